Context: an optimization exercise on an open-source flow, tuned for a short achievable clock period. The choices shown serve that exercise and are no tape-out recipe. RTL that was checked went through simulation tests only; none was proved equivalent to the original. The runs stand in the order in which they began. Some may have run side by side, so a run need not build on the results above it, and the first need not be the original design. The series may have gaps, and a smaller design here may also do less where the tests do not look. No functional check of the RTL was part of runs 5, 6 and 16. The clock port is modelled as an ideal driver; clocking choices that lean on that would not hold on a real chip. Power figures rest on the tool's default switching activity, not on a simulated workload.

===== constraint.sdc =====
create_clock -name core_clock -period 4.5 [get_ports {clk}]
set_input_delay 0.9000 -clock core_clock [delete_from_list [all_inputs] [get_ports {clk}]]
set_output_delay 0.9000 -clock core_clock [all_outputs]
set_load 0.01 [all_outputs]

===== run.sh =====
#!/bin/bash
# synth_recipe.tcl (not shown) runs the flow's synth.tcl, then flattens the netlist and writes it again
# the make line also repeats each setting of config.mk as NAME=value (left out here)
make -C /OpenROAD-flow-scripts/flow DESIGN_CONFIG=/design/flow/config.mk WORK_HOME=/design/flow/orfs CLKGATE_MAP_FILE= SYNTH_SCRIPT=/design/flow/synth_recipe.tcl finish

===== config.mk =====
export PLATFORM = sky130hd
export DESIGN_NAME = td4_core
export DESIGN_NICKNAME = td4_core
export VERILOG_FILES = /design/flow/design.v
export SDC_FILE = /design/flow/constraint.sdc
export NUM_CORES = 4
export LEC_CHECK = 0
export CAP_MARGIN = 20
export CORE_MARGIN = 2
export CORE_UTILIZATION = 40
export SLEW_MARGIN = 20

===== design.v =====
module td4_core (
    input  wire       clk,
    input  wire       rst,           
    input  wire       prog_we,
    input  wire [3:0] prog_addr,
    input  wire [7:0] prog_wdata,
    input  wire       start,
    input  wire [4:0] prog_size,     
    input  wire [3:0] in_data,
    output wire       in_rd,
    output reg  [3:0] out_data,
    output reg        out_we,
    output wire       running,
    output wire       halted,
    output wire       aborted,
    output reg  [7:0] err_byte,
    output reg  [3:0] err_pc,
    output reg  [3:0] reg_a,
    output reg  [3:0] reg_b,
    output reg        carry,
    output reg  [4:0] pc
);
    localparam [3:0] OP_ADDA   = 4'h0;
    localparam [3:0] OP_MOVB2A = 4'h1;
    localparam [3:0] OP_INA    = 4'h2;
    localparam [3:0] OP_MOVA   = 4'h3;
    localparam [3:0] OP_MOVA2B = 4'h4;
    localparam [3:0] OP_ADDB   = 4'h5;
    localparam [3:0] OP_INB    = 4'h6;
    localparam [3:0] OP_MOVB   = 4'h7;
    localparam [3:0] OP_OUTB   = 4'h9;
    localparam [3:0] OP_OUTIM  = 4'hB;
    localparam [3:0] OP_JNC    = 4'hE;
    localparam [3:0] OP_JMP    = 4'hF;
    localparam [1:0] S_IDLE  = 2'd0;
    localparam [1:0] S_RUN   = 2'd1;
    localparam [1:0] S_HALT  = 2'd2;
    localparam [1:0] S_ABORT = 2'd3;
    reg [7:0] mem [0:15];
    reg [1:0] state;
    reg [4:0] size;
    always @(posedge clk) begin
        if (prog_we)
            mem[prog_addr] <= prog_wdata;
    end
    wire [7:0] fetch_byte = (pc < size) ? mem[pc[3:0]] : 8'h00;
    wire [3:0] op  = fetch_byte[7:4];
    wire [3:0] imm = fetch_byte[3:0];
    reg legal;
    always @(*) begin
        case (op)
            OP_ADDA, OP_MOVB2A, OP_INA, OP_MOVA, OP_MOVA2B, OP_ADDB,
            OP_INB, OP_MOVB, OP_OUTB, OP_OUTIM, OP_JNC, OP_JMP:
                legal = 1'b1;
            default:
                legal = 1'b0;
        endcase
    end
    wire [4:0] sum_a = {1'b0, reg_a} + {1'b0, imm};
    wire [4:0] sum_b = {1'b0, reg_b} + {1'b0, imm};
    reg [3:0] next_a;
    reg [3:0] next_b;
    reg       next_c;
    reg [4:0] next_pc;
    reg       do_out;
    reg [3:0] out_val;
    always @(*) begin
        next_a  = reg_a;
        next_b  = reg_b;
        next_c  = 1'b0;
        next_pc = pc + 5'd1;
        do_out  = 1'b0;
        out_val = out_data;
        case (op)
            OP_MOVA:   next_a = imm;
            OP_MOVB:   next_b = imm;
            OP_MOVA2B: next_b = reg_a;
            OP_MOVB2A: next_a = reg_b;
            OP_ADDA: begin
                next_a = sum_a[3:0];
                next_c = sum_a[4];
            end
            OP_ADDB: begin
                next_b = sum_b[3:0];
                next_c = sum_b[4];
            end
            OP_JMP:    next_pc = {1'b0, imm};
            OP_JNC:    next_pc = carry ? pc : {1'b0, imm};
            OP_INA:    next_a = in_data;
            OP_INB:    next_b = in_data;
            OP_OUTB: begin
                do_out  = 1'b1;
                out_val = reg_b;
            end
            OP_OUTIM: begin
                do_out  = 1'b1;
                out_val = imm;
            end
            default: ;
        endcase
    end
    assign in_rd   = (state == S_RUN) && legal && (op == OP_INA || op == OP_INB);
    assign running = (state == S_RUN);
    assign halted  = (state == S_HALT);
    assign aborted = (state == S_ABORT);
    always @(posedge clk) begin
        if (rst) begin
            state    <= S_IDLE;
            size     <= 5'd0;
            reg_a    <= 4'd0;
            reg_b    <= 4'd0;
            carry    <= 1'b0;
            pc       <= 5'd0;
            out_data <= 4'd0;
            out_we   <= 1'b0;
            err_byte <= 8'd0;
            err_pc   <= 4'd0;
        end else if (start) begin
            state    <= S_RUN;
            size     <= prog_size;
            reg_a    <= 4'd0;
            reg_b    <= 4'd0;
            carry    <= 1'b0;
            pc       <= 5'd0;
            out_we   <= 1'b0;
            err_byte <= 8'd0;
            err_pc   <= 4'd0;
        end else if (state == S_RUN) begin
            if (!legal) begin
                state    <= S_ABORT;
                err_byte <= fetch_byte;
                err_pc   <= pc[3:0];
                out_we   <= 1'b0;
            end else begin
                reg_a    <= next_a;
                reg_b    <= next_b;
                carry    <= next_c;
                pc       <= next_pc;
                out_data <= out_val;
                out_we   <= do_out;
                if (next_pc >= size)
                    state <= S_HALT;
            end
        end else begin
            out_we <= 1'b0;
        end
    end
endmodule

==> qor.txt, run 1 <==
CTS root buf -> clkbuf_16
Top post-synthesis cells by count -> edfxtp_1 (128), nand2_1 (44), dfxtp_1 (42)
Most used routing layer -> met2
Initial Util -> 40.8%
Fin nets -> 653
Fmax -> 0.235 GHz
Ports -> 60
First-pass GRT wire length -> 27.0 mm
Grt total ovfl -> 0
Die height -> 142 µm
# H-tree levels -> 4
Vias -> 4,779
Overall Power -> 3590 µW
Via density -> 5.59
Gate Count Post-Synth -> 540
CTS tree -> built
WL per Instance -> 20.6 µm
Worst-Skew Late Latency -> 430 ps
Clk_skew -> 9.96 ps
Leak pwr -> 0.00307 µW
Placed cells -> 823
IO Port Bufs -> 59
Hold Fails Final Rpt -> 0
Hold crit path type -> reg -> reg
Met3 GRT Util -> 4.21%
Post-route clock period utilization -> 94.7%
FF+latch count, synth -> 170
Die width -> 142 µm
Drt initial violations -> 534
Vias in the first global route -> 4,648
Worst setup EP type -> output pin
Largest vdd supply drop -> 0.299 mV
Setup-failing EPs final -> 0
Worst Path Max Fanout -> 12
Most common flop cell mapped by yosys -> edfxtp_1
Aggregate routed wire length -> 17.6 mm
Tmin final -> 4260 ps
Pin count of the biggest net entering global routing -> 32
Syn Nets -> 585
P&R area growth vs syn -> 18.1%
Drt first pass iters -> 5
Fin cells -> 855
Yosys warns -> 1
WP data required -> 3600 ps
Most common cell in the netlist -> edfxtp_1
Worst slew margin -> 27.0%
EDFF count, synth -> 128
Row Count -> 50
Post-CTS Repair Setup Buffers -> 0
Avg Inst Size Synth -> 14.2 µm²
RD Place Congestion -> 0.875
Critical Setup Path Class -> reg -> out
Status -> complete, no violations
Fin area -> 9050 µm²
Crit path DAT -> 3360 ps
Yosys top cell by area -> edfxtp_1
Core ar. -> 18,800 µm²
Initial antenna violation count -> 0
Grt met2 use -> 28.2%
Top cell type's share of synthesized area -> 50.2%
Area after DPL -> 8480 µm²
Final HPWL DP -> 11.9 mm
Netlist cell types -> 67
Worst-Margin Slew -> 1090 ps
CTS Buf Count -> 17
Total inserted antenna cells -> 0
Startpoint types -> flip-flop
Met1 global-route usage -> 24.6%
Netlist Area Pre-Place -> 7660 µm²
Power density over the cells -> 397 nW/µm²
Max_cap viols -> 0
Top cells by area, synth -> edfxtp_1 (50%), dfxtp_1 (11%), mux4_2 (7.6%)
Final ANT Viol Nets -> 0
Setup TNS -> 0 ps
Async S/R FF share, synth -> 0%
Clk sinks -> 170
Clk pin slew, worst setup/hold paths -> 60 ps
GRT Total Usage -> 18.0%
CTS Hold Bufs -> 0
CTS max path bufs -> 2
Die area -> 20,300 µm²
Share of cells above drive strength 1 -> 17.1%
Seq/Total Area, Yosys -> 61.1%
Fin. max-slew vios -> 0
RSZ-0062 raised after global routing -> no
# DRC -> 0
-- final timing paths --
kind	start	to	slack, ps	cells after the start
min	err_pc[3]$_SDFFE_PP0P_	err_pc[3]$_SDFFE_PP0P_	450	2
max	pc[3]$_SDFFE_PP0P_	in_rd	240	9
max reg2reg	pc[3]$_SDFFE_PP0P_	state[0]$_SDFFE_PP0P_	580	16
min reg2reg	err_pc[3]$_SDFFE_PP0P_	err_pc[3]$_SDFFE_PP0P_	450	2
-- stage by stage --
step                      util [%]  hold slack, ps  setup slack, ps
after floorplan                  -             460             1050
after global placement        45.2             443              528
after detailed placement      45.2             449              491
after CTS                     48.2             458             19.8
after global routing          48.2             482             29.6
final                         48.2             455              237
-- layer usage --
layer	routed length (µm)	part of all wire, %	vias to the layer above
li1	-	-	2216
met1	7980	45	2368
met2	8280	47	168
met3	961	5.5	27
met4	365	2.1	0
met5	0	0	-
-- state kept, by name, indices dropped and copies added (netlist names), named ones only --
name and flops:
carry 1, out_we 1, reg_a 4, state 2, reg_b 4, out_data 4, size 5, err_byte 8
pc 5, mem 128, err_pc 4
-- power breakdown --
group / switching, µW / internal (µW)
clock network: 622 / 773
logic: 266 / 187
registers: 23.2 / 1720
total: 911 / 2680
-- repair_timing --
| item | CTS | global route |
|---|---|---|
| endpoints found under the setup margin | 0 | 1 |
| hold endpoints to repair | 0 | 0 |
| gates resized for setup | 0 | 1 |
-- logic make-up after synthesis --
kind of cell             count (synthesis)  synth area share [%]
AO/OA/AOI/OAI                           89                  8.10
flip-flops                             170                  61.1
multiplexers                            69                  14.0
buffers and inverters                   42                  3.23
AND/OR/NAND/NOR                        146                  9.59
XOR/XNOR                                 4                 0.457
adder cells (fa/ha/maj)                 20                  3.46
-- final cells by class --
class,instances,area [µm²]
Timing Repair Buffer,74,703
Clock inverter,14,136
Sequential cell,170,4690
Fill cell,1611,9720
Clock buffer,18,429
Inverter,17,63.8
Multi-Input combinational cell,328,2740
Tap cell,234,293
-- worst max-delay path: stages, from the launching register on --
cell             delay [ps]
dfxtp_1                 570
ha_1                    310
a21oi_1                 120
o21ai_0                  90
a21oi_1                 430
buf_4                   310
o211a_2                 330
nand2b_1                200
nor3b_1                  90
clkdlybuf4s50_1         490
-- placed cells by master (no fill, tap or decap), types with 4 or more instances in the layout --
cell type and n:
nor2b_1 7, mux4_2 26, a21oi_1 26, clkdlybuf4s50_1 59, nand3_1 13, buf_4 15, o21ai_0 7, clkbuf_16 17
o211ai_1 8, dfxtp_1 41, mux2_2 10, ha_1 18, a21o_1 6, o211a_1 4, nor2_1 38, a211oi_1 9
mux2i_1 27, nand2b_1 8, edfxtp_1 128, nand2_1 44, inv_1 15, nor3_1 7
==> inputs of run 2 (changes only) <==
==> design.v (replaced) <==
module td4_core (
    input  wire       clk,
    input  wire       rst,           
    input  wire       prog_we,
    input  wire [3:0] prog_addr,
    input  wire [7:0] prog_wdata,
    input  wire       start,
    input  wire [4:0] prog_size,     
    input  wire [3:0] in_data,
    output wire       in_rd,
    output reg  [3:0] out_data,
    output reg        out_we,
    output reg        running,
    output reg        halted,
    output reg        aborted,
    output reg  [7:0] err_byte,
    output reg  [3:0] err_pc,
    output reg  [3:0] reg_a,
    output reg  [3:0] reg_b,
    output reg        carry,
    output reg  [4:0] pc
);
    reg [7:0]  mem [0:15];
    reg [4:0]  size;
    reg [7:0]  ir;        
    reg [15:0] pc_oh;     
    integer k;
    always @(posedge clk) begin
        if (prog_we)
            mem[prog_addr] <= prog_wdata;
    end
    wire [3:0] op  = ir[7:4];
    wire [3:0] imm = ir[3:0];
    wire illegal = (op == 4'h8) || (op == 4'hA) || (op == 4'hC) || (op == 4'hD);
    wire is_jmp  = (op == 4'hF);
    wire is_jnc  = (op == 4'hE);
    wire take    = is_jmp || (is_jnc && !carry);    
    wire stay    = is_jnc && carry;                 
    assign in_rd = running && !ir[7] && ir[5] && !ir[4];    
    wire [4:0] pc_inc = pc + 5'd1;
    wire [4:0] pc_tgt = {1'b0, imm};
    wire h_inc  = (pc_inc >= size);
    wire h_tgt  = (pc_tgt >= size);
    wire h_stay = (pc >= size);
    wire h_next = take ? h_tgt : (stay ? h_stay : h_inc);
    wire [4:0] next_pc = take ? pc_tgt : (stay ? pc : pc_inc);
    reg [7:0] byte_inc;
    reg [7:0] byte_tgt;
    always @(*) begin
        byte_inc = 8'h00;
        for (k = 0; k < 16; k = k + 1)
            byte_inc = byte_inc | ({8{pc_oh[k]}} & mem[(k + 1) % 16]);
    end
    always @(*) byte_tgt = mem[imm];
    wire [7:0] byte_run = take ? byte_tgt : (stay ? ir : byte_inc);
    wire [3:0] tgt_lo   = next_pc[3:0];
    wire       hit_run  = prog_we && (prog_addr == tgt_lo);
    wire [7:0] fetch_run = hit_run ? prog_wdata : byte_run;
    wire       size_nz  = |prog_size;
    wire       hit_st   = prog_we && (prog_addr == 4'd0);
    wire [7:0] fetch_st = size_nz ? (hit_st ? prog_wdata : mem[0]) : 8'h00;
    wire [15:0] oh_tgt = 16'd1 << imm;
    wire [15:0] oh_inc = {pc_oh[14:0], pc_oh[15]};
    wire [4:0] sum_a = {1'b0, reg_a} + {1'b0, imm};
    wire [4:0] sum_b = {1'b0, reg_b} + {1'b0, imm};
    reg [3:0] next_a;
    reg [3:0] next_b;
    reg       next_c;
    reg       do_out;
    reg [3:0] out_val;
    always @(*) begin
        next_a  = reg_a;
        next_b  = reg_b;
        next_c  = 1'b0;
        do_out  = 1'b0;
        out_val = out_data;
        case (op)
            4'h3: next_a = imm;
            4'h7: next_b = imm;
            4'h4: next_b = reg_a;
            4'h1: next_a = reg_b;
            4'h0: begin
                next_a = sum_a[3:0];
                next_c = sum_a[4];
            end
            4'h5: begin
                next_b = sum_b[3:0];
                next_c = sum_b[4];
            end
            4'h2: next_a = in_data;
            4'h6: next_b = in_data;
            4'h9: begin
                do_out  = 1'b1;
                out_val = reg_b;
            end
            4'hB: begin
                do_out  = 1'b1;
                out_val = imm;
            end
            default: ;
        endcase
    end
    wire exec = running && !illegal;
    always @(posedge clk) begin
        if (rst) begin
            running  <= 1'b0;
            halted   <= 1'b0;
            aborted  <= 1'b0;
            size     <= 5'd0;
            reg_a    <= 4'd0;
            reg_b    <= 4'd0;
            carry    <= 1'b0;
            pc       <= 5'd0;
            out_data <= 4'd0;
            out_we   <= 1'b0;
            err_byte <= 8'd0;
            err_pc   <= 4'd0;
        end else if (start) begin
            running  <= 1'b1;
            halted   <= 1'b0;
            aborted  <= 1'b0;
            size     <= prog_size;
            reg_a    <= 4'd0;
            reg_b    <= 4'd0;
            carry    <= 1'b0;
            pc       <= 5'd0;
            out_we   <= 1'b0;
            err_byte <= 8'd0;
            err_pc   <= 4'd0;
        end else if (running) begin
            if (illegal) begin
                running  <= 1'b0;
                aborted  <= 1'b1;
                err_byte <= ir;
                err_pc   <= pc[3:0];
                out_we   <= 1'b0;
            end else begin
                reg_a    <= next_a;
                reg_b    <= next_b;
                carry    <= next_c;
                pc       <= next_pc;
                out_data <= out_val;
                out_we   <= do_out;
                if (h_next) begin
                    running <= 1'b0;
                    halted  <= 1'b1;
                end
            end
        end else begin
            out_we <= 1'b0;
        end
    end
    always @(posedge clk) begin
        if (start) begin
            ir    <= fetch_st;
            pc_oh <= 16'd1;
        end else if (exec) begin
            ir    <= fetch_run;
            pc_oh <= take ? oh_tgt : (stay ? pc_oh : oh_inc);
        end
    end
endmodule
--- a/config.mk
+++ b/config.mk
@@ -5,7 +5,10 @@
 export SDC_FILE = /design/flow/constraint.sdc
 export NUM_CORES = 4
 export LEC_CHECK = 0
+export ABC_CLOCK_PERIOD_IN_PS = 1500
 export CAP_MARGIN = 20
 export CORE_MARGIN = 2
-export CORE_UTILIZATION = 40
+export CORE_UTILIZATION = 55
+export SETUP_SLACK_MARGIN = 3.0
 export SLEW_MARGIN = 20
+export TNS_END_PERCENT = 100
==> run 2 against run 1 <==
Effect of this change:
- via count rose by 80%
- hold slack improved by 64 ps
- global-route usage rose by 17 points
- critical path depth did not move
- synthesized cell count rose by 42%
- flip-flop and latch count rose by 25
- first-iteration DRC count rose by 120%
- setup slack improved by 1700 ps
- cell count rose by 41%
==> qor.txt, run 2 <==
Die area -> 18,700 µm² (was 20,300 µm²)
Final ANT Viol Nets -> 0 (unchanged)
Largest vdd supply drop -> 0.347 mV (was 0.299 mV)
GRT Total Usage -> 35.3% (was 18.0%)
Initial Util -> 56.1% (was 40.8%)
Die width -> 137 µm (was 142 µm)
Most common flop cell mapped by yosys -> edfxtp_1 (unchanged)
Metal2 WL -> 17.1 mm (was 8.28 mm)
Avg Inst Size Synth -> 12.6 µm² (was 14.2 µm²)
Critical Setup Path Class -> reg -> reg (was reg -> out)
Aggregate routed wire length -> 36.5 mm (was 17.6 mm)
Post-route clock period utilization -> 56.4% (was 94.7%)
Worst-Skew Late Latency -> 440 ps (was 430 ps)
# H-tree levels -> 4 (unchanged)
Yosys warns -> 1 (unchanged)
CTS Hold Bufs -> 0 (unchanged)
Area after DPL -> 10,600 µm² (was 8480 µm²)
Fin. max-slew vios -> 0 (unchanged)
RSZ-0062 raised after global routing -> yes (was no)
P&R area growth vs syn -> 45.2% (was 18.1%)
Seq/Total Area, Yosys -> 54.4% (was 61.1%)
Hold Fails Final Rpt -> 0 (unchanged)
Commonest non-fill, non-tap cell in the layout -> edfxtp_1 (unchanged)
Clk sinks -> 195 (was 170)
Top cells by area, synth -> edfxtp_1 (42%), dfxtp_1 (12%), mux4_2 (10%) (was edfxtp_1 (50%), dfxtp_1 (11%), mux4_2 (7.6%))
Via density -> 7.13 (was 5.59)
Netlist Area Pre-Place -> 9680 µm² (was 7660 µm²)
Clk_skew -> 14.1 ps (was 9.96 ps)
Drt initial violations -> 1,175 (was 534)
Fin nets -> 1,016 (was 653)
Grt total ovfl -> 0 (unchanged)
Top cell type's share of synthesized area -> 42.2% (was 50.2%)
First-pass GRT wire length -> 47.5 mm (was 27.0 mm)
Met3 wire len -> 4.08 mm (was 961 µm)
Final HPWL DP -> 17.8 mm (was 11.9 mm)
Core ar. -> 17,200 µm² (was 18,800 µm²)
Gate Count Post-Synth -> 767 (was 540)
EDFF count, synth -> 136 (was 128)
Total inserted antenna cells -> 0 (unchanged)
Leak pwr -> 0.00506 µW (was 0.00307 µW)
DR top layer -> met4 (unchanged)
RD Place Congestion -> 0.899 (was 0.875)
Crit path DAT -> 2710 ps (was 3360 ps)
CTS Buf Count -> 17 (unchanged)
Clk pin slew, worst setup/hold paths -> 80 ps (was 60 ps)
Syn Nets -> 817 (was 585)
Worst slew margin -> 44.5% (was 27.0%)
Fmax -> 0.394 GHz (was 0.235 GHz)
Top post-synthesis cells by count -> edfxtp_1 (136), nor2_1 (88), dfxtp_1 (59) (was edfxtp_1 (128), nand2_1 (44), dfxtp_1 (42))
Hold crit path type -> reg -> reg (unchanged)
# DRC -> 0 (unchanged)
Max_cap viols -> 0 (unchanged)
Slowest stage delay, CP -> 420 ps (was 570 ps)
Vias in the first global route -> 8,069 (was 4,648)
IO Port Bufs -> 59 (unchanged)
Row Count -> 48 (was 50)
Final Util -> 81.5% (was 48.2%)
Setup TNS -> 0 ps (unchanged)
Ports -> 60 (unchanged)
Most common cell in the netlist -> edfxtp_1 (unchanged)
Setup-failing EPs final -> 0 (unchanged)
Power density over the cells -> 360 nW/µm² (was 397 nW/µm²)
WP data required -> 4670 ps (was 3600 ps)
Status -> complete, no violations (unchanged)
Netlist cell types -> 55 (was 67)
WL per Instance -> 30.3 µm (was 20.6 µm)
Max FFs per register -> 128 (unchanged)
Worst-Margin Slew -> 831 ps (was 1090 ps)
Yosys top cell by area -> edfxtp_1 (unchanged)
FF+latch count, synth -> 195 (was 170)
Worst Path Max Fanout -> 8 (was 12)
Async S/R FF share, synth -> 0% (unchanged)
Reg with most FFs -> mem (unchanged)
CTS max path bufs -> 2 (unchanged)
Worst setup EP type -> flip-flop (was output pin)
Vias -> 8,588 (was 4,779)
Initial antenna violation count -> 0 (unchanged)
Tmin final -> 2540 ps (was 4260 ps)
Startpoint types -> flip-flop (unchanged)
Drt first pass iters -> 8 (was 5)
Fin area -> 14,100 µm² (was 9050 µm²)
Wire length on met1 -> 12.1 mm (was 7.98 mm)
CTS root buf -> clkbuf_16 (unchanged)
CP max-delay cell -> edfxtp_1 (was dfxtp_1)
Most frequent cells in the layout -> edfxtp_1 (136), buf_4 (96), buf_6 (68) (was edfxtp_1 (128), clkdlybuf4s50_1 (59), nand2_1 (44))
Share of cells above drive strength 1 -> 49.5% (was 17.1%)
Largest regs -> mem (128), pc_oh (16) (was mem (128), err_byte (8))
CTS tree -> built (unchanged)
Pin count of the biggest net entering global routing -> 29 (was 32)
Die height -> 137 µm (was 142 µm)
CP Cell Sequence -> buf_6, buf_12, nor2b_4, nand2_1, a32o_2, a2111oi_4, nand3_4, mux2i_2, o21ai_1 (was ha_1, a21oi_1, o21ai_0, a21oi_1, buf_4, o211a_2, nand2b_1, nor3b_1, clkdlybuf4s50_1)
[run 2: final cells by class]
type / count / area [µm²]
Clock buffer: 17 / 425
Clock inverter: 15 / 181
Fill cell: 852 / 3180
Inverter: 11 / 51.3
Multi-Input combinational cell: 510 / 5150
Sequential cell: 195 / 5340
Tap cell: 225 / 282
Timing Repair Buffer: 230 / 2610
Timing Repair inverter: 1 / 6.26
[run 2: repair_timing]
action / 4_1_cts / 5_1_grt
setup buffers: 107 / 47
cloned: 12 / 3
pin swaps: 78 / 41
setup endpoints to repair: 366 / 196
gates resized for setup: 395 / 93
[run 2: metrics by stage]
| step | setup WS (ps) | total power, µW | hold slack, ps | instances |
|---|---|---|---|---|
| 2_1_floorplan | 1880 | 2740 | 460 | 767 |
| 3_3_place_gp | 1260 | 2910 | 461 | 1003 |
| 3_5_place_dp | 1190 | 2940 | 483 | 1003 |
| 4_1_cts | 2060 | 4770 | 485 | 1154 |
| 5_1_grt | 1910 | 5190 | 529 | 1204 |
| 6_report | 1960 | 5060 | 519 | 1204 |
[run 2: path summary, 6_finish.rpt]
path	from	endpoint	slack (ps)	depth (start not counted)
worst max-delay path	ir[4]$_DFFE_PP_	ir[3]$_DFFE_PP_	1960	9
worst min-delay path	err_byte[7]$_SDFFE_PP0P_	err_byte[7]$_SDFFE_PP0P_	520	2
worst max register to register	ir[4]$_DFFE_PP_	ir[3]$_DFFE_PP_	1960	9
worst min register to register	err_byte[7]$_SDFFE_PP0P_	err_byte[7]$_SDFFE_PP0P_	520	2
[run 2: per-layer routing]
layer / up-vias / GRT usage, %
li1: 3424 / -
met1: 4164 / 42.6
met2: 735 / 59.4
met3: 265 / 6.96
met4: 0 / 19.8
met5: - / 0
[run 2: where the power goes]
group          switching [µW]  total [µW]  internal, µW
clock                     771        1570           799
combinational             679        1390           708
sequential                120        2100          1980
total                    1570        5060          3490
[run 2: kinds of logic after synthesis]
kind of cell	after synthesis	synth area share [%]
AND/OR/NAND/NOR	203	10.2
multiplexers	91	15.2
AO/OA/AOI/OAI	176	13.0
buffers and inverters	69	3.13
XOR/XNOR	8	0.724
flip-flops	195	54.4
adder cells (fa/ha/maj)	25	3.39
[run 2: critical path, delay by kind of cell (launching register included)]
kind	cells	cell delay [ps]
AOI/OAI and AO/OA	3	810
buffers and inverters	2	280
DFF	1	420
muxes	1	290
and+or+nand+nor	3	470
==> inputs of run 3 (changes only) <==
--- a/design.v
+++ b/design.v
@@ -154,7 +154,7 @@
         if (start) begin
             ir    <= fetch_st;
             pc_oh <= 16'd1;
-        end else if (exec) begin
+        end else begin
             ir    <= fetch_run;
             pc_oh <= take ? oh_tgt : (stay ? pc_oh : oh_inc);
         end
==> run 3 against run 2 <==
Effect of this change:
- utilization down 2.8 points
- global-route usage down 0.28 points
- still clean
- flip-flop and latch count unchanged
- register-to-register slack worse by 120 ps
- area after synthesis down 0.48%
- count of clock-buffer cells in the layout up 1
- non-clock buffer count down 15
- critical path depth up 2
- clock skew down 2.8 ps
- maximum frequency down 4.7%
==> qor.txt, run 3 <==
Worst-Skew Late Latency -> 440 ps (about the same)
Die height -> 136 µm (was 137 µm)
Vias in the first global route -> 7,852 (was 8,069)
CTS Buf Count -> 17 (unchanged)
Clk sinks -> 195 (unchanged)
Netlist cell types -> 63 (was 55)
Final Util -> 78.8% (was 81.5%)
Storage cell area -> 5350 µm² (was 5340 µm²)
Commonest non-fill, non-tap cell in the layout -> edfxtp_1 (unchanged)
Post-route clock period utilization -> 59.2% (was 56.4%)
Fin cells -> 1,199 (was 1,204)
P&R area growth vs syn -> 40.9% (was 45.2%)
Syn Nets -> 834 (was 817)
Critical Setup Path Class -> reg -> reg (unchanged)
Yosys top cell by area -> edfxtp_1 (unchanged)
Slowest stage delay, CP -> 430 ps (was 420 ps)
Setup-failing EPs final -> 0 (unchanged)
RD Place Congestion -> 0.908 (was 0.899)
Leak pwr -> 0.00498 µW (was 0.00506 µW)
IO Port Bufs -> 59 (unchanged)
Ports -> 60 (unchanged)
CP startpoint -> ir[5]$_DFFE_PN_ (was ir[4]$_DFFE_PP_)
Most common flop cell mapped by yosys -> edfxtp_1 (unchanged)
Place WS -> 1050 ps (was 1190 ps)
RR Startpoint -> ir[5]$_DFFE_PN_ (was ir[4]$_DFFE_PP_)
Status -> complete, no violations (unchanged)
Most frequent cells in the layout -> edfxtp_1 (136), buf_4 (82), buf_6 (72) (was edfxtp_1 (136), buf_4 (96), buf_6 (68))
CP max-delay cell -> edfxtp_1 (unchanged)
Most common cell in the netlist -> edfxtp_1 (unchanged)
Async S/R FF share, synth -> 0% (unchanged)
Grt total ovfl -> 0 (unchanged)
Aggregate routed wire length -> 34.2 mm (was 36.5 mm)
# DRC -> 0 (unchanged)
Die area -> 18,600 µm² (was 18,700 µm²)
Tmin final -> 2660 ps (was 2540 ps)
Worst Path Max Fanout -> 7 (was 8)
Max FFs per register -> 128 (unchanged)
Core ar. -> 17,200 µm² (unchanged)
Clk pin slew, worst setup/hold paths -> 70 ps (was 80 ps)
Worst slew margin -> 46.4% (was 44.5%)
WP data required -> 4690 ps (was 4670 ps)
Max_cap viols -> 0 (unchanged)
Yosys warns -> 1 (unchanged)
CP Cell Sequence -> buf_12, and3_4, buf_4, buf_6, nor2_4, nor3_1, nand3b_1, nor4b_4, buf_6, nor3_1, a311o_1 (was buf_6, buf_12, nor2b_4, nand2_1, a32o_2, a2111oi_4, nand3_4, mux2i_2, o21ai_1)
Drt first pass iters -> 5 (was 8)
Final setup margin -> 1840 ps (was 1960 ps)
Die width -> 136 µm (was 137 µm)
Fin. max-slew vios -> 0 (unchanged)
CTS max path bufs -> 2 (unchanged)
CTS tree -> built (unchanged)
Total inserted antenna cells -> 0 (unchanged)
FF+latch count, synth -> 195 (unchanged)
EDFF count, synth -> 136 (unchanged)
Avg Inst Size Synth -> 12.3 µm² (was 12.6 µm²)
Hold_ws -> 462 ps (was 519 ps)
Gate Count Post-Synth -> 784 (was 767)
Hold crit path type -> reg -> reg (unchanged)
GRT Total Usage -> 35.0% (was 35.3%)
Final HPWL DP -> 18.2 mm (was 17.8 mm)
Largest regs -> mem (128), pc_oh (16) (unchanged)
Placed cells -> 1,023 (was 1,003)
Setup TNS -> 0 ps (unchanged)
Worst setup EP type -> flip-flop (unchanged)
WL per Instance -> 28.5 µm (was 30.3 µm)
Crit path DAT -> 2850 ps (was 2710 ps)
Reg with most FFs -> mem (unchanged)
Min-delay src -> err_byte[6]$_SDFFE_PP0P_ (was err_byte[7]$_SDFFE_PP0P_)
# H-tree levels -> 4 (unchanged)
Row Count -> 48 (unchanged)
Via density -> 7.00 (was 7.13)
Multi-input gate area -> 4930 µm² (was 5150 µm²)
Startpoint types -> flip-flop (unchanged)
CTS Hold Bufs -> 0 (unchanged)
CTS root buf -> clkbuf_16 (unchanged)
Fmax -> 0.375 GHz (was 0.394 GHz)
Share of cells above drive strength 1 -> 45.9% (was 49.5%)
Fin nets -> 1,011 (was 1,016)
Top cells by area, synth -> edfxtp_1 (42%), dfxtp_1 (12%), mux4_2 (8.4%) (was edfxtp_1 (42%), dfxtp_1 (12%), mux4_2 (10%))
Clk_skew -> 11.3 ps (was 14.1 ps)
Top cell type's share of synthesized area -> 42.4% (was 42.2%)
Final ANT Viol Nets -> 0 (unchanged)
Power density over the cells -> 455 nW/µm² (was 360 nW/µm²)
Top post-synthesis cells by count -> edfxtp_1 (136), nor2_1 (73), dfxtp_1 (59) (was edfxtp_1 (136), nor2_1 (88), dfxtp_1 (59))
Seq/Total Area, Yosys -> 54.7% (was 54.4%)
Worst-Margin Slew -> 804 ps (was 831 ps)
Drt initial violations -> 1,105 (was 1,175)
RSZ-0062 raised after global routing -> yes (unchanged)
Vias -> 8,392 (was 8,588)
Netlist Area Pre-Place -> 9630 µm² (was 9680 µm²)
Largest vdd supply drop -> 0.325 mV (was 0.347 mV)
Filler cell count -> 943 (was 852)
Pin count of the biggest net entering global routing -> 28 (was 29)
Initial antenna violation count -> 0 (unchanged)
Hold Fails Final Rpt -> 0 (unchanged)
Initial Util -> 55.9% (was 56.1%)
First-pass GRT wire length -> 47.1 mm (was 47.5 mm)
-- run 3: cell count changes after synthesis, moves of 8 or more --
| cell | change |
|---|---|
| a21oi_1 | +9 |
| a221oi_1 | +12 |
| nor2_1 | -15 |
| nor4_1 | -10 |
| a22oi_1 | -11 |
| nand2_1 | +30 |
| o21ai_0 | -14 |
| a211oi_1 | -8 |
| nand3_1 | +12 |
-- run 3: worst paths after layout --
path                                   end  slack, ps  cells past startpoint
hold / removal    err_byte[6]$_SDFFE_PP0P_        460                      2
setup / recovery           ir[6]$_DFFE_PN_       1840                     11
setup reg to reg           ir[6]$_DFFE_PN_       1840                     11
hold reg to reg   err_byte[6]$_SDFFE_PP0P_        460                      2
-- run 3: cells by family after synthesis --
| group | share of synthesized area, % |
|---|---|
| AND/OR/NAND/NOR | 10.8 |
| flip-flops | 54.7 |
| AO/OA/AOI/OAI | 14.3 |
| multiplexers | 12.6 |
| buffers and inverters | 3.21 |
| adder cells (fa/ha/maj) | 3.40 |
| XOR/XNOR | 0.909 |
-- run 3: worst max-delay path: cells and delay by family (launching register included) --
kind / cells / cell delay (ps)
AOI/OAI and AO/OA: 1 / 330
buffers and inverters: 4 / 590
DFF: 1 / 430
and+or+nand+nor: 6 / 1060
-- run 3: timing repair --
item / in CTS / in global routing
setup buffers: 89 / 46
endpoints found under the hold margin: 0 / 0
cloned: 3 / 6
endpoints found under the setup margin: 366 / 232
pin swaps: 52 / 68
resized for setup: 388 / 77
-- run 3: metrics by stage --
| step | power (µW) | area, µm² |
|---|---|---|
| 6_report | 6170 | 13600 |
| 5_1_grt | 6360 | 13600 |
| 4_1_cts | 5700 | 12800 |
| 3_5_place_dp | 3790 | 10600 |
| 3_3_place_gp | 3750 | 10600 |
| 2_1_floorplan | 3360 | 10100 |
-- run 3: cell type report --
cell class                 instances  share of cell area, %
timing repair buffer             215                   17.4
clock inverter                    14                   1.24
multi-input combinational        523                   36.4
clock buffer                      18                   3.16
inverter                           9                  0.424
sequential                       195                   39.4
tap                              225                   2.07
-- run 3: layer usage --
layer | global-route usage (%) | wire (µm) | up-vias
met1 | 44.1 | 12100 | 4129
li1 | - | - | 3444
met5 | 0 | 0 | -
met3 | 6.60 | 3410 | 165
met2 | 56.9 | 16600 | 654
met4 | 20.0 | 2110 | 0
-- run 3: report_power, final --
part / switching (µW) / leakage (µW) / internal [µW]
Sequential: 331 / 0.00174 / 2030
Combinational: 1090 / 0.00295 / 1170
Clock: 755 / 0.000285 / 796
==> inputs of run 4 (changes only) <==
--- a/design.v
+++ b/design.v
@@ -20,23 +20,40 @@
     output reg        carry,
     output reg  [4:0] pc
 );
-    reg [7:0]  mem [0:15];
-    reg [4:0]  size;
-    reg [7:0]  ir;        
-    reg [15:0] pc_oh;     
+    localparam FW = 4;
+    function [FW-1:0] predecode(input [7:0] b);
+        reg [3:0] o;
+        begin
+            o = b[7:4];
+            predecode = {(o == 4'h2) || (o == 4'h6),
+                         (o == 4'h8) || (o == 4'hA) || (o == 4'hC) || (o == 4'hD),
+                         (o == 4'hE),
+                         (o == 4'hF)};
+        end
+    endfunction
+    reg [7:0]    mem  [0:15];
+    reg [FW-1:0] memf [0:15];
+    reg [4:0]    size;
+    reg [7:0]    ir;        
+    reg [FW-1:0] irf;       
+    reg [15:0]   pc_oh;     
     integer k;
+    wire [FW-1:0] wflags = predecode(prog_wdata);
     always @(posedge clk) begin
-        if (prog_we)
-            mem[prog_addr] <= prog_wdata;
+        if (prog_we) begin
+            mem[prog_addr]  <= prog_wdata;
+            memf[prog_addr] <= wflags;
+        end
     end
     wire [3:0] op  = ir[7:4];
     wire [3:0] imm = ir[3:0];
-    wire illegal = (op == 4'h8) || (op == 4'hA) || (op == 4'hC) || (op == 4'hD);
-    wire is_jmp  = (op == 4'hF);
-    wire is_jnc  = (op == 4'hE);
-    wire take    = is_jmp || (is_jnc && !carry);    
-    wire stay    = is_jnc && carry;                 
-    assign in_rd = running && !ir[7] && ir[5] && !ir[4];    
+    wire f_jmp   = irf[0];
+    wire f_jnc   = irf[1];
+    wire illegal = irf[2];
+    wire f_in    = irf[3];
+    wire take = f_jmp || (f_jnc && !carry);    
+    wire stay = f_jnc && carry;                
+    assign in_rd = running && f_in;
     wire [4:0] pc_inc = pc + 5'd1;
     wire [4:0] pc_tgt = {1'b0, imm};
     wire h_inc  = (pc_inc >= size);
@@ -44,21 +61,26 @@
     wire h_stay = (pc >= size);
     wire h_next = take ? h_tgt : (stay ? h_stay : h_inc);
     wire [4:0] next_pc = take ? pc_tgt : (stay ? pc : pc_inc);
-    reg [7:0] byte_inc;
-    reg [7:0] byte_tgt;
+    reg [8+FW-1:0] w_inc, w_cur;
     always @(*) begin
-        byte_inc = 8'h00;
-        for (k = 0; k < 16; k = k + 1)
-            byte_inc = byte_inc | ({8{pc_oh[k]}} & mem[(k + 1) % 16]);
+        w_inc = 0;
+        w_cur = 0;
+        for (k = 0; k < 16; k = k + 1) begin
+            w_inc = w_inc | ({(8+FW){pc_oh[k]}} & {memf[(k + 1) % 16], mem[(k + 1) % 16]});
+            w_cur = w_cur | ({(8+FW){pc_oh[k]}} & {memf[k], mem[k]});
+        end
     end
-    always @(*) byte_tgt = mem[imm];
-    wire [7:0] byte_run = take ? byte_tgt : (stay ? ir : byte_inc);
-    wire [3:0] tgt_lo   = next_pc[3:0];
-    wire       hit_run  = prog_we && (prog_addr == tgt_lo);
-    wire [7:0] fetch_run = hit_run ? prog_wdata : byte_run;
-    wire       size_nz  = |prog_size;
-    wire       hit_st   = prog_we && (prog_addr == 4'd0);
-    wire [7:0] fetch_st = size_nz ? (hit_st ? prog_wdata : mem[0]) : 8'h00;
+    wire [8+FW-1:0] w_tgt = {memf[imm], mem[imm]};
+    wire [8+FW-1:0] w_run = take ? w_tgt : (stay ? w_cur : w_inc);
+    wire hit_run = prog_we && (take ? (prog_addr == imm) :
+                               stay ? (prog_addr == pc[3:0]) :
+                                      (prog_addr == pc_inc[3:0]));
+    wire [8+FW-1:0] w_new = {wflags, prog_wdata};
+    wire [8+FW-1:0] fetch_run = hit_run ? w_new : w_run;
+    wire size_nz = |prog_size;
+    wire hit_st  = prog_we && (prog_addr == 4'd0);
+    wire [8+FW-1:0] fetch_st = !size_nz ? {(8+FW){1'b0}} :
+                               hit_st   ? w_new : {memf[0], mem[0]};
     wire [15:0] oh_tgt = 16'd1 << imm;
     wire [15:0] oh_inc = {pc_oh[14:0], pc_oh[15]};
     wire [4:0] sum_a = {1'b0, reg_a} + {1'b0, imm};
@@ -100,7 +122,6 @@
             default: ;
         endcase
     end
-    wire exec = running && !illegal;
     always @(posedge clk) begin
         if (rst) begin
             running  <= 1'b0;
@@ -152,11 +173,11 @@
     end
     always @(posedge clk) begin
         if (start) begin
-            ir    <= fetch_st;
-            pc_oh <= 16'd1;
+            {irf, ir} <= fetch_st;
+            pc_oh     <= 16'd1;
         end else begin
-            ir    <= fetch_run;
-            pc_oh <= take ? oh_tgt : (stay ? pc_oh : oh_inc);
+            {irf, ir} <= fetch_run;
+            pc_oh     <= take ? oh_tgt : (stay ? pc_oh : oh_inc);
         end
     end
 endmodule
==> run 4 against run 3 <==
Effect of this change:
- still clean
- synthesized cell count up 38%
- count of clock-buffer cells in the layout is 17 higher
- total power is 28% higher
- flip-flop and latch count rose by 64
- area after synthesis is 39% higher
- combinational power up 14%
- sequential share of layout area shrank 0.13 points
- cell count rose by 34%
- setup slack better by 440 ps
- critical path type unchanged
- largest cell class unchanged
- largest power group unchanged
- highest routed layer unchanged
==> qor.txt, run 4 <==
Status -> complete, no violations (unchanged)
Power density over the cells -> 429 nW/µm² (was 455 nW/µm²)
Clk_skew -> 18.9 ps (was 11.3 ps)
Async S/R FF share, synth -> 0% (unchanged)
Commonest non-fill, non-tap cell in the layout -> edfxtp_1 (unchanged)
Die width -> 160 µm (was 136 µm)
Grt total ovfl -> 0 (unchanged)
Hold crit path type -> reg -> reg (unchanged)
Via density -> 7.46 (was 7.00)
RSZ-0062 raised after global routing -> yes (unchanged)
Placed cells -> 1,399 (was 1,023)
Post-route clock period utilization -> 49.3% (was 59.2%)
Initial Util -> 55.5% (was 55.9%)
Initial antenna violation count -> 0 (unchanged)
Top post-synthesis cells by count -> edfxtp_1 (192), a22oi_1 (144), clkbuf_1 (79) (was edfxtp_1 (136), nor2_1 (73), dfxtp_1 (59))
CTS Buf Count -> 29 (was 17)
Worst-Margin Slew -> 695 ps (was 804 ps)
Most common flop cell mapped by yosys -> edfxtp_1 (unchanged)
Syn Nets -> 1,133 (was 834)
Fin area -> 18,400 µm² (was 13,600 µm²)
Fin. max-slew vios -> 0 (unchanged)
WP data required -> 4920 ps (was 4690 ps)
Internal Power -> 5450 µW (was 3990 µW)
Yosys warns -> 1 (unchanged)
Row Count -> 57 (was 48)
Vias in the first global route -> 11,300 (was 7,852)
Largest regs -> mem (128), memf (64), pc_oh (16) (was mem (128), pc_oh (16))
Most frequent cells in the layout -> edfxtp_1 (192), a22oi_1 (144), buf_6 (88) (was edfxtp_1 (136), buf_4 (82), buf_6 (72))
Worst Hold Endpoint -> err_byte[5]$_SDFFE_PP0P_ (was err_byte[6]$_SDFFE_PP0P_)
Filler cell count -> 1,476 (was 943)
Netlist cell types -> 60 (was 63)
Critical Setup Path Class -> reg -> reg (unchanged)
Setup-failing EPs final -> 0 (unchanged)
# H-tree levels -> 1 (was 4)
Final ANT Viol Nets -> 0 (unchanged)
Most common cell in the netlist -> edfxtp_1 (unchanged)
Worst-Skew Late Latency -> 570 ps (was 440 ps)
GRT Total Usage -> 38.6% (was 35.0%)
Drt first pass iters -> 9 (was 5)
Fin cells -> 1,611 (was 1,199)
WL per Instance -> 32.6 µm (was 28.5 µm)
Power share of the clock group -> 31.6% (was 25.1%)
RD Place Congestion -> 0.917 (was 0.908)
Worst Path Max Fanout -> 6 (was 7)
Slowest stage delay, CP -> 380 ps (was 430 ps)
Setup TNS -> 0 ps (unchanged)
Power share of the sequential group -> 36.0% (was 38.3%)
CTS tree -> built (unchanged)
Net switching power -> 2450 µW (was 2180 µW)
Hold Fails Final Rpt -> 0 (unchanged)
Vias -> 12,000 (was 8,392)
Leak pwr -> 0.00636 µW (was 0.00498 µW)
Seq/Total Area, Yosys -> 53.2% (was 54.7%)
CTS max path bufs -> 3 (was 2)
P&R area growth vs syn -> 37.5% (was 40.9%)
CP max-delay cell -> dfxtp_4 (was edfxtp_1)
Bufs and invs on worst path -> 2 (was 4)
Reg with most FFs -> mem (unchanged)
Aggregate routed wire length -> 52.5 mm (was 34.2 mm)
Avg Inst Size Synth -> 12.3 µm² (about the same)
Share of cells above drive strength 1 -> 40.0% (was 45.9%)
Netlist Area Pre-Place -> 13,400 µm² (was 9630 µm²)
Ports -> 60 (unchanged)
FF+latch count, synth -> 259 (was 195)
Worst-case reg-to-reg path depth -> 9 (was 11)
Total inserted antenna cells -> 0 (unchanged)
Max_cap viols -> 0 (unchanged)
Hold path depth -> 2 (unchanged)
Gate Count Post-Synth -> 1,083 (was 784)
Reg2Reg Setup Slack -> 2280 ps (was 1840 ps)
R2r endpoint -> ir[5]$_DFF_P_ (was ir[6]$_DFFE_PN_)
CTS root buf -> clkbuf_16 (unchanged)
RR Startpoint -> pc[0]$_SDFFE_PP0P_ (was ir[5]$_DFFE_PN_)
Worst path top cell family by delay -> compound AO/OA/AOI/OAI gates (was simple AND/OR/NAND/NOR gates)
Min-delay src -> err_byte[5]$_SDFFE_PP0P_ (was err_byte[6]$_SDFFE_PP0P_)
Top cell type's share of synthesized area -> 43.1% (was 42.4%)
Sw frac -> 31.0% (was 35.3%)
Die height -> 160 µm (was 136 µm)
Startpoint types -> flip-flop (unchanged)
Yosys top cell by area -> edfxtp_1 (unchanged)
Worst setup EP type -> flip-flop (unchanged)
Worst slew margin -> 53.7% (was 46.4%)
Final HPWL DP -> 25.1 mm (was 18.2 mm)
CTS Hold Bufs -> 0 (unchanged)
EDFF count, synth -> 192 (was 136)
# DRC -> 0 (unchanged)
Tmin final -> 2220 ps (was 2660 ps)
IO Port Bufs -> 59 (unchanged)
Overall Power -> 7890 µW (was 6170 µW)
Largest vdd supply drop -> 0.375 mV (was 0.325 mV)
Top cells by area, synth -> edfxtp_1 (43%), mux4_2 (11%), dfxtp_1 (10%) (was edfxtp_1 (42%), dfxtp_1 (12%), mux4_2 (8.4%))
First-pass GRT wire length -> 72.8 mm (was 47.1 mm)
Fmax -> 0.451 GHz (was 0.375 GHz)
Combinational share of power -> 32.4% (was 36.5%)
Crit path DAT -> 2640 ps (was 2850 ps)
Pin count of the biggest net entering global routing -> 38 (was 28)
CP Cell Sequence -> buf_4, nand3_4, o41ai_4, a221oi_4, xor2_2, and4_4, buf_12, a31oi_1, o31ai_2 (was buf_12, and3_4, buf_4, buf_6, nor2_4, nor3_1, nand3b_1, nor4b_4, buf_6, nor3_1, a311o_1)
Drt initial violations -> 1,870 (was 1,105)
Die area -> 25,600 µm² (was 18,600 µm²)
Max FFs per register -> 128 (unchanged)
Clk pin slew, worst setup/hold paths -> 60 ps (was 70 ps)
Fin nets -> 1,315 (was 1,011)
Clk sinks -> 259 (was 195)
Core ar. -> 24,100 µm² (was 17,200 µm²)
Area after DPL -> 14,400 µm² (was 10,600 µm²)
run 4: cell types whose count changed after synthesis, sizes merged, moves of 15 or more:
cell     before  now
nand2        57   73
nand4         4   25
mux2i        39   24
clkbuf       42   79
edfxtp      136  192
a22o         24    0
a221oi       33    1
mux4         36   65
a222oi        0   24
o31ai         1   17
a22oi        17  144
a2111oi       0   24
run 4: repair_timing:
action,CTS,global route
setup buffers,95,40
gates cloned,19,5
pin swaps,77,49
endpoints found under the setup margin,406,300
resized for setup,459,105
run 4: how the worst max path moves through the flow:
stage	startpoint	end	slack, ps	cells after the start
floorplan	prog_addr[0]	mem[2][0]$_DFFE_PP_	2150	3
global placement	prog_we	ir[3]$_DFF_P_	1180	8
detailed placement	prog_we	ir[4]$_DFF_P_	1150	8
CTS	ir[0]$_DFF_P_	irf[3]$_DFF_P_	2360	5
global route	pc[0]$_SDFFE_PP0P_	ir[7]$_DFF_P_	2240	9
finish	pc[0]$_SDFFE_PP0P_	ir[5]$_DFF_P_	2280	9
run 4: cell families after synthesis:
family                   Yosys count  share of synthesized area [%]
AO/OA/AOI/OAI                    323                           17.8
XOR/XNOR                          10                          0.655
adder cells (fa/ha/maj)           25                           2.45
buffers and inverters            116                           3.86
flip-flops                       259                           53.2
multiplexers                      89                           12.8
AND/OR/NAND/NOR                  261                           9.26
run 4: power by group through the flow:
stage	clock [µW]	sequential [µW]	combinational, µW
finish	2490	2840	2560
detailed placement	0	2970	1530
floorplan	0	2770	1320
CTS	2490	2820	2260
global placement	0	2970	1520
global route	2600	2850	2650
run 4: cell type report:
class / count / area [µm²] / share of cell area, %
Clock buffer: 35 / 768 / 4.18
Clock inverter: 18 / 229 / 1.25
Inverter: 14 / 72.6 / 0.395
Multi-Input combinational cell: 710 / 6500 / 35.4
Sequential cell: 259 / 7220 / 39.2
Tap cell: 324 / 405 / 2.20
Timing Repair Buffer: 248 / 3160 / 17.2
Timing Repair inverter: 3 / 33.8 / 0.184
run 4: routing by layer:
| metal | global-route usage (%) | share of wire (%) | vias to the layer above |
|---|---|---|---|
| li1 | - | - | 4793 |
| met1 | 50.3 | 34 | 5720 |
| met2 | 59.1 | 44 | 1198 |
| met3 | 9.74 | 14 | 304 |
| met4 | 22.8 | 7.3 | 0 |
| met5 | 0 | 0 | - |
run 4: tightest hold or removal path: cells and delay by family (launching register included):
kind               cells  cell delay (ps)
AOI/OAI and AO/OA      1               50
DFF                    1              320
and+or+nand+nor        1               50
run 4: metrics by stage:
step,hold WS [ps],utilization [%],setup WS [ps]
floorplan,460,-,2150
global placement,443,59.6,1180
detailed placement,448,59.6,1150
CTS,461,72.7,2360
global route,474,76.3,2240
finish,457,76.3,2280
==> inputs of run 5 (changes only) <==
==> design.v (replaced) <==
module td4_core (
    input  wire       clk,
    input  wire       rst,           
    input  wire       prog_we,
    input  wire [3:0] prog_addr,
    input  wire [7:0] prog_wdata,
    input  wire       start,
    input  wire [4:0] prog_size,     
    input  wire [3:0] in_data,
    output reg        in_rd,
    output reg  [3:0] out_data,
    output reg        out_we,
    output reg        running,
    output reg        halted,
    output reg        aborted,
    output reg  [7:0] err_byte,
    output reg  [3:0] err_pc,
    output reg  [3:0] reg_a,
    output reg  [3:0] reg_b,
    output reg        carry,
    output reg  [4:0] pc
);
    localparam FW = 4;
    localparam WW = 8 + FW;
    function [FW-1:0] predecode(input [7:0] b);
        reg [3:0] o;
        begin
            o = b[7:4];
            predecode = {(o == 4'h2) || (o == 4'h6),
                         (o == 4'h8) || (o == 4'hA) || (o == 4'hC) || (o == 4'hD),
                         (o == 4'hE),
                         (o == 4'hF)};
        end
    endfunction
    reg [WW-1:0] mem [0:15];    
    reg [4:0]    size;
    reg [7:0]    ir;        
    reg [FW-1:0] irf;       
    reg [15:0]   pc_oh;     
    reg [3:0]    pc1;       
    integer k;
    wire [WW-1:0] w_new = {predecode(prog_wdata), prog_wdata};
    always @(posedge clk) begin
        if (prog_we)
            mem[prog_addr] <= w_new;
    end
    wire [3:0] op  = ir[7:4];
    wire [3:0] imm = ir[3:0];
    wire f_jmp   = irf[0];
    wire f_jnc   = irf[1];
    wire illegal = irf[2];
    wire take = f_jmp || (f_jnc && !carry);    
    wire stay = f_jnc && carry;                
    wire inc  = !take && !stay;                
    wire [4:0] pc_inc = pc + 5'd1;
    wire [4:0] pc_tgt = {1'b0, imm};
    wire h_inc  = (pc_inc >= size);
    wire h_tgt  = (pc_tgt >= size);
    wire h_stay = (pc >= size);
    wire h_next = take ? h_tgt : (stay ? h_stay : h_inc);
    wire [4:0] next_pc = take ? pc_tgt : (stay ? pc : pc_inc);
    reg [15:0] imm_oh;
    always @(*) begin
        for (k = 0; k < 16; k = k + 1)
            imm_oh[k] = (imm == k);
    end
    wire [15:0] oh_inc = {pc_oh[14:0], pc_oh[15]};
    wire [15:0] fa = ({16{take}} & imm_oh) | ({16{stay}} & pc_oh) |
                     ({16{inc}} & oh_inc);
    reg [WW-1:0] w_run;
    always @(*) begin
        w_run = {WW{1'b0}};
        for (k = 0; k < 16; k = k + 1)
            w_run = w_run | ({WW{fa[k]}} & mem[k]);
    end
    wire hit_tgt  = (prog_addr == imm);
    wire hit_stay = (prog_addr == pc[3:0]);
    wire hit_inc  = (prog_addr == pc1);
    wire hit_run  = prog_we && ((take && hit_tgt) || (stay && hit_stay) ||
                                (inc && hit_inc));
    wire [WW-1:0] fetch_run = hit_run ? w_new : w_run;
    wire size_nz = |prog_size;
    wire hit_st  = prog_we && (prog_addr == 4'd0);
    wire [WW-1:0] fetch_st = !size_nz ? {WW{1'b0}} :
                             hit_st   ? w_new : mem[0];
    wire [WW-1:0] fetch = start ? fetch_st : fetch_run;
    wire [3:0] pa = reg_a ^ imm, ga = reg_a & imm;
    wire [3:0] pb = reg_b ^ imm, gb = reg_b & imm;
    wire [4:0] ca, cb;
    assign ca[0] = 1'b0;
    assign ca[1] = ga[0];
    assign ca[2] = ga[1] | (pa[1] & ga[0]);
    assign ca[3] = ga[2] | (pa[2] & ga[1]) | (pa[2] & pa[1] & ga[0]);
    assign ca[4] = ga[3] | (pa[3] & ga[2]) | (pa[3] & pa[2] & ga[1]) |
                   (pa[3] & pa[2] & pa[1] & ga[0]);
    assign cb[0] = 1'b0;
    assign cb[1] = gb[0];
    assign cb[2] = gb[1] | (pb[1] & gb[0]);
    assign cb[3] = gb[2] | (pb[2] & gb[1]) | (pb[2] & pb[1] & gb[0]);
    assign cb[4] = gb[3] | (pb[3] & gb[2]) | (pb[3] & pb[2] & gb[1]) |
                   (pb[3] & pb[2] & pb[1] & gb[0]);
    wire [3:0] sum_a = pa ^ ca[3:0];
    wire [3:0] sum_b = pb ^ cb[3:0];
    reg [3:0] next_a;
    reg [3:0] next_b;
    reg       next_c;
    reg       do_out;
    reg [3:0] out_val;
    always @(*) begin
        next_a  = reg_a;
        next_b  = reg_b;
        next_c  = 1'b0;
        do_out  = 1'b0;
        out_val = out_data;
        case (op)
            4'h3: next_a = imm;
            4'h7: next_b = imm;
            4'h4: next_b = reg_a;
            4'h1: next_a = reg_b;
            4'h0: begin
                next_a = sum_a;
                next_c = ca[4];
            end
            4'h5: begin
                next_b = sum_b;
                next_c = cb[4];
            end
            4'h2: next_a = in_data;
            4'h6: next_b = in_data;
            4'h9: begin
                do_out  = 1'b1;
                out_val = reg_b;
            end
            4'hB: begin
                do_out  = 1'b1;
                out_val = imm;
            end
            default: ;
        endcase
    end
    reg run_next;
    always @(*) begin
        if (rst)
            run_next = 1'b0;
        else if (start)
            run_next = 1'b1;
        else
            run_next = running && !illegal && !h_next;
    end
    always @(posedge clk) begin
        running <= run_next;
        in_rd   <= run_next && fetch[8+3];
        if (rst) begin
            halted   <= 1'b0;
            aborted  <= 1'b0;
            size     <= 5'd0;
            reg_a    <= 4'd0;
            reg_b    <= 4'd0;
            carry    <= 1'b0;
            pc       <= 5'd0;
            out_data <= 4'd0;
            out_we   <= 1'b0;
            err_byte <= 8'd0;
            err_pc   <= 4'd0;
        end else if (start) begin
            halted   <= 1'b0;
            aborted  <= 1'b0;
            size     <= prog_size;
            reg_a    <= 4'd0;
            reg_b    <= 4'd0;
            carry    <= 1'b0;
            pc       <= 5'd0;
            out_we   <= 1'b0;
            err_byte <= 8'd0;
            err_pc   <= 4'd0;
        end else if (running) begin
            if (illegal) begin
                aborted  <= 1'b1;
                err_byte <= ir;
                err_pc   <= pc[3:0];
                out_we   <= 1'b0;
            end else begin
                reg_a    <= next_a;
                reg_b    <= next_b;
                carry    <= next_c;
                pc       <= next_pc;
                out_data <= out_val;
                out_we   <= do_out;
                if (h_next)
                    halted <= 1'b1;
            end
        end else begin
            out_we <= 1'b0;
        end
    end
    always @(posedge clk) begin
        {irf, ir} <= fetch;
        if (start) begin
            pc_oh <= 16'd1;
            pc1   <= 4'd1;
        end else begin
            pc_oh <= fa;
            pc1   <= next_pc[3:0] + 4'd1;
        end
    end
endmodule
--- a/config.mk
+++ b/config.mk
@@ -8,7 +8,7 @@
 export ABC_CLOCK_PERIOD_IN_PS = 1500
 export CAP_MARGIN = 20
 export CORE_MARGIN = 2
-export CORE_UTILIZATION = 55
-export SETUP_SLACK_MARGIN = 3.0
+export CORE_UTILIZATION = 35
+export SETUP_SLACK_MARGIN = 2.5
 export SLEW_MARGIN = 20
 export TNS_END_PERCENT = 100
==> run 5 against run 4 <==
Effect of this change:
- still clean
- count of clock-buffer cells in the layout is 4 higher
- cell count fell by 13%
- sequential power is 4% higher
- clock skew is 3.3 ps higher
- setup slack worse by 140 ps
- non-clock buffer count shrank 67
- combinational power shrank 3%
- first-iteration DRC count shrank 59%
- total power down 0.33%
- critical path type unchanged
- critical endpoint is now irf[0]$_DFF_P_
- highest routed layer unchanged
==> qor.txt, run 5 <==
Total inserted antenna cells -> 0 (unchanged)
Pin count of the biggest net entering global routing -> 29 (was 38)
Clk pin slew, worst setup/hold paths -> 60 ps (about the same)
Filler cell count -> 2,589 (was 1,476)
Crit path DAT -> 2790 ps (was 2640 ps)
Xor/xnor cell area share of the yosys netlist -> 1.70% (was 0.655%)
CP max-delay cell -> or4_4 (was dfxtp_4)
EDFF count, synth -> 192 (unchanged)
Power density over the cells -> 545 nW/µm² (was 429 nW/µm²)
Fin. max-slew vios -> 0 (unchanged)
RSZ-0062 raised after global routing -> yes (unchanged)
Hold crit path type -> reg -> reg (unchanged)
Avg Inst Size Synth -> 13.3 µm² (was 12.3 µm²)
Startpoint types -> flip-flop (unchanged)
Tmin final -> 2360 ps (was 2220 ps)
Die width -> 180 µm (was 160 µm)
Top post-synthesis cells by count -> edfxtp_1 (192), a22oi_1 (90), nand2_1 (77) (was edfxtp_1 (192), a22oi_1 (144), clkbuf_1 (79))
Most common cell in the netlist -> edfxtp_1 (unchanged)
FF+latch count, synth -> 263 (was 259)
Top cells by area, synth -> edfxtp_1 (53%), dfxtp_1 (13%), a22oi_1 (6.2%) (was edfxtp_1 (43%), mux4_2 (11%), dfxtp_1 (10%))
Leak pwr -> 0.00502 µW (was 0.00636 µW)
Worst setup EP type -> flip-flop (unchanged)
Final setup margin -> 2140 ps (was 2280 ps)
Compound-Gate Fraction of Synth Area -> 14.3% (was 17.8%)
Yosys top cell by area -> edfxtp_1 (unchanged)
Aggregate routed wire length -> 32.5 mm (was 52.5 mm)
Critical Setup Path Class -> reg -> reg (unchanged)
Max_cap viols -> 0 (unchanged)
Hold Fails Final Rpt -> 0 (unchanged)
Clk sinks -> 263 (was 259)
Via density -> 5.57 (was 7.46)
Final ANT Viol Nets -> 0 (unchanged)
Largest family of logic cells by synthesized area -> compound AO/OA/AOI/OAI gates (unchanged)
Initial Util -> 35.5% (was 55.5%)
Seq/Total Area, Yosys -> 66.4% (was 53.2%)
Syn Nets -> 864 (was 1,133)
CTS Hold Bufs -> 0 (unchanged)
Max FFs per register -> 192 (was 128)
Die area -> 32,300 µm² (was 25,600 µm²)
Worst slew margin -> 52.1% (was 53.7%)
Ports -> 60 (unchanged)
Post-route clock period utilization -> 52.5% (was 49.3%)
Power share of the sequential group -> 37.6% (was 36.0%)
Mux contribution to synthesized area -> 2.87% (was 12.8%)
Placed cells -> 1,254 (was 1,399)
Combinational share of power -> 31.5% (was 32.4%)
Vias in the first global route -> 7,764 (was 11,300)
WP data required -> 4930 ps (was 4920 ps)
Place WS -> 1230 ps (was 1150 ps)
Die height -> 180 µm (was 160 µm)
CTS Buf Count -> 27 (was 29)
GRT Total Usage -> 19.6% (was 38.6%)
Commonest non-fill, non-tap cell in the layout -> edfxtp_1 (unchanged)
WL per Instance -> 23.3 µm (was 32.6 µm)
Gate Count Post-Synth -> 813 (was 1,083)
Slowest stage delay, CP -> 550 ps (was 380 ps)
RD Place Congestion -> 0.809 (was 0.917)
Drt initial violations -> 775 (was 1,870)
Fin cells -> 1,398 (was 1,611)
Clk_skew -> 22.2 ps (was 18.9 ps)
Sw frac -> 31.2% (was 31.0%)
Largest regs -> mem (192), pc_oh (16) (was mem (128), memf (64), pc_oh (16))
Simple logic cell fraction of the synthesized area -> 8.98% (was 9.26%)
Row Count -> 64 (was 57)
Final HPWL DP -> 18.8 mm (was 25.1 mm)
Reg with most FFs -> mem (unchanged)
Share of cells above drive strength 1 -> 34.6% (was 40.0%)
Worst-Margin Slew -> 718 ps (was 695 ps)
Yosys warns -> 1 (unchanged)
# DRC -> 0 (unchanged)
First-pass GRT wire length -> 48.8 mm (was 72.8 mm)
Grt total ovfl -> 0 (unchanged)
Worst-Skew Late Latency -> 550 ps (was 570 ps)
Internal Power -> 5410 µW (was 5450 µW)
Async S/R FF share, synth -> 0% (unchanged)
# H-tree levels -> 1 (unchanged)
Largest vdd supply drop -> 0.366 mV (was 0.375 mV)
CTS tree -> built (unchanged)
Drt first pass iters -> 5 (was 9)
Top cell type's share of synthesized area -> 53.3% (was 43.1%)
Fmax -> 0.424 GHz (was 0.451 GHz)
Most frequent cells in the layout -> edfxtp_1 (192), buf_4 (84), nand2_1 (73) (was edfxtp_1 (192), a22oi_1 (144), buf_6 (88))
CTS root buf -> clkbuf_16 (unchanged)
CTS max path bufs -> 3 (unchanged)
Netlist cell types -> 58 (was 60)
Initial antenna violation count -> 0 (unchanged)
IO Port Bufs -> 59 (unchanged)
Status -> complete, no violations (unchanged)
Worst Path Max Fanout -> 7 (was 6)
Setup TNS -> 0 ps (unchanged)
Netlist Area Pre-Place -> 10,800 µm² (was 13,400 µm²)
P&R area growth vs syn -> 33.3% (was 37.5%)
Core ar. -> 30,500 µm² (was 24,100 µm²)
Most common flop cell mapped by yosys -> edfxtp_1 (unchanged)
Vias -> 7,790 (was 12,000)
CP Cell Sequence -> nor2b_4, o211ai_1, buf_4, buf_6, o21ai_4, a22oi_2, nand2_1, or4_4, a221o_1 (was buf_4, nand3_4, o41ai_4, a221oi_4, xor2_2, and4_4, buf_12, a31oi_1, o31ai_2)
Setup-failing EPs final -> 0 (unchanged)
Area share of fa/ha/maj cells after synthesis -> 3.14% (was 2.45%)
Net switching power -> 2460 µW (was 2450 µW)
Fin nets -> 1,032 (was 1,315)
Power share of the clock group -> 30.9% (was 31.6%)
-- run 5: power by group through the flow --
stage	clock network, µW	logic, µW	registers, µW
finish	2430	2480	2960
global route	2540	2630	2970
CTS	2450	2340	2940
detailed placement	0	1670	2990
global placement	0	1660	3000
floorplan	0	1140	2870
-- run 5: cell type report --
class / count / area (µm²) / share of cell area, %
Multi-Input combinational cell: 490 / 4020 / 27.8
Timing Repair Buffer: 181 / 1610 / 11.1
Tap cell: 396 / 495 / 3.43
Sequential cell: 263 / 7260 / 50.3
Inverter: 18 / 82.6 / 0.572
Clock buffer: 39 / 781 / 5.41
Clock inverter: 11 / 195 / 1.35
-- run 5: metrics by stage --
| stage | area (µm²) | hold WS [ps] | power (µW) | util, % |
|---|---|---|---|---|
| after floorplan | 11000 | 460 | 4010 | - |
| after global placement | 12100 | 444 | 4650 | 39.7 |
| after detailed placement | 12100 | 449 | 4660 | 39.7 |
| after CTS | 14300 | 457 | 7730 | 46.9 |
| after global routing | 14400 | 470 | 8140 | 47.3 |
| final | 14400 | 452 | 7870 | 47.3 |
-- run 5: final timing paths --
check                         start                     end  slack (ps)  cells after the start
max reg2reg          irf[1]$_DFF_P_          irf[0]$_DFF_P_        2140                      9
min          err_pc[1]$_SDFFE_PP0P_  err_pc[1]$_SDFFE_PP0P_         450                      2
max                  irf[1]$_DFF_P_          irf[0]$_DFF_P_        2140                      9
min reg2reg  err_pc[1]$_SDFFE_PP0P_  err_pc[1]$_SDFFE_PP0P_         450                      2
-- run 5: kinds of logic (layout without fill, tap and decap cells) --
group	count (synthesis)	count (layout)
compound gates	213	214
fa+ha+maj	26	26
buf+inv	63	249
xor+xnor	21	21
flops	263	263
simple gates	206	208
mux	21	21
-- run 5: repair_timing --
item / 4_1_cts / 5_1_grt
hold endpoints to repair: 0 / 0
setup buffers: 78 / 11
cloned: 5 / 0
setup endpoints to repair: 298 / 94
gates resized for setup: 317 / 30
pin swaps: 52 / 23
-- run 5: layer usage --
layer  vias to the layer above  share of wire, %  track usage [%]  routed length (µm)
met3                        73               8.0             3.83                2590
met1                      3862                42             26.2               13600
li1                       3500                 -                -                   -
met2                       355                47             32.0               15200
met4                         0               3.4             6.57                1110
met5                         -                 0                0                   0
-- run 5: critical path: cells and delay by family (launching register included) --
family	cells	cell delay (ps)
AO/OA/AOI/OAI	4	780
buffers and inverters	2	290
AND/OR/NAND/NOR	3	780
flip-flops	1	380
==> inputs of run 6 (changes only) <==
--- a/design.v
+++ b/design.v
@@ -20,70 +20,71 @@
     output reg        carry,
     output reg  [4:0] pc
 );
-    localparam FW = 4;
-    localparam WW = 8 + FW;
-    function [FW-1:0] predecode(input [7:0] b);
+    localparam WW = 16 + 4 + 8;
+    localparam F_JMP = 8, F_JNC = 9, F_ILL = 10, F_IN = 11, F_OH = 12;
+    function [WW-1:0] encode(input [7:0] b);
         reg [3:0] o;
+        reg [15:0] oh;
+        integer i;
         begin
             o = b[7:4];
-            predecode = {(o == 4'h2) || (o == 4'h6),
-                         (o == 4'h8) || (o == 4'hA) || (o == 4'hC) || (o == 4'hD),
-                         (o == 4'hE),
-                         (o == 4'hF)};
+            for (i = 0; i < 16; i = i + 1)
+                oh[i] = (b[3:0] == i);
+            encode = {oh,
+                      (o == 4'h2) || (o == 4'h6),
+                      (o == 4'h8) || (o == 4'hA) || (o == 4'hC) || (o == 4'hD),
+                      (o == 4'hE),
+                      (o == 4'hF),
+                      b};
         end
     endfunction
-    reg [WW-1:0] mem [0:15];    
+    reg [WW-1:0] mem [0:15];
     reg [4:0]    size;
-    reg [7:0]    ir;        
-    reg [FW-1:0] irf;       
+    reg [WW-1:0] ir_raw;    
+    reg          fwd;       
+    reg [WW-1:0] wq;        
     reg [15:0]   pc_oh;     
+    reg [15:0]   pc1_oh;    
     reg [3:0]    pc1;       
     integer k;
-    wire [WW-1:0] w_new = {predecode(prog_wdata), prog_wdata};
+    wire [WW-1:0] w_new = encode(prog_wdata);
     always @(posedge clk) begin
         if (prog_we)
             mem[prog_addr] <= w_new;
-    end
-    wire [3:0] op  = ir[7:4];
-    wire [3:0] imm = ir[3:0];
-    wire f_jmp   = irf[0];
-    wire f_jnc   = irf[1];
-    wire illegal = irf[2];
-    wire take = f_jmp || (f_jnc && !carry);    
-    wire stay = f_jnc && carry;                
-    wire inc  = !take && !stay;                
+        wq <= w_new;
+    end
+    wire [WW-1:0] ir = fwd ? wq : ir_raw;
+    wire [3:0]  op     = ir[7:4];
+    wire [3:0]  imm    = ir[3:0];
+    wire [15:0] imm_oh = ir[F_OH +: 16];
+    wire illegal = ir[F_ILL];
+    wire take = ir[F_JMP] || (ir[F_JNC] && !carry);    
+    wire stay = ir[F_JNC] && carry;                    
+    wire inc  = !take && !stay;                        
     wire [4:0] pc_inc = pc + 5'd1;
     wire [4:0] pc_tgt = {1'b0, imm};
     wire h_inc  = (pc_inc >= size);
-    wire h_tgt  = (pc_tgt >= size);
+    wire h_tgt  = fwd ? ({1'b0, wq[3:0]} >= size) : ({1'b0, ir_raw[3:0]} >= size);
     wire h_stay = (pc >= size);
     wire h_next = take ? h_tgt : (stay ? h_stay : h_inc);
     wire [4:0] next_pc = take ? pc_tgt : (stay ? pc : pc_inc);
-    reg [15:0] imm_oh;
+    reg [WW-1:0] w_tgt, w_cur, w_inc;
     always @(*) begin
-        for (k = 0; k < 16; k = k + 1)
-            imm_oh[k] = (imm == k);
-    end
-    wire [15:0] oh_inc = {pc_oh[14:0], pc_oh[15]};
-    wire [15:0] fa = ({16{take}} & imm_oh) | ({16{stay}} & pc_oh) |
-                     ({16{inc}} & oh_inc);
-    reg [WW-1:0] w_run;
-    always @(*) begin
-        w_run = {WW{1'b0}};
-        for (k = 0; k < 16; k = k + 1)
-            w_run = w_run | ({WW{fa[k]}} & mem[k]);
-    end
-    wire hit_tgt  = (prog_addr == imm);
-    wire hit_stay = (prog_addr == pc[3:0]);
-    wire hit_inc  = (prog_addr == pc1);
-    wire hit_run  = prog_we && ((take && hit_tgt) || (stay && hit_stay) ||
-                                (inc && hit_inc));
-    wire [WW-1:0] fetch_run = hit_run ? w_new : w_run;
+        w_tgt = {WW{1'b0}};
+        w_cur = {WW{1'b0}};
+        w_inc = {WW{1'b0}};
+        for (k = 0; k < 16; k = k + 1) begin
+            w_tgt = w_tgt | ({WW{imm_oh[k]}} & mem[k]);
+            w_cur = w_cur | ({WW{pc_oh[k]}}  & mem[k]);
+            w_inc = w_inc | ({WW{pc1_oh[k]}} & mem[k]);
+        end
+    end
     wire size_nz = |prog_size;
-    wire hit_st  = prog_we && (prog_addr == 4'd0);
-    wire [WW-1:0] fetch_st = !size_nz ? {WW{1'b0}} :
-                             hit_st   ? w_new : mem[0];
-    wire [WW-1:0] fetch = start ? fetch_st : fetch_run;
+    wire [WW-1:0] next_raw = start ? (size_nz ? mem[0] : {WW{1'b0}}) :
+                             take  ? w_tgt : (stay ? w_cur : w_inc);
+    wire [3:0] next_lo  = take ? imm : (stay ? pc[3:0] : pc1);
+    wire       next_fwd = prog_we && (start ? (size_nz && prog_addr == 4'd0)
+                                            : (prog_addr == next_lo));
     wire [3:0] pa = reg_a ^ imm, ga = reg_a & imm;
     wire [3:0] pb = reg_b ^ imm, gb = reg_b & imm;
     wire [4:0] ca, cb;
@@ -149,7 +150,7 @@
     end
     always @(posedge clk) begin
         running <= run_next;
-        in_rd   <= run_next && fetch[8+3];
+        in_rd   <= run_next && (next_fwd ? w_new[F_IN] : next_raw[F_IN]);
         if (rst) begin
             halted   <= 1'b0;
             aborted  <= 1'b0;
@@ -176,7 +177,7 @@
         end else if (running) begin
             if (illegal) begin
                 aborted  <= 1'b1;
-                err_byte <= ir;
+                err_byte <= ir[7:0];
                 err_pc   <= pc[3:0];
                 out_we   <= 1'b0;
             end else begin
@@ -194,13 +195,17 @@
         end
     end
     always @(posedge clk) begin
-        {irf, ir} <= fetch;
+        ir_raw <= next_raw;
+        fwd    <= next_fwd;
         if (start) begin
-            pc_oh <= 16'd1;
-            pc1   <= 4'd1;
+            pc_oh  <= 16'd1;
+            pc1_oh <= 16'd2;
+            pc1    <= 4'd1;
         end else begin
-            pc_oh <= fa;
-            pc1   <= next_pc[3:0] + 4'd1;
+            pc_oh  <= take ? imm_oh : (stay ? pc_oh : pc1_oh);
+            pc1_oh <= take ? {imm_oh[14:0], imm_oh[15]} :
+                      (stay ? pc1_oh : {pc1_oh[14:0], pc1_oh[15]});
+            pc1    <= next_pc[3:0] + 4'd1;
         end
     end
 endmodule
==> run 6 against run 5 <==
Effect of this change:
- still clean on timing, DRC and antenna
- cell count rose by 130%
- die area up 140%
- flip-flop and latch count is 300 higher
- combinational power rose by 12%
- setup slack lost 120 ps
- global-route usage rose by 12 points
- total power grew 78%
- first-iteration DRC count increased to 6.8 times the previous value
- clock power up 110%
- largest power group unchanged
- highest routed layer is now met5
==> qor.txt, run 6 <==
Worst-case reg-to-reg path depth -> 8 (was 9)
Die height -> 279 µm (was 180 µm)
Share of cells above drive strength 1 -> 29.5% (was 34.6%)
WL per Instance -> 39.3 µm (was 23.3 µm)
Power density over the cells -> 408 nW/µm² (was 545 nW/µm²)
Startpoint types -> flip-flop (unchanged)
Top cells by area, synth -> edfxtp_1 (51%), a22o_1 (9.7%), a221oi_1 (9.6%) (was edfxtp_1 (53%), dfxtp_1 (13%), a22oi_1 (6.2%))
Drt first pass iters -> 15 (was 5)
Pin count of the biggest net entering global routing -> 70 (was 29)
Tmin final -> 2480 ps (was 2360 ps)
Reg2Reg Setup Slack -> 2020 ps (was 2140 ps)
Yosys top cell by area -> edfxtp_1 (unchanged)
Place WS -> 1060 ps (was 1230 ps)
Largest regs -> mem (448), ir_raw (27), wq (27) (was mem (192), pc_oh (16))
Leak pwr -> 0.0111 µW (was 0.00502 µW)
Most frequent cells in the layout -> edfxtp_1 (448), a22o_1 (291), a221oi_1 (206) (was edfxtp_1 (192), buf_4 (84), nand2_1 (73))
Ports -> 60 (unchanged)
Combinational share of power -> 19.8% (was 31.5%)
Final setup margin -> 2020 ps (was 2140 ps)
Worst setup EP type -> flip-flop (unchanged)
Worst Path Max Fanout -> 8 (was 7)
Avg Inst Size Synth -> 13.0 µm² (was 13.3 µm²)
Status -> complete, no violations (unchanged)
# DRC -> 0 (unchanged)
Seq/Total Area, Yosys -> 59.7% (was 66.4%)
Vias -> 24,800 (was 7,790)
Netlist cell types -> 70 (was 58)
Async S/R FF share, synth -> 0% (unchanged)
Final HPWL DP -> 57.9 mm (was 18.8 mm)
Commonest non-fill, non-tap cell in the layout -> edfxtp_1 (unchanged)
Hold path depth -> 2 (unchanged)
Worst slew margin -> 26.2% (was 52.1%)
RSZ-0062 raised after global routing -> yes (unchanged)
Clk_skew -> 23.0 ps (was 22.2 ps)
Via density -> 7.60 (was 5.57)
Most common flop cell mapped by yosys -> edfxtp_1 (unchanged)
Fmax -> 0.403 GHz (was 0.424 GHz)
Filler cell count -> 6,418 (was 2,589)
P&R area growth vs syn -> 29.9% (was 33.3%)
Overall Power -> 14,000 µW (was 7870 µW)
Largest vdd supply drop -> 0.323 mV (was 0.366 mV)
GRT Total Usage -> 32.0% (was 19.6%)
Syn Nets -> 2,084 (was 864)
RD Place Congestion -> 0.947 (was 0.809)
CTS root buf -> clkbuf_16 (unchanged)
CTS max path bufs -> 3 (unchanged)
Row Count -> 100 (was 64)
Netlist Area Pre-Place -> 26,400 µm² (was 10,800 µm²)
Worst-Skew Late Latency -> 670 ps (was 550 ps)
Yosys warns -> 1 (unchanged)
Vias in the first global route -> 23,500 (was 7,764)
Critical Setup Path Class -> reg -> reg (unchanged)
Top cell type's share of synthesized area -> 51.0% (was 53.3%)
Min-delay src -> halted$_SDFFE_PP0P_ (was err_pc[1]$_SDFFE_PP0P_)
Max FFs per register -> 448 (was 192)
CTS tree -> built (unchanged)
Core ar. -> 74,600 µm² (was 30,500 µm²)
CTS Buf Count -> 58 (was 27)
EDFF count, synth -> 448 (was 192)
IO Port Bufs -> 59 (unchanged)
R2r endpoint -> ir_raw[2]$_DFF_P_ (was irf[0]$_DFF_P_)
WP data required -> 4970 ps (was 4930 ps)
RR Startpoint -> fwd$_DFF_P_ (was irf[1]$_DFF_P_)
FF+latch count, synth -> 563 (was 263)
Worst-Margin Slew -> 1110 ps (was 718 ps)
Power share of the clock group -> 36.2% (was 30.9%)
Final ANT Viol Nets -> 0 (unchanged)
Aggregate routed wire length -> 128 mm (was 32.5 mm)
# H-tree levels -> 2 (was 1)
Fin nets -> 2,296 (was 1,032)
Top post-synthesis cells by count -> edfxtp_1 (448), a22o_1 (292), a221oi_1 (290) (was edfxtp_1 (192), a22oi_1 (90), nand2_1 (77))
First-pass GRT wire length -> 178 mm (was 48.8 mm)
Hold Fails Final Rpt -> 0 (unchanged)
Gate Count Post-Synth -> 2,029 (was 813)
Setup-failing EPs final -> 0 (unchanged)
Initial antenna violation count -> 6 (was 0)
Power share of the sequential group -> 44.0% (was 37.6%)
Setup TNS -> 0 ps (unchanged)
Drt initial violations -> 5,302 (was 775)
Clk pin slew, worst setup/hold paths -> 60 ps (about the same)
Internal Power -> 9730 µW (was 5410 µW)
Post-route clock period utilization -> 55.1% (was 52.5%)
Reg with most FFs -> mem (unchanged)
Grt total ovfl -> 0 (unchanged)
Initial Util -> 35.4% (was 35.5%)
Die area -> 77,600 µm² (was 32,300 µm²)
Die width -> 279 µm (was 180 µm)
Sw frac -> 30.5% (was 31.2%)
Fin. max-slew vios -> 0 (unchanged)
Hold crit path type -> reg -> reg (unchanged)
Most common cell in the netlist -> edfxtp_1 (unchanged)
Clk sinks -> 563 (was 263)
Net switching power -> 4270 µW (was 2460 µW)
Max_cap viols -> 0 (unchanged)
Crit path DAT -> 2950 ps (was 2790 ps)
Worst Hold Endpoint -> halted$_SDFFE_PP0P_ (was err_pc[1]$_SDFFE_PP0P_)
run 6: cell count changes in the layout (fill, tap and decap cells not counted), moves of 41 or more:
| cell | delta |
|---|---|
| a22o_1 | +284 |
| edfxtp_1 | +256 |
| a221oi_1 | +205 |
| a221oi_2 | +80 |
| nand4_1 | +61 |
| buf_4 | +56 |
| buf_6 | +56 |
| nor2_1 | +41 |
run 6: how the worst max path moves through the flow:
stage	start	endpoint	slack, ps	depth (start not counted)
after floorplan	prog_addr[3]	in_rd$_DFF_P_	1780	6
after global placement	prog_addr[1]	mem[13][15]$_DFFE_PP_	1130	4
after detailed placement	prog_addr[1]	mem[13][3]$_DFFE_PP_	1060	4
after CTS	fwd$_DFF_P_	in_rd$_DFF_P_	2130	9
after global routing	fwd$_DFF_P_	ir_raw[12]$_DFF_P_	2000	9
final	fwd$_DFF_P_	ir_raw[2]$_DFF_P_	2020	8
run 6: logic make-up (layout without fill, tap and decap cells):
| logic type | after synthesis | in the layout | synth area share [%] |
|---|---|---|---|
| and+or+nand+nor | 321 | 322 | 6.05 |
| xor gates and xnor gates | 16 | 16 | 0.531 |
| other | 0 | 5 | 0 |
| adders and majority gates | 30 | 30 | 1.48 |
| AOI/OAI and AO/OA | 837 | 837 | 26.3 |
| muxes | 49 | 89 | 2.34 |
| buffers and inverters | 213 | 434 | 3.60 |
| DFF | 563 | 563 | 59.7 |
run 6: routing by layer:
layer,global-route usage [%],part of all wire (%),up-vias
met2,45.2,41,2775
met4,19.6,8.5,8
li1,-,-,9210
met5,0.625,0.072,-
met1,38.2,33,12000
met3,16.8,18,854
run 6: worst max-delay path, stage by stage, from the launching register on:
cell      delay [ps]
dfxtp_4          460
buf_12           170
buf_16           150
mux2_8           470
a22o_1           230
a221oi_2         210
nand4_1          130
a222oi_1         290
o22ai_1          180
run 6: power groups by stage:
| stage | clock network [µW] | logic [µW] | registers (µW) |
|---|---|---|---|
| CTS | 5070 | 2450 | 6110 |
| detailed placement | 0 | 1940 | 6190 |
| floorplan | 0 | 1450 | 5930 |
| finish | 5060 | 2770 | 6160 |
| global placement | 0 | 1910 | 6190 |
| global route | 5280 | 2780 | 6140 |
run 6: cell type report:
type | instances | area [µm²] | area share [%]
sequential | 563 | 15900 | 46.3
multi-input combinational | 1294 | 11800 | 34.4
timing repair buffer | 299 | 3310 | 9.67
clock buffer | 70 | 1530 | 4.46
tap | 969 | 1210 | 3.54
clock inverter | 40 | 433 | 1.26
inverter | 25 | 101 | 0.296
antenna | 5 | 12.5 | 0.0365
run 6: repair_timing:
| action | 4_1_cts | 5_1_grt |
|---|---|---|
| endpoints found under the hold margin | 0 | 0 |
| endpoints found under the setup margin | 873 | 308 |
| hold buffers | 0 | 0 |
| gates cloned | 48 | 4 |
| gates resized for setup | 424 | 92 |
| setup buffers | 126 | 33 |
| pin swaps | 89 | 66 |
run 6: through the flow:
stage,std cells,hold WS [ps],area (µm²),utilization (%)
2_1_floorplan,2029,460,27100,-
3_3_place_gp,2939,454,28600,38.3
3_5_place_dp,2939,465,28600,38.3
4_1_cts,3223,477,33500,44.9
5_1_grt,3261,518,34300,46.0
6_report,3265,500,34300,46.0
==> inputs of run 7 (changes only) <==
==> design.v: back to that of run 4 <==
==> run 7 against run 6 <==
Effect of this change:
- flip-flop and latch count down 304
- global-route usage down 8.3 points
- register-to-register slack better by 340 ps
- critical path type unchanged
- critical endpoint is now irf[2]$_DFF_P_
- total power down 45%
- utilization down 0.35 points
- still clean
- largest cell class unchanged
==> qor.txt, run 7 <==
Setup-failing EPs final -> 0 (unchanged)
Multi-input gate area -> 6100 µm² (was 11,800 µm²)
Most common flop cell mapped by yosys -> edfxtp_1 (unchanged)
Die height -> 199 µm (was 279 µm)
Worst-Margin Slew -> 725 ps (was 1110 ps)
Worst setup EP type -> flip-flop (unchanged)
FF+latch count, synth -> 259 (was 563)
Vias in the first global route -> 10,800 (was 23,500)
Max FFs per register -> 128 (was 448)
Most common cell in the netlist -> edfxtp_1 (unchanged)
Yosys top cell by area -> edfxtp_1 (unchanged)
CTS Hold Bufs -> 0 (unchanged)
CTS Buf Count -> 30 (was 58)
IO Port Bufs -> 59 (unchanged)
Largest vdd supply drop -> 0.349 mV (was 0.323 mV)
Clk sinks -> 259 (was 563)
Reg with most FFs -> mem (unchanged)
P&R area growth vs syn -> 28.5% (was 29.9%)
Fin nets -> 1,266 (was 2,296)
Worst-Skew Late Latency -> 590 ps (was 670 ps)
Top post-synthesis cells by count -> edfxtp_1 (192), a22oi_1 (144), clkbuf_1 (79) (was edfxtp_1 (448), a22o_1 (292), a221oi_1 (290))
Avg Inst Size Synth -> 12.3 µm² (was 13.0 µm²)
Vias -> 11,300 (was 24,800)
Worst Path Max Fanout -> 7 (was 8)
Ports -> 60 (unchanged)
WP data required -> 4960 ps (was 4970 ps)
Post-route clock period utilization -> 47.5% (was 55.1%)
Hold path depth -> 2 (unchanged)
Min-delay src -> err_pc[3]$_SDFFE_PP0P_ (was halted$_SDFFE_PP0P_)
Die width -> 199 µm (was 279 µm)
Max_cap viols -> 0 (unchanged)
Critical Setup Path Class -> reg -> reg (unchanged)
Core ar. -> 37,700 µm² (was 74,600 µm²)
Power density over the cells -> 446 nW/µm² (was 408 nW/µm²)
CTS max path bufs -> 3 (unchanged)
Via density -> 6.45 (was 7.60)
Drt initial violations -> 1,484 (was 5,302)
Row Count -> 71 (was 100)
RD Place Congestion -> 0.863 (was 0.947)
Slowest stage delay, CP -> 500 ps (was 470 ps)
Final HPWL DP -> 25.8 mm (was 57.9 mm)
Commonest non-fill, non-tap cell in the layout -> edfxtp_1 (unchanged)
First-pass GRT wire length -> 69.2 mm (was 178 mm)
Largest regs -> mem (128), memf (64), pc_oh (16) (was mem (448), ir_raw (27), wq (27))
Gate Count Post-Synth -> 1,083 (was 2,029)
CTS root buf -> clkbuf_16 (unchanged)
Async S/R FF share, synth -> 0% (unchanged)
Worst slew margin -> 51.6% (was 26.2%)
GRT Total Usage -> 23.7% (was 32.0%)
Syn Nets -> 1,133 (was 2,084)
Initial Util -> 35.5% (was 35.4%)
Filler cell count -> 3,390 (was 6,418)
Startpoint types -> flip-flop (unchanged)
Hold crit path type -> reg -> reg (unchanged)
EDFF count, synth -> 192 (was 448)
Top cells by area, synth -> edfxtp_1 (43%), mux4_2 (11%), dfxtp_1 (10%) (was edfxtp_1 (51%), a22o_1 (9.7%), a221oi_1 (9.6%))
Total inserted antenna cells -> 0 (was 5)
Storage cell area -> 7190 µm² (was 15,900 µm²)
Pin count of the biggest net entering global routing -> 38 (was 70)
Crit path DAT -> 2600 ps (was 2950 ps)
Yosys warns -> 1 (unchanged)
Most used routing layer -> met2 (unchanged)
# DRC -> 0 (unchanged)
RSZ-0062 raised after global routing -> yes (unchanged)
Hold Fails Final Rpt -> 0 (unchanged)
Netlist cell types -> 60 (was 70)
Final ANT Viol Nets -> 0 (unchanged)
Area after DPL -> 14,500 µm² (was 28,600 µm²)
Netlist Area Pre-Place -> 13,400 µm² (was 26,400 µm²)
Met3 GRT Util -> 5.45% (was 16.8%)
WL per Instance -> 27.4 µm (was 39.3 µm)
Top cell type's share of synthesized area -> 43.1% (was 51.0%)
CP startpoint -> ir[1]$_DFF_P_ (was fwd$_DFF_P_)
# H-tree levels -> 1 (was 2)
Clk pin slew, worst setup/hold paths -> 60 ps (about the same)
Leak pwr -> 0.00587 µW (was 0.0111 µW)
Worst-case reg-to-reg path depth -> 6 (was 8)
Clk_skew -> 31.4 ps (was 23.0 ps)
Final setup margin -> 2360 ps (was 2020 ps)
Most common cell on crit path -> mux4_2
Initial antenna violation count -> 1 (was 6)
Setup TNS -> 0 ps (unchanged)
CP Cell Sequence -> buf_8, buf_12, mux4_2, mux4_2, a211oi_2, o32ai_2 (was buf_12, buf_16, mux2_8, a22o_1, a221oi_2, nand4_1, a222oi_1, o22ai_1)
Grt total ovfl -> 0 (unchanged)
Most frequent cells in the layout -> edfxtp_1 (192), a22oi_1 (144), buf_4 (90) (was edfxtp_1 (448), a22o_1 (291), a221oi_1 (206))
Status -> complete, no violations (unchanged)
Met1 global-route usage -> 31.3% (was 38.2%)
Seq/Total Area, Yosys -> 53.2% (was 59.7%)
Drt first pass iters -> 6 (was 15)
Grt met2 use -> 36.1% (was 45.2%)
Fin area -> 17,200 µm² (was 34,300 µm²)
Die area -> 39,800 µm² (was 77,600 µm²)
Share of cells above drive strength 1 -> 31.1% (was 29.5%)
CTS tree -> built (unchanged)
Fmax -> 0.467 GHz (was 0.403 GHz)
RR Startpoint -> ir[1]$_DFF_P_ (was fwd$_DFF_P_)
Tmin final -> 2140 ps (was 2480 ps)
Aggregate routed wire length -> 48.0 mm (was 128 mm)
Fin. max-slew vios -> 0 (unchanged)
CP max-delay cell -> mux4_2 (was mux2_8)
Place WS -> 1120 ps (was 1060 ps)
## run 7: changes by cell type in the layout (fill, tap and decap cells not counted), moves of 29 or more
| cell | before | now |
|---|---|---|
| a22o_1 | 291 | 0 |
| nand4_1 | 78 | 25 |
| edfxtp_1 | 448 | 192 |
| a221oi_2 | 84 | 0 |
| a22oi_1 | 96 | 144 |
| mux2_4 | 38 | 0 |
| a221oi_1 | 206 | 0 |
| buf_6 | 80 | 11 |
| mux4_2 | 2 | 63 |
| clkbuf_16 | 60 | 31 |
| buf_2 | 2 | 36 |
| buf_4 | 140 | 90 |
## run 7: worst paths after layout
kind                                  to  slack (ps)
setup reg to reg          irf[2]$_DFF_P_        2360
setup / recovery          irf[2]$_DFF_P_        2360
hold reg to reg   err_pc[3]$_SDFFE_PP0P_         450
hold / removal    err_pc[3]$_SDFFE_PP0P_         450
## run 7: cell families after synthesis
kind of cell,Yosys count,share of synthesized area (%)
XOR/XNOR,10,0.655
buffers and inverters,116,3.86
AO/OA/AOI/OAI,323,17.8
AND/OR/NAND/NOR,261,9.26
adder cells (fa/ha/maj),25,2.45
flip-flops,259,53.2
multiplexers,89,12.8
## run 7: per-layer routing
layer	vias up	share of wire (%)
li1	4696	-
met1	5469	38
met2	900	43
met3	221	13
met4	2	6.4
met5	-	0.021
## run 7: timing repair
| action | CTS | global route |
|---|---|---|
| setup buffers | 78 | 14 |
| resized for setup | 260 | 65 |
| cloned | 12 | 1 |
| pin swaps | 23 | 27 |
| endpoints found under the setup margin | 318 | 116 |
## run 7: metrics by stage
step	cells	hold WS, ps	total power (µW)	util, %
final	1750	450	7670	45.6
after global placement	1590	443	4480	38.6
after detailed placement	1590	448	4500	38.6
after floorplan	1083	460	4030	-
after CTS	1735	454	7500	44.8
after global routing	1750	470	7910	45.6
## run 7: area by class of cell
| cell class | instances | share of cell area (%) |
|---|---|---|
| clock buffer | 37 | 4.58 |
| clock inverter | 18 | 1.44 |
| inverter | 14 | 0.422 |
| multi-input combinational | 709 | 35.5 |
| sequential | 259 | 41.8 |
| tap | 511 | 3.72 |
| timing repair buffer | 200 | 12.4 |
| timing repair inverter | 2 | 0.117 |
## run 7: report_power, final
part | internal (µW) | switching, µW | total [µW]
logic | 1170 | 1150 | 2310
clock network | 1530 | 1000 | 2530
registers | 2660 | 162 | 2820
## run 7: critical path, delay by kind of cell, from the launching register on
| kind | cells | cell delay [ps] |
|---|---|---|
| flops | 1 | 380 |
| buf+inv | 2 | 290 |
| mux | 2 | 990 |
| compound gates | 2 | 350 |
==> inputs of run 8 (changes only) <==
==> flow/run.sh (new file) <==
#!/bin/bash
# Layout flow: the standard ORFS flow (standard.sh), with two changes to
# how cells are chosen:
#  - dontuse.txt adds slow cells (four-high stacks, 4-input muxes and the
#    delay cells) to the platform's don't-use list, for synthesis and repair;
#  - the resizer may swap a cell for any cell of the same function
#    (MATCH_CELL_FOOTPRINT=0), not only one of the same footprint.
# Every port still gets a buffer, and the clock tree is built by CTS as usual.
set -euo pipefail
here=$(cd "$(dirname "$0")" && pwd)
dont_use=$(tr -s ' \n' ' ' < "$here/dontuse.txt")
bash standard.sh "DONT_USE_CELLS=$dont_use" MATCH_CELL_FOOTPRINT=0 finish > standard.log 2>&1
==> flow/dontuse.txt (new file) <==
sky130_fd_sc_hd__probe_p_8 sky130_fd_sc_hd__probec_p_8 sky130_fd_sc_hd__lpflow_bleeder_1 sky130_fd_sc_hd__lpflow_clkbufkapwr_1 sky130_fd_sc_hd__lpflow_clkbufkapwr_16 sky130_fd_sc_hd__lpflow_clkbufkapwr_2 sky130_fd_sc_hd__lpflow_clkbufkapwr_4 sky130_fd_sc_hd__lpflow_clkbufkapwr_8 sky130_fd_sc_hd__lpflow_clkinvkapwr_1 sky130_fd_sc_hd__lpflow_clkinvkapwr_16 sky130_fd_sc_hd__lpflow_clkinvkapwr_2 sky130_fd_sc_hd__lpflow_clkinvkapwr_4 sky130_fd_sc_hd__lpflow_clkinvkapwr_8 sky130_fd_sc_hd__lpflow_decapkapwr_12 sky130_fd_sc_hd__lpflow_decapkapwr_3 sky130_fd_sc_hd__lpflow_decapkapwr_4 sky130_fd_sc_hd__lpflow_decapkapwr_6 sky130_fd_sc_hd__lpflow_decapkapwr_8 sky130_fd_sc_hd__lpflow_inputiso0n_1 sky130_fd_sc_hd__lpflow_inputiso0p_1 sky130_fd_sc_hd__lpflow_inputiso1n_1 sky130_fd_sc_hd__lpflow_inputiso1p_1 sky130_fd_sc_hd__lpflow_inputisolatch_1 sky130_fd_sc_hd__lpflow_isobufsrc_1 sky130_fd_sc_hd__lpflow_isobufsrc_16 sky130_fd_sc_hd__lpflow_isobufsrc_2 sky130_fd_sc_hd__lpflow_isobufsrc_4 sky130_fd_sc_hd__lpflow_isobufsrc_8 sky130_fd_sc_hd__lpflow_isobufsrckapwr_16 sky130_fd_sc_hd__lpflow_lsbuf_lh_hl_isowell_tap_1 sky130_fd_sc_hd__lpflow_lsbuf_lh_hl_isowell_tap_2 sky130_fd_sc_hd__lpflow_lsbuf_lh_hl_isowell_tap_4 sky130_fd_sc_hd__lpflow_lsbuf_lh_isowell_4 sky130_fd_sc_hd__lpflow_lsbuf_lh_isowell_tap_1 sky130_fd_sc_hd__lpflow_lsbuf_lh_isowell_tap_2 sky130_fd_sc_hd__lpflow_lsbuf_lh_isowell_tap_4 sky130_fd_sc_hd__a2111o_1 sky130_fd_sc_hd__a2111o_2 sky130_fd_sc_hd__a2111o_4 sky130_fd_sc_hd__a2111oi_0 sky130_fd_sc_hd__a2111oi_1 sky130_fd_sc_hd__a2111oi_2 sky130_fd_sc_hd__a2111oi_4 sky130_fd_sc_hd__a222oi_1 sky130_fd_sc_hd__a311o_1 sky130_fd_sc_hd__a311o_2 sky130_fd_sc_hd__a311o_4 sky130_fd_sc_hd__a311oi_1 sky130_fd_sc_hd__a311oi_2 sky130_fd_sc_hd__a311oi_4 sky130_fd_sc_hd__a41o_1 sky130_fd_sc_hd__a41o_2 sky130_fd_sc_hd__a41o_4 sky130_fd_sc_hd__a41oi_1 sky130_fd_sc_hd__a41oi_2 sky130_fd_sc_hd__a41oi_4 sky130_fd_sc_hd__clkdlybuf4s15_1 sky130_fd_sc_hd__clkdlybuf4s15_2 sky130_fd_sc_hd__clkdlybuf4s18_1 sky130_fd_sc_hd__clkdlybuf4s18_2 sky130_fd_sc_hd__clkdlybuf4s25_1 sky130_fd_sc_hd__clkdlybuf4s25_2 sky130_fd_sc_hd__clkdlybuf4s50_1 sky130_fd_sc_hd__clkdlybuf4s50_2 sky130_fd_sc_hd__dlygate4sd1_1 sky130_fd_sc_hd__dlygate4sd2_1 sky130_fd_sc_hd__dlygate4sd3_1 sky130_fd_sc_hd__dlymetal6s2s_1 sky130_fd_sc_hd__dlymetal6s4s_1 sky130_fd_sc_hd__dlymetal6s6s_1 sky130_fd_sc_hd__mux4_1 sky130_fd_sc_hd__mux4_2 sky130_fd_sc_hd__mux4_4 sky130_fd_sc_hd__nor4_1 sky130_fd_sc_hd__nor4_2 sky130_fd_sc_hd__nor4_4 sky130_fd_sc_hd__nor4b_1 sky130_fd_sc_hd__nor4b_2 sky130_fd_sc_hd__nor4b_4 sky130_fd_sc_hd__nor4bb_1 sky130_fd_sc_hd__nor4bb_2 sky130_fd_sc_hd__nor4bb_4 sky130_fd_sc_hd__o2111a_1 sky130_fd_sc_hd__o2111a_2 sky130_fd_sc_hd__o2111a_4 sky130_fd_sc_hd__o2111ai_1 sky130_fd_sc_hd__o2111ai_2 sky130_fd_sc_hd__o2111ai_4 sky130_fd_sc_hd__o311a_1 sky130_fd_sc_hd__o311a_2 sky130_fd_sc_hd__o311a_4 sky130_fd_sc_hd__o311ai_0 sky130_fd_sc_hd__o311ai_1 sky130_fd_sc_hd__o311ai_2 sky130_fd_sc_hd__o311ai_4 sky130_fd_sc_hd__o41a_1 sky130_fd_sc_hd__o41a_2 sky130_fd_sc_hd__o41a_4 sky130_fd_sc_hd__o41ai_1 sky130_fd_sc_hd__o41ai_2 sky130_fd_sc_hd__o41ai_4 sky130_fd_sc_hd__or4_1 sky130_fd_sc_hd__or4_2 sky130_fd_sc_hd__or4_4 sky130_fd_sc_hd__or4b_1 sky130_fd_sc_hd__or4b_2 sky130_fd_sc_hd__or4b_4 sky130_fd_sc_hd__or4bb_1 sky130_fd_sc_hd__or4bb_2 sky130_fd_sc_hd__or4bb_4 
==> standard.sh (new file) <==
#!/bin/bash
# synth_recipe.tcl (not shown) runs the flow's synth.tcl, then flattens the netlist and writes it again
# the make line also repeats each setting of config.mk as NAME=value (left out here)
make -C /OpenROAD-flow-scripts/flow DESIGN_CONFIG=/design/flow/config.mk WORK_HOME=/design/flow/orfs CLKGATE_MAP_FILE= SYNTH_SCRIPT=/design/flow/synth_recipe.tcl "${@:-finish}"
--- a/config.mk
+++ b/config.mk
@@ -9,6 +9,8 @@
 export CAP_MARGIN = 20
 export CORE_MARGIN = 2
 export CORE_UTILIZATION = 35
+export CTS_CLUSTER_DIAMETER = 100
+export CTS_CLUSTER_SIZE = 30
 export SETUP_SLACK_MARGIN = 2.5
 export SLEW_MARGIN = 20
 export TNS_END_PERCENT = 100
removed: run.sh
==> run 8 against run 7 <==
Effect of this change:
- setup slack worse by 10 ps
- sequential power increased by 4%
- sequential share of layout area increased by 1.7 points
- critical path type unchanged
- still clean on timing, DRC and antenna
- maximum frequency decreased by 0.49%
==> qor.txt, run 8 <==
Compound-Gate Fraction of Synth Area -> 18.4% (was 17.8%)
CTS root buf -> clkbuf_16 (unchanged)
Seq/Total Area, Yosys -> 50.6% (was 53.2%)
Wire length on met1 -> 21.3 mm (was 18.0 mm)
Top cells by area, synth -> edfxtp_1 (41%), mux2i_1 (11%), dfxtp_1 (9.6%) (was edfxtp_1 (43%), mux4_2 (11%), dfxtp_1 (10%))
WP data required -> 4910 ps (was 4960 ps)
Core ar. -> 39,600 µm² (was 37,700 µm²)
CTS max path bufs -> 3 (unchanged)
Vias in the first global route -> 12,000 (was 10,800)
CP max-delay cell -> dfxtp_4 (was mux4_2)
Worst slew margin -> 48.7% (was 51.6%)
Fin area -> 16,600 µm² (was 17,200 µm²)
Metal2 WL -> 22.5 mm (was 20.8 mm)
CTS tree -> built (unchanged)
Startpoint types -> flip-flop (unchanged)
Most common flop cell mapped by yosys -> edfxtp_1 (unchanged)
Final HPWL DP -> 33.6 mm (was 25.8 mm)
First-pass GRT wire length -> 78.7 mm (was 69.2 mm)
Ports -> 60 (unchanged)
Largest family of logic cells by synthesized area -> compound AO/OA/AOI/OAI gates (unchanged)
Most common cell on crit path -> a32o_1 (was mux4_2)
Max FFs per register -> 128 (unchanged)
Fin nets -> 1,508 (was 1,266)
Fmax -> 0.465 GHz (was 0.467 GHz)
Final Util -> 41.9% (was 45.6%)
Worst-Margin Slew -> 764 ps (was 725 ps)
# DRC -> 0 (unchanged)
Row Count -> 73 (was 71)
Setup-failing EPs final -> 0 (unchanged)
IO Port Bufs -> 59 (unchanged)
Min-delay src -> err_byte[6]$_SDFFE_PP0P_ (was err_pc[3]$_SDFFE_PP0P_)
Share of cells above drive strength 1 -> 18.6% (was 31.1%)
Worst-Skew Late Latency -> 510 ps (was 590 ps)
Hold Fails Final Rpt -> 0 (unchanged)
Grt total ovfl -> 0 (unchanged)
Overall Power -> 6850 µW (was 7670 µW)
Simple logic cell fraction of the synthesized area -> 13.0% (was 9.26%)
Critical Setup Path Class -> reg -> reg (unchanged)
Top post-synthesis cells by count -> edfxtp_1 (192), mux2i_1 (156), nand2_1 (152) (was edfxtp_1 (192), a22oi_1 (144), clkbuf_1 (79))
Aggregate routed wire length -> 54.5 mm (was 48.0 mm)
P&R area growth vs syn -> 18.3% (was 28.5%)
Initial antenna violation count -> 1 (unchanged)
Netlist cell types -> 50 (was 60)
RSZ-0062 raised after global routing -> yes (unchanged)
Tmin final -> 2150 ps (was 2140 ps)
Fin. max-slew vios -> 0 (unchanged)
Vias -> 12,800 (was 11,300)
Die width -> 204 µm (was 199 µm)
Worst-case reg-to-reg path depth -> 8 (was 6)
Initial Util -> 35.4% (was 35.5%)
Worst setup EP type -> flip-flop (unchanged)
Yosys warns -> 1 (unchanged)
CP startpoint -> carry$_SDFFE_PP0P_ (was ir[1]$_DFF_P_)
GRT Total Usage -> 25.3% (was 23.7%)
Clk sinks -> 259 (unchanged)
Largest vdd supply drop -> 0.218 mV (was 0.349 mV)
CTS Buf Count -> 13 (was 30)
Filler cell count -> 3,726 (was 3,390)
CTS Hold Bufs -> 0 (unchanged)
Setup TNS -> 0 ps (unchanged)
Avg Inst Size Synth -> 10.5 µm² (was 12.3 µm²)
Top cell type's share of synthesized area -> 41.1% (was 43.1%)
Slowest stage delay, CP -> 390 ps (was 500 ps)
Worst Path Max Fanout -> 10 (was 7)
Power density over the cells -> 413 nW/µm² (was 446 nW/µm²)
Yosys top cell by area -> edfxtp_1 (unchanged)
Die area -> 41,700 µm² (was 39,800 µm²)
EDFF count, synth -> 192 (unchanged)
DR top layer -> met5 (unchanged)
Clk_skew -> 21.9 ps (was 31.4 ps)
Die height -> 204 µm (was 199 µm)
Xor/xnor cell area share of the yosys netlist -> 0.562% (was 0.655%)
RR Startpoint -> carry$_SDFFE_PP0P_ (was ir[1]$_DFF_P_)
Most common cell in the netlist -> edfxtp_1 (unchanged)
Post-route clock period utilization -> 47.8% (was 47.5%)
Drt initial violations -> 2,032 (was 1,484)
Crit path DAT -> 2560 ps (was 2600 ps)
FF+latch count, synth -> 259 (unchanged)
Most frequent cells in the layout -> edfxtp_1 (192), mux2i_1 (156), a22oi_1 (151) (was edfxtp_1 (192), a22oi_1 (144), buf_4 (90))
Leak pwr -> 0.00590 µW (was 0.00587 µW)
Status -> complete, no violations (unchanged)
Reg with most FFs -> mem (unchanged)
Final ANT Viol Nets -> 0 (unchanged)
Hold crit path type -> reg -> reg (unchanged)
Met3 wire len -> 7.36 mm (was 6.06 mm)
Async S/R FF share, synth -> 0% (unchanged)
Mux contribution to synthesized area -> 11.1% (was 12.8%)
# H-tree levels -> 1 (unchanged)
Drt first pass iters -> 9 (was 6)
Max_cap viols -> 0 (unchanged)
Largest regs -> mem (128), memf (64), pc_oh (16) (unchanged)
Multi-input gate area -> 6710 µm² (was 6100 µm²)
WL per Instance -> 27.4 µm (about the same)
Syn Nets -> 1,382 (was 1,133)
Gate Count Post-Synth -> 1,332 (was 1,083)
Hold path depth -> 2 (unchanged)
Area after DPL -> 14,800 µm² (was 14,500 µm²)
Pin count of the biggest net entering global routing -> 32 (was 38)
Total inserted antenna cells -> 0 (unchanged)
Area share of fa/ha/maj cells after synthesis -> 2.34% (was 2.45%)
Storage cell area -> 7220 µm² (was 7190 µm²)
Netlist Area Pre-Place -> 14,000 µm² (was 13,400 µm²)
Commonest non-fill, non-tap cell in the layout -> edfxtp_1 (unchanged)
Via density -> 6.44 (was 6.45)
RD Place Congestion -> 0.967 (was 0.863)
Clk pin slew, worst setup/hold paths -> 120 ps (was 60 ps)
CP Cell Sequence -> buf_1, nand2_4, clkbuf_4, nand2_1, nor3_1, o21ai_0, a32o_1, a32o_1 (was buf_8, buf_12, mux4_2, mux4_2, a211oi_2, o32ai_2)
-- run 8: final timing paths --
kind                              end  slack [ps]
max                    irf[3]$_DFF_P_        2350
min          err_byte[6]$_SDFFE_PP0P_         460
min reg2reg  err_byte[6]$_SDFFE_PP0P_         460
max reg2reg            irf[3]$_DFF_P_        2350
-- run 8: cell type report --
type,instances,area share (%)
inverter,22,0.633
clock inverter,7,0.475
timing repair inverter,1,0.0302
sequential,259,43.5
timing repair buffer,225,8.98
multi-input combinational,936,40.4
clock buffer,14,1.98
tap,525,3.96
-- run 8: layer usage --
metal,GRT usage (%),up-vias
met5,0,-
met4,13.1,2
met3,6.44,228
met2,36.8,1009
met1,34.7,6167
li1,-,5402
-- run 8: power breakdown --
part	switching (µW)	internal (µW)	total (µW)
Sequential	250	2670	2920
Clock	811	610	1420
Combinational	1480	1030	2510
Total	2540	4310	6850
-- run 8: cells by family (layout without fill, tap and decap cells) --
logic type,count (synthesis),in the layout
AND/OR/NAND/NOR,389,389
AO/OA/AOI/OAI,356,357
flip-flops,259,259
multiplexers,156,156
buffers and inverters,138,269
adder cells (fa/ha/maj),25,25
XOR/XNOR,9,9
-- run 8: worst max-delay path: cells and delay by family, from the launching register on --
family / cells / cell delay [ps]
AOI/OAI and AO/OA: 3 / 720
and+or+nand+nor: 3 / 490
buffers and inverters: 2 / 440
DFF: 1 / 390
-- run 8: what timing repair did --
| item | in CTS | in global routing |
|---|---|---|
| setup buffers | 73 | 26 |
| cloned | 6 | 2 |
| endpoints found under the setup margin | 292 | 109 |
| pin swaps | 19 | 20 |
| resized for setup | 167 | 73 |
-- run 8: through the flow --
step,hold slack (ps),std cells,setup slack (ps)
2_1_floorplan,460,1332,2290
3_3_place_gp,443,1859,1160
3_5_place_dp,446,1861,1300
4_1_cts,462,1961,2380
5_1_grt,483,1989,2330
6_report,462,1989,2350
==> inputs of run 9 (changes only) <==
==> run.sh (new file) <==
#!/bin/bash
# synth_recipe.tcl (not shown) runs the flow's synth.tcl, then flattens the netlist and writes it again
# the make line also repeats each setting of config.mk as NAME=value (left out here)
make -C /OpenROAD-flow-scripts/flow DESIGN_CONFIG=/design/flow/config.mk WORK_HOME=/design/flow/orfs CLKGATE_MAP_FILE= SYNTH_SCRIPT=/design/flow/synth_recipe.tcl finish
--- a/config.mk
+++ b/config.mk
@@ -8,9 +8,9 @@
 export ABC_CLOCK_PERIOD_IN_PS = 1500
 export CAP_MARGIN = 20
 export CORE_MARGIN = 2
-export CORE_UTILIZATION = 35
+export CORE_UTILIZATION = 30
 export CTS_CLUSTER_DIAMETER = 100
 export CTS_CLUSTER_SIZE = 30
-export SETUP_SLACK_MARGIN = 2.5
+export SETUP_SLACK_MARGIN = 2.8
 export SLEW_MARGIN = 20
 export TNS_END_PERCENT = 100
removed: flow/run.sh
removed: flow/dontuse.txt
removed: standard.sh
==> run 9 against run 8 <==
Effect of this change:
- still clean on timing, DRC and antenna
- cell area up 3.4%
- sequential share of layout area is 1.4 points lower
- area after synthesis down 4.7%
- count of clock-buffer cells in the layout is 4 higher
- clock skew up 14 ps
- routed wire length fell by 11%
- setup slack lost 53 ps
- global-route usage is 4.8 points lower
- via count down 13%
- combinational power down 11%
- utilization fell by 3.0 points
- critical path type unchanged
- largest power group unchanged
==> qor.txt, run 9 <==
CTS tree -> built (unchanged)
Avg Inst Size Synth -> 12.3 µm² (was 10.5 µm²)
Worst setup EP type -> flip-flop (unchanged)
Most common cell in the netlist -> edfxtp_1 (unchanged)
WP data required -> 4910 ps (about the same)
Final ANT Viol Nets -> 0 (unchanged)
CP Cell Sequence -> buf_12, buf_12, buf_16, mux4_2, mux4_2, a211oi_2, o22ai_1 (was buf_1, nand2_4, clkbuf_4, nand2_1, nor3_1, o21ai_0, a32o_1, a32o_1)
Syn Nets -> 1,133 (was 1,382)
IO Port Bufs -> 59 (unchanged)
Most common flop cell mapped by yosys -> edfxtp_1 (unchanged)
P&R area growth vs syn -> 28.3% (was 18.3%)
First-pass GRT wire length -> 71.5 mm (was 78.7 mm)
CTS Buf Count -> 13 (unchanged)
Max FFs per register -> 128 (unchanged)
Worst path top cell family by delay -> multiplexers (was compound AO/OA/AOI/OAI gates)
Share of cells above drive strength 1 -> 34.0% (was 18.6%)
FF+latch count, synth -> 259 (unchanged)
Largest regs -> mem (128), memf (64), pc_oh (16) (unchanged)
Fmax -> 0.454 GHz (was 0.465 GHz)
Via density -> 6.22 (was 6.44)
Worst-Skew Late Latency -> 510 ps (about the same)
Worst Path Max Fanout -> 7 (was 10)
CTS max path bufs -> 3 (unchanged)
Setup TNS -> 0 ps (unchanged)
Netlist cell types -> 60 (was 50)
Top cell type's share of synthesized area -> 43.1% (was 41.1%)
Pin count of the biggest net entering global routing -> 38 (was 32)
Worst-Margin Slew -> 688 ps (was 764 ps)
# H-tree levels -> 1 (unchanged)
CTS Hold Bufs -> 0 (unchanged)
Yosys top cell by area -> edfxtp_1 (unchanged)
Final setup margin -> 2300 ps (was 2350 ps)
Crit path DAT -> 2610 ps (was 2560 ps)
Reg with most FFs -> mem (unchanged)
Initial Util -> 30.3% (was 35.4%)
Drt initial violations -> 1,856 (was 2,032)
RD Place Congestion -> 0.854 (was 0.967)
GRT Total Usage -> 20.5% (was 25.3%)
Fin nets -> 1,253 (was 1,508)
Top post-synthesis cells by count -> edfxtp_1 (192), a22oi_1 (144), clkbuf_1 (79) (was edfxtp_1 (192), mux2i_1 (156), nand2_1 (152))
Slowest stage delay, CP -> 520 ps (was 390 ps)
Seq/Total Area, Yosys -> 53.2% (was 50.6%)
Vias in the first global route -> 11,100 (was 12,000)
Leak pwr -> 0.00564 µW (was 0.00590 µW)
# DRC -> 0 (unchanged)
Setup-failing EPs final -> 0 (unchanged)
Core ar. -> 44,100 µm² (was 39,600 µm²)
Die width -> 215 µm (was 204 µm)
RSZ-0062 raised after global routing -> yes (unchanged)
WL per Instance -> 27.0 µm (was 27.4 µm)
Startpoint types -> flip-flop (unchanged)
Grt total ovfl -> 0 (unchanged)
Drt first pass iters -> 7 (was 9)
Hold crit path type -> reg -> reg (unchanged)
EDFF count, synth -> 192 (unchanged)
Netlist Area Pre-Place -> 13,400 µm² (was 14,000 µm²)
Die height -> 215 µm (was 204 µm)
Top cells by area, synth -> edfxtp_1 (43%), mux4_2 (11%), dfxtp_1 (10%) (was edfxtp_1 (41%), mux2i_1 (11%), dfxtp_1 (9.6%))
CTS root buf -> clkbuf_16 (unchanged)
Final Util -> 38.9% (was 41.9%)
Final HPWL DP -> 27.3 mm (was 33.6 mm)
Max_cap viols -> 0 (unchanged)
Critical Setup Path Class -> reg -> reg (unchanged)
Largest vdd supply drop -> 0.214 mV (was 0.218 mV)
Vias -> 11,200 (was 12,800)
Tmin final -> 2200 ps (was 2150 ps)
Die area -> 46,300 µm² (was 41,700 µm²)
Gate Count Post-Synth -> 1,083 (was 1,332)
Yosys warns -> 1 (unchanged)
Clk_skew -> 35.6 ps (was 21.9 ps)
Filler cell count -> 4,134 (was 3,726)
Commonest non-fill, non-tap cell in the layout -> edfxtp_1 (unchanged)
Aggregate routed wire length -> 48.6 mm (was 54.5 mm)
Clk pin slew, worst setup/hold paths -> 120 ps (about the same)
Ports -> 60 (unchanged)
Power density over the cells -> 384 nW/µm² (was 413 nW/µm²)
Place WS -> 1200 ps (was 1300 ps)
Most frequent cells in the layout -> edfxtp_1 (192), a22oi_1 (144), buf_4 (76) (was edfxtp_1 (192), mux2i_1 (156), a22oi_1 (151))
Bufs and invs on worst path -> 3 (was 2)
Initial antenna violation count -> 2 (was 1)
Worst slew margin -> 54.0% (was 48.7%)
Status -> complete, no violations (unchanged)
CP max-delay cell -> mux4_2 (was dfxtp_4)
Hold Fails Final Rpt -> 0 (unchanged)
Fin. max-slew vios -> 0 (unchanged)
Clk sinks -> 259 (unchanged)
Post-route clock period utilization -> 49.0% (was 47.8%)
Row Count -> 77 (was 73)
Total inserted antenna cells -> 0 (unchanged)
Async S/R FF share, synth -> 0% (unchanged)
-- run 9: cell count changes after synthesis, sizes merged, moves of 16 or more --
cell     change
o211ai      -16
nand4       -25
mux4        +65
a2111oi     +24
nand2       -79
mux2i      -132
a32oi       -16
a222oi      +24
-- run 9: routing by layer --
metal	wire length [µm]	GRT usage [%]
met4	2770	10.5
met1	17800	26.1
met2	21400	31.5
met5	25	0
met3	6610	6.21
-- run 9: kinds of logic (layout without fill, tap and decap cells) --
| kind of cell | count (synthesis) | after routing | share of synthesized area (%) |
|---|---|---|---|
| muxes | 89 | 89 | 12.8 |
| and+or+nand+nor | 261 | 263 | 9.26 |
| adders and majority gates | 25 | 25 | 2.45 |
| AOI/OAI and AO/OA | 323 | 323 | 17.8 |
| buffers and inverters | 116 | 240 | 3.86 |
| DFF | 259 | 259 | 53.2 |
| xor gates and xnor gates | 10 | 10 | 0.655 |
-- run 9: through the flow --
stage	power [µW]	hold slack, ps	instances	cell area, µm²
2_1_floorplan	4050	460	1083	13600
3_3_place_gp	4500	443	1668	14700
3_5_place_dp	4520	448	1668	14700
4_1_cts	6450	469	1781	16900
5_1_grt	6820	483	1801	17200
6_report	6590	466	1801	17200
-- run 9: worst reg2reg max path, stage by stage (launching register included) --
cell      delay (ps)
dfxtp_4          410
buf_12           110
buf_12           110
buf_16           130
mux4_2           500
mux4_2           520
a211oi_2         220
o22ai_1          100
-- run 9: area by class of cell --
type                    count  area (µm²)  share of cell area, %
clock inverters             3        71.3                  0.416
repair inverters            3        31.3                  0.182
inverters                  14        72.6                  0.423
repair buffers            202        2410                   14.1
multi-input cells         710        6240                   36.3
clock buffers              18         365                   2.13
flip-flops and latches    259        7230                   42.1
well taps                 592         741                   4.32
-- run 9: final timing paths --
path	startpoint	cells after the start	end	slack, ps
min	err_pc[2]$_SDFFE_PP0P_	2	err_pc[2]$_SDFFE_PP0P_	470
min reg2reg	err_pc[2]$_SDFFE_PP0P_	2	err_pc[2]$_SDFFE_PP0P_	470
max reg2reg	ir[0]$_DFF_P_	7	irf[1]$_DFF_P_	2300
max	ir[0]$_DFF_P_	7	irf[1]$_DFF_P_	2300
-- run 9: timing repair --
item	4_1_cts	5_1_grt
setup buffers	76	20
resized for setup	399	47
cloned	16	0
pin swaps	55	37
setup endpoints to repair	353	205
-- run 9: report_power, final --
part | total (µW) | leakage [µW] | switching [µW] | internal (µW)
combinational | 2240 | 0.00322 | 1090 | 1140
clock | 1450 | 0.000209 | 794 | 655
sequential | 2900 | 0.00221 | 242 | 2660
==> inputs of run 10 (changes only) <==
--- a/design.v
+++ b/design.v
@@ -1,3 +1,10 @@
+module td4_eq4 (
+    input  wire [3:0] a,
+    input  wire [3:0] b,
+    output wire       eq
+);
+    assign eq = (a == b);
+endmodule
 module td4_core (
     input  wire       clk,
     input  wire       rst,           
@@ -7,7 +14,7 @@
     input  wire       start,
     input  wire [4:0] prog_size,     
     input  wire [3:0] in_data,
-    output wire       in_rd,
+    output reg        in_rd,
     output reg  [3:0] out_data,
     output reg        out_we,
     output reg        running,
@@ -37,6 +44,10 @@
     reg [7:0]    ir;        
     reg [FW-1:0] irf;       
     reg [15:0]   pc_oh;     
+    reg [3:0]    pc1;       
+    reg [3:0]    ra, rb;
+    reg          rc;
+    reg [4:0]    rp;
     integer k;
     wire [FW-1:0] wflags = predecode(prog_wdata);
     always @(posedge clk) begin
@@ -51,16 +62,15 @@
     wire f_jnc   = irf[1];
     wire illegal = irf[2];
     wire f_in    = irf[3];
-    wire take = f_jmp || (f_jnc && !carry);    
-    wire stay = f_jnc && carry;                
-    assign in_rd = running && f_in;
-    wire [4:0] pc_inc = pc + 5'd1;
+    wire take = f_jmp || (f_jnc && !rc);    
+    wire stay = f_jnc && rc;                
+    wire [4:0] pc_inc = rp + 5'd1;
     wire [4:0] pc_tgt = {1'b0, imm};
     wire h_inc  = (pc_inc >= size);
     wire h_tgt  = (pc_tgt >= size);
-    wire h_stay = (pc >= size);
+    wire h_stay = (rp >= size);
     wire h_next = take ? h_tgt : (stay ? h_stay : h_inc);
-    wire [4:0] next_pc = take ? pc_tgt : (stay ? pc : pc_inc);
+    wire [4:0] next_pc = take ? pc_tgt : (stay ? rp : pc_inc);
     reg [8+FW-1:0] w_inc, w_cur;
     always @(*) begin
         w_inc = 0;
@@ -72,9 +82,13 @@
     end
     wire [8+FW-1:0] w_tgt = {memf[imm], mem[imm]};
     wire [8+FW-1:0] w_run = take ? w_tgt : (stay ? w_cur : w_inc);
-    wire hit_run = prog_we && (take ? (prog_addr == imm) :
-                               stay ? (prog_addr == pc[3:0]) :
-                                      (prog_addr == pc_inc[3:0]));
+    wire eq_tgt, eq_cur, eq_inc, eq_0;
+    td4_eq4 u_eq_tgt (.a(prog_addr), .b(imm),     .eq(eq_tgt));
+    td4_eq4 u_eq_cur (.a(prog_addr), .b(rp[3:0]), .eq(eq_cur));
+    td4_eq4 u_eq_inc (.a(prog_addr), .b(pc1),     .eq(eq_inc));
+    td4_eq4 u_eq_0   (.a(prog_addr), .b(4'd0),    .eq(eq_0));
+    wire inc = !take && !stay;
+    wire hit_run = prog_we && ((take && eq_tgt) || (stay && eq_cur) || (inc && eq_inc));
     wire [8+FW-1:0] w_new = {wflags, prog_wdata};
     wire [8+FW-1:0] fetch_run = hit_run ? w_new : w_run;
     wire size_nz = |prog_size;
@@ -83,24 +97,24 @@
                                hit_st   ? w_new : {memf[0], mem[0]};
     wire [15:0] oh_tgt = 16'd1 << imm;
     wire [15:0] oh_inc = {pc_oh[14:0], pc_oh[15]};
-    wire [4:0] sum_a = {1'b0, reg_a} + {1'b0, imm};
-    wire [4:0] sum_b = {1'b0, reg_b} + {1'b0, imm};
+    wire [4:0] sum_a = {1'b0, ra} + {1'b0, imm};
+    wire [4:0] sum_b = {1'b0, rb} + {1'b0, imm};
     reg [3:0] next_a;
     reg [3:0] next_b;
     reg       next_c;
     reg       do_out;
     reg [3:0] out_val;
     always @(*) begin
-        next_a  = reg_a;
-        next_b  = reg_b;
+        next_a  = ra;
+        next_b  = rb;
         next_c  = 1'b0;
         do_out  = 1'b0;
         out_val = out_data;
         case (op)
             4'h3: next_a = imm;
             4'h7: next_b = imm;
-            4'h4: next_b = reg_a;
-            4'h1: next_a = reg_b;
+            4'h4: next_b = ra;
+            4'h1: next_a = rb;
             4'h0: begin
                 next_a = sum_a[3:0];
                 next_c = sum_a[4];
@@ -113,7 +127,7 @@
             4'h6: next_b = in_data;
             4'h9: begin
                 do_out  = 1'b1;
-                out_val = reg_b;
+                out_val = rb;
             end
             4'hB: begin
                 do_out  = 1'b1;
@@ -122,9 +136,20 @@
             default: ;
         endcase
     end
-    always @(posedge clk) begin
+    reg run_next;
+    always @(*) begin
+        if (rst)
+            run_next = 1'b0;
+        else if (start)
+            run_next = 1'b1;
+        else
+            run_next = running && !illegal && !h_next;
+    end
+    wire [FW-1:0] fetch_f = start ? fetch_st[8 +: FW] : fetch_run[8 +: FW];
+    always @(posedge clk) begin
+        running <= run_next;
+        in_rd   <= run_next && fetch_f[3];
         if (rst) begin
-            running  <= 1'b0;
             halted   <= 1'b0;
             aborted  <= 1'b0;
             size     <= 5'd0;
@@ -137,7 +162,6 @@
             err_byte <= 8'd0;
             err_pc   <= 4'd0;
         end else if (start) begin
-            running  <= 1'b1;
             halted   <= 1'b0;
             aborted  <= 1'b0;
             size     <= prog_size;
@@ -150,10 +174,9 @@
             err_pc   <= 4'd0;
         end else if (running) begin
             if (illegal) begin
-                running  <= 1'b0;
                 aborted  <= 1'b1;
                 err_byte <= ir;
-                err_pc   <= pc[3:0];
+                err_pc   <= rp[3:0];
                 out_we   <= 1'b0;
             end else begin
                 reg_a    <= next_a;
@@ -162,22 +185,35 @@
                 pc       <= next_pc;
                 out_data <= out_val;
                 out_we   <= do_out;
-                if (h_next) begin
-                    running <= 1'b0;
-                    halted  <= 1'b1;
-                end
+                if (h_next)
+                    halted <= 1'b1;
             end
         end else begin
             out_we <= 1'b0;
+        end
+    end
+    always @(posedge clk) begin
+        if (start) begin
+            ra <= 4'd0;
+            rb <= 4'd0;
+            rc <= 1'b0;
+            rp <= 5'd0;
+        end else if (running && !illegal) begin
+            ra <= next_a;
+            rb <= next_b;
+            rc <= next_c;
+            rp <= next_pc;
         end
     end
     always @(posedge clk) begin
         if (start) begin
             {irf, ir} <= fetch_st;
             pc_oh     <= 16'd1;
+            pc1       <= 4'd1;
         end else begin
             {irf, ir} <= fetch_run;
             pc_oh     <= take ? oh_tgt : (stay ? pc_oh : oh_inc);
+            pc1       <= next_pc[3:0] + 4'd1;
         end
     end
 endmodule
--- a/config.mk
+++ b/config.mk
@@ -8,9 +8,9 @@
 export ABC_CLOCK_PERIOD_IN_PS = 1500
 export CAP_MARGIN = 20
 export CORE_MARGIN = 2
-export CORE_UTILIZATION = 30
+export CORE_UTILIZATION = 35
 export CTS_CLUSTER_DIAMETER = 100
 export CTS_CLUSTER_SIZE = 30
-export SETUP_SLACK_MARGIN = 2.8
+export SETUP_SLACK_MARGIN = 2.5
 export SLEW_MARGIN = 20
 export TNS_END_PERCENT = 100
==> run 10 against run 9 <==
Effect of this change:
- maximum frequency up 0.85%
- first-iteration DRC count up 4.6%
- critical path type unchanged
- area after synthesis up 5.2%
- clock power about the same
- non-clock buffer count down 29
- total power up 20%
- register-to-register slack better by 20 ps
- sequential power up 7.9%
==> qor.txt, run 10 <==
Overall Power -> 7930 µW (was 6590 µW)
Initial Util -> 35.4% (was 30.3%)
Setup-failing EPs final -> 0 (unchanged)
Worst setup EP type -> flip-flop (unchanged)
Tmin final -> 2190 ps (was 2200 ps)
Net switching power -> 2830 µW (was 2130 µW)
Clk_skew -> 27.7 ps (was 35.6 ps)
Hold Fails Final Rpt -> 0 (unchanged)
GRT Total Usage -> 22.5% (was 20.5%)
Gate Count Post-Synth -> 1,132 (was 1,083)
Netlist cell types -> 62 (was 60)
CTS Hold Bufs -> 0 (unchanged)
Largest regs -> mem (128), memf (64), pc_oh (16) (unchanged)
Crit path DAT -> 2620 ps (was 2610 ps)
RD Place Congestion -> 0.926 (was 0.854)
P&R area growth vs syn -> 21.4% (was 28.3%)
Reg with most FFs -> mem (unchanged)
Post-route clock period utilization -> 48.6% (was 49.0%)
Die area -> 41,800 µm² (was 46,300 µm²)
Grt total ovfl -> 0 (unchanged)
Placed cells -> 1,648 (was 1,668)
Fmax -> 0.458 GHz (was 0.454 GHz)
Hold crit path type -> reg -> reg (unchanged)
CTS tree -> built (unchanged)
Combinational share of power -> 42.4% (was 34.0%)
Aggregate routed wire length -> 49.1 mm (was 48.6 mm)
WL per Instance -> 28.0 µm (was 27.0 µm)
Critical Setup Path Class -> reg -> reg (unchanged)
Setup TNS -> 0 ps (unchanged)
Worst slew margin -> 46.2% (was 54.0%)
Startpoint types -> flip-flop (unchanged)
Initial antenna violation count -> 0 (was 2)
FF+latch count, synth -> 277 (was 259)
WP data required -> 4930 ps (was 4910 ps)
# H-tree levels -> 1 (unchanged)
# DRC -> 0 (unchanged)
CTS max path bufs -> 3 (unchanged)
Worst-Skew Late Latency -> 520 ps (was 510 ps)
Multi-input gate area -> 6660 µm² (was 6240 µm²)
Top cell type's share of synthesized area -> 41.0% (was 43.1%)
Pin count of the biggest net entering global routing -> 32 (was 38)
Leak pwr -> 0.00566 µW (was 0.00564 µW)
CTS Buf Count -> 13 (unchanged)
Fin cells -> 1,751 (was 1,801)
Syn Nets -> 1,183 (was 1,133)
Total inserted antenna cells -> 0 (unchanged)
Power density over the cells -> 464 nW/µm² (was 384 nW/µm²)
Max_cap viols -> 0 (unchanged)
Die height -> 204 µm (was 215 µm)
Top post-synthesis cells by count -> edfxtp_1 (192), a221oi_1 (94), a22o_1 (90) (was edfxtp_1 (192), a22oi_1 (144), clkbuf_1 (79))
Filler cell count -> 3,629 (was 4,134)
Avg Inst Size Synth -> 12.4 µm² (was 12.3 µm²)
Ports -> 60 (unchanged)
Commonest non-fill, non-tap cell in the layout -> edfxtp_1 (unchanged)
Worst Path Max Fanout -> 26 (was 7)
Sw frac -> 35.7% (was 32.3%)
CTS root buf -> clkbuf_16 (unchanged)
Via density -> 6.54 (was 6.22)
Async S/R FF share, synth -> 0% (unchanged)
Clk pin slew, worst setup/hold paths -> 120 ps (about the same)
IO Port Bufs -> 59 (unchanged)
Power share of the sequential group -> 39.5% (was 44.0%)
Most common cell in the netlist -> edfxtp_1 (unchanged)
Netlist Area Pre-Place -> 14,100 µm² (was 13,400 µm²)
Power share of the clock group -> 18.1% (was 22.0%)
Share of cells above drive strength 1 -> 30.3% (was 34.0%)
Clk sinks -> 277 (was 259)
Final setup margin -> 2310 ps (was 2300 ps)
Most common flop cell mapped by yosys -> edfxtp_1 (unchanged)
Fin. max-slew vios -> 0 (unchanged)
Storage cell area -> 7570 µm² (was 7230 µm²)
Die width -> 204 µm (was 215 µm)
Row Count -> 73 (was 77)
Fin nets -> 1,270 (was 1,253)
Final HPWL DP -> 29.4 mm (was 27.3 mm)
Core ar. -> 39,700 µm² (was 44,100 µm²)
Drt initial violations -> 1,941 (was 1,856)
Yosys warns -> 1 (unchanged)
Most frequent cells in the layout -> edfxtp_1 (192), a22o_1 (90), a221oi_1 (85) (was edfxtp_1 (192), a22oi_1 (144), buf_4 (76))
Place WS -> 793 ps (was 1200 ps)
Final Util -> 43.0% (was 38.9%)
Vias -> 11,500 (was 11,200)
Top cells by area, synth -> edfxtp_1 (41%), dfxtp_1 (12%), mux4_2 (8.8%) (was edfxtp_1 (43%), mux4_2 (11%), dfxtp_1 (10%))
Internal Power -> 5100 µW (was 4460 µW)
Max FFs per register -> 128 (unchanged)
Worst-Margin Slew -> 806 ps (was 688 ps)
Seq/Total Area, Yosys -> 53.1% (was 53.2%)
EDFF count, synth -> 192 (unchanged)
Largest vdd supply drop -> 0.213 mV (was 0.214 mV)
Status -> complete, no violations (unchanged)
Vias in the first global route -> 11,100 (about the same)
Drt first pass iters -> 7 (unchanged)
Final ANT Viol Nets -> 0 (unchanged)
Yosys top cell by area -> edfxtp_1 (unchanged)
RSZ-0062 raised after global routing -> yes (unchanged)
First-pass GRT wire length -> 70.5 mm (was 71.5 mm)
-- run 10: cell types whose count changed in the layout (fill, tap and decap cells not counted), sizes merged, moves of 15 or more --
cell     delta
a22oi     -124
a221oi     +93
a22o       +90
buf        -49
o21ai      +25
a2111oi    -23
nand3      -23
dfxtp      +18
a222oi     -16
o31ai      -16
clkbuf     +15
-- run 10: worst paths after layout --
kind / startpoint / endpoint / slack (ps) / cells after the start
hold / removal: err_pc[0]$_SDFFE_PP0P_ / err_pc[0]$_SDFFE_PP0P_ / 460 / 2
setup reg to reg: pc_oh[15]$_SDFFE_PP0P_ / in_rd$_DFF_P_ / 2310 / 7
hold reg to reg: err_pc[0]$_SDFFE_PP0P_ / err_pc[0]$_SDFFE_PP0P_ / 460 / 2
setup / recovery: pc_oh[15]$_SDFFE_PP0P_ / in_rd$_DFF_P_ / 2310 / 7
-- run 10: metrics by stage --
step                      cell area, µm²  hold slack (ps)
final                              17100              458
after global placement             15200              448
after floorplan                    14200              460
after CTS                          16400              467
after detailed placement           15200              450
after global routing               17100              472
-- run 10: power groups by stage --
stage               logic [µW]  registers, µW  clock network [µW]
global placement          2310           3370                   0
floorplan                 1950           3000                   0
finish                    3360           3130                1440
detailed placement        2330           3360                   0
global route              3530           3150                1540
CTS                       2790           3190                1450
-- run 10: kinds of logic (layout without fill, tap and decap cells) --
group	after synthesis	after routing	share of synthesized area [%]
compound gates	355	355	19.5
flops	277	277	53.1
simple gates	252	253	8.83
buf+inv	113	206	3.67
mux	88	88	11.2
fa+ha+maj	26	26	2.42
xor+xnor	21	21	1.31
-- run 10: critical path, stage by stage, from the launching register on --
cell and delay, ps:
dfxtp_1 350, buf_6 330, a22oi_1 120, nand4_1 160, nor3_4 60, or4_1 460
o32a_1 390, o31ai_2 230
-- run 10: per-layer routing --
metal / GRT usage [%] / routed length, µm / vias up
li1: - / - / 4785
met5: 0 / 0 / -
met2: 35.6 / 22200 / 854
met1: 29.6 / 18600 / 5616
met3: 4.75 / 5870 / 204
met4: 10.3 / 2410 / 0
-- run 10: what timing repair did --
item / CTS / global route
pin swaps: 23 / 28
gates cloned: 4 / 3
resized for setup: 217 / 119
setup buffers: 32 / 42
endpoints found under the setup margin: 374 / 74
-- run 10: area by class of cell --
| type | count | area share (%) |
|---|---|---|
| flip-flops and latches | 277 | 44.3 |
| multi-input cells | 743 | 39.0 |
| repair buffers | 173 | 10.1 |
| well taps | 525 | 3.85 |
| clock buffers | 17 | 1.99 |
| clock inverters | 5 | 0.396 |
| inverters | 10 | 0.315 |
| repair inverters | 1 | 0.0513 |
==> inputs of run 11 (changes only) <==
==> flow/run.sh (new file) <==
#!/bin/bash
# Layout flow: the standard ORFS flow (standard.sh), with changes only to
# how cells are chosen:
#  - dontuse.txt adds slow cells (four-high stacks, three- and four-input ORs,
#    4-input muxes and the delay cells) to the platform's don't-use list, for
#    synthesis and repair;
#  - the ports are buffered with buf_4 (the resizer may resize them later);
#  - the resizer may swap a cell for any cell of the same function
#    (MATCH_CELL_FOOTPRINT=0), not only one of the same footprint.
# The clock tree is built by CTS as usual.  All of make's output goes to
# standard.log in the folder this runs in.
set -euo pipefail
here=$(cd "$(dirname "$0")" && pwd)
dont_use=$(tr -s ' \n' ' ' < "$here/dontuse.txt")
bash standard.sh "DONT_USE_CELLS=$dont_use" MATCH_CELL_FOOTPRINT=0 \
    "BUFFER_PORTS_ARGS=-buffer_cell sky130_fd_sc_hd__buf_4" finish > standard.log 2>&1
==> flow/dontuse.txt (new file) <==
sky130_fd_sc_hd__probe_p_8 sky130_fd_sc_hd__probec_p_8 sky130_fd_sc_hd__lpflow_bleeder_1 sky130_fd_sc_hd__lpflow_clkbufkapwr_1 sky130_fd_sc_hd__lpflow_clkbufkapwr_16 sky130_fd_sc_hd__lpflow_clkbufkapwr_2 sky130_fd_sc_hd__lpflow_clkbufkapwr_4 sky130_fd_sc_hd__lpflow_clkbufkapwr_8 sky130_fd_sc_hd__lpflow_clkinvkapwr_1 sky130_fd_sc_hd__lpflow_clkinvkapwr_16 sky130_fd_sc_hd__lpflow_clkinvkapwr_2 sky130_fd_sc_hd__lpflow_clkinvkapwr_4 sky130_fd_sc_hd__lpflow_clkinvkapwr_8 sky130_fd_sc_hd__lpflow_decapkapwr_12 sky130_fd_sc_hd__lpflow_decapkapwr_3 sky130_fd_sc_hd__lpflow_decapkapwr_4 sky130_fd_sc_hd__lpflow_decapkapwr_6 sky130_fd_sc_hd__lpflow_decapkapwr_8 sky130_fd_sc_hd__lpflow_inputiso0n_1 sky130_fd_sc_hd__lpflow_inputiso0p_1 sky130_fd_sc_hd__lpflow_inputiso1n_1 sky130_fd_sc_hd__lpflow_inputiso1p_1 sky130_fd_sc_hd__lpflow_inputisolatch_1 sky130_fd_sc_hd__lpflow_isobufsrc_1 sky130_fd_sc_hd__lpflow_isobufsrc_16 sky130_fd_sc_hd__lpflow_isobufsrc_2 sky130_fd_sc_hd__lpflow_isobufsrc_4 sky130_fd_sc_hd__lpflow_isobufsrc_8 sky130_fd_sc_hd__lpflow_isobufsrckapwr_16 sky130_fd_sc_hd__lpflow_lsbuf_lh_hl_isowell_tap_1 sky130_fd_sc_hd__lpflow_lsbuf_lh_hl_isowell_tap_2 sky130_fd_sc_hd__lpflow_lsbuf_lh_hl_isowell_tap_4 sky130_fd_sc_hd__lpflow_lsbuf_lh_isowell_4 sky130_fd_sc_hd__lpflow_lsbuf_lh_isowell_tap_1 sky130_fd_sc_hd__lpflow_lsbuf_lh_isowell_tap_2 sky130_fd_sc_hd__lpflow_lsbuf_lh_isowell_tap_4 sky130_fd_sc_hd__a2111o_1 sky130_fd_sc_hd__a2111o_2 sky130_fd_sc_hd__a2111o_4 sky130_fd_sc_hd__a2111oi_0 sky130_fd_sc_hd__a2111oi_1 sky130_fd_sc_hd__a2111oi_2 sky130_fd_sc_hd__a2111oi_4 sky130_fd_sc_hd__a222oi_1 sky130_fd_sc_hd__a311o_1 sky130_fd_sc_hd__a311o_2 sky130_fd_sc_hd__a311o_4 sky130_fd_sc_hd__a311oi_1 sky130_fd_sc_hd__a311oi_2 sky130_fd_sc_hd__a311oi_4 sky130_fd_sc_hd__a41o_1 sky130_fd_sc_hd__a41o_2 sky130_fd_sc_hd__a41o_4 sky130_fd_sc_hd__a41oi_1 sky130_fd_sc_hd__a41oi_2 sky130_fd_sc_hd__a41oi_4 sky130_fd_sc_hd__clkdlybuf4s15_1 sky130_fd_sc_hd__clkdlybuf4s15_2 sky130_fd_sc_hd__clkdlybuf4s18_1 sky130_fd_sc_hd__clkdlybuf4s18_2 sky130_fd_sc_hd__clkdlybuf4s25_1 sky130_fd_sc_hd__clkdlybuf4s25_2 sky130_fd_sc_hd__clkdlybuf4s50_1 sky130_fd_sc_hd__clkdlybuf4s50_2 sky130_fd_sc_hd__dlygate4sd1_1 sky130_fd_sc_hd__dlygate4sd2_1 sky130_fd_sc_hd__dlygate4sd3_1 sky130_fd_sc_hd__dlymetal6s2s_1 sky130_fd_sc_hd__dlymetal6s4s_1 sky130_fd_sc_hd__dlymetal6s6s_1 sky130_fd_sc_hd__mux4_1 sky130_fd_sc_hd__mux4_2 sky130_fd_sc_hd__mux4_4 sky130_fd_sc_hd__nor4_1 sky130_fd_sc_hd__nor4_2 sky130_fd_sc_hd__nor4_4 sky130_fd_sc_hd__nor4b_1 sky130_fd_sc_hd__nor4b_2 sky130_fd_sc_hd__nor4b_4 sky130_fd_sc_hd__nor4bb_1 sky130_fd_sc_hd__nor4bb_2 sky130_fd_sc_hd__nor4bb_4 sky130_fd_sc_hd__o2111a_1 sky130_fd_sc_hd__o2111a_2 sky130_fd_sc_hd__o2111a_4 sky130_fd_sc_hd__o2111ai_1 sky130_fd_sc_hd__o2111ai_2 sky130_fd_sc_hd__o2111ai_4 sky130_fd_sc_hd__o311a_1 sky130_fd_sc_hd__o311a_2 sky130_fd_sc_hd__o311a_4 sky130_fd_sc_hd__o311ai_0 sky130_fd_sc_hd__o311ai_1 sky130_fd_sc_hd__o311ai_2 sky130_fd_sc_hd__o311ai_4 sky130_fd_sc_hd__o41a_1 sky130_fd_sc_hd__o41a_2 sky130_fd_sc_hd__o41a_4 sky130_fd_sc_hd__o41ai_1 sky130_fd_sc_hd__o41ai_2 sky130_fd_sc_hd__o41ai_4 sky130_fd_sc_hd__or4_1 sky130_fd_sc_hd__or4_2 sky130_fd_sc_hd__or4_4 sky130_fd_sc_hd__or4b_1 sky130_fd_sc_hd__or4b_2 sky130_fd_sc_hd__or4b_4 sky130_fd_sc_hd__or4bb_1 sky130_fd_sc_hd__or4bb_2 sky130_fd_sc_hd__or4bb_4  sky130_fd_sc_hd__or3_1 sky130_fd_sc_hd__or3_2 sky130_fd_sc_hd__or3_4 sky130_fd_sc_hd__or3b_1 sky130_fd_sc_hd__or3b_2 sky130_fd_sc_hd__or3b_4 
==> standard.sh (new file) <==
#!/bin/bash
# synth_recipe.tcl (not shown) runs the flow's synth.tcl, then flattens the netlist and writes it again
# the make line also repeats each setting of config.mk as NAME=value (left out here)
make -C /OpenROAD-flow-scripts/flow DESIGN_CONFIG=/design/flow/config.mk WORK_HOME=/design/flow/orfs CLKGATE_MAP_FILE= SYNTH_SCRIPT=/design/flow/synth_recipe.tcl "${@:-finish}"
removed: run.sh
==> run 11 against run 10 <==
Effect of this change:
- still clean
- clock skew fell by 4.2 ps
- non-clock buffer count fell by 39
- area after synthesis rose by 3.1%
- cell area fell by 3.9%
- combinational power rose by 11%
- global-route usage fell by 0.12 points
- total power rose by 8.7%
- flip-flop and latch count did not move
- register-to-register slack improved by 120 ps
- cell count rose by 11%
- hold slack improved by 5.1 ps
- sequential power rose by 12%
- largest cell class unchanged
- largest power group unchanged
- highest routed layer is now met5
==> qor.txt, run 11 <==
Status -> complete, no violations (unchanged)
Worst-case reg-to-reg path depth -> 6 (was 7)
First-pass GRT wire length -> 74.3 mm (was 70.5 mm)
Vias in the first global route -> 11,600 (was 11,100)
Placed cells -> 1,880 (was 1,648)
Vias -> 12,300 (was 11,500)
Most frequent cells in the layout -> edfxtp_1 (192), a22oi_1 (182), nand2_1 (118) (was edfxtp_1 (192), a22o_1 (90), a221oi_1 (85))
Max_cap viols -> 0 (unchanged)
Aggregate routed wire length -> 50.7 mm (was 49.1 mm)
Top cells by area, synth -> edfxtp_1 (40%), dfxtp_1 (12%), a22oi_1 (9.4%) (was edfxtp_1 (41%), dfxtp_1 (12%), mux4_2 (8.8%))
Die height -> 207 µm (was 204 µm)
Fmax -> 0.484 GHz (was 0.458 GHz)
P&R area growth vs syn -> 13.3% (was 21.4%)
Hold crit path type -> reg -> reg (unchanged)
GRT Total Usage -> 22.4% (was 22.5%)
Grt total ovfl -> 0 (unchanged)
Netlist Area Pre-Place -> 14,500 µm² (was 14,100 µm²)
Most common cell in the netlist -> edfxtp_1 (unchanged)
Async S/R FF share, synth -> 0% (unchanged)
Yosys top cell by area -> edfxtp_1 (unchanged)
Min-delay src -> err_byte[6]$_SDFFE_PP0P_ (was err_pc[0]$_SDFFE_PP0P_)
Initial antenna violation count -> 1 (was 0)
EDFF count, synth -> 192 (unchanged)
Leak pwr -> 0.00556 µW (was 0.00566 µW)
Worst Path Max Fanout -> 17 (was 26)
CTS tree -> built (unchanged)
Clk sinks -> 277 (unchanged)
Yosys warns -> 1 (unchanged)
CTS Buf Count -> 13 (unchanged)
Avg Inst Size Synth -> 10.5 µm² (was 12.4 µm²)
Overall Power -> 8620 µW (was 7930 µW)
Startpoint types -> flip-flop (unchanged)
Top post-synthesis cells by count -> edfxtp_1 (192), a22oi_1 (182), nand2_1 (119) (was edfxtp_1 (192), a221oi_1 (94), a22o_1 (90))
WP data required -> 4850 ps (was 4930 ps)
RR Startpoint -> ir[2]$_DFF_P_ (was pc_oh[15]$_SDFFE_PP0P_)
Hold Fails Final Rpt -> 0 (unchanged)
Final HPWL DP -> 30.5 mm (was 29.4 mm)
Worst Hold Endpoint -> err_byte[6]$_SDFFE_PP0P_ (was err_pc[0]$_SDFFE_PP0P_)
IO Port Bufs -> 59 (unchanged)
Setup-failing EPs final -> 0 (unchanged)
CTS root buf -> clkbuf_16 (unchanged)
CTS max path bufs -> 3 (unchanged)
Row Count -> 74 (was 73)
Top cell type's share of synthesized area -> 39.8% (was 41.0%)
Syn Nets -> 1,430 (was 1,183)
Tmin final -> 2060 ps (was 2190 ps)
Commonest non-fill, non-tap cell in the layout -> edfxtp_1 (unchanged)
Final Util -> 40.2% (was 43.0%)
Crit path DAT -> 2420 ps (was 2620 ps)
Drt first pass iters -> 6 (was 7)
Initial Util -> 35.5% (was 35.4%)
Worst setup EP type -> flip-flop (unchanged)
Clk pin slew, worst setup/hold paths -> 110 ps (was 120 ps)
Drt initial violations -> 1,821 (was 1,941)
R2r endpoint -> in_rd$_DFF_P_ (unchanged)
Hold path depth -> 2 (unchanged)
# DRC -> 0 (unchanged)
# H-tree levels -> 1 (unchanged)
Post-route clock period utilization -> 45.9% (was 48.6%)
Die width -> 207 µm (was 204 µm)
Worst-Margin Slew -> 831 ps (was 806 ps)
Gate Count Post-Synth -> 1,379 (was 1,132)
Fin cells -> 1,946 (was 1,751)
Most common flop cell mapped by yosys -> edfxtp_1 (unchanged)
Place WS -> 1600 ps (was 793 ps)
Reg2Reg Setup Slack -> 2440 ps (was 2310 ps)
Largest vdd supply drop -> 0.287 mV (was 0.213 mV)
Reg with most FFs -> mem (unchanged)
WL per Instance -> 26.0 µm (was 28.0 µm)
Netlist cell types -> 57 (was 62)
Worst slew margin -> 44.4% (was 46.2%)
Final setup margin -> 2440 ps (was 2310 ps)
FF+latch count, synth -> 277 (unchanged)
Pin count of the biggest net entering global routing -> 36 (was 32)
Core ar. -> 40,800 µm² (was 39,700 µm²)
Share of cells above drive strength 1 -> 15.4% (was 30.3%)
Fin. max-slew vios -> 0 (unchanged)
Die area -> 43,100 µm² (was 41,800 µm²)
Final ANT Viol Nets -> 0 (unchanged)
Worst-Skew Late Latency -> 510 ps (was 520 ps)
Seq/Total Area, Yosys -> 51.5% (was 53.1%)
Critical Setup Path Class -> reg -> reg (unchanged)
Power density over the cells -> 525 nW/µm² (was 464 nW/µm²)
RSZ-0062 raised after global routing -> yes (unchanged)
Setup TNS -> 0 ps (unchanged)
Total inserted antenna cells -> 0 (unchanged)
Via density -> 6.32 (was 6.54)
Fin nets -> 1,459 (was 1,270)
Clk_skew -> 23.5 ps (was 27.7 ps)
Max FFs per register -> 128 (unchanged)
Largest regs -> mem (128), memf (64), pc_oh (16) (unchanged)
Ports -> 60 (unchanged)
RD Place Congestion -> 0.885 (was 0.926)
==> run 11: changes by cell type after synthesis, moves of 25 or more <==
cell	delta
mux2i_1	+61
clkbuf_1	+35
mux4_2	-55
a221oi_1	-83
a22oi_1	+162
nand4_1	+28
buf_2	-28
nand2_1	+45
a211oi_1	+25
a22o_1	-82
==> run 11: repair_timing <==
item,CTS,global route
gates resized for setup,61,63
setup endpoints to repair,140,61
hold buffers,0,0
pin swaps,17,12
setup buffers,29,11
cloned,2,3
==> run 11: metal layers <==
layer,vias up,share of wire [%],GRT usage (%)
met1,5913,39,29.7
met4,2,5.1,10.3
met3,196,11,4.24
met5,-,0.028,0
met2,807,45,35.4
li1,5386,-,-
==> run 11: how the worst max path moves through the flow <==
| stage | to | cells after the start | start |
|---|---|---|---|
| detailed placement | memf[0][3]$_DFFE_PP_ | 4 | prog_we |
| global route | reg_b[2]$_SDFFE_PP0P_ | 9 | ir[0]$_DFF_P_ |
| CTS | mem[7][5]$_DFFE_PP_ | 3 | prog_addr[3] |
| global placement | memf[0][1]$_DFFE_PP_ | 4 | prog_we |
| finish | in_rd$_DFF_P_ | 6 | ir[2]$_DFF_P_ |
| floorplan | irf[1]$_DFF_P_ | 7 | prog_addr[2] |
==> run 11: final cells by class <==
cell class	instances	area [µm²]
Clock buffer	18	344
Sequential cell	277	7530
Tap cell	532	666
Multi-Input combinational cell	966	6690
Timing Repair inverter	1	5.00
Inverter	15	80.1
Timing Repair Buffer	134	1060
Fill cell	3906	24400
Clock inverter	3	42.5
==> run 11: cell families after synthesis <==
| group | count (synthesis) | share of synthesized area, % |
|---|---|---|
| buf+inv | 137 | 4.40 |
| flops | 277 | 51.5 |
| compound gates | 440 | 21.1 |
| xor+xnor | 21 | 1.27 |
| fa+ha+maj | 26 | 2.35 |
| mux | 97 | 6.73 |
| simple gates | 381 | 12.6 |
==> run 11: critical path: stages, from the launching register on <==
cell,delay [ps]
dfxtp_4,560
clkbuf_4,370
nor2_1,160
a32oi_1,270
nand4_1,120
a31oi_1,290
o32ai_1,140
==> run 11: power by group <==
group          total (µW)  internal [µW]  switching (µW)
sequential           3510           2920             587
combinational        3720           1550            2160
clock                1400            588             810
total                8620           5060            3560
==> run 11: stage by stage <==
step	area (µm²)	hold WS (ps)
finish	16400	464
global route	16400	487
CTS	16100	468
detailed placement	15300	452
global placement	15300	449
floorplan	14700	460
==> inputs of run 12 (changes only) <==
--- a/design.v
+++ b/design.v
@@ -40,20 +40,28 @@
     endfunction
     reg [7:0]    mem  [0:15];
     reg [FW-1:0] memf [0:15];
+    reg [15:0]   memoh [0:15];    
     reg [4:0]    size;
     reg [7:0]    ir;        
     reg [FW-1:0] irf;       
-    reg [15:0]   pc_oh;     
+    reg [15:0]   iroh;      
+    reg [15:0]   pc1_oh;    
     reg [3:0]    pc1;       
     reg [3:0]    ra, rb;
     reg          rc;
     reg [4:0]    rp;
     integer k;
     wire [FW-1:0] wflags = predecode(prog_wdata);
+    reg  [15:0]   woh;
+    always @(*) begin
+        for (k = 0; k < 16; k = k + 1)
+            woh[k] = (prog_wdata[3:0] == k);
+    end
     always @(posedge clk) begin
         if (prog_we) begin
             mem[prog_addr]  <= prog_wdata;
             memf[prog_addr] <= wflags;
+            memoh[prog_addr] <= woh;
         end
     end
     wire [3:0] op  = ir[7:4];
@@ -71,17 +79,15 @@
     wire h_stay = (rp >= size);
     wire h_next = take ? h_tgt : (stay ? h_stay : h_inc);
     wire [4:0] next_pc = take ? pc_tgt : (stay ? rp : pc_inc);
-    reg [8+FW-1:0] w_inc, w_cur;
+    reg [24+FW-1:0] w_inc, w_tgt;
     always @(*) begin
         w_inc = 0;
-        w_cur = 0;
+        w_tgt = 0;
         for (k = 0; k < 16; k = k + 1) begin
-            w_inc = w_inc | ({(8+FW){pc_oh[k]}} & {memf[(k + 1) % 16], mem[(k + 1) % 16]});
-            w_cur = w_cur | ({(8+FW){pc_oh[k]}} & {memf[k], mem[k]});
-        end
-    end
-    wire [8+FW-1:0] w_tgt = {memf[imm], mem[imm]};
-    wire [8+FW-1:0] w_run = take ? w_tgt : (stay ? w_cur : w_inc);
+            w_inc = w_inc | ({(24+FW){pc1_oh[k]}} & {memoh[k], memf[k], mem[k]});
+            w_tgt = w_tgt | ({(24+FW){iroh[k]}}  & {memoh[k], memf[k], mem[k]});
+        end
+    end
     wire eq_tgt, eq_cur, eq_inc, eq_0;
     td4_eq4 u_eq_tgt (.a(prog_addr), .b(imm),     .eq(eq_tgt));
     td4_eq4 u_eq_cur (.a(prog_addr), .b(rp[3:0]), .eq(eq_cur));
@@ -89,16 +95,35 @@
     td4_eq4 u_eq_0   (.a(prog_addr), .b(4'd0),    .eq(eq_0));
     wire inc = !take && !stay;
     wire hit_run = prog_we && ((take && eq_tgt) || (stay && eq_cur) || (inc && eq_inc));
-    wire [8+FW-1:0] w_new = {wflags, prog_wdata};
-    wire [8+FW-1:0] fetch_run = hit_run ? w_new : w_run;
+    wire [24+FW-1:0] w_new = {woh, wflags, prog_wdata};
+    wire [24+FW-1:0] w_cur = {iroh, irf, ir};
+    wire s_w = hit_run;
+    wire s_t = take && !hit_run;
+    wire s_s = stay && !hit_run;
+    wire s_i = inc  && !hit_run;
+    wire [24+FW-1:0] fetch_run = ({(24+FW){s_w}} & w_new) | ({(24+FW){s_t}} & w_tgt) |
+                                 ({(24+FW){s_s}} & w_cur) | ({(24+FW){s_i}} & w_inc);
     wire size_nz = |prog_size;
     wire hit_st  = prog_we && (prog_addr == 4'd0);
-    wire [8+FW-1:0] fetch_st = !size_nz ? {(8+FW){1'b0}} :
-                               hit_st   ? w_new : {memf[0], mem[0]};
-    wire [15:0] oh_tgt = 16'd1 << imm;
-    wire [15:0] oh_inc = {pc_oh[14:0], pc_oh[15]};
-    wire [4:0] sum_a = {1'b0, ra} + {1'b0, imm};
-    wire [4:0] sum_b = {1'b0, rb} + {1'b0, imm};
+    wire [24+FW-1:0] fetch_st = !size_nz ? {(24+FW){1'b0}} :
+                               hit_st   ? w_new : {memoh[0], memf[0], mem[0]};
+    wire [3:0] pa = ra ^ imm, ga = ra & imm;
+    wire [3:0] pb = rb ^ imm, gb = rb & imm;
+    wire [4:0] ca, cb;
+    assign ca[0] = 1'b0;
+    assign ca[1] = ga[0];
+    assign ca[2] = ga[1] | (pa[1] & ga[0]);
+    assign ca[3] = ga[2] | (pa[2] & ga[1]) | (pa[2] & pa[1] & ga[0]);
+    assign ca[4] = ga[3] | (pa[3] & ga[2]) | (pa[3] & pa[2] & ga[1]) |
+                   (pa[3] & pa[2] & pa[1] & ga[0]);
+    assign cb[0] = 1'b0;
+    assign cb[1] = gb[0];
+    assign cb[2] = gb[1] | (pb[1] & gb[0]);
+    assign cb[3] = gb[2] | (pb[2] & gb[1]) | (pb[2] & pb[1] & gb[0]);
+    assign cb[4] = gb[3] | (pb[3] & gb[2]) | (pb[3] & pb[2] & gb[1]) |
+                   (pb[3] & pb[2] & pb[1] & gb[0]);
+    wire [4:0] sum_a = {ca[4], pa ^ ca[3:0]};
+    wire [4:0] sum_b = {cb[4], pb ^ cb[3:0]};
     reg [3:0] next_a;
     reg [3:0] next_b;
     reg       next_c;
@@ -207,12 +232,13 @@
     end
     always @(posedge clk) begin
         if (start) begin
-            {irf, ir} <= fetch_st;
-            pc_oh     <= 16'd1;
+            {iroh, irf, ir} <= fetch_st;
+            pc1_oh    <= 16'd2;
             pc1       <= 4'd1;
         end else begin
-            {irf, ir} <= fetch_run;
-            pc_oh     <= take ? oh_tgt : (stay ? pc_oh : oh_inc);
+            {iroh, irf, ir} <= fetch_run;
+            pc1_oh    <= take ? {iroh[14:0], iroh[15]} :
+                         (stay ? pc1_oh : {pc1_oh[14:0], pc1_oh[15]});
             pc1       <= next_pc[3:0] + 4'd1;
         end
     end
--- a/flow/run.sh
+++ b/flow/run.sh
@@ -1,7 +1,7 @@
 #!/bin/bash
 # Layout flow: the standard ORFS flow (standard.sh), with changes only to
 # how cells are chosen:
-#  - dontuse.txt adds slow cells (four-high stacks, three- and four-input ORs,
+#  - dontuse.txt adds slow cells (four-high stacks, three- and four-input ORs, low-power clock inverters,
 #    4-input muxes and the delay cells) to the platform's don't-use list, for
 #    synthesis and repair;
 #  - the ports are buffered with buf_4 (the resizer may resize them later);
==> flow/dontuse.txt (replaced) <==
sky130_fd_sc_hd__probe_p_8 sky130_fd_sc_hd__probec_p_8 sky130_fd_sc_hd__lpflow_bleeder_1 sky130_fd_sc_hd__lpflow_clkbufkapwr_1 sky130_fd_sc_hd__lpflow_clkbufkapwr_16 sky130_fd_sc_hd__lpflow_clkbufkapwr_2 sky130_fd_sc_hd__lpflow_clkbufkapwr_4 sky130_fd_sc_hd__lpflow_clkbufkapwr_8 sky130_fd_sc_hd__lpflow_clkinvkapwr_1 sky130_fd_sc_hd__lpflow_clkinvkapwr_16 sky130_fd_sc_hd__lpflow_clkinvkapwr_2 sky130_fd_sc_hd__lpflow_clkinvkapwr_4 sky130_fd_sc_hd__lpflow_clkinvkapwr_8 sky130_fd_sc_hd__lpflow_decapkapwr_12 sky130_fd_sc_hd__lpflow_decapkapwr_3 sky130_fd_sc_hd__lpflow_decapkapwr_4 sky130_fd_sc_hd__lpflow_decapkapwr_6 sky130_fd_sc_hd__lpflow_decapkapwr_8 sky130_fd_sc_hd__lpflow_inputiso0n_1 sky130_fd_sc_hd__lpflow_inputiso0p_1 sky130_fd_sc_hd__lpflow_inputiso1n_1 sky130_fd_sc_hd__lpflow_inputiso1p_1 sky130_fd_sc_hd__lpflow_inputisolatch_1 sky130_fd_sc_hd__lpflow_isobufsrc_1 sky130_fd_sc_hd__lpflow_isobufsrc_16 sky130_fd_sc_hd__lpflow_isobufsrc_2 sky130_fd_sc_hd__lpflow_isobufsrc_4 sky130_fd_sc_hd__lpflow_isobufsrc_8 sky130_fd_sc_hd__lpflow_isobufsrckapwr_16 sky130_fd_sc_hd__lpflow_lsbuf_lh_hl_isowell_tap_1 sky130_fd_sc_hd__lpflow_lsbuf_lh_hl_isowell_tap_2 sky130_fd_sc_hd__lpflow_lsbuf_lh_hl_isowell_tap_4 sky130_fd_sc_hd__lpflow_lsbuf_lh_isowell_4 sky130_fd_sc_hd__lpflow_lsbuf_lh_isowell_tap_1 sky130_fd_sc_hd__lpflow_lsbuf_lh_isowell_tap_2 sky130_fd_sc_hd__lpflow_lsbuf_lh_isowell_tap_4 sky130_fd_sc_hd__a2111o_1 sky130_fd_sc_hd__a2111o_2 sky130_fd_sc_hd__a2111o_4 sky130_fd_sc_hd__a2111oi_0 sky130_fd_sc_hd__a2111oi_1 sky130_fd_sc_hd__a2111oi_2 sky130_fd_sc_hd__a2111oi_4 sky130_fd_sc_hd__a222oi_1 sky130_fd_sc_hd__a311o_1 sky130_fd_sc_hd__a311o_2 sky130_fd_sc_hd__a311o_4 sky130_fd_sc_hd__a311oi_1 sky130_fd_sc_hd__a311oi_2 sky130_fd_sc_hd__a311oi_4 sky130_fd_sc_hd__a41o_1 sky130_fd_sc_hd__a41o_2 sky130_fd_sc_hd__a41o_4 sky130_fd_sc_hd__a41oi_1 sky130_fd_sc_hd__a41oi_2 sky130_fd_sc_hd__a41oi_4 sky130_fd_sc_hd__clkdlybuf4s15_1 sky130_fd_sc_hd__clkdlybuf4s15_2 sky130_fd_sc_hd__clkdlybuf4s18_1 sky130_fd_sc_hd__clkdlybuf4s18_2 sky130_fd_sc_hd__clkdlybuf4s25_1 sky130_fd_sc_hd__clkdlybuf4s25_2 sky130_fd_sc_hd__clkdlybuf4s50_1 sky130_fd_sc_hd__clkdlybuf4s50_2 sky130_fd_sc_hd__dlygate4sd1_1 sky130_fd_sc_hd__dlygate4sd2_1 sky130_fd_sc_hd__dlygate4sd3_1 sky130_fd_sc_hd__dlymetal6s2s_1 sky130_fd_sc_hd__dlymetal6s4s_1 sky130_fd_sc_hd__dlymetal6s6s_1 sky130_fd_sc_hd__mux4_1 sky130_fd_sc_hd__mux4_2 sky130_fd_sc_hd__mux4_4 sky130_fd_sc_hd__nor4_1 sky130_fd_sc_hd__nor4_2 sky130_fd_sc_hd__nor4_4 sky130_fd_sc_hd__nor4b_1 sky130_fd_sc_hd__nor4b_2 sky130_fd_sc_hd__nor4b_4 sky130_fd_sc_hd__nor4bb_1 sky130_fd_sc_hd__nor4bb_2 sky130_fd_sc_hd__nor4bb_4 sky130_fd_sc_hd__o2111a_1 sky130_fd_sc_hd__o2111a_2 sky130_fd_sc_hd__o2111a_4 sky130_fd_sc_hd__o2111ai_1 sky130_fd_sc_hd__o2111ai_2 sky130_fd_sc_hd__o2111ai_4 sky130_fd_sc_hd__o311a_1 sky130_fd_sc_hd__o311a_2 sky130_fd_sc_hd__o311a_4 sky130_fd_sc_hd__o311ai_0 sky130_fd_sc_hd__o311ai_1 sky130_fd_sc_hd__o311ai_2 sky130_fd_sc_hd__o311ai_4 sky130_fd_sc_hd__o41a_1 sky130_fd_sc_hd__o41a_2 sky130_fd_sc_hd__o41a_4 sky130_fd_sc_hd__o41ai_1 sky130_fd_sc_hd__o41ai_2 sky130_fd_sc_hd__o41ai_4 sky130_fd_sc_hd__or4_1 sky130_fd_sc_hd__or4_2 sky130_fd_sc_hd__or4_4 sky130_fd_sc_hd__or4b_1 sky130_fd_sc_hd__or4b_2 sky130_fd_sc_hd__or4b_4 sky130_fd_sc_hd__or4bb_1 sky130_fd_sc_hd__or4bb_2 sky130_fd_sc_hd__or4bb_4  sky130_fd_sc_hd__or3_1 sky130_fd_sc_hd__or3_2 sky130_fd_sc_hd__or3_4 sky130_fd_sc_hd__or3b_1 sky130_fd_sc_hd__or3b_2 sky130_fd_sc_hd__or3b_4  sky130_fd_sc_hd__clkinvlp_2 sky130_fd_sc_hd__clkinvlp_4 
--- a/config.mk
+++ b/config.mk
@@ -9,8 +9,8 @@
 export CAP_MARGIN = 20
 export CORE_MARGIN = 2
 export CORE_UTILIZATION = 35
-export CTS_CLUSTER_DIAMETER = 100
-export CTS_CLUSTER_SIZE = 30
+export CTS_CLUSTER_DIAMETER = 60
+export CTS_CLUSTER_SIZE = 20
 export SETUP_SLACK_MARGIN = 2.5
 export SLEW_MARGIN = 20
 export TNS_END_PERCENT = 100
==> run 12 against run 11 <==
Effect of this change:
- register-to-register slack about the same
- largest power group is now registers
- sequential share of layout area increased by 9.4 points
- global-route usage increased by 2.7 points
- sequential power increased by 74%
- clock skew increased by 14 ps
- total power increased by 33%
- maximum frequency decreased by 2.1%
==> qor.txt, run 12 <==
Die height -> 268 µm (was 207 µm)
Yosys warns -> 1 (unchanged)
Syn Nets -> 1,951 (was 1,430)
Netlist cell types -> 54 (was 57)
CTS Hold Bufs -> 0 (unchanged)
Worst-Margin Slew -> 992 ps (was 831 ps)
Core ar. -> 68,700 µm² (was 40,800 µm²)
Hold Fails Final Rpt -> 0 (unchanged)
Via density -> 6.65 (was 6.32)
Ports -> 60 (unchanged)
Largest vdd supply drop -> 0.270 mV (was 0.287 mV)
Initial Util -> 35.4% (was 35.5%)
RSZ-0062 raised after global routing -> yes (unchanged)
Final HPWL DP -> 51.9 mm (was 30.5 mm)
CP Capture Point -> iroh[11]$_DFF_P_ (was in_rd$_DFF_P_)
Post-route clock period utilization -> 46.9% (was 45.9%)
Die area -> 71,600 µm² (was 43,100 µm²)
Aggregate routed wire length -> 91.8 mm (was 50.7 mm)
Fin cells -> 2,934 (was 1,946)
Multi-input gate area -> 8570 µm² (was 6690 µm²)
Area after DPL -> 25,900 µm² (was 15,300 µm²)
Max_cap viols -> 0 (unchanged)
Max FFs per register -> 256 (was 128)
Vias -> 19,500 (was 12,300)
P&R area growth vs syn -> 16.1% (was 13.3%)
Met3 wire len -> 12.8 mm (was 5.49 mm)
Top cells by area, synth -> edfxtp_1 (55%), dfxtp_1 (8.4%), a22oi_1 (7.2%) (was edfxtp_1 (40%), dfxtp_1 (12%), a22oi_1 (9.4%))
Overall Power -> 11,500 µW (was 8620 µW)
# DRC -> 0 (unchanged)
CTS tree -> built (unchanged)
Startpoint types -> input port (was flip-flop)
Placed cells -> 2,799 (was 1,880)
Worst Path Max Fanout -> 22 (was 17)
Worst-case reg-to-reg path depth -> 5 (was 6)
Most frequent cells in the layout -> edfxtp_1 (448), a22oi_1 (232), nand2_1 (109) (was edfxtp_1 (192), a22oi_1 (182), nand2_1 (118))
Fin area -> 28,200 µm² (was 16,400 µm²)
Storage cell area -> 15,600 µm² (was 7530 µm²)
Netlist Area Pre-Place -> 24,300 µm² (was 14,500 µm²)
Row Count -> 96 (was 74)
Power density over the cells -> 407 nW/µm² (was 525 nW/µm²)
Clk_skew -> 37.3 ps (was 23.5 ps)
FF+latch count, synth -> 550 (was 277)
First-pass GRT wire length -> 131 mm (was 74.3 mm)
Share of cells above drive strength 1 -> 18.5% (was 15.4%)
Critical Setup Path Class -> in -> reg (was reg -> reg)
Crit path DAT -> 2620 ps (was 2420 ps)
WL per Instance -> 31.3 µm (was 26.0 µm)
EDFF count, synth -> 448 (was 192)
Largest regs -> memoh (256), mem (128), memf (64) (was mem (128), memf (64), pc_oh (16))
Min-delay src -> err_byte[0]$_SDFFE_PP0P_ (was err_byte[6]$_SDFFE_PP0P_)
Yosys top cell by area -> edfxtp_1 (unchanged)
Grt total ovfl -> 0 (unchanged)
Top cell type's share of synthesized area -> 55.3% (was 39.8%)
Setup TNS -> 0 ps (unchanged)
Wire length on met1 -> 33.7 mm (was 19.8 mm)
Final ANT Viol Nets -> 0 (unchanged)
Fmax -> 0.474 GHz (was 0.484 GHz)
Drt initial violations -> 2,957 (was 1,821)
Commonest non-fill, non-tap cell in the layout -> edfxtp_1 (unchanged)
RR Startpoint -> pc1_oh[10]$_SDFFE_PP0P_ (was ir[2]$_DFF_P_)
Setup-failing EPs final -> 0 (unchanged)
Fin nets -> 2,021 (was 1,459)
Tmin final -> 2110 ps (was 2060 ps)
Pin count of the biggest net entering global routing -> 61 (was 36)
Worst setup EP type -> flip-flop (unchanged)
Reg2Reg Setup Slack -> 2450 ps (was 2440 ps)
GRT Total Usage -> 25.0% (was 22.4%)
Reg with most FFs -> memoh (was mem)
Initial antenna violation count -> 1 (unchanged)
Clk pin slew, worst setup/hold paths -> 80 ps (was 110 ps)
Seq/Total Area, Yosys -> 63.7% (was 51.5%)
Fin. max-slew vios -> 0 (unchanged)
Most common flop cell mapped by yosys -> edfxtp_1 (unchanged)
CP startpoint -> prog_wdata[0] (was ir[2]$_DFF_P_)
CTS root buf -> clkbuf_16 (unchanged)
Most common cell in the netlist -> edfxtp_1 (unchanged)
Worst-Skew Late Latency -> 620 ps (was 510 ps)
IO Port Bufs -> 59 (unchanged)
Vias in the first global route -> 19,100 (was 11,600)
Hold crit path type -> reg -> reg (unchanged)
Avg Inst Size Synth -> 12.8 µm² (was 10.5 µm²)
Filler cell count -> 6,368 (was 3,906)
Drt first pass iters -> 8 (was 6)
Status -> complete, no violations (unchanged)
DR top layer -> met4 (was met5)
Async S/R FF share, synth -> 0% (unchanged)
Die width -> 268 µm (was 207 µm)
Worst slew margin -> 33.8% (was 44.4%)
Top post-synthesis cells by count -> edfxtp_1 (448), a22oi_1 (232), clkbuf_1 (125) (was edfxtp_1 (192), a22oi_1 (182), nand2_1 (119))
WP data required -> 5010 ps (was 4850 ps)
CTS Buf Count -> 41 (was 13)
Metal2 WL -> 40.2 mm (was 22.7 mm)
# H-tree levels -> 2 (was 1)
Leak pwr -> 0.00891 µW (was 0.00556 µW)
Gate Count Post-Synth -> 1,900 (was 1,379)
R2r endpoint -> iroh[9]$_DFF_P_ (was in_rd$_DFF_P_)
CTS max path bufs -> 3 (unchanged)
RD Place Congestion -> 0.891 (was 0.885)
Clk sinks -> 550 (was 277)
run 12: worst max-delay path, stage by stage:
cell and delay (ps):
buf_4 250, nand2_1 340, nor2_2 680, nand2_1 110, a21oi_1 160, a21oi_1 60, o221ai_1 100
run 12: layout make-up:
cell class                      instances  area share, %
Inverter                               16          0.230
Multi-Input combinational cell       1179           30.3
Clock buffer                           52           4.00
Antenna cell                            2         0.0177
Timing Repair Buffer                  182           4.96
Tap cell                              931           4.12
Clock inverter                         22          0.992
Sequential cell                       550           55.3
run 12: worst min-delay path by stage:
| stage | to | depth (start not counted) |
|---|---|---|
| after floorplan | ra[3]$_SDFFE_PP0P_ | 2 |
| after global placement | pc[1]$_SDFFE_PP0P_ | 2 |
| after detailed placement | err_byte[0]$_SDFFE_PP0P_ | 2 |
| after CTS | err_byte[0]$_SDFFE_PP0P_ | 2 |
| after global routing | err_pc[0]$_SDFFE_PP0P_ | 2 |
| final | err_byte[0]$_SDFFE_PP0P_ | 2 |
run 12: cell families after synthesis:
logic type | Yosys count | synth area share [%]
multiplexers | 56 | 2.31
adder cells (fa/ha/maj) | 26 | 1.40
buffers and inverters | 173 | 3.05
flip-flops | 550 | 63.7
XOR/XNOR | 22 | 0.792
AO/OA/AOI/OAI | 667 | 20.5
AND/OR/NAND/NOR | 406 | 8.24
run 12: metrics by stage:
stage | util, % | setup slack [ps] | hold WS [ps]
2_1_floorplan | - | 1990 | 459
3_3_place_gp | 37.7 | 1290 | 451
3_5_place_dp | 37.7 | 1250 | 457
4_1_cts | 40.6 | 2490 | 471
5_1_grt | 41.1 | 2390 | 483
6_report | 41.1 | 2390 | 459
run 12: power breakdown:
| group | internal (µW) | switching (µW) | total, µW |
|---|---|---|---|
| registers | 5640 | 454 | 6090 |
| logic | 521 | 924 | 1450 |
| clock network | 1990 | 1970 | 3960 |
| total | 8150 | 3350 | 11500 |
run 12: per-layer routing:
metal | track usage, % | vias to the layer above
met5 | 0 | -
met4 | 13.0 | 0
met3 | 6.43 | 392
met2 | 38.3 | 1662
met1 | 32.8 | 9609
li1 | - | 7858
run 12: repair_timing:
action,CTS,global route
cloned,1,1
setup endpoints to repair,340,130
resized for setup,97,90
setup buffers,42,15
pin swaps,23,19
endpoints found under the hold margin,0,0
==> inputs of run 13 (changes only) <==
--- a/config.mk
+++ b/config.mk
@@ -9,8 +9,6 @@
 export CAP_MARGIN = 20
 export CORE_MARGIN = 2
 export CORE_UTILIZATION = 35
-export CTS_CLUSTER_DIAMETER = 60
-export CTS_CLUSTER_SIZE = 20
 export SETUP_SLACK_MARGIN = 2.5
 export SLEW_MARGIN = 20
 export TNS_END_PERCENT = 100
==> run 13 against run 12 <==
Effect of this change:
- still clean
- cell area increased by 2.6%
- cell count increased by 1.9%
- routed wire length increased by 1.3%
- clock power increased by 22%
- critical endpoint unchanged
==> qor.txt, run 13 <==
Hold path depth -> 2 (unchanged)
CP max-delay cell -> dfxtp_2 (was nor2_2)
Worst-Skew Late Latency -> 660 ps (was 620 ps)
Core ar. -> 68,700 µm² (unchanged)
Commonest non-fill, non-tap cell in the layout -> edfxtp_1 (unchanged)
Power density over the cells -> 428 nW/µm² (was 407 nW/µm²)
Worst-Margin Slew -> 899 ps (was 992 ps)
Initial Util -> 35.4% (unchanged)
Final ANT Viol Nets -> 0 (unchanged)
RD Place Congestion -> 0.891 (unchanged)
Most common cell in the netlist -> edfxtp_1 (unchanged)
Avg Inst Size Synth -> 12.8 µm² (unchanged)
Netlist Area Pre-Place -> 24,300 µm² (unchanged)
RR Startpoint -> pc1_oh[10]$_SDFFE_PP0P_ (unchanged)
Slowest stage delay, CP -> 770 ps (was 680 ps)
Die width -> 268 µm (unchanged)
IO Port Bufs -> 59 (unchanged)
Max FFs per register -> 256 (unchanged)
Die height -> 268 µm (unchanged)
Critical Setup Path Class -> reg -> reg (was in -> reg)
Yosys warns -> 1 (unchanged)
Fin area -> 29,000 µm² (was 28,200 µm²)
Multi-input gate area -> 8580 µm² (was 8570 µm²)
Worst Path Max Fanout -> 16 (was 22)
Yosys top cell by area -> edfxtp_1 (unchanged)
Vias in the first global route -> 19,600 (was 19,100)
Largest vdd supply drop -> 0.281 mV (was 0.270 mV)
Syn Nets -> 1,951 (unchanged)
Top post-synthesis cells by count -> edfxtp_1 (448), a22oi_1 (232), clkbuf_1 (125) (unchanged)
Worst setup EP type -> flip-flop (unchanged)
Setup TNS -> 0 ps (unchanged)
Area after DPL -> 25,900 µm² (unchanged)
Startpoint types -> flip-flop (was input port)
Largest regs -> memoh (256), mem (128), memf (64) (unchanged)
GRT Total Usage -> 25.3% (was 25.0%)
Hold crit path type -> reg -> reg (unchanged)
Top cells by area, synth -> edfxtp_1 (55%), dfxtp_1 (8.4%), a22oi_1 (7.2%) (unchanged)
Fin nets -> 2,064 (was 2,021)
Hold Fails Final Rpt -> 0 (unchanged)
Drt initial violations -> 3,281 (was 2,957)
Tmin final -> 2050 ps (was 2110 ps)
Setup-failing EPs final -> 0 (unchanged)
Final HPWL DP -> 51.9 mm (unchanged)
Fmax -> 0.488 GHz (was 0.474 GHz)
CP Cell Sequence -> buf_2, a22oi_1, nand4_1, nor2_1, o221ai_1 (was buf_4, nand2_1, nor2_2, nand2_1, a21oi_1, a21oi_1, o221ai_1)
Initial antenna violation count -> 4 (was 1)
WP data required -> 5020 ps (was 5010 ps)
Crit path DAT -> 2570 ps (was 2620 ps)
R2r endpoint -> iroh[11]$_DFF_P_ (was iroh[9]$_DFF_P_)
Clk_skew -> 50.3 ps (was 37.3 ps)
Netlist cell types -> 54 (unchanged)
Most frequent cells in the layout -> edfxtp_1 (448), a22oi_1 (232), nand2_1 (109) (unchanged)
Seq/Total Area, Yosys -> 63.7% (unchanged)
Post-route clock period utilization -> 45.6% (was 46.9%)
Worst-case reg-to-reg path depth -> 5 (unchanged)
Row Count -> 96 (unchanged)
CTS root buf -> clkbuf_16 (unchanged)
First-pass GRT wire length -> 132 mm (was 131 mm)
Gate Count Post-Synth -> 1,900 (unchanged)
P&R area growth vs syn -> 19.1% (was 16.1%)
Min-delay src -> err_byte[3]$_SDFFE_PP0P_ (was err_byte[0]$_SDFFE_PP0P_)
Pin count of the biggest net entering global routing -> 61 (unchanged)
Worst slew margin -> 40.1% (was 33.8%)
Max_cap viols -> 0 (unchanged)
Via density -> 6.65 (about the same)
Most common flop cell mapped by yosys -> edfxtp_1 (unchanged)
Fin. max-slew vios -> 0 (unchanged)
Storage cell area -> 15,600 µm² (about the same)
Filler cell count -> 6,295 (was 6,368)
Clk sinks -> 550 (unchanged)
Die area -> 71,600 µm² (unchanged)
Share of cells above drive strength 1 -> 19.9% (was 18.5%)
EDFF count, synth -> 448 (unchanged)
Top cell type's share of synthesized area -> 55.3% (unchanged)
RSZ-0062 raised after global routing -> yes (unchanged)
Status -> complete, no violations (unchanged)
CTS tree -> built (unchanged)
# H-tree levels -> 2 (unchanged)
Grt total ovfl -> 0 (unchanged)
Vias -> 19,900 (was 19,500)
Leak pwr -> 0.00925 µW (was 0.00891 µW)
FF+latch count, synth -> 550 (unchanged)
Ports -> 60 (unchanged)
# DRC -> 0 (unchanged)
Clk pin slew, worst setup/hold paths -> 60 ps (was 80 ps)
CTS Buf Count -> 56 (was 41)
Reg with most FFs -> memoh (unchanged)
WL per Instance -> 31.1 µm (was 31.3 µm)
Aggregate routed wire length -> 93.1 mm (was 91.8 mm)
Drt first pass iters -> 6 (was 8)
Async S/R FF share, synth -> 0% (unchanged)
CTS max path bufs -> 3 (unchanged)
Final Util -> 42.2% (was 41.1%)
CTS Hold Bufs -> 0 (unchanged)
Worst Hold Endpoint -> err_byte[3]$_SDFFE_PP0P_ (was err_byte[0]$_SDFFE_PP0P_)
Reg2Reg Setup Slack -> 2450 ps (about the same)
Overall Power -> 12,400 µW (was 11,500 µW)
[run 13: cell count changes in the layout (fill, tap and decap cells not counted), moves of 4 or more]
cell       previous run  this run
buf_1                30        52
buf_2                18        26
clkbuf_8              2         9
nor2_4               19        25
dfxtp_1              35        25
clkbuf_16            43        57
inv_6                10         1
buf_6                35        66
clkinv_2              1        15
inv_12                4         0
buf_4                84        51
nor2_2                9         3
dfxtp_2              47        59
[run 13: through the flow]
stage          worst slack, ps  cells  hold slack, ps
6_report                  2450   2989             465
5_1_grt                   2390   2988             493
4_1_cts                   2440   2963             467
3_5_place_dp              1250   2799             457
3_3_place_gp              1290   2799             451
2_1_floorplan             1990   1900             459
[run 13: worst max-delay path by stage]
| stage | cells after the start | slack (ps) | endpoint | from |
|---|---|---|---|---|
| after floorplan | 3 | 1990 | mem[5][0]$_DFFE_PP_ | prog_addr[3] |
| after global placement | 8 | 1290 | iroh[9]$_DFF_P_ | start |
| after detailed placement | 8 | 1250 | iroh[6]$_DFF_P_ | start |
| after CTS | 9 | 2440 | iroh[10]$_DFF_P_ | rp[0]$_SDFFE_PP0P_ |
| after global routing | 9 | 2390 | reg_a[2]$_SDFFE_PP0P_ | ir[0]$_DFF_P_ |
| final | 5 | 2450 | iroh[11]$_DFF_P_ | pc1_oh[10]$_SDFFE_PP0P_ |
[run 13: critical path, delay by kind of cell (launching register included)]
family | cells | cell delay, ps
AO/OA/AOI/OAI | 2 | 350
flip-flops | 1 | 770
buffers and inverters | 1 | 620
AND/OR/NAND/NOR | 2 | 180
[run 13: cell families after synthesis]
kind of cell	count (synthesis)	synth area share (%)
AO/OA/AOI/OAI	667	20.5
flip-flops	550	63.7
adder cells (fa/ha/maj)	26	1.40
multiplexers	56	2.31
AND/OR/NAND/NOR	406	8.24
XOR/XNOR	22	0.792
buffers and inverters	173	3.05
[run 13: routing by layer]
metal | wire length [µm] | track usage, % | vias to the layer above | part of all wire [%]
li1 | - | - | 7946 | -
met1 | 34000 | 33.2 | 9693 | 37
met2 | 40700 | 38.5 | 1796 | 44
met3 | 13100 | 6.45 | 439 | 14
met4 | 5190 | 13.4 | 6 | 5.6
met5 | 41 | 0 | - | 0.044
[run 13: power breakdown]
| group | total, µW | internal [µW] | switching, µW |
|---|---|---|---|
| clock network | 4850 | 2770 | 2080 |
| logic | 1460 | 522 | 934 |
| registers | 6100 | 5640 | 455 |
| total | 12400 | 8940 | 3470 |
[run 13: layout make-up]
type	count	share of cell area, %
clock inverter	31	1.19
antenna	1	0.00864
tap	931	4.02
clock buffer	71	5.42
timing repair buffer	210	5.56
inverter	16	0.225
sequential	550	54.0
multi-input combinational	1179	29.6
[run 13: repair_timing]
item                                   4_1_cts  5_1_grt
gates cloned                                 1        1
resized for setup                          163       70
setup buffers                               61       24
setup endpoints to repair                  334      119
pin swaps                                   18       13
endpoints found under the hold margin        0        0
==> inputs of run 14 (changes only) <==
--- a/design.v
+++ b/design.v
@@ -46,10 +46,13 @@
     reg [FW-1:0] irf;       
     reg [15:0]   iroh;      
     reg [15:0]   pc1_oh;    
+    reg [15:0]   iroh2;
+    reg [15:0]   pc1_oh2;
     reg [3:0]    pc1;       
     reg [3:0]    ra, rb;
     reg          rc;
     reg [4:0]    rp;
+    reg          run_i;     
     integer k;
     wire [FW-1:0] wflags = predecode(prog_wdata);
     reg  [15:0]   woh;
@@ -84,8 +87,8 @@
         w_inc = 0;
         w_tgt = 0;
         for (k = 0; k < 16; k = k + 1) begin
-            w_inc = w_inc | ({(24+FW){pc1_oh[k]}} & {memoh[k], memf[k], mem[k]});
-            w_tgt = w_tgt | ({(24+FW){iroh[k]}}  & {memoh[k], memf[k], mem[k]});
+            w_inc = w_inc | ({{(10+FW){pc1_oh2[k]}}, {14{pc1_oh[k]}}} & {memoh[k], memf[k], mem[k]});
+            w_tgt = w_tgt | ({{(10+FW){iroh2[k]}},   {14{iroh[k]}}}   & {memoh[k], memf[k], mem[k]});
         end
     end
     wire eq_tgt, eq_cur, eq_inc, eq_0;
@@ -103,6 +106,8 @@
     wire s_i = inc  && !hit_run;
     wire [24+FW-1:0] fetch_run = ({(24+FW){s_w}} & w_new) | ({(24+FW){s_t}} & w_tgt) |
                                  ({(24+FW){s_s}} & w_cur) | ({(24+FW){s_i}} & w_inc);
+    wire [15:0] fetch_run2 = ({16{s_w}} & woh) | ({16{s_t}} & w_tgt[8+FW +: 16]) |
+                             ({16{s_s}} & iroh2) | ({16{s_i}} & w_inc[8+FW +: 16]);
     wire size_nz = |prog_size;
     wire hit_st  = prog_we && (prog_addr == 4'd0);
     wire [24+FW-1:0] fetch_st = !size_nz ? {(24+FW){1'b0}} :
@@ -168,11 +173,21 @@
         else if (start)
             run_next = 1'b1;
         else
-            run_next = running && !illegal && !h_next;
+            run_next = run_i && !illegal && !h_next;
+    end
+    reg run_next_o;
+    always @(*) begin
+        if (rst)
+            run_next_o = 1'b0;
+        else if (start)
+            run_next_o = 1'b1;
+        else
+            run_next_o = running && !illegal && !h_next;
     end
     wire [FW-1:0] fetch_f = start ? fetch_st[8 +: FW] : fetch_run[8 +: FW];
     always @(posedge clk) begin
-        running <= run_next;
+        run_i   <= run_next;
+        running <= run_next_o;
         in_rd   <= run_next && fetch_f[3];
         if (rst) begin
             halted   <= 1'b0;
@@ -197,7 +212,7 @@
             out_we   <= 1'b0;
             err_byte <= 8'd0;
             err_pc   <= 4'd0;
-        end else if (running) begin
+        end else if (run_i) begin
             if (illegal) begin
                 aborted  <= 1'b1;
                 err_byte <= ir;
@@ -223,7 +238,7 @@
             rb <= 4'd0;
             rc <= 1'b0;
             rp <= 5'd0;
-        end else if (running && !illegal) begin
+        end else if (run_i && !illegal) begin
             ra <= next_a;
             rb <= next_b;
             rc <= next_c;
@@ -233,12 +248,17 @@
     always @(posedge clk) begin
         if (start) begin
             {iroh, irf, ir} <= fetch_st;
+            iroh2     <= fetch_st[8+FW +: 16];
             pc1_oh    <= 16'd2;
+            pc1_oh2   <= 16'd2;
             pc1       <= 4'd1;
         end else begin
             {iroh, irf, ir} <= fetch_run;
+            iroh2     <= fetch_run2;
             pc1_oh    <= take ? {iroh[14:0], iroh[15]} :
                          (stay ? pc1_oh : {pc1_oh[14:0], pc1_oh[15]});
+            pc1_oh2   <= take ? {iroh2[14:0], iroh2[15]} :
+                         (stay ? pc1_oh2 : {pc1_oh2[14:0], pc1_oh2[15]});
             pc1       <= next_pc[3:0] + 4'd1;
         end
     end
==> run 14 against run 13 <==
Effect of this change:
- still clean on timing, DRC and antenna
- flip-flop and latch count is 33 higher
- clock skew is 20 ps lower
- global-route usage is 0.30 points higher
- total power is 6.0% higher
- first-iteration DRC count is 12% higher
- die area is 6.3% higher
- cell count is 7.3% higher
- cell area is 5.8% higher
- area after synthesis is 6.4% higher
- critical path type unchanged
- critical endpoint is now ir[5]$_DFF_P_
- largest cell class unchanged
==> qor.txt, run 14 <==
Most common cell on crit path -> buf_8
Worst-Skew Late Latency -> 640 ps (was 660 ps)
Area after DPL -> 27,300 µm² (was 25,900 µm²)
Drt first pass iters -> 19 (was 6)
Aggregate routed wire length -> 102 mm (was 93.1 mm)
GRT Total Usage -> 25.6% (was 25.3%)
Grt total ovfl -> 0 (unchanged)
Post-route clock period utilization -> 47.7% (was 45.6%)
Pin count of the biggest net entering global routing -> 67 (was 61)
WL per Instance -> 31.8 µm (was 31.1 µm)
First-pass GRT wire length -> 144 mm (was 132 mm)
Setup-failing EPs final -> 0 (unchanged)
Most common flop cell mapped by yosys -> edfxtp_1 (unchanged)
Yosys top cell by area -> edfxtp_1 (unchanged)
Top post-synthesis cells by count -> a22oi_1 (449), edfxtp_1 (448), clkbuf_1 (180) (was edfxtp_1 (448), a22oi_1 (232), clkbuf_1 (125))
Hold Fails Final Rpt -> 0 (unchanged)
Gate Count Post-Synth -> 2,136 (was 1,900)
Ports -> 60 (unchanged)
# H-tree levels -> 2 (unchanged)
FF+latch count, synth -> 583 (was 550)
Clk sinks -> 583 (was 550)
Status -> complete, no violations (unchanged)
CTS Buf Count -> 56 (unchanged)
RD Place Congestion -> 0.940 (was 0.891)
CP max-delay cell -> xnor2_2 (was dfxtp_2)
Via density -> 6.75 (was 6.65)
Crit path DAT -> 2630 ps (was 2570 ps)
EDFF count, synth -> 448 (unchanged)
Worst slew margin -> 19.9% (was 40.1%)
Total stage count of the critical path -> 8 (was 5)
Setup TNS -> 0 ps (unchanged)
CTS Hold Bufs -> 0 (unchanged)
Metal2 WL -> 43.0 mm (was 40.7 mm)
Bufs and invs on worst path -> 3 (was 1)
Slowest stage delay, CP -> 510 ps (was 770 ps)
IO Port Bufs -> 59 (unchanged)
Largest vdd supply drop -> 0.351 mV (was 0.281 mV)
Row Count -> 99 (was 96)
Clk pin slew, worst setup/hold paths -> 70 ps (was 60 ps)
Fin cells -> 3,206 (was 2,989)
Largest regs -> memoh (256), mem (128), memf (64) (unchanged)
Reg with most FFs -> memoh (unchanged)
Hold crit path type -> reg -> reg (unchanged)
Worst path top cell family by delay -> XOR/XNOR gates (was flip-flops)
Initial antenna violation count -> 4 (unchanged)
Wire length on met1 -> 37.0 mm (was 34.0 mm)
WP data required -> 4980 ps (was 5020 ps)
Filler cell count -> 6,631 (was 6,295)
Tmin final -> 2150 ps (was 2050 ps)
Hold path depth -> 2 (unchanged)
Total inserted antenna cells -> 0 (was 1)
Fin nets -> 2,254 (was 2,064)
Async S/R FF share, synth -> 0% (unchanged)
Die area -> 76,200 µm² (was 71,600 µm²)
Final HPWL DP -> 57.3 mm (was 51.9 mm)
Vias in the first global route -> 20,800 (was 19,600)
Power density over the cells -> 429 nW/µm² (was 428 nW/µm²)
Die width -> 276 µm (was 268 µm)
Worst-case reg-to-reg path depth -> 8 (was 5)
Fmax -> 0.465 GHz (was 0.488 GHz)
Vias -> 21,600 (was 19,900)
Placed cells -> 3,022 (was 2,799)
CTS root buf -> clkbuf_16 (unchanged)
Die height -> 276 µm (was 268 µm)
Critical Setup Path Class -> reg -> reg (unchanged)
Worst Path Max Fanout -> 6 (was 16)
Worst setup EP type -> flip-flop (unchanged)
Max_cap viols -> 0 (unchanged)
Netlist cell types -> 54 (unchanged)
Drt initial violations -> 3,690 (was 3,281)
Fin area -> 30,700 µm² (was 29,000 µm²)
CP Cell Sequence -> xnor2_2, nand4b_4, buf_8, nand3_4, buf_8, clkbuf_16, mux2i_1, o221ai_1 (was buf_2, a22oi_1, nand4_1, nor2_1, o221ai_1)
P&R area growth vs syn -> 18.4% (was 19.1%)
DR top layer -> met5 (unchanged)
Core ar. -> 73,100 µm² (was 68,700 µm²)
Initial Util -> 35.4% (about the same)
CTS max path bufs -> 3 (unchanged)
Fin. max-slew vios -> 0 (unchanged)
Most frequent cells in the layout -> a22oi_1 (448), edfxtp_1 (448), nand4_1 (115) (was edfxtp_1 (448), a22oi_1 (232), nand2_1 (109))
Share of cells above drive strength 1 -> 21.5% (was 19.9%)
Top cells by area, synth -> edfxtp_1 (52%), a22oi_1 (13%), dfxtp_1 (10%) (was edfxtp_1 (55%), dfxtp_1 (8.4%), a22oi_1 (7.2%))
Final ANT Viol Nets -> 0 (unchanged)
# DRC -> 0 (unchanged)
CTS tree -> built (unchanged)
Startpoint types -> flip-flop (unchanged)
Met3 wire len -> 15.2 mm (was 13.1 mm)
Seq/Total Area, Yosys -> 62.4% (was 63.7%)
Most common cell in the netlist -> a22oi_1 (was edfxtp_1)
Worst-Margin Slew -> 1200 ps (was 899 ps)
Yosys warns -> 1 (unchanged)
Netlist Area Pre-Place -> 25,900 µm² (was 24,300 µm²)
Max FFs per register -> 256 (unchanged)
Top cell type's share of synthesized area -> 52.0% (was 55.3%)
Syn Nets -> 2,187 (was 1,951)
Clk_skew -> 30.7 ps (was 50.3 ps)
Avg Inst Size Synth -> 12.1 µm² (was 12.8 µm²)
Leak pwr -> 0.0102 µW (was 0.00925 µW)
RSZ-0062 raised after global routing -> yes (unchanged)
-- run 14: cells by family after synthesis --
logic type               Yosys count  synth area share (%)
AO/OA/AOI/OAI                    736                  19.8
AND/OR/NAND/NOR                  463                  9.36
adder cells (fa/ha/maj)           26                  1.31
buffers and inverters            240                  3.85
XOR/XNOR                          23                 0.778
flip-flops                       583                  62.4
multiplexers                      65                  2.52
-- run 14: worst register-to-register path: cells and delay by family (launching register included) --
kind / cells / cell delay (ps)
XOR/XNOR: 1 / 510
buffers and inverters: 3 / 470
flip-flops: 1 / 390
AND/OR/NAND/NOR: 2 / 300
multiplexers: 1 / 190
AO/OA/AOI/OAI: 1 / 130
-- run 14: per-stage QoR --
step           setup slack (ps)  hold WS (ps)  utilization, %  power, µW
2_1_floorplan              1980           460               -       7240
4_1_cts                    2280           459            41.1      13000
3_3_place_gp               1120           447            37.4       7860
3_5_place_dp               1350           451            37.4       7900
5_1_grt                    2280           474            42.0      13400
6_report                   2350           452            42.0      13200
-- run 14: metal layers --
| metal | global-route usage [%] | up-vias |
|---|---|---|
| met2 | 38.0 | 1989 |
| met4 | 13.0 | 10 |
| met3 | 9.41 | 584 |
| met1 | 32.8 | 10400 |
| met5 | 0 | - |
| li1 | - | 8611 |
-- run 14: final cells by class --
| class | count | area [µm²] | area share [%] |
|---|---|---|---|
| clock inverter | 34 | 395 | 1.29 |
| timing repair buffer | 215 | 1640 | 5.34 |
| clock buffer | 68 | 1550 | 5.07 |
| tap | 959 | 1200 | 3.91 |
| sequential | 583 | 16300 | 53.1 |
| inverter | 31 | 126 | 0.412 |
| multi-input combinational | 1316 | 9460 | 30.9 |
-- run 14: where the power goes --
part / total, µW / switching [µW] / internal [µW]
logic: 1440 / 848 / 591
registers: 6670 / 703 / 5970
clock network: 5040 / 2120 / 2920
-- run 14: path summary, 6_finish.rpt --
kind	start	endpoint	slack, ps
max reg2reg	ir[1]$_DFF_P_	ir[5]$_DFF_P_	2350
min reg2reg	err_byte[6]$_SDFFE_PP0P_	err_byte[6]$_SDFFE_PP0P_	450
min	err_byte[6]$_SDFFE_PP0P_	err_byte[6]$_SDFFE_PP0P_	450
max	ir[1]$_DFF_P_	ir[5]$_DFF_P_	2350
-- run 14: repair_timing --
| item | 4_1_cts | 5_1_grt |
|---|---|---|
| gates cloned | 3 | 3 |
| endpoints found under the setup margin | 405 | 164 |
| resized for setup | 146 | 143 |
| pin swaps | 25 | 42 |
| setup buffers | 54 | 22 |
==> inputs of run 15 (changes only) <==
==> design.v: back to that of run 12 <==
--- a/config.mk
+++ b/config.mk
@@ -9,6 +9,6 @@
 export CAP_MARGIN = 20
 export CORE_MARGIN = 2
 export CORE_UTILIZATION = 35
-export SETUP_SLACK_MARGIN = 2.5
+export SETUP_SLACK_MARGIN = 2.6
 export SLEW_MARGIN = 20
-export TNS_END_PERCENT = 100
+export TNS_END_PERCENT = 20
==> run 15 against run 14 <==
Effect of this change:
- via count decreased by 8.6%
- critical path depth decreased by 2
- maximum frequency increased by 1.1%
- combinational power down 3%
- cell area shrank 6.3%
- sequential share of layout area increased by 1.2 points
- largest cell class unchanged
- count of clock-buffer cells in the layout is 3 lower
- total power decreased by 6.0%
- setup slack improved by 23 ps
- clock skew is 19 ps higher
- still clean on timing, DRC and antenna
- global-route usage fell by 0.43 points
==> qor.txt, run 15 <==
Fin. max-slew vios -> 0 (unchanged)
Worst setup EP type -> flip-flop (unchanged)
IO Port Bufs -> 59 (unchanged)
Post-route clock period utilization -> 47.2% (was 47.7%)
Row Count -> 96 (was 99)
Clk pin slew, worst setup/hold paths -> 60 ps (was 70 ps)
Async S/R FF share, synth -> 0% (unchanged)
Aggregate routed wire length -> 92.3 mm (was 102 mm)
Clk sinks -> 550 (was 583)
Top post-synthesis cells by count -> edfxtp_1 (448), a22oi_1 (232), clkbuf_1 (125) (was a22oi_1 (449), edfxtp_1 (448), clkbuf_1 (180))
Internal Power -> 8910 µW (was 9480 µW)
Yosys warns -> 1 (unchanged)
CTS Hold Bufs -> 0 (unchanged)
Vias in the first global route -> 19,100 (was 20,800)
CTS Buf Count -> 57 (was 56)
Placed cells -> 2,794 (was 3,022)
Power share of the clock group -> 38.9% (was 38.3%)
Fin nets -> 2,050 (was 2,254)
Netlist Area Pre-Place -> 24,300 µm² (was 25,900 µm²)
Hold path depth -> 2 (unchanged)
Most used routing layer -> met2 (unchanged)
Core ar. -> 68,700 µm² (was 73,100 µm²)
Top cells by area, synth -> edfxtp_1 (55%), dfxtp_1 (8.4%), a22oi_1 (7.2%) (was edfxtp_1 (52%), a22oi_1 (13%), dfxtp_1 (10%))
Die area -> 71,600 µm² (was 76,200 µm²)
Drt first pass iters -> 7 (was 19)
Die width -> 268 µm (was 276 µm)
Final HPWL DP -> 51.4 mm (was 57.3 mm)
Worst-Skew Late Latency -> 660 ps (was 640 ps)
Power density over the cells -> 431 nW/µm² (was 429 nW/µm²)
Setup-failing EPs final -> 0 (unchanged)
RD Place Congestion -> 0.912 (was 0.940)
Via density -> 6.64 (was 6.75)
Critical Setup Path Class -> reg -> reg (unchanged)
Worst-Margin Slew -> 1330 ps (was 1200 ps)
Share of cells above drive strength 1 -> 18.5% (was 21.5%)
Met3 GRT Util -> 7.12% (was 9.41%)
Fmax -> 0.471 GHz (was 0.465 GHz)
Tmin final -> 2130 ps (was 2150 ps)
Max FFs per register -> 256 (unchanged)
# H-tree levels -> 2 (unchanged)
GRT Total Usage -> 25.2% (was 25.6%)
Largest regs -> memoh (256), mem (128), memf (64) (unchanged)
Ports -> 60 (unchanged)
P&R area growth vs syn -> 18.0% (was 18.4%)
Met1 global-route usage -> 32.6% (was 32.8%)
Fin cells -> 2,977 (was 3,206)
Commonest non-fill, non-tap cell in the layout -> edfxtp_1
RR Startpoint -> pc1_oh[15]$_SDFFE_PP0P_ (was ir[1]$_DFF_P_)
Max_cap viols -> 0 (unchanged)
Combinational share of power -> 11.3% (was 10.9%)
Min-delay src -> err_byte[4]$_SDFFE_PP0P_ (was err_byte[6]$_SDFFE_PP0P_)
Avg Inst Size Synth -> 12.8 µm² (was 12.1 µm²)
Netlist cell types -> 54 (unchanged)
CTS max path bufs -> 3 (unchanged)
R2r endpoint -> in_rd$_DFF_P_ (was ir[5]$_DFF_P_)
Initial Util -> 35.4% (about the same)
RSZ-0062 raised after global routing -> yes (unchanged)
Sw frac -> 27.9% (about the same)
Worst Path Max Fanout -> 30 (was 6)
CTS tree -> built (unchanged)
Hold Fails Final Rpt -> 0 (unchanged)
Reg2Reg Setup Slack -> 2370 ps (was 2350 ps)
Grt met2 use -> 38.7% (was 38.0%)
Die height -> 268 µm (was 276 µm)
Vias -> 19,800 (was 21,600)
Worst Hold Endpoint -> err_byte[4]$_SDFFE_PP0P_ (was err_byte[6]$_SDFFE_PP0P_)
Net switching power -> 3450 µW (was 3670 µW)
Final ANT Viol Nets -> 0 (unchanged)
Worst-case reg-to-reg path depth -> 6 (was 8)
WP data required -> 5050 ps (was 4980 ps)
WL per Instance -> 31.0 µm (was 31.8 µm)
Most frequent cells in the layout -> edfxtp_1 (448), a22oi_1 (232), nand2_1 (109) (was a22oi_1 (448), edfxtp_1 (448), nand4_1 (115))
Leak pwr -> 0.00918 µW (was 0.0102 µW)
Largest vdd supply drop -> 0.286 mV (was 0.351 mV)
Grt total ovfl -> 0 (unchanged)
Seq/Total Area, Yosys -> 63.7% (was 62.4%)
CTS root buf -> clkbuf_16 (unchanged)
Clk_skew -> 49.6 ps (was 30.7 ps)
Drt initial violations -> 3,606 (was 3,690)
Status -> complete, no violations (unchanged)
Power share of the sequential group -> 49.7% (was 50.7%)
Hold crit path type -> reg -> reg (unchanged)
Initial antenna violation count -> 2 (was 4)
First-pass GRT wire length -> 132 mm (was 144 mm)
Yosys top cell by area -> edfxtp_1 (unchanged)
Crit path DAT -> 2670 ps (was 2630 ps)
Reg with most FFs -> memoh (unchanged)
# DRC -> 0 (unchanged)
Top cell type's share of synthesized area -> 55.3% (was 52.0%)
Gate Count Post-Synth -> 1,900 (was 2,136)
Startpoint types -> flip-flop (unchanged)
Pin count of the biggest net entering global routing -> 61 (was 67)
Most common flop cell mapped by yosys -> edfxtp_1 (unchanged)
FF+latch count, synth -> 550 (was 583)
EDFF count, synth -> 448 (unchanged)
Setup TNS -> 0 ps (unchanged)
Most common cell in the netlist -> edfxtp_1 (was a22oi_1)
Syn Nets -> 1,951 (was 2,187)
Worst slew margin -> 11.0% (was 19.9%)
run 15: worst max path at each step:
| stage | from | endpoint | slack [ps] | cells after the start |
|---|---|---|---|---|
| after floorplan | prog_addr[3] | mem[5][0]$_DFFE_PP_ | 1990 | 3 |
| after global placement | prog_size[4] | iroh[10]$_DFF_P_ | 1260 | 7 |
| after detailed placement | start | iroh[9]$_DFF_P_ | 1250 | 7 |
| after CTS | prog_we | memoh[9][1]$_DFFE_PP_ | 2260 | 5 |
| after global routing | rp[0]$_SDFFE_PP0P_ | rp[4]$_SDFFE_PP0P_ | 2350 | 13 |
| final | pc1_oh[15]$_SDFFE_PP0P_ | in_rd$_DFF_P_ | 2370 | 6 |
run 15: layer usage:
layer  vias up  wire [µm]
met3       451      13300
met1      9588      33600
li1       7929          -
met5         -         53
met4         4       5520
met2      1808      39800
run 15: cell families (layout without fill, tap and decap cells):
logic type / Yosys count / after routing / share of synthesized area, %
multiplexers: 56 / 56 / 2.31
other: 0 / 1 / 0
adder cells (fa/ha/maj): 26 / 26 / 1.40
flip-flops: 550 / 550 / 63.7
AND/OR/NAND/NOR: 406 / 407 / 8.24
buffers and inverters: 173 / 316 / 3.05
XOR/XNOR: 22 / 22 / 0.792
AO/OA/AOI/OAI: 667 / 668 / 20.5
run 15: repair_timing:
action / in CTS / in global routing
pin swaps: 27 / 8
setup buffers: 49 / 26
setup endpoints to repair: 520 / 250
cloned: 2 / 0
gates resized for setup: 171 / 12
run 15: layout make-up:
class | instances | area [µm²]
flip-flops and latches | 550 | 15600
clock inverters | 40 | 389
inverters | 16 | 72.6
multi-input cells | 1179 | 8530
clock buffers | 65 | 1500
diodes | 1 | 2.50
well taps | 931 | 1160
fillers | 6261 | 40000
repair buffers | 195 | 1460
run 15: critical path: stages, from the launching register on:
cell     delay (ps)
dfxtp_2        1220
a22oi_1         190
nand4_1         150
o21ai_0         110
nand4_1         120
a21oi_1         100
nor3b_2         160
run 15: power groups by stage:
stage	Combinational [µW]	Sequential, µW	Clock, µW
after floorplan	959	5820	0
after global placement	1210	6200	0
after detailed placement	1230	6200	0
after CTS	1340	6100	4840
after global routing	1470	6130	5050
final	1400	6150	4810
run 15: through the flow:
step	utilization, %	instance area [µm²]	power (µW)	hold slack, ps	setup WS [ps]
after CTS	41.5	28500	12300	457	2260
final	41.8	28700	12400	453	2370
after detailed placement	37.6	25800	7440	448	1250
after global routing	41.8	28700	12600	476	2350
after global placement	37.6	25800	7410	447	1260
after floorplan	-	24500	6780	459	1990
==> inputs of run 16 (changes only) <==
--- a/design.v
+++ b/design.v
@@ -4,6 +4,14 @@
     output wire       eq
 );
     assign eq = (a == b);
+endmodule
+module td4_mux2 #(parameter W = 1) (
+    input  wire         s,
+    input  wire [W-1:0] a,
+    input  wire [W-1:0] b,
+    output wire [W-1:0] out
+);
+    assign out = s ? a : b;
 endmodule
 module td4_core (
     input  wire       clk,
@@ -46,10 +54,13 @@
     reg [FW-1:0] irf;       
     reg [15:0]   iroh;      
     reg [15:0]   pc1_oh;    
+    reg [15:0]   iroh2;
+    reg [15:0]   pc1_oh2;
     reg [3:0]    pc1;       
     reg [3:0]    ra, rb;
     reg          rc;
     reg [4:0]    rp;
+    reg          run_i;     
     integer k;
     wire [FW-1:0] wflags = predecode(prog_wdata);
     reg  [15:0]   woh;
@@ -84,8 +95,8 @@
         w_inc = 0;
         w_tgt = 0;
         for (k = 0; k < 16; k = k + 1) begin
-            w_inc = w_inc | ({(24+FW){pc1_oh[k]}} & {memoh[k], memf[k], mem[k]});
-            w_tgt = w_tgt | ({(24+FW){iroh[k]}}  & {memoh[k], memf[k], mem[k]});
+            w_inc = w_inc | ({{(10+FW){pc1_oh2[k]}}, {14{pc1_oh[k]}}} & {memoh[k], memf[k], mem[k]});
+            w_tgt = w_tgt | ({{(10+FW){iroh2[k]}},   {14{iroh[k]}}}   & {memoh[k], memf[k], mem[k]});
         end
     end
     wire eq_tgt, eq_cur, eq_inc, eq_0;
@@ -103,6 +114,8 @@
     wire s_i = inc  && !hit_run;
     wire [24+FW-1:0] fetch_run = ({(24+FW){s_w}} & w_new) | ({(24+FW){s_t}} & w_tgt) |
                                  ({(24+FW){s_s}} & w_cur) | ({(24+FW){s_i}} & w_inc);
+    wire [15:0] fetch_run2 = ({16{s_w}} & woh) | ({16{s_t}} & w_tgt[8+FW +: 16]) |
+                             ({16{s_s}} & iroh2) | ({16{s_i}} & w_inc[8+FW +: 16]);
     wire size_nz = |prog_size;
     wire hit_st  = prog_we && (prog_addr == 4'd0);
     wire [24+FW-1:0] fetch_st = !size_nz ? {(24+FW){1'b0}} :
@@ -168,11 +181,21 @@
         else if (start)
             run_next = 1'b1;
         else
-            run_next = running && !illegal && !h_next;
+            run_next = run_i && !illegal && !h_next;
+    end
+    reg run_next_o;
+    always @(*) begin
+        if (rst)
+            run_next_o = 1'b0;
+        else if (start)
+            run_next_o = 1'b1;
+        else
+            run_next_o = running && !illegal && !h_next;
     end
     wire [FW-1:0] fetch_f = start ? fetch_st[8 +: FW] : fetch_run[8 +: FW];
     always @(posedge clk) begin
-        running <= run_next;
+        run_i   <= run_next;
+        running <= run_next_o;
         in_rd   <= run_next && fetch_f[3];
         if (rst) begin
             halted   <= 1'b0;
@@ -197,7 +220,7 @@
             out_we   <= 1'b0;
             err_byte <= 8'd0;
             err_pc   <= 4'd0;
-        end else if (running) begin
+        end else if (run_i) begin
             if (illegal) begin
                 aborted  <= 1'b1;
                 err_byte <= ir;
@@ -223,22 +246,30 @@
             rb <= 4'd0;
             rc <= 1'b0;
             rp <= 5'd0;
-        end else if (running && !illegal) begin
+        end else if (run_i && !illegal) begin
             ra <= next_a;
             rb <= next_b;
             rc <= next_c;
             rp <= next_pc;
         end
     end
-    always @(posedge clk) begin
+    wire [24+FW-1:0] ir_d;
+    wire [15:0]      iroh2_d;
+    td4_mux2 #(.W(24+FW)) u_mux_ir (.s(start), .a(fetch_st), .b(fetch_run), .out(ir_d));
+    td4_mux2 #(.W(16)) u_mux_oh2 (.s(start), .a(fetch_st[8+FW +: 16]), .b(fetch_run2),
+                                  .out(iroh2_d));
+    always @(posedge clk) begin
+        {iroh, irf, ir} <= ir_d;
+        iroh2           <= iroh2_d;
         if (start) begin
-            {iroh, irf, ir} <= fetch_st;
             pc1_oh    <= 16'd2;
+            pc1_oh2   <= 16'd2;
             pc1       <= 4'd1;
         end else begin
-            {iroh, irf, ir} <= fetch_run;
             pc1_oh    <= take ? {iroh[14:0], iroh[15]} :
                          (stay ? pc1_oh : {pc1_oh[14:0], pc1_oh[15]});
+            pc1_oh2   <= take ? {iroh2[14:0], iroh2[15]} :
+                         (stay ? pc1_oh2 : {pc1_oh2[14:0], pc1_oh2[15]});
             pc1       <= next_pc[3:0] + 4'd1;
         end
     end
--- a/config.mk
+++ b/config.mk
@@ -9,6 +9,7 @@
 export CAP_MARGIN = 20
 export CORE_MARGIN = 2
 export CORE_UTILIZATION = 35
-export SETUP_SLACK_MARGIN = 2.6
+export SETUP_SLACK_MARGIN = 2.5
 export SLEW_MARGIN = 20
-export TNS_END_PERCENT = 20
+export SYNTH_HIERARCHICAL = 1
+export TNS_END_PERCENT = 100
==> run 16 against run 15 <==
Effect of this change:
- still clean
- total power rose by 4.4%
- sequential power rose by 5.7%
- sequential share of layout area fell by 1.9 points
- critical path depth rose by 4
- via count rose by 7.6%
- synthesized cell count rose by 11%
- die area rose by 6.5%
- flip-flop and latch count rose by 33
- maximum frequency fell by 11%
- largest cell class unchanged
- routed wire length rose by 8.6%
==> qor.txt, run 16 <==
RR Startpoint -> ir[1]$_DFF_P_ (was pc1_oh[15]$_SDFFE_PP0P_)
Xor/xnor cell area share of the yosys netlist -> 0.743% (was 0.792%)
Seq/Total Area, Yosys -> 62.3% (was 63.7%)
WL per Instance -> 31.4 µm (was 31.0 µm)
CTS tree -> built (unchanged)
Largest vdd supply drop -> 0.297 mV (was 0.286 mV)
Hold path depth -> 2 (unchanged)
R2r endpoint -> iroh2[13]$_DFF_P_ (was in_rd$_DFF_P_)
Drt initial violations -> 3,846 (was 3,606)
Avg Inst Size Synth -> 12.3 µm² (was 12.8 µm²)
Startpoint types -> input port (was flip-flop)
Ports -> 60 (unchanged)
Total inserted antenna cells -> 0 (was 1)
CTS max path bufs -> 3 (unchanged)
Clk pin slew, worst setup/hold paths -> 70 ps (was 60 ps)
# H-tree levels -> 2 (unchanged)
Setup-failing EPs final -> 0 (unchanged)
Fin nets -> 2,234 (was 2,050)
Bufs and invs on worst path -> 2 (was 0)
Most common cell in the netlist -> edfxtp_1 (unchanged)
CP Cell Sequence -> buf_8, xnor2_2, and4_1, mux2_4, a211o_4, clkbuf_16, nand2_4, nand3_4, a21o_1, mux2_2 (was a22oi_1, nand4_1, o21ai_0, nand4_1, a21oi_1, nor3b_2)
Yosys top cell by area -> edfxtp_1 (unchanged)
IO Port Bufs -> 59 (unchanged)
WP data required -> 5020 ps (was 5050 ps)
Worst slew margin -> 10.2% (was 11.0%)
Power density over the cells -> 416 nW/µm² (was 431 nW/µm²)
FF+latch count, synth -> 583 (was 550)
GRT Total Usage -> 25.2% (about the same)
Hold Fails Final Rpt -> 0 (unchanged)
Fmax -> 0.420 GHz (was 0.471 GHz)
Grt total ovfl -> 0 (unchanged)
Clk sinks -> 583 (was 550)
Most frequent cells in the layout -> edfxtp_1 (448), a22oi_1 (440), nand4_1 (121) (was edfxtp_1 (448), a22oi_1 (232), nand2_1 (109))
Slowest stage delay, CP -> 420 ps (was 1220 ps)
Largest family of logic cells by synthesized area -> compound AO/OA/AOI/OAI gates (unchanged)
First-pass GRT wire length -> 143 mm (was 132 mm)
Post-route clock period utilization -> 53.0% (was 47.2%)
Worst path top cell family by delay -> compound AO/OA/AOI/OAI gates (was flip-flops)
Status -> complete, no violations (unchanged)
Most common flop cell mapped by yosys -> edfxtp_1 (unchanged)
Netlist cell types -> 53 (was 54)
Fin. max-slew vios -> 0 (unchanged)
Vias in the first global route -> 20,600 (was 19,100)
Hold_ws -> 471 ps (was 453 ps)
Simple logic cell fraction of the synthesized area -> 8.68% (was 8.24%)
Die width -> 276 µm (was 268 µm)
Critical Setup Path Class -> in -> reg (was reg -> reg)
Place WS -> 864 ps (was 1250 ps)
Syn Nets -> 2,156 (was 1,951)
Initial Util -> 35.4% (about the same)
RSZ-0062 raised after global routing -> yes (unchanged)
Die height -> 276 µm (was 268 µm)
Min-delay src -> pc[1]$_SDFFE_PP0P_ (was err_byte[4]$_SDFFE_PP0P_)
Worst Hold Endpoint -> pc[1]$_SDFFE_PP0P_ (was err_byte[4]$_SDFFE_PP0P_)
Tmin final -> 2380 ps (was 2130 ps)
P&R area growth vs syn -> 19.6% (was 18.0%)
RD Place Congestion -> 0.896 (was 0.912)
Async S/R FF share, synth -> 0% (unchanged)
Setup TNS -> 0 ps (unchanged)
Final ANT Viol Nets -> 0 (unchanged)
Vias -> 21,300 (was 19,800)
Commonest non-fill, non-tap cell in the layout -> edfxtp_1 (unchanged)
Share of cells above drive strength 1 -> 21.2% (was 18.5%)
Gate Count Post-Synth -> 2,105 (was 1,900)
Top post-synthesis cells by count -> edfxtp_1 (448), a22oi_1 (440), clkbuf_1 (166) (was edfxtp_1 (448), a22oi_1 (232), clkbuf_1 (125))
Final Util -> 42.4% (was 41.8%)
Via density -> 6.67 (was 6.64)
Compound-Gate Fraction of Synth Area -> 19.3% (was 20.5%)
Pin count of the biggest net entering global routing -> 55 (was 61)
Aggregate routed wire length -> 100 mm (was 92.3 mm)
CP max-delay cell -> a211o_4 (was dfxtp_2)
Hold crit path type -> reg -> reg (unchanged)
EDFF count, synth -> 448 (unchanged)
CTS Hold Bufs -> 0 (unchanged)
Reg2Reg Setup Slack -> 2120 ps (was 2370 ps)
Initial antenna violation count -> 4 (was 2)
Worst-case reg-to-reg path depth -> 9 (was 6)
Yosys warns -> 7 (was 1)
Max_cap viols -> 0 (unchanged)
Mux contribution to synthesized area -> 4.13% (was 2.31%)
Area share of fa/ha/maj cells after synthesis -> 1.31% (was 1.40%)
Worst-Margin Slew -> 1340 ps (was 1330 ps)
Crit path DAT -> 2900 ps (was 2670 ps)
Reg with most FFs -> memoh (unchanged)
Netlist Area Pre-Place -> 25,900 µm² (was 24,300 µm²)
Worst setup EP type -> flip-flop (unchanged)
# DRC -> 0 (unchanged)
Core ar. -> 73,200 µm² (was 68,700 µm²)
Filler cell count -> 6,542 (was 6,261)
Top cell type's share of synthesized area -> 51.9% (was 55.3%)
Max FFs per register -> 256 (unchanged)
Final HPWL DP -> 55.2 mm (was 51.4 mm)
CTS root buf -> clkbuf_16 (unchanged)
Row Count -> 99 (was 96)
Top cells by area, synth -> edfxtp_1 (52%), a22oi_1 (13%), dfxtp_1 (10%) (was edfxtp_1 (55%), dfxtp_1 (8.4%), a22oi_1 (7.2%))
Largest regs -> memoh (256), mem (128), memf (64) (unchanged)
Worst Path Max Fanout -> 10 (was 30)
Clk_skew -> 23.8 ps (was 49.6 ps)
Final setup margin -> 2120 ps (was 2370 ps)
Worst-Skew Late Latency -> 630 ps (was 660 ps)
Drt first pass iters -> 6 (was 7)
CTS Buf Count -> 58 (was 57)
Die area -> 76,300 µm² (was 71,600 µm²)
Leak pwr -> 0.0104 µW (was 0.00918 µW)
## run 16: area by class of cell
class                   instances  area [µm²]  share of cell area (%)
inverters                      21        81.3                   0.262
well taps                     959        1200                    3.87
multi-input cells            1312        9750                    31.4
flip-flops and latches        583       16200                    52.4
repair buffers                207        1670                    5.37
clock buffers                  71        1570                    5.07
clock inverters                38         505                    1.63
## run 16: worst max-delay path by stage
stage | startpoint | to | slack [ps] | cells after the start
global route | prog_addr[3] | iroh[10]$_DFF_P_ | 2070 | 12
global placement | prog_addr[0] | irf[1]$_DFF_P_ | 970 | 9
finish | prog_addr[1] | iroh2[13]$_DFF_P_ | 2120 | 10
CTS | ir[2]$_DFF_P_ | iroh[1]$_DFF_P_ | 2150 | 9
detailed placement | prog_addr[3] | irf[1]$_DFF_P_ | 860 | 9
floorplan | prog_addr[2] | irf[1]$_DFF_P_ | 1800 | 8
## run 16: logic make-up after synthesis
kind of cell | count (synthesis)
xor gates and xnor gates | 22
buffers and inverters | 213
AOI/OAI and AO/OA | 708
adders and majority gates | 26
and+or+nand+nor | 463
muxes | 90
DFF | 583
## run 16: per-layer routing
metal / up-vias / global-route usage, % / part of all wire (%)
met2: 1936 / 38.9 / 44
met1: 10300 / 32.2 / 36
li1: 8520 / - / -
met5: - / 0 / 0.037
met3: 509 / 7.32 / 14
met4: 6 / 12.9 / 6.4
## run 16: metrics by stage
step                instance area (µm²)  power [µW]  instances
detailed placement                27400        7460       2989
global placement                  27400        7430       2989
global route                      31000       13200       3191
floorplan                         26200        6930       2105
CTS                               30700       12800       3174
finish                            31000       12900       3191
## run 16: timing repair
action / in CTS / in global routing
pin swaps: 52 / 23
resized for setup: 195 / 52
setup buffers: 70 / 16
setup endpoints to repair: 432 / 109
gates cloned: 6 / 1
## run 16: power breakdown
| part | internal (µW) | leakage, µW | switching (µW) | total, µW |
|---|---|---|---|---|
| clock network | 3130 | 0.00103 | 2170 | 5290 |
| logic | 480 | 0.00473 | 639 | 1120 |
| registers | 5940 | 0.00462 | 559 | 6500 |
## run 16: tightest hold or removal path: stages (launching register included)
cell and delay [ps]:
dfxtp_2 330, nand2_1 50, a21oi_1 50
## run 16: per-module statistics from Yosys (local to each module, per instance), excerpt
module,flops+latches,copies in the design,area [µm²],cells
td4_core,583,1,25100,2041
td4_eq4,0,3,43.8,5
==> inputs of run 17 (changes only) <==
==> design.v: back to that of run 12 <==
==> flow/run.sh (replaced) <==
#!/bin/bash
# Layout flow: the standard ORFS flow (standard.sh), with changes only to
# how cells are chosen and sized:
#  - dontuse.txt adds slow cells (four-high stacks, three- and four-input ORs,
#    low-power clock inverters, 4-input muxes and the delay cells) to the
#    platform's don't-use list, for synthesis and repair;
#  - the ports are buffered with buf_4 (the resizer may resize them later);
#  - the resizer may swap a cell for any cell of the same function
#    (MATCH_CELL_FOOTPRINT=0), not only one of the same footprint;
#  - after CTS, extra_repair.tcl runs more setup repair passes (and hold
#    repair), then the standard flow goes on from global routing.
# The clock tree is built by CTS as usual.  Each tool's output goes to a log
# of its own in the folder this runs in.
set -euo pipefail
here=$(cd "$(dirname "$0")" && pwd)
dont_use=$(tr -s ' \n' ' ' < "$here/dontuse.txt")
args=("DONT_USE_CELLS=$dont_use" MATCH_CELL_FOOTPRINT=0
      "BUFFER_PORTS_ARGS=-buffer_cell sky130_fd_sc_hd__buf_4")
bash standard.sh "${args[@]}" cts > standard_cts.log 2>&1
results=$(ls -d "$PWD"/orfs/results/*/td4_core/base)
RESULTS=$results LIB_FILE="$FLOW_HOME/platforms/$FLOW_PLATFORM/lib/sky130_fd_sc_hd__tt_025C_1v80.lib" \
  PLATFORM_DIR="$FLOW_HOME/platforms/$FLOW_PLATFORM" DONT_USE_FILE="$here/dontuse.txt" \
  openroad -no_init -exit "$here/extra_repair.tcl" > extra_repair.log 2>&1
bash standard.sh "${args[@]}" finish > standard_finish.log 2>&1
==> flow/extra_repair.tcl (new file) <==
# Extra setup repair after CTS: ORFS's one repair_timing pass stops well short
# of its target here, so run more passes (with no cap on buffer insertion),
# then fix hold, legalize, and write the CTS result back for the rest of the
# flow.
set results $::env(RESULTS)
read_liberty $::env(LIB_FILE)
read_db $results/4_cts.odb
read_sdc $results/4_cts.sdc
source $::env(PLATFORM_DIR)/setRC.tcl
set_propagated_clock [all_clocks]
set f [open $::env(DONT_USE_FILE)]
set_dont_use [read $f]
close $f
estimate_parasitics -placement
report_worst_slack
foreach margin {2.6 2.7} {
  repair_timing -setup -setup_margin $margin -repair_tns 100 \
    -max_buffer_percent 100 -max_passes 1000 -verbose
  detailed_placement
  estimate_parasitics -placement
  report_worst_slack
}
repair_timing -hold -hold_margin 0.05 -verbose
detailed_placement
check_placement -verbose
estimate_parasitics -placement
report_worst_slack
report_worst_slack -min
write_db $results/4_cts.odb
--- a/config.mk
+++ b/config.mk
@@ -11,5 +11,4 @@
 export CORE_UTILIZATION = 35
 export SETUP_SLACK_MARGIN = 2.5
 export SLEW_MARGIN = 20
-export SYNTH_HIERARCHICAL = 1
 export TNS_END_PERCENT = 100
==> run 17 against run 16 <==
Effect of this change:
- still clean on timing, DRC and antenna
- routed wire length down 5.6%
- combinational power up 36%
- flip-flop and latch count down 33
- cell count down 5.5%
- die area down 6.1%
- utilization up 0.37 points
- cell area down 5.3%
- critical path type is now reg -> reg
- critical endpoint is now rb[1]$_SDFFE_PP0P_
==> qor.txt, run 17 <==
Worst Path Max Fanout -> 6 (was 10)
Worst setup EP type -> flip-flop (unchanged)
RR Startpoint -> ir[0]$_DFF_P_ (was ir[1]$_DFF_P_)
Pin count of the biggest net entering global routing -> 61 (was 55)
Hold crit path type -> reg -> reg (unchanged)
Startpoint types -> flip-flop (was input port)
First-pass GRT wire length -> 135 mm (was 143 mm)
Share of cells above drive strength 1 -> 21.3% (was 21.2%)
Drt first pass iters -> 6 (unchanged)
Min-delay src -> err_byte[3]$_SDFFE_PP0P_ (was pc[1]$_SDFFE_PP0P_)
CTS tree -> built (unchanged)
Status -> complete, no violations (unchanged)
Commonest non-fill, non-tap cell in the layout -> edfxtp_1 (unchanged)
WL per Instance -> 31.4 µm (about the same)
Gate Count Post-Synth -> 1,900 (was 2,105)
Most common cell in the netlist -> edfxtp_1 (unchanged)
Syn Nets -> 1,951 (was 2,156)
Via density -> 6.66 (was 6.67)
RD Place Congestion -> 0.891 (was 0.896)
EDFF count, synth -> 448 (unchanged)
Final setup margin -> 2470 ps (was 2120 ps)
CTS root buf -> clkbuf_16 (unchanged)
Largest vdd supply drop -> 0.281 mV (was 0.297 mV)
Aggregate routed wire length -> 94.6 mm (was 100 mm)
WP data required -> 5050 ps (was 5020 ps)
Combinational share of power -> 12.2% (was 8.7%)
Async S/R FF share, synth -> 0% (unchanged)
Setup TNS -> 0 ps (unchanged)
Netlist Area Pre-Place -> 24,300 µm² (was 25,900 µm²)
Netlist cell types -> 54 (was 53)
# DRC -> 0 (unchanged)
Hold Fails Final Rpt -> 0 (unchanged)
Yosys warns -> 1 (was 7)
FF+latch count, synth -> 550 (was 583)
Worst-Margin Slew -> 958 ps (was 1340 ps)
P&R area growth vs syn -> 20.7% (was 19.6%)
Die area -> 71,600 µm² (was 76,300 µm²)
# H-tree levels -> 2 (unchanged)
Initial antenna violation count -> 2 (was 4)
Drt initial violations -> 2,971 (was 3,846)
Max_cap viols -> 0 (unchanged)
Crit path DAT -> 2580 ps (was 2900 ps)
Fin. max-slew vios -> 0 (unchanged)
Ports -> 60 (unchanged)
Vias in the first global route -> 19,900 (was 20,600)
Reg2Reg Setup Slack -> 2470 ps (was 2120 ps)
Net switching power -> 3510 µW (was 3360 µW)
Tmin final -> 2030 ps (was 2380 ps)
Top cell type's share of synthesized area -> 55.3% (was 51.9%)
Clk sinks -> 550 (was 583)
Yosys top cell by area -> edfxtp_1 (unchanged)
Initial Util -> 35.4% (about the same)
Power share of the clock group -> 38.9% (was 41.0%)
Reg with most FFs -> memoh (unchanged)
Grt total ovfl -> 0 (unchanged)
Worst slew margin -> 36.1% (was 10.2%)
Max FFs per register -> 256 (unchanged)
Sw frac -> 28.1% (was 26.1%)
CTS Hold Bufs -> 0 (unchanged)
Die width -> 268 µm (was 276 µm)
Fin nets -> 2,090 (was 2,234)
Worst Hold Endpoint -> err_byte[3]$_SDFFE_PP0P_ (was pc[1]$_SDFFE_PP0P_)
Vias -> 20,100 (was 21,300)
Clk_skew -> 44.9 ps (was 23.8 ps)
Leak pwr -> 0.00942 µW (was 0.0104 µW)
Final ANT Viol Nets -> 0 (unchanged)
Place WS -> 1250 ps (was 864 ps)
Worst-Skew Late Latency -> 660 ps (was 630 ps)
Most frequent cells in the layout -> edfxtp_1 (448), a22oi_1 (232), a22o_1 (108) (was edfxtp_1 (448), a22oi_1 (440), nand4_1 (121))
Worst-case reg-to-reg path depth -> 8 (was 9)
Critical Setup Path Class -> reg -> reg (was in -> reg)
Largest regs -> memoh (256), mem (128), memf (64) (unchanged)
Area after DPL -> 25,900 µm² (was 27,400 µm²)
GRT Total Usage -> 25.9% (was 25.2%)
Power share of the sequential group -> 48.9% (was 50.3%)
Fmax -> 0.492 GHz (was 0.420 GHz)
Fin area -> 29,400 µm² (was 31,000 µm²)
Final HPWL DP -> 51.9 mm (was 55.2 mm)
Internal Power -> 8970 µW (was 9540 µW)
Top cells by area, synth -> edfxtp_1 (55%), dfxtp_1 (8.4%), a22oi_1 (7.2%) (was edfxtp_1 (52%), a22oi_1 (13%), dfxtp_1 (10%))
Die height -> 268 µm (was 276 µm)
Post-route clock period utilization -> 45.1% (was 53.0%)
Hold path depth -> 2 (unchanged)
IO Port Bufs -> 59 (unchanged)
Core ar. -> 68,700 µm² (was 73,200 µm²)
Clk pin slew, worst setup/hold paths -> 70 ps (about the same)
RSZ-0062 raised after global routing -> yes (unchanged)
Row Count -> 96 (was 99)
CTS max path bufs -> 3 (unchanged)
Avg Inst Size Synth -> 12.8 µm² (was 12.3 µm²)
Setup-failing EPs final -> 0 (unchanged)
R2r endpoint -> rb[1]$_SDFFE_PP0P_ (was iroh2[13]$_DFF_P_)
CTS Buf Count -> 56 (was 58)
Top post-synthesis cells by count -> edfxtp_1 (448), a22oi_1 (232), clkbuf_1 (125) (was edfxtp_1 (448), a22oi_1 (440), clkbuf_1 (166))
Power density over the cells -> 425 nW/µm² (was 416 nW/µm²)
Most common flop cell mapped by yosys -> edfxtp_1 (unchanged)
Seq/Total Area, Yosys -> 63.7% (was 62.3%)
-- run 17: changes by cell type in the layout (fill, tap and decap cells not counted), sizes merged, moves of 34 or more --
cell and delta:
mux2 -45, a21o -34, nand4 -35, a22o +104, a221oi +104, a21oi +38
o21ai -40, a22oi -208
-- run 17: cells by family after synthesis --
group,Yosys count,share of synthesized area [%]
buffers and inverters,173,3.05
xor gates and xnor gates,22,0.792
adders and majority gates,26,1.40
and+or+nand+nor,406,8.24
DFF,550,63.7
AOI/OAI and AO/OA,667,20.5
muxes,56,2.31
-- run 17: cell type report --
| class | instances | area [µm²] |
|---|---|---|
| fill | 6240 | 39300 |
| sequential | 550 | 15600 |
| multi-input combinational | 1179 | 8670 |
| timing repair buffer | 236 | 1880 |
| clock buffer | 71 | 1570 |
| tap | 931 | 1160 |
| clock inverter | 31 | 344 |
| inverter | 16 | 88.8 |
| antenna | 1 | 2.50 |
-- run 17: worst max path at each step --
stage                  startpoint             endpoint  slack (ps)  depth (start not counted)
5_1_grt        rp[0]$_SDFFE_PP0P_   rp[4]$_SDFFE_PP0P_        2370                         13
2_1_floorplan        prog_addr[3]  mem[5][0]$_DFFE_PP_        1990                          3
3_5_place_dp                start      iroh[6]$_DFF_P_        1250                          8
3_3_place_gp                start      iroh[9]$_DFF_P_        1290                          8
6_report            ir[0]$_DFF_P_   rb[1]$_SDFFE_PP0P_        2470                          8
4_1_cts        rp[0]$_SDFFE_PP0P_     iroh[10]$_DFF_P_        2440                          9
-- run 17: through the flow --
step,utilization (%),power (µW),hold slack [ps],cells
floorplan,-,6780,459,1900
global placement,37.7,7430,451,2799
detailed placement,37.7,7450,457,2799
CTS,41.7,12300,467,2963
global route,42.7,12700,493,3014
finish,42.7,12500,463,3015
-- run 17: layer usage --
metal	GRT usage, %	share of wire (%)	vias to the layer above	wire length [µm]
li1	-	-	8000	-
met1	33.8	36	9843	34400
met2	39.0	43	1783	40700
met3	7.25	15	460	13700
met4	13.9	6.1	0	5770
met5	0	0	-	0
-- run 17: power groups by stage --
stage          sequential, µW  clock (µW)  combinational [µW]
3_5_place_dp             6150           0                1300
2_1_floorplan            5820           0                 968
3_3_place_gp             6150           0                1280
6_report                 6100        4860                1520
5_1_grt                  6080        5070                1580
4_1_cts                  6060        4870                1350
-- run 17: worst max-delay path, stage by stage (launching register included) --
cell	delay, ps
dfxtp_4	380
buf_6	130
ha_4	150
inv_2	50
fa_2	420
mux2_4	280
a211oi_2	240
a211oi_2	60
a211oi_1	240
-- run 17: timing repair --
action	in CTS	in global routing
pin swaps	18	8
cloned	1	0
setup buffers	61	4
endpoints found under the setup margin	334	22
gates resized for setup	163	9
==> inputs of run 18 (changes only) <==
==> design.v: back to that of run 14 <==
--- a/flow/extra_repair.tcl
+++ b/flow/extra_repair.tcl
@@ -1,12 +1,15 @@
 # Extra setup repair after CTS: ORFS's one repair_timing pass stops well short
 # of its target here, so run more passes (with no cap on buffer insertion),
 # then fix hold, legalize, and write the CTS result back for the rest of the
-# flow.
+# flow.  The placement-based wire estimate falls well short of the routed
+# wires here, so these passes see signal wires with 1.5 times met1's
+# resistance and capacitance.
 set results $::env(RESULTS)
 read_liberty $::env(LIB_FILE)
 read_db $results/4_cts.odb
 read_sdc $results/4_cts.sdc
 source $::env(PLATFORM_DIR)/setRC.tcl
+set_wire_rc -signal -resistance 1.34e-03 -capacitance 2.59e-04
 set_propagated_clock [all_clocks]
 set f [open $::env(DONT_USE_FILE)]
 set_dont_use [read $f]
==> run 18 against run 17 <==
Effect of this change:
- flip-flop and latch count increased by 33
- clock skew is 14 ps lower
- first-iteration DRC count up 34%
- largest cell class unchanged
- highest routed layer is now met5
==> qor.txt, run 18 <==
Status -> complete, no violations (unchanged)
Final setup margin -> 2390 ps (was 2470 ps)
Worst path top cell family by delay -> adder cells (unchanged)
Die width -> 276 µm (was 268 µm)
CTS tree -> built (unchanged)
R2r endpoint -> rb[1]$_SDFFE_PP0P_ (unchanged)
Drt initial violations -> 3,977 (was 2,971)
Max FFs per register -> 256 (unchanged)
Power density over the cells -> 418 nW/µm² (was 425 nW/µm²)
WL per Instance -> 32.0 µm (was 31.4 µm)
CTS Buf Count -> 56 (unchanged)
Clk sinks -> 583 (was 550)
EDFF count, synth -> 448 (unchanged)
Bufs and invs on worst path -> 3 (was 2)
FF+latch count, synth -> 583 (was 550)
Worst Path Max Fanout -> 5 (was 6)
Largest vdd supply drop -> 0.351 mV (was 0.281 mV)
Crit path DAT -> 2650 ps (was 2580 ps)
Fin. max-slew vios -> 0 (unchanged)
CP max-delay cell -> fa_2 (unchanged)
Fin nets -> 2,325 (was 2,090)
Yosys warns -> 1 (unchanged)
Drt first pass iters -> 19 (was 6)
Hold Fails Final Rpt -> 0 (unchanged)
Worst-case reg-to-reg path depth -> 9 (was 8)
Async S/R FF share, synth -> 0% (unchanged)
Power share of the clock group -> 38.0% (was 38.9%)
IO Port Bufs -> 59 (unchanged)
Clk_skew -> 30.5 ps (was 44.9 ps)
RR Startpoint -> ir[0]$_DFF_P_ (unchanged)
Reg2Reg Setup Slack -> 2390 ps (was 2470 ps)
Die area -> 76,200 µm² (was 71,600 µm²)
RSZ-0062 raised after global routing -> yes (unchanged)
Critical Setup Path Class -> reg -> reg (unchanged)
Startpoint types -> flip-flop (unchanged)
Avg Inst Size Synth -> 12.1 µm² (was 12.8 µm²)
Most common flop cell mapped by yosys -> edfxtp_1 (unchanged)
Netlist Area Pre-Place -> 25,900 µm² (was 24,300 µm²)
Fmax -> 0.475 GHz (was 0.492 GHz)
Leak pwr -> 0.0107 µW (was 0.00942 µW)
Total inserted antenna cells -> 0 (was 1)
# DRC -> 0 (unchanged)
Top post-synthesis cells by count -> a22oi_1 (449), edfxtp_1 (448), clkbuf_1 (180) (was edfxtp_1 (448), a22oi_1 (232), clkbuf_1 (125))
Row Count -> 99 (was 96)
Top cells by area, synth -> edfxtp_1 (52%), a22oi_1 (13%), dfxtp_1 (10%) (was edfxtp_1 (55%), dfxtp_1 (8.4%), a22oi_1 (7.2%))
Total stage count of the critical path -> 9 (was 8)
Post-route clock period utilization -> 46.8% (was 45.1%)
CTS root buf -> clkbuf_16 (unchanged)
Net switching power -> 3730 µW (was 3510 µW)
Grt total ovfl -> 0 (unchanged)
CP startpoint -> ir[0]$_DFF_P_ (unchanged)
Max_cap viols -> 0 (unchanged)
Hold crit path type -> reg -> reg (unchanged)
WP data required -> 5040 ps (was 5050 ps)
RD Place Congestion -> 0.940 (was 0.891)
Fin cells -> 3,277 (was 3,015)
Worst-Skew Late Latency -> 650 ps (was 660 ps)
Worst setup EP type -> flip-flop (unchanged)
CP Cell Sequence -> buf_2, buf_6, ha_4, inv_2, fa_2, mux2_4, a211oi_2, a211oi_2, a211oi_1 (was buf_6, ha_4, inv_2, fa_2, mux2_4, a211oi_2, a211oi_2, a211oi_1)
Largest regs -> memoh (256), mem (128), memf (64) (unchanged)
Top cell type's share of synthesized area -> 52.0% (was 55.3%)
Overall Power -> 13,300 µW (was 12,500 µW)
CTS max path bufs -> 3 (unchanged)
First-pass GRT wire length -> 149 mm (was 135 mm)
CP Capture Point -> rb[1]$_SDFFE_PP0P_ (unchanged)
Yosys top cell by area -> edfxtp_1 (unchanged)
Worst-Margin Slew -> 740 ps (was 958 ps)
Via density -> 6.72 (was 6.66)
Aggregate routed wire length -> 105 mm (was 94.6 mm)
Initial Util -> 35.4% (about the same)
Vias in the first global route -> 21,400 (was 19,900)
Internal Power -> 9550 µW (was 8970 µW)
Share of cells above drive strength 1 -> 24.9% (was 21.3%)
Most frequent cells in the layout -> a22oi_1 (448), edfxtp_1 (448), nand4_1 (115) (was edfxtp_1 (448), a22oi_1 (232), a22o_1 (108))
Power share of the sequential group -> 50.3% (was 48.9%)
Final ANT Viol Nets -> 0 (unchanged)
Gate Count Post-Synth -> 2,136 (was 1,900)
Combinational share of power -> 11.7% (was 12.2%)
CTS Hold Bufs -> 0 (unchanged)
Multi-input gate area -> 9670 µm² (was 8670 µm²)
Ports -> 60 (unchanged)
Slowest stage delay, CP -> 420 ps (about the same)
Setup TNS -> 0 ps (unchanged)
Vias -> 22,000 (was 20,100)
Filler cell count -> 6,493 (was 6,240)
Pin count of the biggest net entering global routing -> 67 (was 61)
Tmin final -> 2110 ps (was 2030 ps)
P&R area growth vs syn -> 22.7% (was 20.7%)
Syn Nets -> 2,187 (was 1,951)
Initial antenna violation count -> 3 (was 2)
GRT Total Usage -> 26.6% (was 25.9%)
Final HPWL DP -> 57.3 mm (was 51.9 mm)
Sw frac -> 28.1% (about the same)
Clk pin slew, worst setup/hold paths -> 60 ps (was 70 ps)
Worst slew margin -> 50.7% (was 36.1%)
Netlist cell types -> 54 (unchanged)
Most common cell on crit path -> a211oi_2 (unchanged)
Final Util -> 43.5% (was 42.7%)
Storage cell area -> 16,300 µm² (was 15,600 µm²)
Die height -> 276 µm (was 268 µm)
# H-tree levels -> 2 (unchanged)
Seq/Total Area, Yosys -> 62.4% (was 63.7%)
Setup-failing EPs final -> 0 (unchanged)
Most common cell in the netlist -> a22oi_1 (was edfxtp_1)
Reg with most FFs -> memoh (unchanged)
Core ar. -> 73,100 µm² (was 68,700 µm²)
Placed cells -> 3,022 (was 2,799)
Place WS -> 1350 ps (was 1250 ps)
## run 18: layer usage
metal / global-route usage (%) / routed length (µm) / vias to the layer above / part of all wire [%]
met5: 0.250 / 33 / - / 0.032
met4: 13.1 / 6370 / 6 / 6.1
met3: 9.93 / 16300 / 539 / 16
met2: 39.2 / 44500 / 2048 / 42
met1: 34.2 / 37600 / 10700 / 36
li1: - / - / 8742 / -
## run 18: cell type report
type	instances	share of cell area, %
well taps	959	3.78
inverters	31	0.398
multi-input cells	1317	30.4
clock inverters	34	1.24
clock buffers	68	4.89
flip-flops and latches	583	51.4
repair buffers	285	7.81
## run 18: worst min path at each step
stage	slack [ps]	cells past startpoint	from	to
after floorplan	460	2	size[1]$_SDFFE_PP0P_	size[1]$_SDFFE_PP0P_
after global placement	450	2	err_pc[3]$_SDFFE_PP0P_	err_pc[3]$_SDFFE_PP0P_
after detailed placement	450	2	err_pc[1]$_SDFFE_PP0P_	err_pc[1]$_SDFFE_PP0P_
after CTS	460	2	err_pc[1]$_SDFFE_PP0P_	err_pc[1]$_SDFFE_PP0P_
after global routing	480	2	err_byte[6]$_SDFFE_PP0P_	err_byte[6]$_SDFFE_PP0P_
final	460	2	err_byte[6]$_SDFFE_PP0P_	err_byte[6]$_SDFFE_PP0P_
## run 18: cells by family after synthesis
group                      synth area share (%)
AOI/OAI and AO/OA                          19.8
xor gates and xnor gates                  0.778
adders and majority gates                  1.31
buffers and inverters                      3.85
DFF                                        62.4
muxes                                      2.52
and+or+nand+nor                            9.36
## run 18: through the flow
step	cell area, µm²	hold WS [ps]
6_report	31800	460
5_1_grt	31800	482
4_1_cts	30100	459
3_5_place_dp	27300	451
3_3_place_gp	27300	447
2_1_floorplan	26300	460
## run 18: worst register-to-register path: stages (launching register included)
cell and delay [ps]:
dfxtp_4 380, buf_2 140, buf_6 110, ha_4 150
inv_2 40, fa_2 420, mux2_4 280, a211oi_2 200
a211oi_2 80, a211oi_1 220
## run 18: power by group through the flow
stage | Combinational, µW | Clock (µW) | Sequential [µW]
finish | 1560 | 5050 | 6680
global route | 1650 | 5290 | 6630
CTS | 1320 | 5070 | 6570
detailed placement | 1220 | 0 | 6680
global placement | 1190 | 0 | 6670
floorplan | 1100 | 0 | 6140
## run 18: repair_timing
item | in CTS | in global routing
setup endpoints to repair | 405 | 65
cloned | 3 | 1
setup buffers | 54 | 13
resized for setup | 146 | 38
pin swaps | 25 | 28
==> inputs of run 19 (changes only) <==
--- a/config.mk
+++ b/config.mk
@@ -9,6 +9,8 @@
 export CAP_MARGIN = 20
 export CORE_MARGIN = 2
 export CORE_UTILIZATION = 35
+export CTS_CLUSTER_DIAMETER = 80
+export CTS_CLUSTER_SIZE = 24
 export SETUP_SLACK_MARGIN = 2.5
 export SLEW_MARGIN = 20
 export TNS_END_PERCENT = 100
==> run 19 against run 18 <==
Effect of this change:
- register-to-register slack about the same
- die area unchanged
- synthesized cell count unchanged
- critical path depth increased by 3
- cell count decreased by 1.4%
- clock power decreased by about 40%
- first-iteration DRC count decreased by 5.7%
- setup slack improved by 6.7 ps
- critical endpoint is now in_rd$_DFF_P_
- largest cell class unchanged
==> qor.txt, run 19 <==
Largest regs -> memoh (256), mem (128), memf (64) (unchanged)
P&R area growth vs syn -> 19.4% (was 22.7%)
Status -> complete, no violations (unchanged)
Final ANT Viol Nets -> 0 (unchanged)
Die height -> 276 µm (unchanged)
Crit path DAT -> 2630 ps (was 2650 ps)
Most frequent cells in the layout -> a22oi_1 (448), edfxtp_1 (448), nand4_1 (115) (unchanged)
Tmin final -> 2100 ps (was 2110 ps)
Final HPWL DP -> 57.3 mm (unchanged)
Post-route clock period utilization -> 46.7% (was 46.8%)
Worst Hold Endpoint -> err_byte[6]$_SDFFE_PP0P_ (unchanged)
Fin area -> 30,900 µm² (was 31,800 µm²)
Max_cap viols -> 0 (unchanged)
CTS max path bufs -> 3 (unchanged)
Hold Fails Final Rpt -> 0 (unchanged)
Netlist cell types -> 54 (unchanged)
Share of cells above drive strength 1 -> 23.4% (was 24.9%)
Place WS -> 1350 ps (unchanged)
Worst-case reg-to-reg path depth -> 11 (was 9)
Fin cells -> 3,230 (was 3,277)
Worst Path Max Fanout -> 10 (was 5)
Die area -> 76,200 µm² (unchanged)
CTS root buf -> clkbuf_16 (unchanged)
Gate Count Post-Synth -> 2,136 (unchanged)
Critical Setup Path Class -> in -> reg (was reg -> reg)
Worst setup EP type -> flip-flop (unchanged)
Top cells by area, synth -> edfxtp_1 (52%), a22oi_1 (13%), dfxtp_1 (10%) (unchanged)
IO Port Bufs -> 59 (unchanged)
Fmax -> 0.476 GHz (was 0.475 GHz)
Largest vdd supply drop -> 0.288 mV (was 0.351 mV)
GRT Total Usage -> 26.6% (about the same)
Top post-synthesis cells by count -> a22oi_1 (449), edfxtp_1 (448), clkbuf_1 (180) (unchanged)
CTS tree -> built (unchanged)
R2r endpoint -> in_rd$_DFF_P_ (was rb[1]$_SDFFE_PP0P_)
First-pass GRT wire length -> 150 mm (was 149 mm)
Fin. max-slew vios -> 0 (unchanged)
Leak pwr -> 0.0102 µW (was 0.0107 µW)
Vias -> 21,900 (was 22,000)
Power density over the cells -> 366 nW/µm² (was 418 nW/µm²)
FF+latch count, synth -> 583 (unchanged)
Via density -> 6.78 (was 6.72)
Vias in the first global route -> 21,200 (was 21,400)
CTS Buf Count -> 29 (was 56)
Seq/Total Area, Yosys -> 62.4% (unchanged)
Netlist Area Pre-Place -> 25,900 µm² (unchanged)
WL per Instance -> 32.5 µm (was 32.0 µm)
RR Startpoint -> pc1[0]$_SDFF_PP1_ (was ir[0]$_DFF_P_)
Die width -> 276 µm (unchanged)
Most common flop cell mapped by yosys -> edfxtp_1 (unchanged)
Setup-failing EPs final -> 0 (unchanged)
Placed cells -> 3,022 (unchanged)
RSZ-0062 raised after global routing -> yes (unchanged)
Worst-Skew Late Latency -> 630 ps (was 650 ps)
Yosys warns -> 1 (unchanged)
Syn Nets -> 2,187 (unchanged)
Async S/R FF share, synth -> 0% (unchanged)
Reg2Reg Setup Slack -> 2400 ps (was 2390 ps)
Worst slew margin -> 49.3% (was 50.7%)
Filler cell count -> 6,602 (was 6,493)
Clk pin slew, worst setup/hold paths -> 100 ps (was 60 ps)
Clk sinks -> 583 (unchanged)
Initial Util -> 35.4% (unchanged)
Area after DPL -> 27,300 µm² (unchanged)
Final setup margin -> 2400 ps (was 2390 ps)
Core ar. -> 73,100 µm² (unchanged)
# DRC -> 0 (unchanged)
RD Place Congestion -> 0.940 (unchanged)
Most common cell in the netlist -> a22oi_1 (unchanged)
Yosys top cell by area -> edfxtp_1 (unchanged)
Worst-Margin Slew -> 760 ps (was 740 ps)
Hold crit path type -> reg -> reg (unchanged)
Grt total ovfl -> 0 (unchanged)
Overall Power -> 11,300 µW (was 13,300 µW)
Clk_skew -> 19.6 ps (was 30.5 ps)
EDFF count, synth -> 448 (unchanged)
Setup TNS -> 0 ps (unchanged)
Avg Inst Size Synth -> 12.1 µm² (unchanged)
CP startpoint -> prog_addr[0] (was ir[0]$_DFF_P_)
Reg with most FFs -> memoh (unchanged)
Hold path depth -> 2 (unchanged)
Min-delay src -> err_byte[6]$_SDFFE_PP0P_ (unchanged)
Row Count -> 99 (unchanged)
WP data required -> 5030 ps (was 5040 ps)
Drt initial violations -> 3,752 (was 3,977)
Initial antenna violation count -> 2 (was 3)
Top cell type's share of synthesized area -> 52.0% (unchanged)
Fin nets -> 2,299 (was 2,325)
Aggregate routed wire length -> 105 mm (about the same)
Drt first pass iters -> 22 (was 19)
Max FFs per register -> 256 (unchanged)
Pin count of the biggest net entering global routing -> 67 (unchanged)
Startpoint types -> input port (was flip-flop)
# H-tree levels -> 1 (was 2)
Ports -> 60 (unchanged)
run 19: cell count changes in the layout (fill, tap and decap cells not counted), sizes merged, moves of 2 or more:
cell | previous run | this run
clkinv | 18 | 1
buf | 263 | 247
bufinv | 8 | 0
clkbuf | 90 | 84
inv | 39 | 35
and4 | 5 | 7
run 19: how the worst max path moves through the flow:
stage	slack, ps	to	depth (start not counted)
after floorplan	1980	mem[5][0]$_DFFE_PP_	3
after global placement	1120	iroh[9]$_DFF_P_	7
after detailed placement	1350	ir[0]$_DFF_P_	8
after CTS	2200	iroh2[8]$_DFF_P_	8
after global routing	2350	run_i$_DFF_P_	10
final	2400	in_rd$_DFF_P_	12
run 19: cell type report:
cell class / instances / area (µm²) / share of cell area, %
Antenna cell: 1 / 2.50 / 0.00809
Clock buffer: 48 / 828 / 2.68
Clock inverter: 5 / 46.3 / 0.150
Inverter: 31 / 129 / 0.417
Multi-Input combinational cell: 1320 / 9760 / 31.6
Sequential cell: 583 / 16400 / 52.9
Tap cell: 959 / 1200 / 3.88
Timing Repair Buffer: 283 / 2600 / 8.41
run 19: routing by layer:
layer	wire [µm]	vias to the layer above	track usage, %
met3	16800	541	9.95
met5	62	-	0
met2	44300	2074	39.7
met1	37100	10600	34.1
met4	6560	6	12.6
li1	-	8670	-
run 19: worst max-delay path, stage by stage:
cell and delay, ps:
buf_12 130, xor2_4 150, nor3_4 190, buf_6 130, nand4_4 110, buf_12 170
buf_6 110, nand3_4 110, buf_12 170, buf_8 110, mux2i_4 220, o22ai_1 90
run 19: logic make-up after synthesis:
family,Yosys count,share of synthesized area (%)
AO/OA/AOI/OAI,736,19.8
flip-flops,583,62.4
AND/OR/NAND/NOR,463,9.36
buffers and inverters,240,3.85
multiplexers,65,2.52
adder cells (fa/ha/maj),26,1.31
XOR/XNOR,23,0.778
run 19: repair_timing:
action | 4_1_cts | 5_1_grt
cloned | 4 | 0
hold buffers | 0 | 0
endpoints found under the setup margin | 407 | 71
setup buffers | 49 | 7
pin swaps | 23 | 27
resized for setup | 138 | 26
run 19: stage by stage:
step                hold WS [ps]  utilization, %
floorplan                    460               -
global placement             447            37.4
detailed placement           451            37.4
CTS                          463            39.6
global route                 487            42.3
finish                       466            42.3
run 19: power by group:
group	total, µW	internal [µW]	leakage, µW	switching (µW)
sequential	6680	5970	0.00463	714
combinational	1590	679	0.00512	907
clock	3050	1280	0.000423	1770
total	11300	7930	0.0102	3390
==> inputs of run 20 (changes only) <==
--- a/config.mk
+++ b/config.mk
@@ -8,9 +8,7 @@
 export ABC_CLOCK_PERIOD_IN_PS = 1500
 export CAP_MARGIN = 20
 export CORE_MARGIN = 2
-export CORE_UTILIZATION = 35
-export CTS_CLUSTER_DIAMETER = 80
-export CTS_CLUSTER_SIZE = 24
+export CORE_UTILIZATION = 45
 export SETUP_SLACK_MARGIN = 2.5
 export SLEW_MARGIN = 20
 export TNS_END_PERCENT = 100
==> run 20 against run 19 <==
Effect of this change:
- still clean
- register-to-register slack got worse by 70 ps
- cell count decreased by 4.4%
- routed wire length down 1.7%
- via count is 0.29% lower
- total power grew 17%
- utilization is 13 points higher
- setup slack lost 69 ps
- hold slack got worse by 3.5 ps
- global-route usage rose by 7.3 points
- clock power up 66%
- largest cell class unchanged
- highest routed layer unchanged
==> qor.txt, run 20 <==
Status -> complete, no violations (unchanged)
Worst-Margin Slew -> 725 ps (was 760 ps)
FF+latch count, synth -> 583 (unchanged)
Area after DPL -> 27,100 µm² (was 27,300 µm²)
Largest vdd supply drop -> 0.302 mV (was 0.288 mV)
Fin. max-slew vios -> 0 (unchanged)
Reg2Reg Setup Slack -> 2330 ps (was 2400 ps)
Power share of the sequential group -> 50.6% (was 59.0%)
Filler cell count -> 4,572 (was 6,602)
Clk_skew -> 20.5 ps (was 19.6 ps)
Metal2 WL -> 42.9 mm (was 44.3 mm)
Most common flop cell mapped by yosys -> edfxtp_1 (unchanged)
Most common cell in the netlist -> a22oi_1 (unchanged)
Top post-synthesis cells by count -> a22oi_1 (449), edfxtp_1 (448), clkbuf_1 (180) (unchanged)
# DRC -> 0 (unchanged)
EDFF count, synth -> 448 (unchanged)
Largest regs -> memoh (256), mem (128), memf (64) (unchanged)
R2r endpoint -> halted$_SDFFE_PP0P_ (was in_rd$_DFF_P_)
Wire length on met1 -> 37.9 mm (was 37.1 mm)
Worst slew margin -> 51.7% (was 49.3%)
Yosys warns -> 1 (unchanged)
# H-tree levels -> 2 (was 1)
Post-route clock period utilization -> 48.2% (was 46.7%)
Critical Setup Path Class -> reg -> reg (was in -> reg)
Core ar. -> 56,600 µm² (was 73,100 µm²)
Share of cells above drive strength 1 -> 23.8% (was 23.4%)
Final ANT Viol Nets -> 0 (unchanged)
Fmax -> 0.461 GHz (was 0.476 GHz)
Worst Hold Endpoint -> err_byte[0]$_SDFFE_PP0P_ (was err_byte[6]$_SDFFE_PP0P_)
WL per Instance -> 33.4 µm (was 32.5 µm)
WP data required -> 5050 ps (was 5030 ps)
Clk sinks -> 583 (unchanged)
Internal Power -> 9490 µW (was 7930 µW)
GRT Total Usage -> 33.9% (was 26.6%)
Die height -> 244 µm (was 276 µm)
Power density over the cells -> 424 nW/µm² (was 366 nW/µm²)
Drt initial violations -> 3,784 (was 3,752)
First-pass GRT wire length -> 147 mm (was 150 mm)
Die width -> 244 µm (was 276 µm)
Min-delay src -> err_byte[0]$_SDFFE_PP0P_ (was err_byte[6]$_SDFFE_PP0P_)
Tmin final -> 2170 ps (was 2100 ps)
Startpoint types -> flip-flop (was input port)
CTS Buf Count -> 59 (was 29)
Netlist Area Pre-Place -> 25,900 µm² (unchanged)
Pin count of the biggest net entering global routing -> 51 (was 67)
Combinational share of power -> 11.2% (was 14.0%)
Worst-Skew Late Latency -> 660 ps (was 630 ps)
Netlist cell types -> 54 (unchanged)
Vias -> 21,800 (was 21,900)
Initial Util -> 45.7% (was 35.4%)
Yosys top cell by area -> edfxtp_1 (unchanged)
Max_cap viols -> 0 (unchanged)
Aggregate routed wire length -> 103 mm (was 105 mm)
CTS tree -> built (unchanged)
Final HPWL DP -> 56.8 mm (was 57.3 mm)
Hold path depth -> 2 (unchanged)
Met3 wire len -> 16.5 mm (was 16.8 mm)
RSZ-0062 raised after global routing -> yes (unchanged)
Most frequent cells in the layout -> a22oi_1 (448), edfxtp_1 (448), nand4_1 (115) (unchanged)
Initial antenna violation count -> 1 (was 2)
Top cell type's share of synthesized area -> 52.0% (unchanged)
CTS root buf -> clkbuf_16 (unchanged)
Net switching power -> 3730 µW (was 3390 µW)
Sw frac -> 28.2% (was 29.9%)
Seq/Total Area, Yosys -> 62.4% (unchanged)
Vias in the first global route -> 21,200 (about the same)
Avg Inst Size Synth -> 12.1 µm² (unchanged)
Leak pwr -> 0.0105 µW (was 0.0102 µW)
Setup-failing EPs final -> 0 (unchanged)
RD Place Congestion -> 0.953 (was 0.940)
Via density -> 7.07 (was 6.78)
Fin area -> 31,200 µm² (was 30,900 µm²)
Max FFs per register -> 256 (unchanged)
Setup TNS -> 0 ps (unchanged)
P&R area growth vs syn -> 20.5% (was 19.4%)
Hold crit path type -> reg -> reg (unchanged)
Fin nets -> 2,336 (was 2,299)
Gate Count Post-Synth -> 2,136 (unchanged)
Top cells by area, synth -> edfxtp_1 (52%), a22oi_1 (13%), dfxtp_1 (10%) (unchanged)
Async S/R FF share, synth -> 0% (unchanged)
Die area -> 59,500 µm² (was 76,200 µm²)
Grt total ovfl -> 0 (unchanged)
DR top layer -> met5 (unchanged)
Worst-case reg-to-reg path depth -> 12 (was 11)
Drt first pass iters -> 7 (was 22)
Worst Path Max Fanout -> 3 (was 10)
Row Count -> 87 (was 99)
CTS max path bufs -> 3 (unchanged)
Clk pin slew, worst setup/hold paths -> 70 ps (was 100 ps)
Total inserted antenna cells -> 0 (was 1)
Ports -> 60 (unchanged)
IO Port Bufs -> 59 (unchanged)
Syn Nets -> 2,187 (unchanged)
RR Startpoint -> ir[0]$_DFF_P_ (was pc1[0]$_SDFF_PP1_)
Crit path DAT -> 2720 ps (was 2630 ps)
Power share of the clock group -> 38.2% (was 27.0%)
Worst setup EP type -> flip-flop (unchanged)
Hold Fails Final Rpt -> 0 (unchanged)
Reg with most FFs -> memoh (unchanged)
-- run 20: cell counts after synthesis --
Identical to the previous run, type by type.
-- run 20: metrics by stage --
stage                     std cells  power, µW  hold WS [ps]  utilization (%)  worst slack (ps)
after floorplan                2136       7240           460                -              1980
after global placement         2828       7880           443             47.9              1110
after detailed placement       2828       7900           450             47.9              1070
after CTS                      3003      13000           461             52.9              2450
after global routing           3089      13500           478             55.1              2280
final                          3089      13200           462             55.1              2330
-- run 20: worst max-delay path, stage by stage (launching register included) --
cell	delay [ps]
dfxtp_4	350
buf_1	110
buf_6	120
inv_8	40
ha_4	200
nand2b_4	130
a21o_1	170
a211o_1	260
a22oi_2	170
buf_6	130
buf_1	140
a21oi_2	70
o21a_1	180
-- run 20: per-layer routing --
metal / up-vias / GRT usage, %
met4: 2 / 16.9
met1: 10600 / 45.4
met5: - / 0
met2: 2023 / 49.0
met3: 457 / 11.7
li1: 8776 / -
-- run 20: layout make-up --
cell class | count | area, µm² | area share [%]
flip-flops and latches | 583 | 16300 | 52.3
multi-input cells | 1318 | 9520 | 30.5
repair buffers | 291 | 2310 | 7.41
clock buffers | 70 | 1530 | 4.89
well taps | 756 | 946 | 3.03
clock inverters | 39 | 433 | 1.39
inverters | 31 | 143 | 0.457
repair inverters | 1 | 8.76 | 0.0281
-- run 20: power by group through the flow --
stage	registers (µW)	clock network (µW)	logic [µW]
global route	6660	5260	1580
floorplan	6140	0	1100
global placement	6690	0	1190
CTS	6590	5060	1310
detailed placement	6690	0	1210
finish	6700	5050	1480
-- run 20: cell families after synthesis --
kind of cell	after synthesis	share of synthesized area [%]
simple gates	463	9.36
flops	583	62.4
fa+ha+maj	26	1.31
mux	65	2.52
compound gates	736	19.8
xor+xnor	23	0.778
buf+inv	240	3.85
-- run 20: what timing repair did --
action | in CTS | in global routing
pin swaps | 32 | 21
gates resized for setup | 203 | 32
setup endpoints to repair | 387 | 69
hold buffers | 0 | 0
setup buffers | 64 | 11
gates cloned | 2 | 3
-- run 20: worst max-delay path by stage --
stage	startpoint	endpoint	slack, ps	cells after the start
after floorplan	prog_addr[3]	mem[5][0]$_DFFE_PP_	1980	3
after global placement	prog_addr[3]	ir[5]$_DFF_P_	1110	8
after detailed placement	prog_addr[3]	ir[5]$_DFF_P_	1070	8
after CTS	ir[0]$_DFF_P_	iroh2[6]$_DFF_P_	2450	9
after global routing	rp[1]$_SDFFE_PP0P_	halted$_SDFFE_PP0P_	2280	11
final	ir[0]$_DFF_P_	halted$_SDFFE_PP0P_	2330	12
==> inputs of run 21 (changes only) <==
==> design.v: back to that of run 12 <==
--- a/config.mk
+++ b/config.mk
@@ -8,7 +8,7 @@
 export ABC_CLOCK_PERIOD_IN_PS = 1500
 export CAP_MARGIN = 20
 export CORE_MARGIN = 2
-export CORE_UTILIZATION = 45
+export CORE_UTILIZATION = 35
 export SETUP_SLACK_MARGIN = 2.5
 export SLEW_MARGIN = 20
 export TNS_END_PERCENT = 100
==> run 21 against run 20 <==
Effect of this change:
- sequential power down 9.3%
- clock power decreased by 4%
- total power is 5.3% lower
- cell count down 1.5%
- clock skew increased by 26 ps
- cell area is 4.0% lower
- register-to-register slack improved by 190 ps
- synthesized cell count is 11% lower
- critical endpoint is now running
- highest routed layer is now met4
==> qor.txt, run 21 <==
Status -> complete, no violations (unchanged)
Syn Nets -> 1,951 (was 2,187)
CTS max path bufs -> 3 (unchanged)
GRT Total Usage -> 26.2% (was 33.9%)
Tmin final -> 2010 ps (was 2170 ps)
Setup-failing EPs final -> 0 (unchanged)
Gate Count Post-Synth -> 1,900 (was 2,136)
RSZ-0062 raised after global routing -> yes (unchanged)
Critical Setup Path Class -> reg -> out (was reg -> reg)
Total inserted antenna cells -> 0 (unchanged)
Netlist Area Pre-Place -> 24,300 µm² (was 25,900 µm²)
Final ANT Viol Nets -> 0 (unchanged)
Worst-case reg-to-reg path depth -> 10 (was 12)
Bufs and invs on worst path -> 1 (was 5)
Die area -> 71,600 µm² (was 59,500 µm²)
Overall Power -> 12,500 µW (was 13,200 µW)
Simple logic cell fraction of the synthesized area -> 8.24% (was 9.36%)
Worst slew margin -> 49.9% (was 51.7%)
Die width -> 268 µm (was 244 µm)
Grt met2 use -> 39.8% (was 49.0%)
Combinational share of power -> 12.7% (was 11.2%)
Internal Power -> 9010 µW (was 9490 µW)
CTS Buf Count -> 56 (was 59)
Max_cap viols -> 0 (unchanged)
Vias in the first global route -> 20,100 (was 21,200)
Met1 global-route usage -> 33.9% (was 45.4%)
Largest vdd supply drop -> 0.282 mV (was 0.302 mV)
Clk sinks -> 550 (was 583)
CP max-delay cell -> dfxtp_4 (unchanged)
Startpoint types -> flip-flop (unchanged)
Worst-Skew Late Latency -> 660 ps (about the same)
Core ar. -> 68,700 µm² (was 56,600 µm²)
Most common flop cell mapped by yosys -> edfxtp_1 (unchanged)
Power share of the clock group -> 38.7% (was 38.2%)
Share of cells above drive strength 1 -> 22.9% (was 23.8%)
Aggregate routed wire length -> 95.5 mm (was 103 mm)
R2r endpoint -> irf[1]$_DFF_P_ (was halted$_SDFFE_PP0P_)
Grt total ovfl -> 0 (unchanged)
CTS root buf -> clkbuf_16 (unchanged)
Setup TNS -> 0 ps (unchanged)
Yosys warns -> 1 (unchanged)
WL per Instance -> 31.4 µm (was 33.4 µm)
Most frequent cells in the layout -> edfxtp_1 (448), a22oi_1 (232), a22o_1 (108) (was a22oi_1 (448), edfxtp_1 (448), nand4_1 (115))
Commonest non-fill, non-tap cell in the layout -> edfxtp_1
Reg2Reg Setup Slack -> 2520 ps (was 2330 ps)
CP Cell Sequence -> buf_6 (was buf_1, buf_6, inv_8, ha_4, nand2b_4, a21o_1, a211o_1, a22oi_2, buf_6, buf_1, a21oi_2, o21a_1)
Fin cells -> 3,043 (was 3,089)
Initial antenna violation count -> 0 (was 1)
Vias -> 20,200 (was 21,800)
Worst Path Max Fanout -> 2 (was 3)
# DRC -> 0 (unchanged)
Avg Inst Size Synth -> 12.8 µm² (was 12.1 µm²)
# H-tree levels -> 2 (unchanged)
Reg with most FFs -> memoh (unchanged)
Fin nets -> 2,119 (was 2,336)
FF+latch count, synth -> 550 (was 583)
Top cells by area, synth -> edfxtp_1 (55%), dfxtp_1 (8.4%), a22oi_1 (7.2%) (was edfxtp_1 (52%), a22oi_1 (13%), dfxtp_1 (10%))
P&R area growth vs syn -> 23.1% (was 20.5%)
Largest regs -> memoh (256), mem (128), memf (64) (unchanged)
Seq/Total Area, Yosys -> 63.7% (was 62.4%)
Async S/R FF share, synth -> 0% (unchanged)
Hold crit path type -> reg -> reg (unchanged)
Ports -> 60 (unchanged)
IO Port Bufs -> 59 (unchanged)
Xor/xnor cell area share of the yosys netlist -> 0.792% (was 0.778%)
Fin area -> 30,000 µm² (was 31,200 µm²)
Pin count of the biggest net entering global routing -> 31 (was 51)
Hold path depth -> 2 (unchanged)
Top cell type's share of synthesized area -> 55.3% (was 52.0%)
CTS tree -> built (unchanged)
EDFF count, synth -> 448 (unchanged)
Top post-synthesis cells by count -> edfxtp_1 (448), a22oi_1 (232), clkbuf_1 (125) (was a22oi_1 (449), edfxtp_1 (448), clkbuf_1 (180))
Netlist cell types -> 54 (unchanged)
Area after DPL -> 25,900 µm² (was 27,100 µm²)
Worst-Margin Slew -> 749 ps (was 725 ps)
Leak pwr -> 0.00958 µW (was 0.0105 µW)
Clk pin slew, worst setup/hold paths -> 60 ps (was 70 ps)
Clk_skew -> 46.3 ps (was 20.5 ps)
Power density over the cells -> 418 nW/µm² (was 424 nW/µm²)
Post-route clock period utilization -> 44.6% (was 48.2%)
Row Count -> 96 (was 87)
Most used routing layer -> met2 (unchanged)
Via density -> 6.64 (was 7.07)
First-pass GRT wire length -> 137 mm (was 147 mm)
Max FFs per register -> 256 (unchanged)
Worst path top cell family by delay -> flip-flops (was compound AO/OA/AOI/OAI gates)
CP startpoint -> running$_DFF_P_ (was ir[0]$_DFF_P_)
Die height -> 268 µm (was 244 µm)
Met3 GRT Util -> 7.82% (was 11.7%)
Most common cell in the netlist -> edfxtp_1 (was a22oi_1)
Slowest stage delay, CP -> 350 ps (about the same)
Fmax -> 0.498 GHz (was 0.461 GHz)
WP data required -> 3600 ps (was 5050 ps)
Placed cells -> 2,799 (was 2,828)
Fin. max-slew vios -> 0 (unchanged)
Initial Util -> 35.4% (was 45.7%)
Drt initial violations -> 3,231 (was 3,784)
Mux contribution to synthesized area -> 2.31% (was 2.52%)
Compound-Gate Fraction of Synth Area -> 20.5% (was 19.8%)
Crit path DAT -> 1110 ps (was 2720 ps)
Drt first pass iters -> 8 (was 7)
RD Place Congestion -> 0.891 (was 0.953)
Largest family of logic cells by synthesized area -> compound AO/OA/AOI/OAI gates (unchanged)
Yosys top cell by area -> edfxtp_1 (unchanged)
Area share of fa/ha/maj cells after synthesis -> 1.40% (was 1.31%)
RR Startpoint -> rp[0]$_SDFFE_PP0P_ (was ir[0]$_DFF_P_)
Net switching power -> 3520 µW (was 3730 µW)
Sw frac -> 28.1% (was 28.2%)
Min-delay src -> err_byte[6]$_SDFFE_PP0P_ (was err_byte[0]$_SDFFE_PP0P_)
Hold Fails Final Rpt -> 0 (unchanged)
Worst Hold Endpoint -> err_byte[6]$_SDFFE_PP0P_ (was err_byte[0]$_SDFFE_PP0P_)
Worst setup EP type -> output pin (was flip-flop)
Power share of the sequential group -> 48.6% (was 50.6%)
Final HPWL DP -> 51.9 mm (was 56.8 mm)
## run 21: cell count changes after synthesis, sizes merged, moves of 31 or more
cell    previous run  this run
a221oi             0       108
a22o               0       108
a22oi            449       232
clkbuf           180       125
dfxtp            135       102
nand3             48        12
nand4            117        86
o21ai             84        37
## run 21: cell families (layout without fill, tap and decap cells)
kind of cell / Yosys count / count (layout)
AO/OA/AOI/OAI: 667 / 668
XOR/XNOR: 22 / 22
adder cells (fa/ha/maj): 26 / 26
buffers and inverters: 173 / 383
flip-flops: 550 / 550
multiplexers: 56 / 56
AND/OR/NAND/NOR: 406 / 407
## run 21: power by group through the flow
stage / Clock (µW) / Combinational [µW] / Sequential [µW]
3_5_place_dp: 0 / 1300 / 6150
5_1_grt: 5070 / 1660 / 6070
6_report: 4850 / 1590 / 6080
4_1_cts: 4870 / 1350 / 6060
3_3_place_gp: 0 / 1280 / 6150
2_1_floorplan: 0 / 968 / 5820
## run 21: what timing repair did
item	in CTS	in global routing
setup endpoints to repair	334	33
resized for setup	163	4
pin swaps	18	2
hold buffers	0	0
gates cloned	1	0
setup buffers	61	8
## run 21: worst max-delay path by stage
stage | depth (start not counted) | slack (ps) | endpoint
after floorplan | 3 | 1990 | mem[5][0]$_DFFE_PP_
final | 1 | 2490 | running
after global routing | 9 | 2440 | in_rd$_DFF_P_
after detailed placement | 8 | 1250 | iroh[6]$_DFF_P_
after CTS | 9 | 2440 | iroh[10]$_DFF_P_
after global placement | 8 | 1290 | iroh[9]$_DFF_P_
## run 21: through the flow
stage / utilization [%] / hold WS [ps] / worst slack [ps]
2_1_floorplan: - / 459 / 1990
3_3_place_gp: 37.7 / 451 / 1290
3_5_place_dp: 37.7 / 457 / 1250
4_1_cts: 41.7 / 467 / 2440
5_1_grt: 43.6 / 493 / 2440
6_report: 43.6 / 467 / 2490
## run 21: area by class of cell
| class | instances | area (µm²) |
|---|---|---|
| clock buffers | 71 | 1570 |
| clock inverters | 31 | 344 |
| fillers | 6180 | 38800 |
| inverters | 16 | 93.8 |
| multi-input cells | 1179 | 8770 |
| flip-flops and latches | 550 | 15700 |
| well taps | 931 | 1160 |
| repair buffers | 265 | 2320 |
## run 21: metal layers
layer | vias to the layer above | routed length, µm
li1 | 8055 | -
met1 | 9878 | 34500
met2 | 1804 | 41000
met3 | 471 | 14000
met4 | 0 | 5890
met5 | - | 0

==> re-timing with driven ports <==
How much do the figures lean on ideal ports? The routed layouts below were timed once more, with nothing changed but the port constraints.
Step 1: set_driving_cell puts a clkbuf_16 on clk and a buf_2 on each other input, an assumption about the parent block.
Step 2 adds t to the input delays and takes it off the output delays; t is the mean of the earliest and latest rising clock arrival at the registers after step 1. Input paths then give back, and output paths get back, about the clock's delay inside the block.
Slacks: ideal ports / drivers / drivers and shift; pairs: ideal ports / drivers.
| run | shift t [ns] | slack for setup (ns) | worst setup path at the end | worst slew at a driven data input, ns | pins driven straight from the clock port |
|---|---|---|---|---|---|
| run 1 | 0.468 | 0.237 / 0.194 / 0.581 | register to register | 0.04 | 1 |
| run 2 | 0.479 | 1.961 / 1.961 / 1.519 | input to register | 0.10 | 1 |
| run 3 | 0.482 | 1.837 / 1.837 / 1.527 | input to register | 0.07 | 1 |
| run 4 | 0.605 | 2.281 / 2.281 / 1.828 | input to register | 0.06 | 1 |
| run 5 | 0.591 | 2.140 / 2.140 / 1.743 | input to register | 0.04 | 1 |
| run 6 | 0.728 | 2.020 / 2.020 / 1.570 | input to register | 0.18 | 1 |
| run 7 | 0.625 | 2.360 / 2.344 / 1.844 | input to register | 0.08 | 1 |
| run 8 | 0.555 | 2.350 / 2.317 / 1.896 | input to register | 0.07 | 1 |
| run 9 | 0.549 | 2.296 / 2.296 / 1.897 | input to register | 0.10 | 1 |
| run 10 | 0.557 | 2.315 / 2.315 / 1.818 | input to register | 0.08 | 1 |
| run 11 | 0.556 | 2.435 / 2.435 / 1.991 | input to register | 0.08 | 1 |
| run 12 | 0.665 | 2.390 / 2.423 / 1.758 | input to register | 0.09 | 1 |
| run 13 | 0.694 | 2.450 / 2.426 / 1.838 | input to register | 0.07 | 1 |
| run 14 | 0.691 | 2.352 / 2.352 / 1.701 | input to register | 0.11 | 1 |
| run 15 | 0.694 | 2.375 / 2.375 / 1.742 | input to register | 0.08 | 1 |
| run 16 | 0.686 | 2.117 / 2.117 / 1.436 | input to register | 0.08 | 1 |
| run 17 | 0.695 | 2.469 / 2.430 / 1.902 | input to register | 0.08 | 1 |
| run 18 | 0.697 | 2.393 / 2.393 / 1.734 | input to register | 0.12 | 1 |
| run 19 | 0.691 | 2.399 / 2.404 / 1.715 | input to register | 0.14 | 1 |
| run 20 | 0.710 | 2.330 / 2.330 / 1.800 | input to register | 0.06 | 1 |
| run 21 | 0.693 | 2.494 / 2.434 / 1.893 | input to register | 0.20 | 1 |
After both steps setup and hold are still met in every run listed. For run 19, which loses most, drivers alone change the setup slack by +0.005 ns; drivers and shift together by -0.684 ns.
